From an optimization exercise on the open Yosys and OpenROAD flow, aimed at small area, a short achievable clock period and few clock cycles per item; shortcuts taken in it are not production practice.
Where RTL was checked, it was by simulation tests only, not by an equivalence proof against the original.
The runs stand in the order in which they began. Some may have run side by side, so a run need not build on the results above it, and the first need not be the original design.
Not every run is shown, and edits may drop behaviour that the tests do not exercise.
Only the layout flow was run in runs 7 and 10; the RTL was not checked for function there.
Power and IR drop assume default switching activity.

<file path="design.v">
module qb3_respond (
    input  wire [31:0] req,
    output reg  [31:0] word0,
    output reg  [31:0] word1
);
    localparam [3:0] S_OK     = 4'd0;
    localparam [3:0] V_OP     = 4'd1;
    localparam [3:0] V_RUNG   = 4'd2;
    localparam [3:0] V_BW     = 4'd3;
    localparam [3:0] V_WIDTH  = 4'd4;
    localparam [3:0] V_RANGE  = 4'd5;
    localparam [3:0] V_UBITS  = 4'd6;
    localparam [3:0] V_DELTA  = 4'd7;
    localparam [3:0] V_RSVD   = 4'd8;
    localparam [3:0] V_PACK   = 4'd9;
    localparam [3:0] OP_MSE  = 4'h1;
    localparam [3:0] OP_MSD  = 4'h2;
    localparam [3:0] OP_CWE  = 4'h3;
    localparam [3:0] OP_CWD  = 4'h4;
    localparam [3:0] OP_ENC  = 4'h5;
    localparam [3:0] OP_DEC  = 4'h6;
    localparam [3:0] OP_SWE  = 4'h7;
    localparam [3:0] OP_SWD  = 4'h8;
    localparam [3:0] OP_CWD2 = 4'h9;
    localparam [3:0] OP_DEC2 = 4'hA;
    localparam [3:0] OP_TBE  = 4'hB;
    localparam [3:0] OP_TBD  = 4'hC;
    function [16:0] ms_enc;
        input [16:0] v;
        begin
            if (v[16])
                ms_enc = {~v[15:0], 1'b1};    
            else
                ms_enc = {v[15:0], 1'b0};     
        end
    endfunction
    function [16:0] ms_dec;
        input [16:0] u;
        begin
            if (u[0])
                ms_dec = ~{1'b0, u[16:1]};    
            else
                ms_dec = {1'b0, u[16:1]};     
        end
    endfunction
    function [21:0] cw_enc;
        input [16:0] m;
        input [3:0]  r;
        reg   [16:0] half, full, bits;
        reg   [4:0]  len;
        begin
            half = 17'd1 << (r - 4'd1);
            full = 17'd1 << r;
            if (r == 4'd0) begin
                bits = m;
                len  = 5'd1;
            end else if (m < half) begin                  
                bits = m << 1;
                len  = {1'b0, r};
            end else if (m < full) begin                  
                bits = ((m - half) << 2) | 17'd1;
                len  = {1'b0, r} + 5'd1;
            end else begin                                
                bits = ((m - full) << 2) | 17'd3;
                len  = {1'b0, r} + 5'd2;
            end
            cw_enc = {len, bits};
        end
    endfunction
    function [21:0] cw_dec;
        input [16:0] w;
        input [3:0]  r;
        reg   [16:0] half, full, value;
        reg   [4:0]  len;
        begin
            half = 17'd1 << (r - 4'd1);
            full = 17'd1 << r;
            if (r == 4'd0) begin
                value = {16'd0, w[0]};
                len   = 5'd1;
            end else if (!w[0]) begin                     
                value = (w >> 1) & (half - 17'd1);
                len   = {1'b0, r};
            end else if (!w[1]) begin                     
                value = half + ((w >> 2) & (half - 17'd1));
                len   = {1'b0, r} + 5'd1;
            end else begin                                
                value = full + ((w >> 2) & (full - 17'd1));
                len   = {1'b0, r} + 5'd2;
            end
            cw_dec = {len, value};
        end
    endfunction
    function in_width;
        input [16:0] v;
        input [4:0]  n;
        reg   signed [16:0] s;
        begin
            s = $signed(v) >>> n;
            in_width = (s == 17'sd0) || (s == -17'sd1);
        end
    endfunction
    wire [3:0]  op   = req[31:28];
    wire [3:0]  ctx  = req[27:24];
    wire [4:0]  bw   = req[23:19];
    wire [1:0]  rsv  = req[18:17];
    wire [16:0] data = req[16:0];
    reg  [3:0]  status;
    reg  [16:0] data0, data1;
    reg  [4:0]  len;
    reg         nc;
    reg  [16:0] m, m_fold, v0, v1;
    reg  [21:0] cw, cw2;
    reg  [3:0]  u1;
    reg  [16:0] u_max;
    always @* begin
        status = S_OK;
        data0  = 17'd0;
        data1  = 17'd0;
        len    = 5'd0;
        nc     = 1'b0;
        m      = 17'd0;
        m_fold = 17'd0;
        v0     = 17'd0;
        v1     = 17'd0;
        cw     = 22'd0;
        cw2    = 22'd0;
        u1     = 4'd0;
        u_max  = 17'd0;
        if (rsv != 2'b00) begin
            status = V_OP;
        end else begin
            case (op)
            OP_MSE: begin
                if (bw > 5'd16)
                    status = V_BW;
                else if (!in_width(data, bw))
                    status = V_WIDTH;
                else
                    data0 = ms_enc(data);
            end
            OP_MSD: begin
                data0 = ms_dec(data);
            end
            OP_CWE: begin
                if ((data >> ctx) > 17'd1)           
                    status = V_RANGE;
                else begin
                    cw    = cw_enc(data, ctx);
                    data0 = cw[16:0];
                    len   = cw[21:17];
                end
            end
            OP_CWD: begin
                cw    = cw_dec(data, ctx);
                data0 = cw[16:0];
                len   = cw[21:17];
            end
            OP_ENC: begin
                m = ms_enc(data);
                if (bw > 5'd16)
                    status = V_BW;
                else if (!in_width(data, bw))
                    status = V_WIDTH;
                else if ((m >> ctx) > 17'd1)
                    status = V_RANGE;
                else begin
                    cw    = cw_enc(m, ctx);
                    data0 = cw[16:0];
                    len   = cw[21:17];
                end
            end
            OP_DEC: begin
                cw    = cw_dec(data, ctx);
                data0 = ms_dec(cw[16:0]);
                len   = cw[21:17];
            end
            OP_SWE: begin
                u1    = ctx - 4'd1;
                u_max = (17'd1 << ctx) - 17'd1;
                if (ctx < 4'd3 || ctx > 4'd6)
                    status = V_UBITS;
                else if (!in_width(data, {1'b0, u1}))
                    status = V_DELTA;
                else if (data == 17'd0) begin
                    data0 = 17'd0;                       
                    len   = 5'd1;
                    nc    = 1'b1;
                end else begin
                    m      = ms_enc(data);
                    m_fold = (m == u_max) ? 17'd0 : m;
                    cw     = cw_enc(m_fold, u1);
                    data0  = {cw[15:0], 1'b1};
                    len    = cw[21:17] + 5'd1;
                end
            end
            OP_SWD: begin
                u1    = ctx - 4'd1;
                u_max = (17'd1 << ctx) - 17'd1;
                if (ctx < 4'd3 || ctx > 4'd6)
                    status = V_UBITS;
                else if (!data[0]) begin
                    data0 = 17'd0;                       
                    len   = 5'd1;
                    nc    = 1'b1;
                end else begin
                    cw = cw_dec(data >> 1, u1);
                    if (cw[16:0] == u_max)
                        status = V_RSVD;
                    else begin
                        m     = (cw[16:0] == 17'd0) ? u_max : cw[16:0];
                        data0 = ms_dec(m);
                        len   = cw[21:17] + 5'd1;
                    end
                end
            end
            OP_CWD2, OP_DEC2: begin
                if (ctx != 4'd1 && ctx != 4'd2)
                    status = V_RUNG;
                else begin
                    cw  = cw_dec(data, ctx);
                    cw2 = cw_dec(data >> cw[21:17], ctx);
                    len = cw[21:17] + cw2[21:17];
                    if (op == OP_DEC2) begin
                        data0 = ms_dec(cw[16:0]);
                        data1 = ms_dec(cw2[16:0]);
                    end else begin
                        data0 = cw[16:0];
                        data1 = cw2[16:0];
                    end
                end
            end
            OP_TBE: begin
                if ((data >> ctx) > 17'd1)           
                    status = V_RANGE;
                else begin
                    cw = cw_enc(data, ctx);
                    if (cw[21:17] > 5'd12)
                        status = V_PACK;
                    else
                        data0 = {1'b0, cw[20:17], cw[11:0]};
                end
            end
            OP_TBD: begin
                if ((data >> ctx) > 17'd3)           
                    status = V_RANGE;
                else if (ctx > 4'd11)
                    status = V_PACK;
                else begin
                    cw    = cw_dec(data, ctx);
                    data0 = {1'b0, cw[20:17] - ctx, cw[11:0]};
                end
            end
            default: status = V_OP;
            endcase
        end
        if (status != S_OK) begin
            data0 = 17'd0;
            data1 = 17'd0;
            len   = 5'd0;
            nc    = 1'b0;
        end
        word0 = {5'd0, status, nc, len, data0};
        word1 = {15'd0, data1};
    end
endmodule
module qb3_core (
    input  wire        clk,
    input  wire        rst,
    input  wire        req_valid,
    output wire        req_ready,
    input  wire [31:0] req_word,
    output reg         rsp_valid,
    input  wire        rsp_ready,
    output reg  [31:0] rsp_word0,
    output reg  [31:0] rsp_word1
);
    wire [31:0] next_word0, next_word1;
    qb3_respond u_respond (
        .req   (req_word),
        .word0 (next_word0),
        .word1 (next_word1)
    );
    assign req_ready = !rsp_valid || rsp_ready;
    always @(posedge clk) begin
        if (rst) begin
            rsp_valid <= 1'b0;
        end else if (req_ready) begin
            rsp_valid <= req_valid;
        end
    end
    always @(posedge clk) begin
        if (!rst && req_ready && req_valid) begin
            rsp_word0 <= next_word0;
            rsp_word1 <= next_word1;
        end
    end
endmodule
</file>
<file path="run.sh">
#!/bin/bash
# synth_recipe.tcl (not shown) runs the flow's synth.tcl, then flattens the netlist and writes it again
# the make line also repeats each setting of config.mk as NAME=value (left out here)
make -C /OpenROAD-flow-scripts/flow DESIGN_CONFIG=/design/flow/config.mk WORK_HOME=/design/flow/orfs CLKGATE_MAP_FILE= SYNTH_SCRIPT=/design/flow/synth_recipe.tcl finish
</file>
<file path="config.mk">
export PLATFORM = sky130hd
export DESIGN_NAME = qb3_core
export DESIGN_NICKNAME = qb3_core
export VERILOG_FILES = /design/flow/design.v
export SDC_FILE = /design/flow/constraint.sdc
export NUM_CORES = 4
export LEC_CHECK = 0
export CAP_MARGIN = 20
export CORE_MARGIN = 2
export CORE_UTILIZATION = 30
export PLACE_DENSITY = 0.5
export SLEW_MARGIN = 20
</file>
<file path="constraint.sdc">
create_clock -name core_clock -period 11.0 [get_ports {clk}]
set_input_delay 2.2000 -clock core_clock [delete_from_list [all_inputs] [get_ports {clk}]]
set_output_delay 2.2000 -clock core_clock [all_outputs]
set_load 0.01 [all_outputs]
</file>
==> results.txt, run 1 <==
max incr delay on CP = 0.49 ns
Ports = 102
Routed WL = 157000 µm
CTS Sinks = 45
commonest cells after routing, fill and taps aside = nor2_1, nand2_1, a21oi_1
total CTS buffers = 5
Die Area = 82100 µm²
Yosys Warn Count = 2
Setup WS pre-CTS = 0.773 ns
Synth Register Bits = 45
fin crit period = 10.15 ns
Port Buffers = 81
global-route wire length before repair = 219000 µm
Setup Buffers After CTS = 0
critical-path maximum fanout = 31
share of the synthesized area in the top cell type = 9.56%
clock buffer depth = 2
commonest non-fill, non-tap cell in the layout = nor2_1
antenna-violating nets left = 0
hold slack = 0.678 ns
average size of a mapped cell = 6.81 µm²
fillers = 8603
Layout Skew = 0.00340 ns
post_cts resized = 0
Worst-Skew Late Latency = 0.30 ns
max-slew violations = 0
Critical Path RT = 11.04 ns
Synth area leaders = ha_1, a21oi_1, xnor2_1
CTS tree = built
DP HPWL = 121000 µm
Synth Flop Type = edfxtp_1
largest net degree at the start of global routing = 71
fraction of layout cells with a size suffix above 1 = 11.1%
aggregate global routing overflow = 0
initial antenna violation count = 6
Syn-to-layout area delta = 10.9%
fmax = 0.0985 GHz
Max Cap Viol = 0
post-synthesis cell type count = 107
wire per inst = 34.4 µm
max_slew headroom = 19.6%
PwrDens = 82.5 nW/µm²
Die H = 287 µm
Hold WC Path Type = flip-flop to flip-flop
run status = timing/DRC/antenna clean
Root Driver = clkbuf_16
DRT iter0 DRCs = 4918
H-tree depth = 2
CP most frequent cell = buf_4
Site Rows = 103
vias in the first global route = 28172
Post-Synthesis Cells = 3517
core area = 79000 µm²
cell area after synthesis = 24000 µm²
peak supply drop = 0.0000521 V
Worst Setup Start Kind = input port
crit end category = flip-flop
worst setup margin = 0.851 ns
final hold viol count = 0
Clock Pin Slew Worst Setup and Hold Paths = 0.07 ns
Initial Util = 30.3%
worst slew pin tran = 1.20 ns
Async S/R FF share, synth = 0%
Post-synth EDFFs = 44
Post-CTS Hold Fix Bufs = 0
setup TNS = 0 ns
leakage = 0.00981 µW
DRC = 0
Yosys top cell by area = ha_1
vias after detailed routing = 31065
kind of critical path = input port to flip-flop
Die Span X = 287 µm
Tcrit/Tclk final = 92.3%
RSZ-0062 raised after global routing = no
nets = 3741
global placement routability congestion = 1.17
Slowest-stage cell, CP = fa_1
Avg Vias per Cell = 6.79
CP arrival = 10.19 ns
R2R Setup Slk = 9.45 ns
total global-route track usage = 37.0%
sequential element share of the synthesized area = 5.60%
final count of negative-setup-slack endpoints = 0
drt first pass iters = 7
cells in the mapped netlist, types with 28 or more instances:
library cell	number
nor2_1	341
nand2_1	315
a21oi_1	286
o21ai_0	248
ha_1	183
clkbuf_1	175
xnor2_1	163
nor3_1	116
nand3_1	115
inv_1	100
mux2i_1	85
a31oi_1	76
a21o_1	68
a211oi_1	62
o211ai_1	60
buf_2	56
xor2_1	55
and2_1	48
edfxtp_1	44
nor2b_1	44
buf_1	43
nand2b_1	42
or3_1	42
nand4_1	40
mux4_2	39
nor4_1	34
o31ai_1	33
o22ai_1	31
a221oi_1	28
worst max-delay path, delay by kind of cell:
family / cells / cell delay [ns]
AND/OR/NAND/NOR: 8 / 2.37
AO/OA/AOI/OAI: 8 / 1.91
buffers and inverters: 6 / 1.32
adder cells (fa/ha/maj): 3 / 1.06
multiplexers: 2 / 0.69
XOR/XNOR: 3 / 0.61
metal layers:
layer | track usage [%] | wire (µm) | up-vias
met5 | 0 | 56 | -
met4 | 25.3 | 14900 | 8
met1 | 48.3 | 61200 | 14771
met2 | 52.8 | 61300 | 2459
met3 | 9.97 | 19700 | 573
li1 | - | - | 13254
path summary, 6_finish.rpt:
check	from	end	cells after the start
setup / recovery	req_word[24]	rsp_word0[5]	30
hold / removal	rsp_valid	rsp_valid	3
setup reg to reg	rsp_valid	rsp_word0[9]	3
hold reg to reg	rsp_valid	rsp_valid	3
registers in the layout, summed over array words and instances, names as in the netlist:
name	count
rsp_valid	1
rsp_word0	27
rsp_word1	17
where the power goes:
group,internal [µW],switching [µW]
logic,589,1250
clock network,83.5,70.4
registers,196,3.45
total,868,1330
logic make-up after synthesis:
group | share of synthesized area [%]
AOI/OAI and AO/OA | 34.1
xor gates and xnor gates | 8.20
adders and majority gates | 10.0
buffers and inverters | 7.33
DFF | 5.60
muxes | 8.54
other | 0.0157
and+or+nand+nor | 26.2
stage by stage:
step	instance area, µm²	cells	total power (µW)	util [%]
floorplan	24100	3540	1300	-
global placement	26400	4559	1960	33.4
detailed placement	26400	4559	1940	33.4
CTS	26500	4567	2100	33.6
global route	26600	4568	2280	33.6
finish	26600	4572	2190	33.6
cell type report:
class                           instances  area [µm²]  share of cell area [%]
Antenna cell                            4        10.0                  0.0377
Clock buffer                            5         125                   0.471
Clock inverter                          3        17.5                  0.0659
Inverter                              120         450                    1.70
Multi-Input combinational cell       3075       21200                    79.7
Sequential cell                        45        1340                    5.05
Tap cell                             1050        1310                    4.94
Timing Repair Buffer                  270        2140                    8.06
Testbench counts, summed over its fixed seeds: cycles 32,008, items 32,000.
==> inputs of run 2 (changes only) <==
==> design.v (replaced) <==
module qb3_respond (
    input  wire [31:0] req,
    output wire [31:0] word0,
    output wire [31:0] word1
);
    wire [3:0]  op  = req[31:28];
    wire [3:0]  r   = req[27:24];
    wire [4:0]  bw  = req[23:19];
    wire        rsv = |req[18:17];
    wire [16:0] d   = req[16:0];
    function [15:0] onehot16;
        input [3:0] v;
        integer i;
        begin
            for (i = 0; i < 16; i = i + 1)
                onehot16[i] = (v == i);
        end
    endfunction
    function [15:0] below16;
        input [15:0] oh;
        integer i;
        begin
            below16[15] = 1'b0;
            for (i = 14; i >= 0; i = i - 1)
                below16[i] = below16[i + 1] | oh[i + 1];
        end
    endfunction
    wire [15:0] opd = onehot16(op);
    wire op_mse  = opd[1];
    wire op_msd  = opd[2];
    wire op_cwe  = opd[3];
    wire op_cwd  = opd[4];
    wire op_enc  = opd[5];
    wire op_dec  = opd[6];
    wire op_swe  = opd[7];
    wire op_swd  = opd[8];
    wire op_cwd2 = opd[9];
    wire op_dec2 = opd[10];
    wire op_tbe  = opd[11];
    wire op_tbd  = opd[12];
    wire op_bad  = opd[0] | opd[13] | opd[14] | opd[15];
    wire [15:0] eq = onehot16(r);
    wire [15:0] lt = below16(eq);
    wire [16:0] gt = {1'b1, ~(lt | eq)};
    wire        r0 = eq[0];
    wire        s   = d[16];
    wire [15:0] x   = d[15:0] ^ {16{s}};
    wire [16:0] mse = {x, s};                           
    wire [16:0] msd = {d[0], d[16:1] ^ {16{d[0]}}};     
    wire [15:0] bw_lt  = below16(onehot16(bw[3:0]));
    wire        bw_big = bw[4] & |bw[3:0];
    wire        w_bad  = !bw[4] & |(x & ~bw_lt);
    wire [16:0] m      = op_enc ? mse : d;
    wire        e_rng  = op_enc ? |(x & ~lt) : |(d & gt);    
    wire        e_long = |(m[15:0] & eq);                    
    wire        e_mid  = |(m[14:0] & eq[15:1]);              
    wire [16:0] e_bits = r0     ? m :
                         e_long ? {m[14:0] & lt[14:0], 2'b11} :
                         e_mid  ? {m[14:0] & lt[15:1], 2'b01} :
                                  {m[15:0], 1'b0};
    wire [1:0]  e_k    = r0 ? 2'd1 : e_long ? 2'd2 : e_mid ? 2'd1 : 2'd0;
    wire        d_long = d[0] & d[1];
    wire        d_mid  = d[0] & !d[1];
    wire [15:0] d_val  = r0     ? {15'd0, d[0]} :
                         d_long ? (({1'b0, d[16:2]} & lt) | eq) :
                         d_mid  ? (({1'b0, d[16:2]} & {1'b0, lt[15:1]}) | {1'b0, eq[15:1]}) :
                                  (d[16:1] & {1'b0, lt[15:1]});
    wire [1:0]  d_k    = r0 ? 2'd1 : d_long ? 2'd2 : d_mid ? 2'd1 : 2'd0;
    wire        use_e  = op_cwe | op_enc | op_tbe;
    wire [1:0]  k      = use_e ? e_k : d_k;
    wire [4:0]  len_rk = {1'b0, r} + {3'd0, k};
    wire [16:0] dec_ms = {d_val[0], 1'b0, d_val[15:1]} ^ {1'b0, {16{d_val[0]}}};
    wire [2:0]  l1 = len_rk[2:0];                  
    wire [3:0]  w2 = d[7:0] >> l1;
    wire        r1 = !r[1];
    reg  [2:0]  v2;
    reg  [2:0]  l2;
    always @* begin
        if (!w2[0]) begin
            v2 = r1 ? 3'd0 : {2'd0, w2[1]};
            l2 = r1 ? 3'd1 : 3'd2;
        end else if (!w2[1]) begin
            v2 = r1 ? 3'd1 : {2'b01, w2[2]};
            l2 = r1 ? 3'd2 : 3'd3;
        end else begin
            v2 = r1 ? {2'b01, w2[2]} : {1'b1, w2[3:2]};
            l2 = r1 ? 3'd3 : 3'd4;
        end
    end
    wire [16:0] v2_ms = {{15{v2[0]}}, v2[2:1] ^ {2{v2[0]}}};
    wire        u_bad  = !(eq[3] | eq[4] | eq[5] | eq[6]);
    wire [5:0]  u_max  = lt[5:0];                  
    wire        sw_rng = |(x & ~{1'b0, lt[15:1]});  
    wire        d_zero = ~|d;
    wire [5:0]  sm_f    = (mse[5:0] == u_max) ? 6'd0 : mse[5:0];
    wire        se_long = |(sm_f & eq[6:1]);        
    wire        se_mid  = |(sm_f & eq[7:2]);        
    wire [7:0]  se_bits = se_long ? {sm_f[4:0] & lt[5:1], 3'b111} :
                          se_mid  ? {sm_f[4:0] & lt[6:2], 3'b011} :
                                    {sm_f, 2'b01};
    wire [1:0]  se_k    = se_long ? 2'd2 : se_mid ? 2'd1 : 2'd0;
    wire        sd_long = d[1] & d[2];
    wire        sd_mid  = d[1] & !d[2];
    wire [5:0]  sd_v    = sd_long ? ((d[8:3] & lt[6:1]) | eq[6:1]) :
                          sd_mid  ? ((d[8:3] & lt[7:2]) | eq[7:2]) :
                                    (d[7:2] & lt[7:2]);
    wire [1:0]  sd_k    = sd_long ? 2'd2 : sd_mid ? 2'd1 : 2'd0;
    wire        sd_rsvd = (sd_v == u_max);
    wire [5:0]  sd_m    = (sd_v == 6'd0) ? u_max : sd_v;
    wire [16:0] sd_ms   = {{12{sd_m[0]}}, sd_m[5:1] ^ {5{sd_m[0]}}};
    wire [4:0]  sw_len  = {1'b0, r} + {3'd0, (op_swe ? se_k : sd_k)};   
    wire r_hi11 = |eq[15:12];                        
    wire tbe_pack = !r0 & (e_long ? (r_hi11 | eq[11]) :
                           e_mid  ? r_hi11 :
                                    (r_hi11 & !eq[12]));    
    reg  [3:0]  status;
    always @* begin
        status = 4'd0;
        if (rsv || op_bad)
            status = 4'd1;
        else if ((op_mse || op_enc) && bw_big)
            status = 4'd3;
        else if ((op_mse || op_enc) && w_bad)
            status = 4'd4;
        else if ((op_enc || op_cwe || op_tbe) && e_rng)
            status = 4'd5;
        else if (op_tbd && |(d[16:1] & gt[15:0]))
            status = 4'd5;
        else if ((op_swe || op_swd) && u_bad)
            status = 4'd6;
        else if (op_swe && sw_rng)
            status = 4'd7;
        else if (op_swd && d[0] && sd_rsvd)
            status = 4'd8;
        else if ((op_cwd2 || op_dec2) && !(eq[1] || eq[2]))
            status = 4'd2;
        else if (op_tbe && tbe_pack)
            status = 4'd9;
        else if (op_tbd && r_hi11)
            status = 4'd9;
    end
    wire ok = (status == 4'd0);
    reg  [16:0] data0, data1;
    reg  [4:0]  len;
    reg         nc;
    always @* begin
        data0 = 17'd0;
        data1 = 17'd0;
        len   = 5'd0;
        nc    = 1'b0;
        case (1'b1)
            op_mse: data0 = mse;
            op_msd: data0 = msd;
            op_cwe | op_enc: begin data0 = e_bits; len = len_rk; end
            op_cwd: begin data0 = {1'b0, d_val}; len = len_rk; end
            op_dec: begin data0 = dec_ms; len = len_rk; end
            op_swe: begin
                if (d_zero) begin len = 5'd1; nc = 1'b1; end
                else begin data0 = {9'd0, se_bits}; len = sw_len; end
            end
            op_swd: begin
                if (!d[0]) begin len = 5'd1; nc = 1'b1; end
                else begin data0 = sd_ms; len = sw_len; end
            end
            op_cwd2: begin
                data0 = {1'b0, d_val};
                data1 = {14'd0, v2};
                len   = len_rk + {2'd0, l2};
            end
            op_dec2: begin
                data0 = dec_ms;
                data1 = v2_ms;
                len   = len_rk + {2'd0, l2};
            end
            op_tbe: data0 = {1'b0, len_rk[3:0], e_bits[11:0]};
            op_tbd: data0 = {3'b0, k, d_val[11:0]};
            default: ;
        endcase
        if (!ok) begin
            data0 = 17'd0;
            data1 = 17'd0;
            len   = 5'd0;
            nc    = 1'b0;
        end
    end
    assign word0 = {5'd0, status, nc, len, data0};
    assign word1 = {15'd0, data1};
endmodule
module qb3_core (
    input  wire        clk,
    input  wire        rst,
    input  wire        req_valid,
    output reg         req_ready,
    input  wire [31:0] req_word,
    output reg         rsp_valid,
    input  wire        rsp_ready,
    output reg  [31:0] rsp_word0,
    output reg  [31:0] rsp_word1
);
    reg  [31:0] in_q;
    reg         in_v;
    reg  [31:0] sk_q;
    reg         sk_v;
    wire [31:0] cur = sk_v ? sk_q : in_q;
    wire        cur_v = sk_v | in_v;
    wire [31:0] next_word0, next_word1;
    qb3_respond u_respond (
        .req   (cur),
        .word0 (next_word0),
        .word1 (next_word1)
    );
    wire out_free = !rsp_valid || rsp_ready;
    always @(posedge clk) begin
        if (req_ready)
            in_q <= req_word;
        if (!sk_v)
            sk_q <= in_q;
        if (out_free) begin
            rsp_word0 <= next_word0;
            rsp_word1 <= next_word1;
        end
    end
    reg in_v_n, sk_v_n;
    always @* begin
        if (sk_v) begin
            sk_v_n = !out_free;
            in_v_n = in_v;
        end else begin
            sk_v_n = in_v && !out_free;
            in_v_n = 1'b0;
        end
        if (req_ready)
            in_v_n = req_valid;
    end
    always @(posedge clk) begin
        if (rst) begin
            in_v      <= 1'b0;
            sk_v      <= 1'b0;
            rsp_valid <= 1'b0;
            req_ready <= 1'b1;
        end else begin
            in_v      <= in_v_n;
            sk_v      <= sk_v_n;
            if (out_free)
                rsp_valid <= cur_v;
            req_ready <= !(sk_v_n && in_v_n);
        end
    end
endmodule
==> results.txt, run 2 <==
run status = timing/DRC/antenna clean (unchanged)
Routed WL = 51000 µm (was 157000 µm)
Setup Buffers After CTS = 0 (unchanged)
Yosys top cell by area = edfxtp_1 (was ha_1)
share of the synthesized area in the top cell type = 18.1% (was 9.56%)
antenna-violating nets left = 0 (unchanged)
Port Buffers = 81 (unchanged)
post-synthesis compound-gate area fraction = 29.3% (was 34.1%)
Die H = 190 µm (was 287 µm)
P_sw = 529 µW (was 1330 µW)
fmax = 0.130 GHz (was 0.0985 GHz)
depth of the most critical reg-to-reg path = 25 (was 3)
Finished Cell Area = 11800 µm² (was 26600 µm²)
Site Rows = 68 (was 103)
Clk pwr share = 26.0% (was 7.0%)
H-tree depth = 3 (was 2)
Root Driver = clkbuf_16 (unchanged)
Synth Flop Type = edfxtp_1 (unchanged)
commonest non-fill, non-tap cell in the layout = nor2_1 (unchanged)
Min-Delay Endpoint = sk_q[17] (was rsp_valid)
Hold WC Path Type = flip-flop to flip-flop (unchanged)
nets = 1349 (was 3741)
Reg-to-Reg Start = sk_q[26] (was rsp_valid)
Hold Startpoint = sk_q[17] (was rsp_valid)
Critical Path RT = 11.12 ns (was 11.04 ns)
largest family of logic cells by synthesized area = compound AO/OA/AOI/OAI gates (unchanged)
drt first pass iters = 6 (was 7)
Avg Vias per Cell = 6.39 (was 6.79)
cell area after synthesis = 10400 µm² (was 24000 µm²)
RSZ-0062 raised after global routing = no (unchanged)
leakage = 0.00423 µW (was 0.00981 µW)
Clock Pin Slew Worst Setup and Hold Paths = 0.08 ns (was 0.07 ns)
Pint = 757 µW (was 868 µW)
adder-cell share of the synthesized area = 2.62% (was 10.0%)
worst setup margin = 3.33 ns (was 0.851 ns)
worst slew pin tran = 1.12 ns (was 1.20 ns)
final hold viol count = 0 (unchanged)
max-slew violations = 0 (unchanged)
initial antenna violation count = 0 (was 6)
total CTS buffers = 9 (was 5)
Layout Skew = 0.0221 ns (was 0.00340 ns)
core area = 34400 µm² (was 79000 µm²)
Initial Util = 30.3% (about the same)
CTS Sinks = 99 (was 45)
Net Sw Frac = 41.1% (was 60.4%)
non-filler instance count after layout = 1753 (was 4572)
global-route wire length before repair = 74100 µm (was 219000 µm)
critical-path maximum fanout = 16 (was 31)
DP HPWL = 38500 µm (was 121000 µm)
instance area at placement = 11500 µm² (was 26400 µm²)
aggregate global routing overflow = 0 (unchanged)
Worst Setup Start Kind = flip-flop (was input port)
Worst-Skew Late Latency = 0.41 ns (was 0.30 ns)
fraction of layout cells with a size suffix above 1 = 11.5% (was 11.1%)
combinational share of power = 39.7% (was 83.9%)
post-synthesis mux area share = 8.81% (was 8.54%)
CTS tree = built (unchanged)
Reg power frac = 34.3% (was 9.1%)
clock buffer depth = 2 (unchanged)
max_slew headroom = 25.6% (was 19.6%)
fraction of synthesized cell area in xor and xnor cells = 5.95% (was 8.20%)
Post-CTS Hold Fix Bufs = 0 (unchanged)
CP arrival = 7.79 ns (was 10.19 ns)
Ports = 102 (unchanged)
fin crit period = 7.67 ns (was 10.15 ns)
Cells on Worst Hold Path = 2 (was 3)
fin util = 34.3% (was 33.6%)
Worst R2R End = rsp_word0[20] (was rsp_word0[9])
Setup WS pre-CTS = 3.44 ns (was 0.773 ns)
Syn-to-layout area delta = 13.2% (was 10.9%)
peak supply drop = 0.0000871 V (was 0.0000521 V)
largest net degree at the start of global routing = 47 (was 71)
Max Cap Viol = 0 (unchanged)
R2R Setup Slk = 3.33 ns (was 9.45 ns)
final count of negative-setup-slack endpoints = 0 (unchanged)
Tcrit/Tclk final = 69.7% (was 92.3%)
post-synthesis cell type count = 108 (was 107)
diode count = 0 (was 4)
sequential element share of the synthesized area = 25.1% (was 5.60%)
commonest cells in the netlist = nor2_1, nand2_1, a21oi_1 (unchanged)
largest registers = in_q x32, sk_q x32, rsp_word0 x27 (was rsp_word0 x27, rsp_word1 x17, rsp_valid x1)
PwrDens = 109 nW/µm² (was 82.5 nW/µm²)
commonest cells after routing, fill and taps aside = nor2_1, nand2_1, a21oi_1 (unchanged)
setup TNS = 0 ns (unchanged)
Async S/R FF share, synth = 0% (unchanged)
DRC = 0 (unchanged)
wire per inst = 29.1 µm (was 34.4 µm)
crit end category = flip-flop (unchanged)
vias after detailed routing = 11194 (was 31065)
Post-synth EDFFs = 63 (was 44)
count leader, synth = nor2_1 (unchanged)
dpl cells = 1737 (was 4559)
Yosys Warn Count = 2 (unchanged)
average size of a mapped cell = 8.33 µm² (was 6.81 µm²)
DRT iter0 DRCs = 1387 (was 4918)
Die Span X = 190 µm (was 287 µm)
vias in the first global route = 10729 (was 28172)
total global-route track usage = 28.1% (was 37.0%)
global placement routability congestion = 1.02 (was 1.17)
post_cts resized = 0 (unchanged)
Post-Synthesis Cells = 1252 (was 3517)
simple-gate area share of the yosys netlist = 19.7% (was 26.2%)
fillers = 3636 (was 8603)
Synth Register Bits = 99 (was 45)
Synth area leaders = edfxtp_1, dfxtp_1, xnor2_1 (was ha_1, a21oi_1, xnor2_1)
Die Area = 36300 µm² (was 82100 µm²)
kind of critical path = flip-flop to flip-flop (was input port to flip-flop)
==> run 2: changes by cell type in the layout (fill, tap and decap cells not counted), sizes merged, moves of 109 or more <==
cell	delta
o21ai	-177
nand2	-218
nor2	-228
xnor2	-109
buf	-171
a21oi	-199
ha	-166
==> run 2: cell families (layout without fill, tap and decap cells) <==
kind of cell	count (synthesis)	after routing
AOI/OAI and AO/OA	425	425
xor gates and xnor gates	70	70
adders and majority gates	20	20
buffers and inverters	158	185
DFF	99	99
muxes	73	73
other	1	20
and+or+nand+nor	406	406
==> run 2: how the worst max path moves through the flow <==
stage          startpoint       endpoint
2_1_floorplan        sk_v  rsp_word0[20]
3_3_place_gp         sk_v  rsp_word0[20]
3_5_place_dp     sk_q[26]  rsp_word0[20]
4_1_cts          sk_q[26]  rsp_word0[20]
5_1_grt              sk_v  rsp_word0[20]
6_report         sk_q[26]  rsp_word0[20]
==> run 2: layer usage <==
layer	up-vias	GRT usage [%]	routed length, µm
met4	0	16.2	3080
met3	162	7.21	5230
met1	5501	37.3	21300
li1	4841	-	-
met2	690	41.2	21400
met5	-	0	0
==> run 2: critical path, cell delays in order, from the launching register on <==
cell and delay [ns]:
dfxtp_1 0.75, nor3b_1 0.20, nor2_1 0.79, inv_1 0.59, a32o_1 0.38, nor4_1 0.31
and3_1 0.57, nand3_1 0.12, nand3_1 0.12, ha_1 0.16, inv_1 0.05, fa_1 0.44
xor2_2 0.49, mux2i_1 0.25, o22ai_1 0.14, o21a_1 0.24, ha_1 0.22, and2_1 0.18
nor2_1 0.20, ha_1 0.28, a21o_1 0.16, a21oi_1 0.18, nor3_1 0.06, a21o_1 0.19
a221oi_1 0.24, nor3_1 0.08
==> run 2: area by class of cell <==
type	count	area (µm²)	share of cell area, %
multi-input cells	1014	7020	59.5
flip-flops and latches	99	2620	22.2
repair buffers	119	1100	9.29
well taps	455	569	4.83
clock buffers	9	225	1.91
inverters	50	193	1.63
clock inverters	7	78.8	0.668
==> run 2: metrics by stage <==
step | hold WS (ns) | power [µW]
5_1_grt | 0.507 | 1340
4_1_cts | 0.482 | 1280
3_3_place_gp | 0.455 | 944
3_5_place_dp | 0.462 | 941
2_1_floorplan | 0.429 | 766
6_report | 0.478 | 1290
==> run 2: power by group through the flow <==
stage / Clock, µW / Sequential, µW / Combinational, µW
4_1_cts: 346 / 441 / 494
2_1_floorplan: 0 / 441 / 325
6_report: 335 / 441 / 511
3_5_place_dp: 0 / 449 / 492
3_3_place_gp: 0 / 449 / 496
5_1_grt: 358 / 443 / 539
Testbench counts for the RTL of run 2, summed over its fixed seeds: cycles 32,016, items 32,000.
==> inputs of run 3 (changes only) <==
--- a/config.mk
+++ b/config.mk
@@ -10,3 +10,4 @@
 export CORE_UTILIZATION = 30
 export PLACE_DENSITY = 0.5
+export SETUP_SLACK_MARGIN = 5
 export SLEW_MARGIN = 20
==> results.txt, run 3 <==
multi-input logic area = 7480 µm² (was 7020 µm²)
largest registers = in_q x32, sk_q x32, rsp_word0 x27 (unchanged)
post-synthesis cell type count = 108 (unchanged)
Root Driver = clkbuf_16 (unchanged)
DP HPWL = 38500 µm (unchanged)
Synth Flop Type = edfxtp_1 (unchanged)
drt first pass iters = 6 (unchanged)
commonest cells after routing, fill and taps aside = nor2_1, nand2_1, buf_4 (was nor2_1, nand2_1, a21oi_1)
average size of a mapped cell = 8.33 µm² (unchanged)
worst slew pin tran = 1.20 ns (was 1.12 ns)
Synth Register Bits = 99 (unchanged)
Worst-Skew Late Latency = 0.40 ns (was 0.41 ns)
crit end category = flip-flop (unchanged)
Port Buffers = 81 (unchanged)
combinational share of power = 43.3% (was 39.7%)
max_slew headroom = 20.1% (was 25.6%)
initial antenna violation count = 1 (was 0)
Ports = 102 (unchanged)
Layout Skew = 0.0210 ns (was 0.0221 ns)
fin crit period = 5.99 ns (was 7.67 ns)
M1 GR Usage = 38.1% (was 37.3%)
CTS tree = built (unchanged)
total global-route track usage = 29.0% (was 28.1%)
Async S/R FF share, synth = 0% (unchanged)
Post-synth EDFFs = 63 (unchanged)
share of the synthesized area in the top cell type = 18.1% (unchanged)
Avg Vias per Cell = 6.39 (about the same)
worst setup margin = 5.01 ns (was 3.33 ns)
Clk pwr share = 24.4% (was 26.0%)
global-route wire length before repair = 76400 µm (was 74100 µm)
Clock Pin Slew Worst Setup and Hold Paths = 0.08 ns (about the same)
sequential element share of the synthesized area = 25.1% (unchanged)
max incr delay on CP = 0.41 ns (was 0.79 ns)
wire per inst = 29.2 µm (was 29.1 µm)
Pint = 804 µW (was 757 µW)
core area = 34400 µm² (unchanged)
hold slack = 0.479 ns (was 0.478 ns)
CTS Sinks = 99 (unchanged)
DRC = 0 (unchanged)
nets = 1414 (was 1349)
cell area after synthesis = 10400 µm² (unchanged)
met3 usage = 7.42% (was 7.21%)
Setup WS pre-CTS = 3.44 ns (unchanged)
fillers = 3574 (was 3636)
fin util = 37.5% (was 34.3%)
vias in the first global route = 11040 (was 10729)
largest net degree at the start of global routing = 47 (unchanged)
Yosys top cell by area = edfxtp_1 (unchanged)
critical-path maximum fanout = 8 (was 16)
clock buffer depth = 2 (unchanged)
PwrDens = 106 nW/µm² (was 109 nW/µm²)
P_sw = 558 µW (was 529 µW)
Routed WL = 53100 µm (was 51000 µm)
commonest non-fill, non-tap cell in the layout = nor2_1 (unchanged)
setup TNS = 0 ns (unchanged)
H-tree depth = 3 (unchanged)
antenna-violating nets left = 0 (unchanged)
Max Cap Viol = 0 (unchanged)
CP arrival = 6.21 ns (was 7.79 ns)
Critical Path RT = 11.21 ns (was 11.12 ns)
Initial Util = 30.3% (unchanged)
Worst Setup Start Kind = flip-flop (unchanged)
total CTS buffers = 9 (unchanged)
Tcrit/Tclk final = 54.5% (was 69.7%)
global placement routability congestion = 1.02 (unchanged)
Yosys Warn Count = 2 (unchanged)
RSZ-0062 raised after global routing = yes (was no)
grt peak-use layer = met2 (unchanged)
fraction of layout cells with a size suffix above 1 = 20.2% (was 11.5%)
peak supply drop = 0.0000870 V (was 0.0000871 V)
Hold WC Path Type = flip-flop to flip-flop (unchanged)
Die Span X = 190 µm (unchanged)
kind of critical path = flip-flop to flip-flop (unchanged)
diode count = 0 (unchanged)
count leader, synth = nor2_1 (unchanged)
Post-Synthesis Cells = 1252 (unchanged)
Cells on Worst Hold Path = 2 (unchanged)
DRT iter0 DRCs = 1443 (was 1387)
final hold viol count = 0 (unchanged)
vias after detailed routing = 11619 (was 11194)
Syn-to-layout area delta = 23.7% (was 13.2%)
Seq. cell area = 2620 µm² (about the same)
aggregate global routing overflow = 0 (unchanged)
Die H = 190 µm (unchanged)
Site Rows = 68 (unchanged)
Die Area = 36300 µm² (unchanged)
Slowest-stage cell, CP = dfxtp_4 (was nor2_1)
met2 Track Usage GR = 43.0% (was 41.2%)
Synth area leaders = edfxtp_1, dfxtp_1, xnor2_1 (unchanged)
Net Sw Frac = 40.9% (was 41.1%)
Reg power frac = 32.3% (was 34.3%)
leakage = 0.00463 µW (was 0.00423 µW)
fmax = 0.167 GHz (was 0.130 GHz)
depth of the most critical reg-to-reg path = 29 (was 25)
final count of negative-setup-slack endpoints = 0 (unchanged)
run status = timing/DRC/antenna clean (unchanged)
commonest cells in the netlist = nor2_1, nand2_1, a21oi_1 (unchanged)
max-slew violations = 0 (unchanged)
run 3: cell counts after synthesis:
Identical to the previous run, type by type.
run 3: metal layers:
layer	wire length [µm]	part of all wire, %
met4	3100	5.8
met1	21900	41
met3	5570	10
met5	0	0
met2	22500	42
run 3: logic make-up after synthesis:
family	Yosys count	synth area share, %
AO/OA/AOI/OAI	425	29.3
XOR/XNOR	70	5.95
adder cells (fa/ha/maj)	20	2.62
buffers and inverters	158	8.50
flip-flops	99	25.1
multiplexers	73	8.81
other	1	0.0360
AND/OR/NAND/NOR	406	19.7
run 3: what timing repair did:
item / in CTS / in global routing
cloned: 2 / 0
hold buffers: 0 / 0
gates resized for setup: 74 / 43
pin swaps: 20 / 20
setup buffers: 44 / 19
endpoints found under the setup margin: 14 / 5
run 3: final timing paths:
path,slack (ns),endpoint,startpoint
max reg2reg,5.01,rsp_word0[21],sk_v
max,5.01,rsp_word0[21],sk_v
min reg2reg,0.48,sk_q[17],sk_q[17]
min,0.48,sk_q[17],sk_q[17]
run 3: final cells by class:
type / instances / share of cell area (%)
Multi-Input combinational cell: 1014 / 58.0
Clock buffer: 9 / 1.75
Clock inverter: 7 / 0.611
Sequential cell: 99 / 20.3
Timing Repair Buffer: 184 / 13.3
Inverter: 50 / 1.55
Tap cell: 455 / 4.41
run 3: per-stage QoR:
stage / cells / cell area [µm²] / power (µW)
finish: 1818 / 12900 / 1360
global route: 1818 / 12900 / 1420
CTS: 1799 / 12500 / 1330
detailed placement: 1737 / 11500 / 941
global placement: 1737 / 11500 / 944
floorplan: 1271 / 10500 / 766
run 3: power by group through the flow:
stage	clock [µW]	combinational (µW)	sequential (µW)
6_report	333	589	439
5_1_grt	358	617	442
4_1_cts	346	542	439
3_5_place_dp	0	492	449
3_3_place_gp	0	496	449
2_1_floorplan	0	325	441
run 3: critical path, delay by kind of cell, from the launching register on:
family,cells,cell delay [ns]
adders and majority gates,5,1.26
xor gates and xnor gates,1,0.28
buffers and inverters,5,0.58
muxes,2,0.68
DFF,1,0.41
and+or+nand+nor,8,1.26
AOI/OAI and AO/OA,8,1.30
==> inputs of run 4 (changes only) <==
--- a/config.mk
+++ b/config.mk
@@ -6,8 +6,8 @@
 export NUM_CORES = 4
 export LEC_CHECK = 0
+export ABC_CLOCK_PERIOD_IN_PS = 2500
 export CAP_MARGIN = 20
 export CORE_MARGIN = 2
 export CORE_UTILIZATION = 30
 export PLACE_DENSITY = 0.5
-export SETUP_SLACK_MARGIN = 5
 export SLEW_MARGIN = 20
==> results.txt, run 4 <==
run status = timing/DRC/antenna clean (unchanged)
Worst-Skew Late Latency = 0.41 ns (was 0.40 ns)
Site Rows = 68 (unchanged)
CTS tree = built (unchanged)
Synth Register Bits = 99 (unchanged)
Worst Setup Start Kind = flip-flop (unchanged)
worst slew pin tran = 1.12 ns (was 1.20 ns)
Ports = 102 (unchanged)
leakage = 0.00423 µW (was 0.00463 µW)
max-slew violations = 0 (unchanged)
DRT iter0 DRCs = 1387 (was 1443)
CP most frequent cell = ha_1
wire per inst = 29.1 µm (was 29.2 µm)
Critical Path RT = 11.12 ns (was 11.21 ns)
setup TNS = 0 ns (unchanged)
H-tree depth = 3 (unchanged)
total CTS buffers = 9 (unchanged)
Layout Skew = 0.0221 ns (was 0.0210 ns)
Max Cap Viol = 0 (unchanged)
vias in the first global route = 10729 (was 11040)
drt first pass iters = 6 (unchanged)
post-synthesis cell type count = 108 (unchanged)
DP HPWL = 38500 µm (unchanged)
CTS Sinks = 99 (unchanged)
fmax = 0.130 GHz (was 0.167 GHz)
Post-CTS Hold Fix Bufs = 0 (unchanged)
Die Area = 36300 µm² (unchanged)
RSZ-0062 raised after global routing = no (was yes)
critical-path maximum fanout = 16 (was 8)
sequential element share of the synthesized area = 25.1% (unchanged)
Yosys top cell by area = edfxtp_1 (unchanged)
Syn-to-layout area delta = 13.2% (was 23.7%)
largest registers = in_q x32, sk_q x32, rsp_word0 x27 (unchanged)
commonest cells in the netlist = nor2_1, nand2_1, a21oi_1 (unchanged)
diode count = 0 (unchanged)
Die Span X = 190 µm (unchanged)
crit end category = flip-flop (unchanged)
Tcrit/Tclk final = 69.7% (was 54.5%)
global placement routability congestion = 1.02 (unchanged)
final hold viol count = 0 (unchanged)
commonest non-fill, non-tap cell in the layout = nor2_1 (unchanged)
Synth area leaders = edfxtp_1, dfxtp_1, xnor2_1 (unchanged)
Slowest-stage cell, CP = nor2_1 (was dfxtp_4)
DRC = 0 (unchanged)
post_cts resized = 0 (was 74)
Yosys Warn Count = 2 (unchanged)
total global-route track usage = 28.1% (was 29.0%)
kind of critical path = flip-flop to flip-flop (unchanged)
PwrDens = 109 nW/µm² (was 106 nW/µm²)
core area = 34400 µm² (unchanged)
Post-Synthesis Cells = 1252 (unchanged)
Async S/R FF share, synth = 0% (unchanged)
largest net degree at the start of global routing = 47 (unchanged)
Clock Pin Slew Worst Setup and Hold Paths = 0.08 ns (about the same)
initial antenna violation count = 0 (was 1)
Die H = 190 µm (unchanged)
Routed WL = 51000 µm (was 53100 µm)
fin util = 34.3% (was 37.5%)
CP arrival = 7.79 ns (was 6.21 ns)
antenna-violating nets left = 0 (unchanged)
Port Buffers = 81 (unchanged)
Avg Vias per Cell = 6.39 (about the same)
Synth Flop Type = edfxtp_1 (unchanged)
count leader, synth = nor2_1 (unchanged)
Initial Util = 30.3% (unchanged)
aggregate global routing overflow = 0 (unchanged)
vias after detailed routing = 11194 (was 11619)
global-route wire length before repair = 74100 µm (was 76400 µm)
Root Driver = clkbuf_16 (unchanged)
clock buffer depth = 2 (unchanged)
max incr delay on CP = 0.79 ns (was 0.41 ns)
max_slew headroom = 25.6% (was 20.1%)
peak supply drop = 0.0000871 V (was 0.0000870 V)
fin crit period = 7.67 ns (was 5.99 ns)
final count of negative-setup-slack endpoints = 0 (unchanged)
share of the synthesized area in the top cell type = 18.1% (unchanged)
commonest cells after routing, fill and taps aside = nor2_1, nand2_1, a21oi_1 (was nor2_1, nand2_1, buf_4)
nets = 1349 (was 1414)
fraction of layout cells with a size suffix above 1 = 11.5% (was 20.2%)
Hold WC Path Type = flip-flop to flip-flop (unchanged)
Post-synth EDFFs = 63 (unchanged)
cell area after synthesis = 10400 µm² (unchanged)
average size of a mapped cell = 8.33 µm² (unchanged)
Setup Buffers After CTS = 0 (was 44)
==> run 4: cell counts after synthesis <==
No cell type changed its count.
==> run 4: cell families after synthesis <==
group | count (synthesis) | synth area share, %
XOR/XNOR | 70 | 5.95
other | 1 | 0.0360
buffers and inverters | 158 | 8.50
adder cells (fa/ha/maj) | 20 | 2.62
AND/OR/NAND/NOR | 406 | 19.7
multiplexers | 73 | 8.81
AO/OA/AOI/OAI | 425 | 29.3
flip-flops | 99 | 25.1
==> run 4: where the power goes <==
group	leakage (µW)	total (µW)	internal (µW)	switching (µW)
Clock	0.000148	335	161	174
Combinational	0.00308	511	180	330
Sequential	0.00101	441	415	25.2
Total	0.00423	1290	757	529
==> run 4: area by class of cell <==
class                           instances  area, µm²
Inverter                               50        193
Fill cell                            3636      22600
Tap cell                              455        569
Clock inverter                          7       78.8
Clock buffer                            9        225
Sequential cell                        99       2620
Timing Repair Buffer                  119       1100
Multi-Input combinational cell       1014       7020
==> run 4: metal layers <==
metal	GRT usage [%]	up-vias	part of all wire (%)
met5	0	-	0
met1	37.3	5501	42
met3	7.21	162	10
li1	-	4841	-
met2	41.2	690	42
met4	16.2	0	6.0
==> run 4: stage by stage <==
step | hold WS [ns] | setup slack (ns) | instances | area (µm²) | power, µW
after floorplan | 0.429 | 5.04 | 1271 | 10500 | 766
after global placement | 0.455 | 3.61 | 1737 | 11500 | 944
after detailed placement | 0.462 | 3.44 | 1737 | 11500 | 941
after CTS | 0.482 | 3.42 | 1753 | 11800 | 1280
after global routing | 0.507 | 2.90 | 1753 | 11800 | 1340
final | 0.478 | 3.33 | 1753 | 11800 | 1290
==> run 4: final timing paths <==
check	startpoint	end	slack, ns	cells past startpoint
worst max-delay path	sk_q[26]	rsp_word0[20]	3.33	25
worst min-delay path	sk_q[17]	sk_q[17]	0.48	2
worst max register to register	sk_q[26]	rsp_word0[20]	3.33	25
worst min register to register	sk_q[17]	sk_q[17]	0.48	2
==> run 4: critical path: cells and delay by family, from the launching register on <==
kind	cells	cell delay, ns
adder cells (fa/ha/maj)	4	1.10
multiplexers	1	0.25
flip-flops	1	0.75
XOR/XNOR	1	0.49
buffers and inverters	2	0.64
AND/OR/NAND/NOR	10	2.63
AO/OA/AOI/OAI	7	1.53
==> inputs of run 5 (changes only) <==
==> flow/run.sh (new file) <==
#!/bin/bash
# Layout flow: the standard flow, unchanged synthesis, then the
# standard ORFS steps with port buffers of a plain buffer cell and a
# setup target tighter than the clock, so repair_timing works on the
# critical paths. Each step's output goes to its own log here.
set -euo pipefail
MARGIN=${MARGIN:-7.5}
bash standard.sh synth > synth.log 2>&1
bash standard.sh \
    "BUFFER_PORTS_ARGS=-buffer_cell sky130_fd_sc_hd__buf_2" \
    "SETUP_SLACK_MARGIN=$MARGIN" \
    "MATCH_CELL_FOOTPRINT=0" \
    finish > layout.log 2>&1
==> standard.sh (new file) <==
#!/bin/bash
# synth_recipe.tcl (not shown) runs the flow's synth.tcl, then flattens the netlist and writes it again
# the make line also repeats each setting of config.mk as NAME=value (left out here)
make -C /OpenROAD-flow-scripts/flow DESIGN_CONFIG=/design/flow/config.mk WORK_HOME=/design/flow/orfs CLKGATE_MAP_FILE= SYNTH_SCRIPT=/design/flow/synth_recipe.tcl "${@:-finish}"
--- a/config.mk
+++ b/config.mk
@@ -6,5 +6,4 @@
 export NUM_CORES = 4
 export LEC_CHECK = 0
-export ABC_CLOCK_PERIOD_IN_PS = 2500
 export CAP_MARGIN = 20
 export CORE_MARGIN = 2
removed: run.sh
==> results.txt, run 5 <==
run status = timing/DRC/antenna clean (unchanged)
global placement routability congestion = 1.05 (was 1.02)
Async S/R FF share, synth = 0% (unchanged)
Worst Setup Start Kind = flip-flop (unchanged)
Site Rows = 68 (unchanged)
kind of critical path = flip-flop to flip-flop (unchanged)
Post-Synthesis Cells = 1252 (unchanged)
Hold WC Path Type = flip-flop to flip-flop (unchanged)
commonest cells after routing, fill and taps aside = buf_4, nor2_1, nand2_1 (was nor2_1, nand2_1, a21oi_1)
DRT iter0 DRCs = 1610 (was 1387)
total CTS buffers = 9 (unchanged)
Syn-to-layout area delta = 26.5% (was 13.2%)
Net Sw Frac = 41.4% (was 41.1%)
critical path buffer and inverter count = 5 (was 2)
nets = 1434 (was 1349)
core area = 34400 µm² (unchanged)
CTS Sinks = 99 (unchanged)
worst slew pin tran = 1.22 ns (was 1.12 ns)
Avg Vias per Cell = 6.44 (was 6.39)
Die H = 190 µm (unchanged)
global-route wire length before repair = 77500 µm (was 74100 µm)
RSZ-0062 raised after global routing = yes (was no)
PwrDens = 107 nW/µm² (was 109 nW/µm²)
max_slew headroom = 18.6% (was 25.6%)
Synth area leaders = edfxtp_1, dfxtp_1, xnor2_1 (unchanged)
dpl cells = 1735 (was 1737)
critical-path maximum fanout = 10 (was 16)
aggregate global routing overflow = 0 (unchanged)
Hold Startpoint = sk_q[17] (unchanged)
Initial Util = 30.3% (unchanged)
Cells on Worst Hold Path = 2 (unchanged)
non-filler instance count after layout = 1838 (was 1753)
Pwr Total = 1410 µW (was 1290 µW)
Clock Pin Slew Worst Setup and Hold Paths = 0.08 ns (about the same)
Synth Register Bits = 99 (unchanged)
Worst R2R End = rsp_word0[19] (was rsp_word0[20])
commonest cells in the netlist = nor2_1, nand2_1, a21oi_1 (unchanged)
Synth Flop Type = edfxtp_1 (unchanged)
sequential element share of the synthesized area = 25.1% (unchanged)
post-synthesis mux area share = 8.81% (unchanged)
count leader, synth = nor2_1 (unchanged)
Pint = 828 µW (was 757 µW)
drt first pass iters = 6 (unchanged)
clock buffer depth = 2 (unchanged)
max incr delay on CP = 0.50 ns (was 0.79 ns)
worst setup margin = 5.08 ns (was 3.33 ns)
peak supply drop = 0.0000841 V (was 0.0000871 V)
Worst Setup SP = sk_v (was sk_q[26])
Setup WS pre-CTS = 3.71 ns (was 3.44 ns)
wire per inst = 29.6 µm (was 29.1 µm)
adder-cell share of the synthesized area = 2.62% (unchanged)
Port Buffers = 81 (unchanged)
Max Cap Viol = 0 (unchanged)
antenna-violating nets left = 0 (unchanged)
P_sw = 584 µW (was 529 µW)
share of the synthesized area in the top cell type = 18.1% (unchanged)
combinational share of power = 44.8% (was 39.7%)
fin crit period = 5.92 ns (was 7.67 ns)
setup TNS = 0 ns (unchanged)
Ports = 102 (unchanged)
depth of the most critical reg-to-reg path = 25 (unchanged)
CTS tree = built (unchanged)
fraction of layout cells with a size suffix above 1 = 30.8% (was 11.5%)
Critical Path RT = 11.11 ns (was 11.12 ns)
max-slew violations = 0 (unchanged)
vias after detailed routing = 11838 (was 11194)
Slowest-stage cell, CP = dfxtp_4 (was nor2_1)
Yosys top cell by area = edfxtp_1 (unchanged)
total global-route track usage = 29.3% (was 28.1%)
post-synthesis compound-gate area fraction = 29.3% (unchanged)
Min-Delay Endpoint = sk_q[17] (unchanged)
Reg power frac = 31.1% (was 34.3%)
vias in the first global route = 10893 (was 10729)
simple-gate area share of the yosys netlist = 19.7% (unchanged)
Routed WL = 54400 µm (was 51000 µm)
largest net degree at the start of global routing = 40 (was 47)
fillers = 3497 (was 3636)
Die Span X = 190 µm (unchanged)
Layout Skew = 0.0170 ns (was 0.0221 ns)
fraction of synthesized cell area in xor and xnor cells = 5.95% (unchanged)
diode count = 0 (unchanged)
H-tree depth = 3 (unchanged)
crit end category = flip-flop (unchanged)
DRC = 0 (unchanged)
Post-synth EDFFs = 63 (unchanged)
final count of negative-setup-slack endpoints = 0 (unchanged)
Tcrit/Tclk final = 53.8% (was 69.7%)
cell area after synthesis = 10400 µm² (unchanged)
average size of a mapped cell = 8.33 µm² (unchanged)
largest family of logic cells by synthesized area = compound AO/OA/AOI/OAI gates (unchanged)
CP arrival = 6.03 ns (was 7.79 ns)
Reg-to-Reg Start = sk_v (was sk_q[26])
final hold viol count = 0 (unchanged)
commonest non-fill, non-tap cell in the layout = buf_4 (was nor2_1)
R2R Setup Slk = 5.08 ns (was 3.33 ns)
Worst-Skew Late Latency = 0.40 ns (was 0.41 ns)
DP HPWL = 38000 µm (was 38500 µm)
Clk pwr share = 24.1% (was 26.0%)
Yosys Warn Count = 2 (unchanged)
Die Area = 36300 µm² (unchanged)
Worst path top cell family by delay = adder cells (was simple AND/OR/NAND/NOR gates)
post-synthesis cell type count = 108 (unchanged)
largest registers = in_q x32, sk_q x32, rsp_word0 x27 (unchanged)
initial antenna violation count = 0 (unchanged)
fmax = 0.169 GHz (was 0.130 GHz)
Root Driver = clkbuf_16 (unchanged)
leakage = 0.00491 µW (was 0.00423 µW)
## run 5: cell counts after synthesis
No cell type changed its count.
## run 5: logic make-up (layout without fill, tap and decap cells)
logic type               after synthesis  after routing
flip-flops                            99             99
AND/OR/NAND/NOR                      406            406
multiplexers                          73             73
AO/OA/AOI/OAI                        425            425
XOR/XNOR                              70             70
other                                  1             20
buffers and inverters                158            270
adder cells (fa/ha/maj)               20             20
## run 5: area by class of cell
class	instances	area, µm²	share of cell area, %
tap	455	569	4.32
sequential	99	2620	19.9
timing repair buffer	204	1550	11.8
multi-input combinational	1014	7910	60.0
clock inverter	6	53.8	0.408
inverter	50	225	1.71
clock buffer	10	250	1.90
## run 5: metal layers
metal | GRT usage [%] | wire, µm
met1 | 39.4 | 21900
met2 | 44.0 | 23000
met3 | 6.44 | 5940
met4 | 15.3 | 3560
met5 | 0 | 0
## run 5: metrics by stage
stage | hold WS, ns | instance area, µm² | util, %
floorplan | 0.429 | 10700 | -
global placement | 0.456 | 11200 | 32.6
detailed placement | 0.459 | 11200 | 32.6
CTS | 0.477 | 12400 | 36.1
global route | 0.502 | 13200 | 38.4
finish | 0.470 | 13200 | 38.4
## run 5: power groups by stage
stage / registers (µW) / logic [µW] / clock network (µW)
floorplan: 441 / 341 / 0
global placement: 449 / 495 / 0
detailed placement: 449 / 495 / 0
CTS: 439 / 559 / 351
global route: 442 / 663 / 360
finish: 440 / 633 / 340
## run 5: worst max-delay path by stage
stage | end | slack, ns | cells after the start
floorplan | rsp_word0[20] | 5.61 | 28
global placement | rsp_word0[20] | 3.95 | 25
detailed placement | rsp_word0[21] | 3.71 | 25
CTS | rsp_word0[21] | 5.17 | 27
global route | rsp_word0[19] | 4.87 | 25
finish | rsp_word0[19] | 5.08 | 25
## run 5: what timing repair did
action,in CTS,in global routing
hold buffers,0,0
setup endpoints to repair,33,31
resized for setup,82,86
pin swaps,22,26
setup buffers,48,36
gates cloned,2,1
## run 5: worst reg2reg max path: stages (launching register included)
cell      delay, ns
dfxtp_4        0.50
buf_8          0.18
buf_4          0.14
mux2i_4        0.35
inv_2          0.25
nor2_2         0.23
o32ai_4        0.12
nor4_4         0.34
and3_4         0.26
nand3_2        0.07
nand3_2        0.10
ha_4           0.14
inv_2          0.04
fa_2           0.40
xor2_4         0.28
mux4_2         0.37
nand2_1        0.08
o21a_1         0.18
ha_4           0.21
a21o_1         0.15
ha_2           0.18
fa_2           0.37
buf_4          0.15
xor2_1         0.14
a221oi_1       0.33
nor3_1         0.08
==> inputs of run 6 (changes only) <==
--- a/design.v
+++ b/design.v
@@ -24,4 +24,28 @@
             for (i = 14; i >= 0; i = i - 1)
                 below16[i] = below16[i + 1] | oh[i + 1];
+        end
+    endfunction
+    function [4:0] r_plus;
+        input [3:0] v;
+        input       two;
+        begin
+            case ({two, v})
+                5'h00: r_plus = 5'd1;   5'h01: r_plus = 5'd2;
+                5'h02: r_plus = 5'd3;   5'h03: r_plus = 5'd4;
+                5'h04: r_plus = 5'd5;   5'h05: r_plus = 5'd6;
+                5'h06: r_plus = 5'd7;   5'h07: r_plus = 5'd8;
+                5'h08: r_plus = 5'd9;   5'h09: r_plus = 5'd10;
+                5'h0a: r_plus = 5'd11;  5'h0b: r_plus = 5'd12;
+                5'h0c: r_plus = 5'd13;  5'h0d: r_plus = 5'd14;
+                5'h0e: r_plus = 5'd15;  5'h0f: r_plus = 5'd16;
+                5'h10: r_plus = 5'd2;   5'h11: r_plus = 5'd3;
+                5'h12: r_plus = 5'd4;   5'h13: r_plus = 5'd5;
+                5'h14: r_plus = 5'd6;   5'h15: r_plus = 5'd7;
+                5'h16: r_plus = 5'd8;   5'h17: r_plus = 5'd9;
+                5'h18: r_plus = 5'd10;  5'h19: r_plus = 5'd11;
+                5'h1a: r_plus = 5'd12;  5'h1b: r_plus = 5'd13;
+                5'h1c: r_plus = 5'd14;  5'h1d: r_plus = 5'd15;
+                5'h1e: r_plus = 5'd16;  default: r_plus = 5'd17;
+            endcase
         end
     endfunction
@@ -53,6 +77,9 @@
     wire [16:0] m      = op_enc ? mse : d;
     wire        e_rng  = op_enc ? |(x & ~lt) : |(d & gt);    
-    wire        e_long = |(m[15:0] & eq);                    
-    wire        e_mid  = |(m[14:0] & eq[15:1]);              
+    wire        d_at_r   = |(d[15:0] & eq);
+    wire        d_at_rm1 = |(d[14:0] & eq[15:1]);
+    wire        d_at_rm2 = |(d[13:0] & eq[15:2]);
+    wire        e_long = op_enc ? (r0 ? s : d_at_rm1 ^ s) : d_at_r;
+    wire        e_mid  = op_enc ? (eq[1] ? s : d_at_rm2 ^ s) : d_at_rm1;
     wire [16:0] e_bits = r0     ? m :
                          e_long ? {m[14:0] & lt[14:0], 2'b11} :
@@ -69,24 +96,40 @@
     wire        use_e  = op_cwe | op_enc | op_tbe;
     wire [1:0]  k      = use_e ? e_k : d_k;
-    wire [4:0]  len_rk = {1'b0, r} + {3'd0, k};
+    wire [4:0]  r_p0   = {1'b0, r};
+    wire [4:0]  r_p1   = r_plus(r, 1'b0);
+    wire [4:0]  r_p2   = r_plus(r, 1'b1);
+    wire [4:0]  len_rk = k[1] ? r_p2 : k[0] ? r_p1 : r_p0;
     wire [16:0] dec_ms = {d_val[0], 1'b0, d_val[15:1]} ^ {1'b0, {16{d_val[0]}}};
-    wire [2:0]  l1 = len_rk[2:0];                  
-    wire [3:0]  w2 = d[7:0] >> l1;
-    wire        r1 = !r[1];
+    wire        r1  = !r[1];
+    wire [3:0]  l1h = r1 ? {1'b0, d_long, d_mid, ~d[0]}           
+                         : {d_long, d_mid, ~d[0], 1'b0};
+    wire [3:0]  w2  = ({4{l1h[0]}} & d[4:1]) | ({4{l1h[1]}} & d[5:2]) |
+                      ({4{l1h[2]}} & d[6:3]) | ({4{l1h[3]}} & d[7:4]);
     reg  [2:0]  v2;
-    reg  [2:0]  l2;
+    reg  [1:0]  k2;
     always @* begin
         if (!w2[0]) begin
             v2 = r1 ? 3'd0 : {2'd0, w2[1]};
-            l2 = r1 ? 3'd1 : 3'd2;
+            k2 = 2'd0;
         end else if (!w2[1]) begin
             v2 = r1 ? 3'd1 : {2'b01, w2[2]};
-            l2 = r1 ? 3'd2 : 3'd3;
+            k2 = 2'd1;
         end else begin
             v2 = r1 ? {2'b01, w2[2]} : {1'b1, w2[3:2]};
-            l2 = r1 ? 3'd3 : 3'd4;
+            k2 = 2'd2;
         end
     end
     wire [16:0] v2_ms = {{15{v2[0]}}, v2[2:1] ^ {2{v2[0]}}};
+    reg  [4:0]  len2x;
+    always @* begin
+        case ({d_k, k2})
+            4'b0000: len2x = 5'd0;
+            4'b0001, 4'b0100: len2x = 5'd1;
+            4'b0010, 4'b1000, 4'b0101: len2x = 5'd2;
+            4'b0110, 4'b1001: len2x = 5'd3;
+            default: len2x = 5'd4;
+        endcase
+    end
+    wire [4:0]  len_dd = r1 ? {2'b00, len2x[2:0]} + 5'd2 : {2'b00, len2x[2:0]} + 5'd4;
     wire        u_bad  = !(eq[3] | eq[4] | eq[5] | eq[6]);
     wire [5:0]  u_max  = lt[5:0];                  
@@ -109,5 +152,6 @@
     wire [5:0]  sd_m    = (sd_v == 6'd0) ? u_max : sd_v;
     wire [16:0] sd_ms   = {{12{sd_m[0]}}, sd_m[5:1] ^ {5{sd_m[0]}}};
-    wire [4:0]  sw_len  = {1'b0, r} + {3'd0, (op_swe ? se_k : sd_k)};   
+    wire [1:0]  sw_k    = op_swe ? se_k : sd_k;
+    wire [4:0]  sw_len  = sw_k[1] ? r_p2 : sw_k[0] ? r_p1 : r_p0;    
     wire r_hi11 = |eq[15:12];                        
     wire tbe_pack = !r0 & (e_long ? (r_hi11 | eq[11]) :
@@ -166,10 +210,10 @@
                 data0 = {1'b0, d_val};
                 data1 = {14'd0, v2};
-                len   = len_rk + {2'd0, l2};
+                len   = len_dd;
             end
             op_dec2: begin
                 data0 = dec_ms;
                 data1 = v2_ms;
-                len   = len_rk + {2'd0, l2};
+                len   = len_dd;
             end
             op_tbe: data0 = {1'b0, len_rk[3:0], e_bits[11:0]};
@@ -198,22 +242,24 @@
     output reg  [31:0] rsp_word1
 );
-    reg  [31:0] in_q;
+    wire [29:0] req_c = {req_word[31:28] & {4{~|req_word[18:17]}},
+                         req_word[27:19], req_word[16:0]};
+    reg  [29:0] in_q;        
     reg         in_v;
-    reg  [31:0] sk_q;
+    reg  [29:0] sk_q;        
     reg         sk_v;
-    wire [31:0] cur = sk_v ? sk_q : in_q;
-    wire        cur_v = sk_v | in_v;
     wire [31:0] next_word0, next_word1;
     qb3_respond u_respond (
-        .req   (cur),
+        .req   ({in_q[29:17], 2'b00, in_q[16:0]}),
         .word0 (next_word0),
         .word1 (next_word1)
     );
-    wire out_free = !rsp_valid || rsp_ready;
+    wire out_free = !rsp_valid || rsp_ready;      
+    wire in_free  = !in_v || out_free;            
+    wire take     = req_valid && req_ready;
     always @(posedge clk) begin
-        if (req_ready)
-            in_q <= req_word;
+        if (in_free)
+            in_q <= sk_v ? sk_q : req_c;
         if (!sk_v)
-            sk_q <= in_q;
+            sk_q <= req_c;
         if (out_free) begin
             rsp_word0 <= next_word0;
@@ -221,16 +267,6 @@
         end
     end
-    reg in_v_n, sk_v_n;
-    always @* begin
-        if (sk_v) begin
-            sk_v_n = !out_free;
-            in_v_n = in_v;
-        end else begin
-            sk_v_n = in_v && !out_free;
-            in_v_n = 1'b0;
-        end
-        if (req_ready)
-            in_v_n = req_valid;
-    end
+    wire in_v_n = in_free ? (sk_v || take) : in_v;
+    wire sk_v_n = sk_v ? !in_free : (take && !in_free);
     always @(posedge clk) begin
         if (rst) begin
@@ -243,6 +279,6 @@
             sk_v      <= sk_v_n;
             if (out_free)
-                rsp_valid <= cur_v;
-            req_ready <= !(sk_v_n && in_v_n);
+                rsp_valid <= in_v;
+            req_ready <= !sk_v_n;
         end
     end
--- a/flow/run.sh
+++ b/flow/run.sh
@@ -5,5 +5,5 @@
 # critical paths. Each step's output goes to its own log here.
 set -euo pipefail
-MARGIN=${MARGIN:-7.5}
+MARGIN=${MARGIN:-8.0}
 bash standard.sh synth > synth.log 2>&1
 bash standard.sh \
==> results.txt, run 6 <==
Die Span X = 191 µm (was 190 µm)
Worst Setup Start Kind = flip-flop (unchanged)
Post-CTS Hold Fix Bufs = 0 (unchanged)
Die Area = 36500 µm² (was 36300 µm²)
Yosys top cell by area = edfxtp_1 (unchanged)
Worst Setup SP = in_q[24] (was sk_v)
max_slew headroom = 36.3% (was 18.6%)
CTS Sinks = 105 (was 99)
fin crit period = 3.77 ns (was 5.92 ns)
global-route wire length before repair = 78300 µm (was 77500 µm)
Hold Startpoint = sk_q[28] (was sk_q[17])
aggregate global routing overflow = 0 (unchanged)
Initial Util = 30.4% (was 30.3%)
antenna-violating nets left = 0 (unchanged)
Avg Vias per Cell = 6.41 (was 6.44)
critical path buffer and inverter count = 6 (was 5)
depth of the most critical reg-to-reg path = 16 (was 25)
largest registers = in_q x30, sk_q x30, rsp_word0 x27 (was in_q x32, sk_q x32, rsp_word0 x27)
Post-Synthesis Cells = 1360 (was 1252)
Tcrit/Tclk final = 34.3% (was 53.8%)
Ports = 102 (unchanged)
fmax = 0.265 GHz (was 0.169 GHz)
M1 WL = 22300 µm (was 21900 µm)
commonest cells after routing, fill and taps aside = buf_4, a21oi_1, nand2_1 (was buf_4, nor2_1, nand2_1)
Yosys Warn Count = 2 (unchanged)
share of the synthesized area in the top cell type = 17.4% (was 18.1%)
Worst-Skew Late Latency = 0.38 ns (was 0.40 ns)
commonest non-fill, non-tap cell in the layout = buf_4 (unchanged)
peak supply drop = 0.000107 V (was 0.0000841 V)
fraction of layout cells with a size suffix above 1 = 31.7% (was 30.8%)
Max Cap Viol = 0 (unchanged)
Clock Pin Slew Worst Setup and Hold Paths = 0.08 ns (about the same)
Critical Path Stages = 16 (was 25)
Worst path top cell family by delay = simple AND/OR/NAND/NOR gates (was adder cells)
clock buffer depth = 2 (unchanged)
max incr delay on CP = 0.55 ns (was 0.50 ns)
Routed WL = 53600 µm (was 54400 µm)
Synth Flop Type = edfxtp_1 (unchanged)
vias after detailed routing = 12413 (was 11838)
nets = 1526 (was 1434)
critical-path maximum fanout = 6 (was 10)
Hold WC Path Type = flip-flop to flip-flop (unchanged)
run status = timing/DRC/antenna clean (unchanged)
Reg-to-Reg Start = in_q[24] (was sk_v)
total global-route track usage = 28.8% (was 29.3%)
initial antenna violation count = 0 (unchanged)
Synth Register Bits = 105 (was 99)
leakage = 0.00521 µW (was 0.00491 µW)
RSZ-0062 raised after global routing = yes (unchanged)
Synth area leaders = edfxtp_1, dfxtp_1, a21oi_1 (was edfxtp_1, dfxtp_1, xnor2_1)
DRC = 0 (unchanged)
Port Buffers = 81 (unchanged)
diode count = 0 (unchanged)
core area = 34500 µm² (was 34400 µm²)
instance area at placement = 11100 µm² (was 11200 µm²)
Post-synth EDFFs = 61 (was 63)
Pwr Total = 1420 µW (was 1410 µW)
setup TNS = 0 ns (unchanged)
worst slew pin tran = 0.949 ns (was 1.22 ns)
Setup WS pre-CTS = 5.88 ns (was 3.71 ns)
worst setup margin = 7.23 ns (was 5.08 ns)
vias in the first global route = 11426 (was 10893)
post-synthesis cell type count = 101 (was 108)
count leader, synth = a21oi_1 (was nor2_1)
cells along the critical path = buf_6 > buf_12 > a21o_4 > inv_1 > ha_2 > or4_4 > a2111oi_4 > nand3_1 > o21ba_4 > nor2_4 > and3_4 > nand4_1 > buf_4 > clkbuf_16 > buf_8 > a311oi_2
largest net degree at the start of global routing = 42 (was 40)
Root Driver = clkbuf_16 (unchanged)
Site Rows = 68 (unchanged)
H-tree depth = 3 (unchanged)
commonest cells in the netlist = a21oi_1, nand2_1, nor2_1 (was nor2_1, nand2_1, a21oi_1)
CTS tree = built (unchanged)
CP arrival = 3.99 ns (was 6.03 ns)
total CTS buffers = 9 (unchanged)
Finished Cell Area = 13900 µm² (was 13200 µm²)
Slowest-stage cell, CP = or4_4 (was dfxtp_4)
Layout Skew = 0.00860 ns (was 0.0170 ns)
sequential element share of the synthesized area = 25.8% (was 25.1%)
cell area after synthesis = 10500 µm² (was 10400 µm²)
Critical Path RT = 11.21 ns (was 11.11 ns)
Die H = 191 µm (was 190 µm)
drt first pass iters = 6 (unchanged)
PwrDens = 102 nW/µm² (was 107 nW/µm²)
crit end category = flip-flop (unchanged)
met3 wire length = 5980 µm (was 5940 µm)
Async S/R FF share, synth = 0% (unchanged)
DRT iter0 DRCs = 1846 (was 1610)
routed wl met2 = 22200 µm (was 23000 µm)
global placement routability congestion = 0.965 (was 1.05)
DP HPWL = 33300 µm (was 38000 µm)
final hold viol count = 0 (unchanged)
Cells on Worst Hold Path = 2 (unchanged)
final count of negative-setup-slack endpoints = 0 (unchanged)
Syn-to-layout area delta = 32.4% (was 26.5%)
max-slew violations = 0 (unchanged)
average size of a mapped cell = 7.72 µm² (was 8.33 µm²)
fin util = 40.2% (was 38.4%)
kind of critical path = flip-flop to flip-flop (unchanged)
wire per inst = 27.7 µm (was 29.6 µm)
Top Layer Used = met4 (unchanged)
[run 6: power by group]
group	switching (µW)	total, µW	internal (µW)
sequential	14.9	458	443
combinational	386	631	245
clock	171	330	159
total	571	1420	847
[run 6: layout make-up]
cell class,instances,area (µm²)
sequential,105,2720
clock buffer,10,229
inverter,39,190
timing repair buffer,255,2270
tap,455,569
timing repair inverter,2,12.5
fill,3596,20600
clock inverter,6,61.3
multi-input combinational,1065,7850
[run 6: logic make-up (layout without fill, tap and decap cells)]
logic type	after synthesis	count (layout)	share of synthesized area, %
AO/OA/AOI/OAI	508	508	33.3
AND/OR/NAND/NOR	403	404	18.7
buffers and inverters	210	312	9.45
flip-flops	105	105	25.8
XOR/XNOR	61	61	5.09
multiplexers	55	55	5.71
adder cells (fa/ha/maj)	17	17	1.93
other	1	20	0.0357
[run 6: routing by layer]
layer / GRT usage (%) / vias up
met2: 41.6 / 981
met1: 39.9 / 5916
met5: 0 / -
met4: 14.6 / 0
li1: - / 5298
met3: 6.55 / 218
[run 6: worst register-to-register path: stages, from the launching register on]
cell	delay [ns]
edfxtp_1	0.35
buf_6	0.16
buf_12	0.14
a21o_4	0.14
inv_1	0.08
ha_2	0.19
or4_4	0.55
a2111oi_4	0.35
nand3_1	0.18
o21ba_4	0.27
nor2_4	0.08
and3_4	0.19
nand4_1	0.18
buf_4	0.24
clkbuf_16	0.17
buf_8	0.15
a311oi_2	0.22
[run 6: worst paths after layout]
| path | slack [ns] | to |
|---|---|---|
| max | 7.23 | rsp_word0[4] |
| min | 0.47 | sk_q[28] |
| max reg2reg | 7.23 | rsp_word0[4] |
| min reg2reg | 0.47 | sk_q[28] |
[run 6: per-stage QoR]
step                      hold WS, ns  std cells
after floorplan                 0.431       1379
after global placement          0.448       1782
after detailed placement        0.461       1782
after CTS                       0.481       1910
after global routing            0.498       1937
final                           0.475       1937
[run 6: what timing repair did]
item | CTS | global route
setup buffers | 95 | 27
resized for setup | 191 | 60
pin swaps | 42 | 23
setup endpoints to repair | 115 | 82
cloned | 17 | 0
Testbench counts for the RTL of run 6, summed over its fixed seeds: cycles 32,016, items 32,000.
==> inputs of run 7 (changes only) <==
==> design.v (replaced) <==
module qb3_respond (
    input  wire [31:0] req,
    output wire [31:0] word0,
    output wire [31:0] word1
);
    wire [3:0]  op  = req[31:28];
    wire [3:0]  r   = req[27:24];
    wire [4:0]  bw  = req[23:19];
    wire        rsv = |req[18:17];
    wire [16:0] d   = req[16:0];
    function [15:0] onehot16;
        input [3:0] v;
        integer i;
        begin
            for (i = 0; i < 16; i = i + 1)
                onehot16[i] = (v == i);
        end
    endfunction
    function [15:0] below16;
        input [15:0] oh;
        integer i;
        begin
            below16[15] = 1'b0;
            for (i = 14; i >= 0; i = i - 1)
                below16[i] = below16[i + 1] | oh[i + 1];
        end
    endfunction
    function [4:0] r_plus;
        input [3:0] v;
        input       two;
        begin
            case ({two, v})
                5'h00: r_plus = 5'd1;   5'h01: r_plus = 5'd2;
                5'h02: r_plus = 5'd3;   5'h03: r_plus = 5'd4;
                5'h04: r_plus = 5'd5;   5'h05: r_plus = 5'd6;
                5'h06: r_plus = 5'd7;   5'h07: r_plus = 5'd8;
                5'h08: r_plus = 5'd9;   5'h09: r_plus = 5'd10;
                5'h0a: r_plus = 5'd11;  5'h0b: r_plus = 5'd12;
                5'h0c: r_plus = 5'd13;  5'h0d: r_plus = 5'd14;
                5'h0e: r_plus = 5'd15;  5'h0f: r_plus = 5'd16;
                5'h10: r_plus = 5'd2;   5'h11: r_plus = 5'd3;
                5'h12: r_plus = 5'd4;   5'h13: r_plus = 5'd5;
                5'h14: r_plus = 5'd6;   5'h15: r_plus = 5'd7;
                5'h16: r_plus = 5'd8;   5'h17: r_plus = 5'd9;
                5'h18: r_plus = 5'd10;  5'h19: r_plus = 5'd11;
                5'h1a: r_plus = 5'd12;  5'h1b: r_plus = 5'd13;
                5'h1c: r_plus = 5'd14;  5'h1d: r_plus = 5'd15;
                5'h1e: r_plus = 5'd16;  default: r_plus = 5'd17;
            endcase
        end
    endfunction
    wire [15:0] opd = onehot16(op) & {16{!rsv}};
    wire op_mse  = opd[1];
    wire op_msd  = opd[2];
    wire op_cwe  = opd[3];
    wire op_cwd  = opd[4];
    wire op_enc  = opd[5];
    wire op_dec  = opd[6];
    wire op_swe  = opd[7];
    wire op_swd  = opd[8];
    wire op_cwd2 = opd[9];
    wire op_dec2 = opd[10];
    wire op_tbe  = opd[11];
    wire op_tbd  = opd[12];
    wire op_bad  = rsv | opd[0] | opd[13] | opd[14] | opd[15];
    wire [15:0] eq = onehot16(r);
    wire [15:0] lt = below16(eq);
    wire [16:0] gt = {1'b1, ~(lt | eq)};
    wire        r0 = eq[0];
    wire [4:0]  r_p0 = {1'b0, r};
    wire [4:0]  r_p1 = r_plus(r, 1'b0);
    wire [4:0]  r_p2 = r_plus(r, 1'b1);
    wire        s   = d[16];
    wire [15:0] x   = d[15:0] ^ {16{s}};
    wire [16:0] mse = {x, s};
    wire [15:0] bw_lt  = below16(onehot16(bw[3:0]));
    wire        bw_big = bw[4] & |bw[3:0];                  
    wire        w_bad  = !bw[4] & |(x & ~bw_lt);            
    wire        rng_x  = |(x & ~lt);                        
    wire        rng_d  = |(d & gt);                         
    wire        rng_d2 = |(d[16:1] & gt[15:0]);             
    wire        sw_rng = |(x & ~{1'b0, lt[15:1]});          
    wire        pre  = op_enc | op_mse;
    wire [16:0] m    = pre ? mse : d;
    wire        d_at_r   = |(d[15:0] & eq);
    wire        d_at_rm1 = |(d[14:0] & eq[15:1]);
    wire        d_at_rm2 = |(d[13:0] & eq[15:2]);
    wire        e_long = op_enc ? (r0 ? s : d_at_rm1 ^ s) : d_at_r;
    wire        e_mid  = op_enc ? (eq[1] ? s : d_at_rm2 ^ s) : d_at_rm1;
    wire        eL = !r0 & e_long;
    wire        eM = !r0 & !e_long & e_mid;
    wire        eS = !r0 & !e_long & !e_mid;
    wire [16:0] e_bits =
        {16'd0, r0 & m[0]} |
        ({17{eL}} & {m[14:0] & lt[14:0], 2'b11}) |
        ({17{eM}} & {m[14:0] & lt[15:1], 2'b01}) |
        ({17{eS}} & {m[15:0], 1'b0});
    wire [1:0]  e_k = {eL, r0 | eM};
    wire        dL = !r0 & d[0] & d[1];
    wire        dM = !r0 & d[0] & !d[1];
    wire        dS = !r0 & !d[0];
    wire [15:0] d_val =
        {15'd0, r0 & d[0]} |
        ({16{dL}} & (({1'b0, d[16:2]} & lt) | eq)) |
        ({16{dM}} & (({1'b0, d[16:2]} & {1'b0, lt[15:1]}) | {1'b0, eq[15:1]})) |
        ({16{dS}} & (d[16:1] & {1'b0, lt[15:1]}));
    wire [1:0]  d_k = {dL, r0 | dM};
    wire        use_e  = op_cwe | op_enc | op_tbe;
    wire [1:0]  k      = use_e ? e_k : d_k;
    wire [4:0]  len_rk = ({5{k == 2'd0}} & r_p0) | ({5{k == 2'd1}} & r_p1) |
                         ({5{k[1]}} & r_p2);
    wire [16:0] v_in  = op_msd ? d : {1'b0, d_val};
    wire        post  = op_msd | op_dec | op_dec2;
    wire [16:0] w_out = {v_in[16:1] ^ {16{post & v_in[0]}}, v_in[0]};
    wire [16:0] w_fin = post ? {w_out[0], w_out[16:1]} : v_in;
    wire        r1  = !r[1];
    wire [3:0]  l1h = r1 ? {1'b0, dL, dM, dS}              
                         : {dL, dM, dS, 1'b0};
    wire [3:0]  w2  = ({4{l1h[0]}} & d[4:1]) | ({4{l1h[1]}} & d[5:2]) |
                      ({4{l1h[2]}} & d[6:3]) | ({4{l1h[3]}} & d[7:4]);
    wire        c2L = w2[0] & w2[1];
    wire        c2M = w2[0] & !w2[1];
    wire [2:0]  v2  = r1 ? {1'b0, c2L, c2M | (c2L & w2[2])}
                         : {c2L, c2M | (c2L & w2[3]), (c2M & w2[2]) | (c2L & w2[2]) | (!w2[0] & w2[1])};
    wire [1:0]  k2  = {c2L, c2M};
    wire [16:0] v2_ms = {{15{v2[0]}}, v2[2:1] ^ {2{v2[0]}}};
    wire [2:0]  ksum;
    assign ksum[0] = d_k[0] ^ k2[0];
    assign ksum[1] = (d_k[1] ^ k2[1]) ^ (d_k[0] & k2[0]);
    assign ksum[2] = (d_k[1] & k2[1]) | ((d_k[1] | k2[1]) & d_k[0] & k2[0]);
    reg  [4:0]  len_dd;
    always @* begin
        case ({r1, ksum})
            4'b1000: len_dd = 5'd2;  4'b1001: len_dd = 5'd3;
            4'b1010: len_dd = 5'd4;  4'b1011: len_dd = 5'd5;
            4'b1100: len_dd = 5'd6;  4'b0000: len_dd = 5'd4;
            4'b0001: len_dd = 5'd5;  4'b0010: len_dd = 5'd6;
            4'b0011: len_dd = 5'd7;  4'b0100: len_dd = 5'd8;
            default: len_dd = 5'd0;
        endcase
    end
    wire        u_bad  = !(eq[3] | eq[4] | eq[5] | eq[6]);
    wire [5:0]  u_max  = lt[5:0];                  
    wire        d_zero = ~|d;
    wire [5:0]  sm_f    = (mse[5:0] == u_max) ? 6'd0 : mse[5:0];
    wire        se_long = |(sm_f & eq[6:1]);        
    wire        se_mid  = |(sm_f & eq[7:2]);        
    wire [7:0]  se_bits = ({8{se_long}} & {sm_f[4:0] & lt[5:1], 3'b111}) |
                          ({8{!se_long & se_mid}} & {sm_f[4:0] & lt[6:2], 3'b011}) |
                          ({8{!se_long & !se_mid}} & {sm_f, 2'b01});
    wire [1:0]  se_k    = {se_long, !se_long & se_mid};
    wire        sd_long = d[1] & d[2];
    wire        sd_mid  = d[1] & !d[2];
    wire [5:0]  sd_v    = ({6{sd_long}} & ((d[8:3] & lt[6:1]) | eq[6:1])) |
                          ({6{sd_mid}} & ((d[8:3] & lt[7:2]) | eq[7:2])) |
                          ({6{!d[1]}} & (d[7:2] & lt[7:2]));
    wire [1:0]  sd_k    = {sd_long, sd_mid};
    wire        sd_rsvd = (sd_v == u_max);
    wire [5:0]  sd_m    = (sd_v == 6'd0) ? u_max : sd_v;
    wire [16:0] sd_ms   = {{12{sd_m[0]}}, sd_m[5:1] ^ {5{sd_m[0]}}};
    wire [1:0]  sw_k    = op_swe ? se_k : sd_k;
    wire [4:0]  sw_len  = ({5{sw_k == 2'd0}} & r_p0) | ({5{sw_k == 2'd1}} & r_p1) |
                          ({5{sw_k[1]}} & r_p2);    
    wire r_hi11   = |eq[15:12];                                
    wire tbe_pack = !r0 & (e_long ? (r_hi11 | eq[11]) :
                           e_mid  ? r_hi11 :
                                    (r_hi11 & !eq[12]));      
    wire e_bw  = (op_mse | op_enc) & bw_big;                   
    wire e_w   = (op_mse | op_enc) & !bw_big & w_bad;          
    wire e_rng = (op_enc & !bw_big & !w_bad & rng_x) |
                 ((op_cwe | op_tbe) & rng_d) |
                 (op_tbd & rng_d2);                            
    wire e_u   = (op_swe | op_swd) & u_bad;                    
    wire e_dl  = op_swe & !u_bad & sw_rng;                     
    wire e_rs  = op_swd & !u_bad & d[0] & sd_rsvd;             
    wire e_r2  = (op_cwd2 | op_dec2) & !(eq[1] | eq[2]);       
    wire e_pk  = (op_tbe & !rng_d & tbe_pack) |
                 (op_tbd & !rng_d2 & r_hi11);                  
    wire [3:0] status = {e_rs | e_pk,
                         e_w | e_rng | e_u | e_dl,
                         e_r2 | e_bw | e_u | e_dl,
                         op_bad | e_bw | e_rng | e_dl | e_pk};
    wire ok = !(op_bad | e_bw | e_w | e_rng | e_u | e_dl | e_rs | e_r2 | e_pk);
    wire s_w    = op_msd | op_cwd | op_dec | op_cwd2 | op_dec2;
    wire s_e    = op_cwe | op_enc;
    wire s_swe  = op_swe & !d_zero;
    wire s_swd  = op_swd & d[0];
    wire s_lo_e = s_e | op_tbe;                  
    wire s_lo_w = s_w | op_tbd;                  
    wire [16:0] data0_a =
        ({17{op_mse}} & m) |
        {({5{s_e}} & e_bits[16:12]) | ({5{s_w}} & w_fin[16:12]) |
         ({5{op_tbe}} & {1'b0, len_rk[3:0]}) | ({5{op_tbd}} & {3'b0, k}),
         ({12{s_lo_e}} & e_bits[11:0]) | ({12{s_lo_w}} & w_fin[11:0])} |
        ({17{s_swe}} & {9'd0, se_bits}) |
        ({17{s_swd}} & sd_ms);
    wire [16:0] data1_a =
        ({17{op_cwd2}} & {14'd0, v2}) | ({17{op_dec2}} & v2_ms);
    wire        nc_a = (op_swe & d_zero) | (op_swd & !d[0]);
    wire [4:0]  len_a =
        ({5{s_e | op_cwd | op_dec}} & len_rk) |
        ({5{s_swe | s_swd}} & sw_len) |
        {4'd0, nc_a} |
        ({5{op_cwd2 | op_dec2}} & len_dd);
    wire [16:0] data0 = {17{ok}} & data0_a;
    wire [16:0] data1 = {17{ok}} & data1_a;
    wire [4:0]  len   = {5{ok}} & len_a;
    wire        nc    = ok & nc_a;
    assign word0 = {5'd0, status, nc, len, data0};
    assign word1 = {15'd0, data1};
endmodule
module qb3_core (
    input  wire        clk,
    input  wire        rst,
    input  wire        req_valid,
    output reg         req_ready,
    input  wire [31:0] req_word,
    output reg         rsp_valid,
    input  wire        rsp_ready,
    output reg  [31:0] rsp_word0,
    output reg  [31:0] rsp_word1
);
    wire [29:0] req_c = {req_word[31:28] & {4{~|req_word[18:17]}},
                         req_word[27:19], req_word[16:0]};
    reg  [29:0] in_q;        
    reg         in_v;
    reg  [29:0] sk_q;        
    reg         sk_v;
    wire [31:0] next_word0, next_word1;
    qb3_respond u_respond (
        .req   ({in_q[29:17], 2'b00, in_q[16:0]}),
        .word0 (next_word0),
        .word1 (next_word1)
    );
    wire out_free = !rsp_valid || rsp_ready;      
    wire in_free  = !in_v || out_free;            
    wire take     = req_valid && req_ready;
    always @(posedge clk) begin
        if (in_free)
            in_q <= sk_v ? sk_q : req_c;
        if (!sk_v)
            sk_q <= req_c;
        if (out_free) begin
            rsp_word0 <= next_word0;
            rsp_word1 <= next_word1;
        end
    end
    wire in_v_n = in_free ? (sk_v || take) : in_v;
    wire sk_v_n = sk_v ? !in_free : (take && !in_free);
    always @(posedge clk) begin
        if (rst) begin
            in_v      <= 1'b0;
            sk_v      <= 1'b0;
            rsp_valid <= 1'b0;
            req_ready <= 1'b1;
        end else begin
            in_v      <= in_v_n;
            sk_v      <= sk_v_n;
            if (out_free)
                rsp_valid <= in_v;
            req_ready <= !sk_v_n;
        end
    end
endmodule
==> results.txt, run 7 <==
run status = timing/DRC/antenna clean (unchanged)
critical-path maximum fanout = 32 (was 6)
peak supply drop = 0.0000977 V (was 0.000107 V)
Pwr Total = 1270 µW (was 1420 µW)
H-tree depth = 3 (unchanged)
max incr delay on CP = 0.43 ns (was 0.55 ns)
crit end category = flip-flop (unchanged)
Post-synth EDFFs = 61 (unchanged)
sequential element share of the synthesized area = 27.9% (was 25.8%)
Avg Vias per Cell = 6.30 (was 6.41)
multi-input logic area = 6690 µm² (was 7850 µm²)
Ports = 102 (unchanged)
final count of negative-setup-slack endpoints = 0 (unchanged)
combinational share of power = 37.9% (was 44.4%)
commonest cells in the netlist = nor2_1, nand2_1, a21oi_1 (was a21oi_1, nand2_1, nor2_1)
vias after detailed routing = 10466 (was 12413)
Initial Util = 30.6% (was 30.4%)
diode count = 0 (unchanged)
vias in the first global route = 9465 (was 11426)
Synth Flop Type = edfxtp_1 (unchanged)
Hold WC Path Type = flip-flop to flip-flop (unchanged)
Critical Path RT = 11.11 ns (was 11.21 ns)
DP HPWL = 27100 µm (was 33300 µm)
final hold viol count = 0 (unchanged)
aggregate global routing overflow = 0 (unchanged)
Worst-Skew Late Latency = 0.38 ns (about the same)
Clk pwr share = 25.5% (was 23.2%)
Post-CTS Hold Fix Bufs = 0 (unchanged)
total CTS buffers = 9 (unchanged)
PwrDens = 105 nW/µm² (was 102 nW/µm²)
fin crit period = 3.73 ns (was 3.77 ns)
kind of critical path = flip-flop to flip-flop (unchanged)
Reg-to-Reg Start = in_q[22] (was in_q[24])
Site Rows = 65 (was 68)
max_slew headroom = 21.4% (was 36.3%)
Post-Synthesis Cells = 1176 (was 1360)
CTS tree = built (unchanged)
setup TNS = 0 ns (unchanged)
Seq. cell area = 2720 µm² (unchanged)
CTS Sinks = 105 (unchanged)
Slowest-stage cell, CP = edfxtp_1 (was or4_4)
core area = 31700 µm² (was 34500 µm²)
Max Cap Viol = 0 (unchanged)
global placement routability congestion = 0.953 (was 0.965)
share of the synthesized area in the top cell type = 18.9% (was 17.4%)
Yosys Warn Count = 2 (unchanged)
clock buffer depth = 2 (unchanged)
RSZ-0062 raised after global routing = yes (unchanged)
cell area after synthesis = 9710 µm² (was 10500 µm²)
instance area at placement = 10200 µm² (was 11100 µm²)
antenna-violating nets left = 0 (unchanged)
Routed WL = 42800 µm (was 53600 µm)
Setup WS pre-CTS = 6.10 ns (was 5.88 ns)
Layout Skew = 0.0135 ns (was 0.00860 ns)
Synth Register Bits = 105 (unchanged)
largest net degree at the start of global routing = 59 (was 42)
worst setup margin = 7.27 ns (was 7.23 ns)
Root Driver = clkbuf_16 (unchanged)
drt first pass iters = 6 (unchanged)
Die Span X = 184 µm (was 191 µm)
fraction of layout cells with a size suffix above 1 = 30.8% (was 31.7%)
fillers = 3187 (was 3596)
Finished Cell Area = 12100 µm² (was 13900 µm²)
Die H = 184 µm (was 191 µm)
CP arrival = 3.85 ns (was 3.99 ns)
cells along the critical path = buf_4 > buf_4 > clkbuf_16 > a211oi_1 > o2bb2ai_1 > and2_1 > a32oi_1 > nor4_1 > buf_4 > o21a_1 > a211o_1 > a311oi_2 > a31oi_4 (was buf_6 > buf_12 > a21o_4 > inv_1 > ha_2 > or4_4 > a2111oi_4 > nand3_1 > o21ba_4 > nor2_4 > and3_4 > nand4_1 > buf_4 > clkbuf_16 > buf_8 > a311oi_2)
total global-route track usage = 24.4% (was 28.8%)
leakage = 0.00439 µW (was 0.00521 µW)
worst slew pin tran = 1.17 ns (was 0.949 ns)
Yosys top cell by area = edfxtp_1 (unchanged)
commonest cells after routing, fill and taps aside = nor2_1, nand2_1, buf_4 (was buf_4, a21oi_1, nand2_1)
post-synthesis cell type count = 107 (was 101)
global-route wire length before repair = 62200 µm (was 78300 µm)
Reg power frac = 36.6% (was 32.3%)
Syn-to-layout area delta = 24.1% (was 32.4%)
Synth area leaders = edfxtp_1, dfxtp_1, mux2_2 (was edfxtp_1, dfxtp_1, a21oi_1)
CP most frequent cell = buf_4
nets = 1301 (was 1526)
fmax = 0.268 GHz (was 0.265 GHz)
Pint = 782 µW (was 847 µW)
Port Buffers = 81 (unchanged)
wire per inst = 25.8 µm (was 27.7 µm)
commonest non-fill, non-tap cell in the layout = nor2_1 (was buf_4)
fin util = 38.0% (was 40.2%)
Hold Startpoint = sk_q[13] (was sk_q[28])
initial antenna violation count = 3 (was 0)
Tcrit/Tclk final = 33.9% (was 34.3%)
DRT iter0 DRCs = 1717 (was 1846)
P_sw = 484 µW (was 571 µW)
DRC = 0 (unchanged)
Net Sw Frac = 38.2% (was 40.3%)
Worst Setup SP = in_q[22] (was in_q[24])
Die Area = 33800 µm² (was 36500 µm²)
Worst Setup Start Kind = flip-flop (unchanged)
Async S/R FF share, synth = 0% (unchanged)
largest registers = in_q x30, sk_q x30, rsp_word0 x27 (unchanged)
count leader, synth = nor2_1 (was a21oi_1)
average size of a mapped cell = 8.26 µm² (was 7.72 µm²)
Clock Pin Slew Worst Setup and Hold Paths = 0.08 ns (about the same)
max-slew violations = 0 (unchanged)
[run 7: changes by cell type in the layout (fill, tap and decap cells not counted), moves of 10 or more]
cell,change
a31oi_1,-16
buf_4,-50
a21o_1,-10
o21ai_0,-41
a21oi_1,-46
a32oi_1,+14
nand2_1,-21
xnor2_1,-13
[run 7: repair_timing]
action                     4_1_cts  5_1_grt
setup endpoints to repair      116       98
gates cloned                    11        3
pin swaps                       11       12
resized for setup              109       57
setup buffers                   45       20
[run 7: final cells by class]
cell class / instances / area share [%]
Inverter: 31 / 1.29
Timing Repair inverter: 1 / 0.0623
Sequential cell: 105 / 22.5
Clock buffer: 10 / 1.90
Clock inverter: 6 / 0.519
Tap cell: 402 / 4.17
Multi-Input combinational cell: 916 / 55.5
Timing Repair Buffer: 190 / 14.1
[run 7: cell families (layout without fill, tap and decap cells)]
group / count (synthesis) / in the layout / share of synthesized area [%]
XOR/XNOR: 43 / 43 / 3.95
adder cells (fa/ha/maj): 13 / 13 / 1.64
other: 1 / 20 / 0.0386
AND/OR/NAND/NOR: 412 / 413 / 21.1
buffers and inverters: 175 / 238 / 9.98
multiplexers: 57 / 57 / 6.43
AO/OA/AOI/OAI: 370 / 370 / 28.9
flip-flops: 105 / 105 / 27.9
[run 7: stage by stage]
stage               std cells  hold slack [ns]
floorplan                1195            0.431
detailed placement       1566            0.459
finish                   1661            0.473
global placement         1566            0.447
global route             1661            0.493
CTS                      1638            0.477
[run 7: power by group through the flow]
stage | combinational [µW] | clock [µW] | sequential, µW
after detailed placement | 373 | 0 | 472
after CTS | 434 | 334 | 463
after global routing | 503 | 347 | 466
after global placement | 374 | 0 | 472
after floorplan | 277 | 0 | 467
final | 479 | 323 | 464
[run 7: routing by layer]
| metal | share of wire, % | vias to the layer above | global-route usage [%] |
|---|---|---|---|
| li1 | - | 4534 | - |
| met1 | 42 | 4991 | 33.9 |
| met2 | 42 | 781 | 35.8 |
| met3 | 12 | 156 | 6.28 |
| met4 | 4.4 | 4 | 9.98 |
| met5 | 0.058 | - | 0 |
[run 7: worst paths after layout]
kind	to	slack [ns]	cells past startpoint
worst max register to register	rsp_word0[12]	7.27	13
worst max-delay path	rsp_word0[12]	7.27	13
worst min-delay path	sk_q[13]	0.47	1
worst min register to register	sk_q[13]	0.47	1
[run 7: critical path, delay by kind of cell, from the launching register on]
kind,cells,cell delay (ns)
AOI/OAI and AO/OA,7,1.99
DFF,1,0.43
and+or+nand+nor,2,0.28
buffers and inverters,4,0.73
==> inputs of run 8 (changes only) <==
--- a/design.v
+++ b/design.v
@@ -26,26 +26,14 @@
         end
     endfunction
-    function [4:0] r_plus;
-        input [3:0] v;
-        input       two;
+    function [4:0] oh_plus;
+        input [15:0] oh;
+        input [1:0]  add;
+        integer i, v;
         begin
-            case ({two, v})
-                5'h00: r_plus = 5'd1;   5'h01: r_plus = 5'd2;
-                5'h02: r_plus = 5'd3;   5'h03: r_plus = 5'd4;
-                5'h04: r_plus = 5'd5;   5'h05: r_plus = 5'd6;
-                5'h06: r_plus = 5'd7;   5'h07: r_plus = 5'd8;
-                5'h08: r_plus = 5'd9;   5'h09: r_plus = 5'd10;
-                5'h0a: r_plus = 5'd11;  5'h0b: r_plus = 5'd12;
-                5'h0c: r_plus = 5'd13;  5'h0d: r_plus = 5'd14;
-                5'h0e: r_plus = 5'd15;  5'h0f: r_plus = 5'd16;
-                5'h10: r_plus = 5'd2;   5'h11: r_plus = 5'd3;
-                5'h12: r_plus = 5'd4;   5'h13: r_plus = 5'd5;
-                5'h14: r_plus = 5'd6;   5'h15: r_plus = 5'd7;
-                5'h16: r_plus = 5'd8;   5'h17: r_plus = 5'd9;
-                5'h18: r_plus = 5'd10;  5'h19: r_plus = 5'd11;
-                5'h1a: r_plus = 5'd12;  5'h1b: r_plus = 5'd13;
-                5'h1c: r_plus = 5'd14;  5'h1d: r_plus = 5'd15;
-                5'h1e: r_plus = 5'd16;  default: r_plus = 5'd17;
-            endcase
+            oh_plus = 5'd0;
+            for (i = 0; i < 16; i = i + 1) begin
+                v = i + add;
+                oh_plus = oh_plus | ({5{oh[i]}} & v[4:0]);
+            end
         end
     endfunction
@@ -69,6 +57,6 @@
     wire        r0 = eq[0];
     wire [4:0]  r_p0 = {1'b0, r};
-    wire [4:0]  r_p1 = r_plus(r, 1'b0);
-    wire [4:0]  r_p2 = r_plus(r, 1'b1);
+    wire [4:0]  r_p1 = oh_plus(eq, 2'd1);
+    wire [4:0]  r_p2 = oh_plus(eq, 2'd2);
     wire        s   = d[16];
     wire [15:0] x   = d[15:0] ^ {16{s}};
@@ -129,15 +117,6 @@
     assign ksum[1] = (d_k[1] ^ k2[1]) ^ (d_k[0] & k2[0]);
     assign ksum[2] = (d_k[1] & k2[1]) | ((d_k[1] | k2[1]) & d_k[0] & k2[0]);
-    reg  [4:0]  len_dd;
-    always @* begin
-        case ({r1, ksum})
-            4'b1000: len_dd = 5'd2;  4'b1001: len_dd = 5'd3;
-            4'b1010: len_dd = 5'd4;  4'b1011: len_dd = 5'd5;
-            4'b1100: len_dd = 5'd6;  4'b0000: len_dd = 5'd4;
-            4'b0001: len_dd = 5'd5;  4'b0010: len_dd = 5'd6;
-            4'b0011: len_dd = 5'd7;  4'b0100: len_dd = 5'd8;
-            default: len_dd = 5'd0;
-        endcase
-    end
+    wire [4:0]  len_dd = r1 ? {2'b00, ksum[1] | ksum[2], ~ksum[1], ksum[0]}
+                            : {1'b0, ksum[2], ~ksum[2], ksum[1], ksum[0]};
     wire        u_bad  = !(eq[3] | eq[4] | eq[5] | eq[6]);
     wire [5:0]  u_max  = lt[5:0];                  
--- a/config.mk
+++ b/config.mk
@@ -6,4 +6,5 @@
 export NUM_CORES = 4
 export LEC_CHECK = 0
+export ABC_AREA = 1
 export CAP_MARGIN = 20
 export CORE_MARGIN = 2
==> results.txt, run 8 <==
share of the synthesized area in the top cell type = 21.5% (was 18.9%)
diode count = 0 (unchanged)
sequential element share of the synthesized area = 29.5% (was 27.9%)
aggregate global routing overflow = 0 (unchanged)
worst slew pin tran = 1.02 ns (was 1.17 ns)
depth of the most critical reg-to-reg path = 18 (was 13)
CTS Sinks = 95 (was 105)
post-synthesis cell type count = 56 (was 107)
CP arrival = 1.04 ns (was 3.85 ns)
Worst Setup Start Kind = flip-flop (unchanged)
Root Driver = clkbuf_16 (unchanged)
Die Span X = 173 µm (was 184 µm)
Finished Cell Area = 11800 µm² (was 12100 µm²)
max_slew headroom = 31.6% (was 21.4%)
Synth area leaders = edfxtp_1, nand2_1, dfxtp_1 (was edfxtp_1, dfxtp_1, mux2_2)
Routed WL = 41100 µm (was 42800 µm)
Clock Pin Slew Worst Setup and Hold Paths = 0.08 ns (about the same)
RSZ-0062 raised after global routing = yes (unchanged)
average size of a mapped cell = 6.50 µm² (was 8.26 µm²)
commonest non-fill, non-tap cell in the layout = nand2_1 (was nor2_1)
Synth Flop Type = edfxtp_1 (unchanged)
drt first pass iters = 6 (unchanged)
total global-route track usage = 26.4% (was 24.4%)
critical-path maximum fanout = 7 (was 32)
wire per inst = 21.9 µm (was 25.8 µm)
DP HPWL = 28400 µm (was 27100 µm)
dpl cells = 1714 (was 1566)
largest registers = in_q x30, sk_q x30, rsp_word0 x27 (unchanged)
fraction of layout cells with a size suffix above 1 = 33.3% (was 30.8%)
Max Cap Viol = 0 (unchanged)
instance area at placement = 9010 µm² (was 10200 µm²)
DRT iter0 DRCs = 1525 (was 1717)
Synth Register Bits = 95 (was 105)
H-tree depth = 3 (unchanged)
commonest cells after routing, fill and taps aside = nand2_1, buf_4, nand3_1 (was nor2_1, nand2_1, buf_4)
vias after detailed routing = 10575 (was 10466)
total CTS buffers = 9 (unchanged)
Die H = 173 µm (was 184 µm)
antenna-violating nets left = 0 (unchanged)
Hold Startpoint = sk_q[12] (was sk_q[13])
Site Rows = 61 (was 65)
cell area after synthesis = 8520 µm² (was 9710 µm²)
peak supply drop = 0.0000670 V (was 0.0000977 V)
leakage = 0.00532 µW (was 0.00439 µW)
CTS tree = built (unchanged)
Critical Path RT = 8.80 ns (was 11.11 ns)
initial antenna violation count = 0 (was 3)
run status = timing/DRC/antenna clean (unchanged)
final count of negative-setup-slack endpoints = 0 (unchanged)
Avg Vias per Cell = 5.65 (was 6.30)
largest net degree at the start of global routing = 34 (was 59)
Layout Skew = 0.0175 ns (was 0.0135 ns)
Initial Util = 30.6% (about the same)
Post-Synthesis Cells = 1312 (was 1176)
DRC = 0 (unchanged)
Tcrit/Tclk final = 29.5% (was 33.9%)
Ports = 102 (unchanged)
Yosys Warn Count = 2 (unchanged)
multi-input logic area = 6090 µm² (was 6690 µm²)
count leader, synth = nand2_1 (was nor2_1)
fmax = 0.309 GHz (was 0.268 GHz)
Min-Delay Endpoint = sk_q[12] (was sk_q[13])
Syn-to-layout area delta = 37.9% (was 24.1%)
setup TNS = 0 ns (unchanged)
non-filler instance count after layout = 1873 (was 1661)
Worst R2R End = rsp_word0[1] (was rsp_word0[12])
Worst-Skew Late Latency = 0.37 ns (was 0.38 ns)
clock buffer depth = 2 (unchanged)
crit end category = primary output (was flip-flop)
kind of critical path = flip-flop to primary output (was flip-flop to flip-flop)
fin util = 42.2% (was 38.0%)
max-slew violations = 0 (unchanged)
Yosys top cell by area = edfxtp_1 (unchanged)
Port Buffers = 81 (unchanged)
Die Area = 29800 µm² (was 33800 µm²)
global placement routability congestion = 1.04 (was 0.953)
Post-CTS Hold Fix Bufs = 0 (unchanged)
core area = 27900 µm² (was 31700 µm²)
Hold WC Path Type = flip-flop to flip-flop (unchanged)
Async S/R FF share, synth = 0% (unchanged)
final hold viol count = 0 (unchanged)
nets = 1534 (was 1301)
Post-synth EDFFs = 61 (unchanged)
PwrDens = 107 nW/µm² (was 105 nW/µm²)
fillers = 2914 (was 3187)
fin crit period = 3.24 ns (was 3.73 ns)
Seq. cell area = 2520 µm² (was 2720 µm²)
vias in the first global route = 9494 (was 9465)
global-route wire length before repair = 59900 µm (was 62200 µm)
Reg-to-Reg Start = in_q[16] (was in_q[22])
Cells on Worst Hold Path = 2 (was 1)
R2R Setup Slk = 7.86 ns (was 7.27 ns)
commonest cells in the netlist = nand2_1, nor2_1, nand3_1 (was nor2_1, nand2_1, a21oi_1)
[run 8: cell count changes after synthesis, sizes merged, moves of 17 or more]
cell    change
buf        -22
nor2       +53
clkbuf     -37
nor2b      -20
nand2     +295
mux2       -40
inv        +96
nand3      +91
nand2b     -20
mux2i      -17
nor3       -25
o21ai      +45
a31oi      -20
[run 8: repair_timing]
action | CTS | global route
setup endpoints to repair | 110 | 108
hold endpoints to repair | 0 | 0
resized for setup | 158 | 153
setup buffers | 77 | 58
pin swaps | 43 | 87
cloned | 5 | 3
[run 8: layout make-up]
type | instances | area share (%)
Timing Repair inverter | 1 | 0.0639
Timing Repair Buffer | 226 | 15.2
Multi-Input combinational cell | 1030 | 51.8
Clock buffer | 9 | 1.92
Tap cell | 378 | 4.02
Clock inverter | 7 | 0.554
Sequential cell | 95 | 21.4
Inverter | 127 | 5.00
[run 8: kinds of logic after synthesis]
kind of cell               synth area share, %
other                                   0.0440
buffers and inverters                     12.4
AOI/OAI and AO/OA                         17.9
adders and majority gates                 1.17
and+or+nand+nor                           37.0
xor gates and xnor gates                  2.04
DFF                                       29.5
[run 8: power by group]
| group | internal [µW] | total, µW | switching, µW |
|---|---|---|---|
| sequential | 403 | 421 | 18.0 |
| clock | 159 | 323 | 164 |
| combinational | 178 | 511 | 332 |
[run 8: per-layer routing]
layer,up-vias,GRT usage (%),share of wire (%)
met1,4836,35.1,40
met3,195,6.42,12
li1,4706,-,-
met2,838,39.4,42
met5,-,0,0
met4,0,14.2,6.7
[run 8: worst max-delay path by stage]
| stage | from | endpoint | slack [ns] | cells past startpoint |
|---|---|---|---|---|
| 4_1_cts | rsp_word1[15] | rsp_word1[15] | 7.76 | 2 |
| 6_report | rsp_word1[15] | rsp_word1[15] | 7.76 | 2 |
| 5_1_grt | rsp_word1[15] | rsp_word1[4] | 7.70 | 2 |
| 3_5_place_dp | in_q[16] | rsp_word0[17] | 6.94 | 20 |
| 3_3_place_gp | in_q[16] | rsp_word0[17] | 6.84 | 20 |
| 2_1_floorplan | rsp_ready | req_ready | 7.53 | 6 |
[run 8: worst max-delay path, cell delays in order (launching register included)]
cell	delay [ns]
edfxtp_1	0.38
buf_4	0.16
buf_2	0.13
[run 8: stage by stage]
step / setup WS, ns / power [µW] / hold WS, ns
6_report: 7.76 / 1250 / 0.454
5_1_grt: 7.70 / 1300 / 0.470
4_1_cts: 7.76 / 1170 / 0.457
3_5_place_dp: 6.94 / 777 / 0.437
3_3_place_gp: 6.84 / 785 / 0.431
2_1_floorplan: 7.53 / 667 / 0.414
Testbench counts for the RTL of run 8, summed over its fixed seeds: cycles 32,016, items 32,000.
==> inputs of run 9 (changes only) <==
--- a/config.mk
+++ b/config.mk
@@ -6,5 +6,4 @@
 export NUM_CORES = 4
 export LEC_CHECK = 0
-export ABC_AREA = 1
 export CAP_MARGIN = 20
 export CORE_MARGIN = 2
==> results.txt, run 9 <==
commonest non-fill, non-tap cell in the layout = buf_4 (was nand2_1)
largest net degree at the start of global routing = 42 (was 34)
final hold viol count = 0 (unchanged)
Worst Setup Start Kind = flip-flop (unchanged)
Async S/R FF share, synth = 0% (unchanged)
Layout Skew = 0.00949 ns (was 0.0175 ns)
vias after detailed routing = 10658 (was 10575)
Routed WL = 45700 µm (was 41100 µm)
Slowest-stage cell, CP = edfxtp_1 (unchanged)
Synth area leaders = edfxtp_1, dfxtp_1, a21oi_1 (was edfxtp_1, nand2_1, dfxtp_1)
Post-CTS Hold Fix Bufs = 0 (unchanged)
met2 Track Usage GR = 40.6% (was 39.4%)
nets = 1332 (was 1534)
global placement routability congestion = 0.981 (was 1.04)
dpl cells = 1534 (was 1714)
M1 GR Usage = 36.5% (was 35.1%)
Hold WC Path Type = flip-flop to flip-flop (unchanged)
leakage = 0.00452 µW (was 0.00532 µW)
vias in the first global route = 9950 (was 9494)
CTS Sinks = 95 (unchanged)
Die Area = 32200 µm² (was 29800 µm²)
DRT iter0 DRCs = 1397 (was 1525)
aggregate global routing overflow = 0 (unchanged)
Worst-Skew Late Latency = 0.37 ns (about the same)
Site Rows = 64 (was 61)
cell area after synthesis = 9240 µm² (was 8520 µm²)
grt peak-use layer = met2 (unchanged)
share of the synthesized area in the top cell type = 19.8% (was 21.5%)
Pwr Total = 1240 µW (was 1250 µW)
Die H = 180 µm (was 173 µm)
H-tree depth = 3 (unchanged)
Initial Util = 30.4% (was 30.6%)
Yosys Warn Count = 2 (unchanged)
count leader, synth = nor2_1 (was nand2_1)
worst slew pin tran = 1.05 ns (was 1.02 ns)
fraction of layout cells with a size suffix above 1 = 33.6% (was 33.3%)
DRC = 0 (unchanged)
Port Buffers = 81 (unchanged)
max incr delay on CP = 0.43 ns (was 0.38 ns)
Synth Register Bits = 95 (unchanged)
PwrDens = 102 nW/µm² (was 107 nW/µm²)
core area = 30400 µm² (was 27900 µm²)
RSZ-0062 raised after global routing = yes (unchanged)
Post-synth EDFFs = 61 (unchanged)
CTS tree = built (unchanged)
drt first pass iters = 8 (was 6)
sequential element share of the synthesized area = 27.2% (was 29.5%)
commonest cells after routing, fill and taps aside = buf_4, nand2_1, nor2_1 (was nand2_1, buf_4, nand3_1)
met3 usage = 8.08% (was 6.42%)
fmax = 0.277 GHz (was 0.309 GHz)
Syn-to-layout area delta = 32.3% (was 37.9%)
antenna-violating nets left = 0 (unchanged)
Tcrit/Tclk final = 32.8% (was 29.5%)
Post-Synthesis Cells = 1161 (was 1312)
Yosys top cell by area = edfxtp_1 (unchanged)
Root Driver = clkbuf_16 (unchanged)
commonest cells in the netlist = nor2_1, nand2_1, a21oi_1 (was nand2_1, nor2_1, nand3_1)
diode count = 0 (unchanged)
max_slew headroom = 29.5% (was 31.6%)
critical-path maximum fanout = 6 (was 7)
Max Cap Viol = 0 (unchanged)
kind of critical path = flip-flop to flip-flop (was flip-flop to primary output)
Clock Pin Slew Worst Setup and Hold Paths = 0.07 ns (was 0.08 ns)
non-filler instance count after layout = 1689 (was 1873)
DP HPWL = 28200 µm (was 28400 µm)
CP arrival = 3.72 ns (was 1.04 ns)
final count of negative-setup-slack endpoints = 0 (unchanged)
wire per inst = 27.0 µm (was 21.9 µm)
largest registers = in_q x30, sk_q x30, rsp_word0 x27 (unchanged)
peak supply drop = 0.000103 V (was 0.0000670 V)
total CTS buffers = 9 (unchanged)
Die Span X = 180 µm (was 173 µm)
Ports = 102 (unchanged)
R2R Setup Slk = 7.39 ns (was 7.86 ns)
post-synthesis cell type count = 96 (was 56)
average size of a mapped cell = 7.96 µm² (was 6.50 µm²)
run status = timing/DRC/antenna clean (unchanged)
hold slack = 0.467 ns (was 0.454 ns)
clock buffer depth = 2 (unchanged)
fin crit period = 3.61 ns (was 3.24 ns)
total global-route track usage = 27.5% (was 26.4%)
global-route wire length before repair = 67700 µm (was 59900 µm)
Critical Path RT = 11.11 ns (was 8.80 ns)
initial antenna violation count = 1 (was 0)
setup TNS = 0 ns (unchanged)
Synth Flop Type = edfxtp_1 (unchanged)
max-slew violations = 0 (unchanged)
cells along the critical path = buf_12 > buf_16 > xnor2_4 > inv_2 > ha_4 > and4_4 > nand3_4 > a31oi_4 > buf_4 > o221ai_4 > o31ai_1 > o211ai_1 > and2_1 > o32ai_1 > a31oi_1 (was buf_4 > buf_2)
crit end category = flip-flop (was primary output)
Avg Vias per Cell = 6.31 (was 5.65)
## run 9: cell count changes after synthesis, moves of 24 or more
cell,change
o21ai_0,-37
inv_1,-81
nand2_1,-282
a31oi_1,+30
a211oi_1,+24
mux2_2,+33
clkbuf_1,+42
nand3_1,-80
nor3_1,+25
nor2_1,-40
## run 9: area by class of cell
type,instances,area [µm²]
fill,3107,18200
sequential,95,2510
tap,396,495
multi-input combinational,910,6560
timing repair buffer,245,2210
clock inverter,7,66.3
clock buffer,9,225
timing repair inverter,1,7.51
inverter,26,149
## run 9: report_power, final
| part | switching, µW | internal [µW] | total (µW) |
|---|---|---|---|
| sequential | 18.6 | 402 | 421 |
| combinational | 313 | 198 | 511 |
| clock | 154 | 158 | 313 |
| total | 486 | 759 | 1240 |
## run 9: layer usage
metal  wire length (µm)  share of wire [%]  vias to the layer above
li1                   -                  -                     4592
met1              18600                 41                     5066
met2              19100                 42                      811
met3               5400                 12                      189
met5                  0                  0                        -
met4               2540                5.6                        0
## run 9: cell families (layout without fill, tap and decap cells)
kind of cell	Yosys count	after routing	share of synthesized area [%]
mux	43	43	5.24
buf+inv	175	288	10.4
xor+xnor	44	44	4.17
compound gates	395	395	30.0
flops	95	95	27.2
fa+ha+maj	9	9	1.19
simple gates	399	399	21.8
other cells	1	20	0.0406
## run 9: metrics by stage
| stage | setup slack (ns) | utilization, % | cell area (µm²) |
|---|---|---|---|
| after floorplan | 7.47 | - | 9640 |
| after global placement | 6.00 | 32.1 | 9780 |
| after detailed placement | 6.01 | 32.1 | 9780 |
| after CTS | 7.44 | 39.4 | 12000 |
| after global routing | 7.27 | 40.2 | 12200 |
| final | 7.39 | 40.2 | 12200 |
## run 9: critical path: cells and delay by family, from the launching register on
kind                       cells  cell delay, ns
adders and majority gates      1            0.27
xor gates and xnor gates       1            0.17
AOI/OAI and AO/OA              6            1.26
and+or+nand+nor                3            0.65
buffers and inverters          4            0.55
DFF                            1            0.43
## run 9: worst paths after layout
check | end | start | cells past startpoint
worst min register to register | sk_q[28] | sk_q[28] | 2
worst min-delay path | sk_q[28] | sk_q[28] | 2
worst max register to register | rsp_word0[18] | in_q[16] | 15
worst max-delay path | rsp_word0[18] | in_q[16] | 15
## run 9: repair_timing
| item | CTS | global route |
|---|---|---|
| hold endpoints to repair | 0 | 0 |
| setup buffers | 106 | 17 |
| pin swaps | 28 | 13 |
| resized for setup | 163 | 21 |
| endpoints found under the setup margin | 108 | 93 |
| cloned | 16 | 0 |
==> inputs of run 10 (changes only) <==
--- a/design.v
+++ b/design.v
@@ -1,9 +1,13 @@
 module qb3_respond (
     input  wire [31:0] req,
+    input  wire [7:0]  rab,          
     output wire [31:0] word0,
     output wire [31:0] word1
 );
     wire [3:0]  op  = req[31:28];
-    wire [3:0]  r   = req[27:24];
+    wire [3:0]  r_lo = rab[3:0];
+    wire [3:0]  r_hi = rab[7:4];
+    wire [3:0]  r    = {r_hi[2] | r_hi[3], r_hi[1] | r_hi[3],
+                        r_lo[2] | r_lo[3], r_lo[1] | r_lo[3]};
     wire [4:0]  bw  = req[23:19];
     wire        rsv = |req[18:17];
@@ -52,6 +56,14 @@
     wire op_tbd  = opd[12];
     wire op_bad  = rsv | opd[0] | opd[13] | opd[14] | opd[15];
-    wire [15:0] eq = onehot16(r);
-    wire [15:0] lt = below16(eq);
+    wire [3:0]  lo_gt = {1'b0, r_lo[3], r_lo[3] | r_lo[2], r_lo[3] | r_lo[2] | r_lo[1]};
+    wire [3:0]  hi_gt = {1'b0, r_hi[3], r_hi[3] | r_hi[2], r_hi[3] | r_hi[2] | r_hi[1]};
+    reg  [15:0] eq, lt;
+    integer j;
+    always @* begin
+        for (j = 0; j < 16; j = j + 1) begin
+            eq[j] = r_hi[j / 4] & r_lo[j % 4];
+            lt[j] = hi_gt[j / 4] | (r_hi[j / 4] & lo_gt[j % 4]);
+        end
+    end
     wire [16:0] gt = {1'b1, ~(lt | eq)};
     wire        r0 = eq[0];
@@ -203,10 +215,13 @@
                          req_word[27:19], req_word[16:0]};
     reg  [29:0] in_q;        
+    reg  [7:0]  in_rab;      
     reg         in_v;
     reg  [29:0] sk_q;        
     reg         sk_v;
+    wire [29:0] in_n = sk_v ? sk_q : req_c;
     wire [31:0] next_word0, next_word1;
     qb3_respond u_respond (
         .req   ({in_q[29:17], 2'b00, in_q[16:0]}),
+        .rab   (in_rab),
         .word0 (next_word0),
         .word1 (next_word1)
@@ -216,6 +231,8 @@
     wire take     = req_valid && req_ready;
     always @(posedge clk) begin
-        if (in_free)
-            in_q <= sk_v ? sk_q : req_c;
+        if (in_free) begin
+            in_q   <= in_n;
+            in_rab <= {4'b0001 << in_n[25:24], 4'b0001 << in_n[23:22]};
+        end
         if (!sk_v)
             sk_q <= req_c;
--- a/config.mk
+++ b/config.mk
@@ -6,4 +6,5 @@
 export NUM_CORES = 4
 export LEC_CHECK = 0
+export ABC_AREA = 1
 export CAP_MARGIN = 20
 export CORE_MARGIN = 2
==> results.txt, run 10 <==
run status = timing/DRC/antenna clean (unchanged)
Tcrit/Tclk final = 29.8% (was 32.8%)
Die Area = 30800 µm² (was 32200 µm²)
Clock Pin Slew Worst Setup and Hold Paths = 0.08 ns (was 0.07 ns)
leakage = 0.00566 µW (was 0.00452 µW)
sequential element share of the synthesized area = 29.8% (was 27.2%)
core area = 28900 µm² (was 30400 µm²)
Post-CTS Hold Fix Bufs = 0 (unchanged)
commonest non-fill, non-tap cell in the layout = nand2_1 (was buf_4)
fmax = 0.305 GHz (was 0.277 GHz)
DRC = 0 (unchanged)
CTS Sinks = 99 (was 95)
Synth Register Bits = 99 (was 95)
cells along the critical path = buf_4 > buf_2 (was buf_12 > buf_16 > xnor2_4 > inv_2 > ha_4 > and4_4 > nand3_4 > a31oi_4 > buf_4 > o221ai_4 > o31ai_1 > o211ai_1 > and2_1 > o32ai_1 > a31oi_1)
total CTS buffers = 9 (unchanged)
wire per inst = 21.6 µm (was 27.0 µm)
Pwr Total = 1370 µW (was 1240 µW)
critical path buffer and inverter count = 2 (was 4)
Initial Util = 30.6% (was 30.4%)
commonest cells after routing, fill and taps aside = nand2_1, buf_4, nand3_1 (was buf_4, nand2_1, nor2_1)
setup TNS = 0 ns (unchanged)
kind of critical path = flip-flop to primary output (was flip-flop to flip-flop)
Reg power frac = 31.9% (was 33.8%)
commonest cells in the netlist = nand2_1, nor2_1, nand3_1 (was nor2_1, nand2_1, a21oi_1)
Pint = 797 µW (was 759 µW)
peak supply drop = 0.0000736 V (was 0.000103 V)
Largest register FFs = 30
global-route wire length before repair = 60400 µm (was 67700 µm)
CTS tree = built (unchanged)
cell area after synthesis = 8840 µm² (was 9240 µm²)
Worst path top cell family by delay = flip-flops (was compound AO/OA/AOI/OAI gates)
fillers = 3083 (was 3107)
critical-path maximum fanout = 7 (was 6)
Root Driver = clkbuf_16 (unchanged)
average size of a mapped cell = 6.45 µm² (was 7.96 µm²)
Routed WL = 42200 µm (was 45700 µm)
Net Sw Frac = 41.8% (was 39.1%)
antenna-violating nets left = 0 (unchanged)
crit end category = primary output (was flip-flop)
nets = 1609 (was 1332)
combinational share of power = 43.1% (was 41.1%)
drt first pass iters = 6 (was 8)
Hold WC Path Type = flip-flop to flip-flop (unchanged)
count leader, synth = nand2_1 (was nor2_1)
Synth area leaders = edfxtp_1, nand2_1, nand3_1 (was edfxtp_1, dfxtp_1, a21oi_1)
Die H = 176 µm (was 180 µm)
Slowest-stage cell, CP = edfxtp_1 (unchanged)
DRT iter0 DRCs = 1135 (was 1397)
worst setup margin = 7.73 ns (was 7.39 ns)
vias after detailed routing = 10749 (was 10658)
RSZ-0062 raised after global routing = yes (unchanged)
P_sw = 571 µW (was 486 µW)
Avg Vias per Cell = 5.50 (was 6.31)
final count of negative-setup-slack endpoints = 0 (unchanged)
fraction of layout cells with a size suffix above 1 = 31.8% (was 33.6%)
global placement routability congestion = 1.04 (was 0.981)
Die Span X = 176 µm (was 180 µm)
DP HPWL = 28800 µm (was 28200 µm)
final hold viol count = 0 (unchanged)
Post-synth EDFFs = 65 (was 61)
largest net degree at the start of global routing = 34 (was 42)
Syn-to-layout area delta = 37.9% (was 32.3%)
Max Cap Viol = 0 (unchanged)
aggregate global routing overflow = 0 (unchanged)
H-tree depth = 3 (unchanged)
Synth Flop Type = edfxtp_1 (unchanged)
Clk pwr share = 25.0% (was 25.1%)
Critical Path RT = 8.80 ns (was 11.11 ns)
Site Rows = 62 (was 64)
Yosys top cell by area = edfxtp_1 (unchanged)
clock buffer depth = 2 (unchanged)
Layout Skew = 0.0156 ns (was 0.00949 ns)
max incr delay on CP = 0.41 ns (was 0.43 ns)
Port Buffers = 81 (unchanged)
largest registers = sk_q x30, rsp_word0 x27, in_q x26 (was in_q x30, sk_q x30, rsp_word0 x27)
Post-Synthesis Cells = 1369 (was 1161)
initial antenna violation count = 1 (unchanged)
Worst-Skew Late Latency = 0.37 ns (about the same)
Ports = 102 (unchanged)
total global-route track usage = 26.0% (was 27.5%)
vias in the first global route = 9551 (was 9950)
Setup WS pre-CTS = 6.75 ns (was 6.01 ns)
Async S/R FF share, synth = 0% (unchanged)
fin crit period = 3.27 ns (was 3.61 ns)
CP arrival = 1.07 ns (was 3.72 ns)
max_slew headroom = 42.4% (was 29.5%)
share of the synthesized area in the top cell type = 22.1% (was 19.8%)
post-synthesis cell type count = 53 (was 96)
Worst Setup Start Kind = flip-flop (unchanged)
max-slew violations = 0 (unchanged)
worst slew pin tran = 0.860 ns (was 1.05 ns)
Yosys Warn Count = 2 (unchanged)
PwrDens = 112 nW/µm² (was 102 nW/µm²)
Most flops, register = sk_q
-- run 10: cell types whose count changed in the layout (fill, tap and decap cells not counted), sizes merged, moves of 16 or more --
cell    previous run  this run
a21oi             80        64
nand3             46       146
a31oi             36         4
a211oi            26         3
mux2              33         0
nor2              97       168
o21ai             67       103
nand2b            18         0
inv               21       149
nand2             93       387
nor2b             17         0
nor3              37        12
or3               16         0
-- run 10: cell families after synthesis --
family	count (synthesis)	share of synthesized area, %
compound gates	244	16.3
other cells	1	0.0424
simple gates	748	37.4
flops	99	29.8
xor+xnor	22	2.35
fa+ha+maj	8	1.13
buf+inv	247	13.0
-- run 10: metrics by stage --
step / hold slack, ns / instance area, µm² / util (%) / std cells
2_1_floorplan: 0.414 / 8940 / - / 1388
3_3_place_gp: 0.432 / 9350 / 32.4 / 1772
3_5_place_dp: 0.434 / 9350 / 32.4 / 1772
4_1_cts: 0.458 / 10900 / 37.9 / 1883
5_1_grt: 0.475 / 12200 / 42.2 / 1954
6_report: 0.454 / 12200 / 42.2 / 1955
-- run 10: what timing repair did --
item,in CTS,in global routing
gates cloned,6,3
resized for setup,141,153
pin swaps,26,77
setup buffers,89,68
endpoints found under the setup margin,114,110
-- run 10: worst min-delay path, cell delays in order, from the launching register on --
cell     delay, ns
dfxtp_1       0.31
nand2_1       0.05
nand2_1       0.06
-- run 10: area by class of cell --
class	instances	area (µm²)	area share [%]
flip-flops and latches	99	2640	21.7
inverters	158	679	5.58
repair inverters	2	15.0	0.123
clock inverters	7	80.1	0.657
multi-input cells	1048	6190	50.8
clock buffers	9	225	1.85
repair buffers	247	1870	15.4
diodes	1	2.50	0.0205
well taps	384	480	3.94
-- run 10: path summary, 6_finish.rpt --
check	startpoint	endpoint	slack [ns]	cells past startpoint
max reg2reg	in_rab[3]	rsp_word0[3]	7.77	21
min	sk_q[9]	sk_q[9]	0.45	2
min reg2reg	sk_q[9]	sk_q[9]	0.45	2
max	rsp_word1[15]	rsp_word1[5]	7.73	2
-- run 10: metal layers --
layer  wire [µm]  vias to the layer above  GRT usage, %
li1            -                     4926             -
met1       17600                     4952          36.9
met2       18200                      745          39.6
met3        4570                      126          4.65
met4        1900                        0          9.19
met5           0                        -             0
-- run 10: power groups by stage --
stage | combinational [µW] | clock, µW | sequential, µW
after global placement | 386 | 0 | 457
after floorplan | 273 | 0 | 443
after global routing | 623 | 361 | 439
final | 590 | 341 | 437
after CTS | 477 | 351 | 438
after detailed placement | 381 | 0 | 457
==> inputs of run 11 (changes only) <==
--- a/design.v
+++ b/design.v
@@ -1,13 +1,9 @@
 module qb3_respond (
     input  wire [31:0] req,
-    input  wire [7:0]  rab,          
     output wire [31:0] word0,
     output wire [31:0] word1
 );
     wire [3:0]  op  = req[31:28];
-    wire [3:0]  r_lo = rab[3:0];
-    wire [3:0]  r_hi = rab[7:4];
-    wire [3:0]  r    = {r_hi[2] | r_hi[3], r_hi[1] | r_hi[3],
-                        r_lo[2] | r_lo[3], r_lo[1] | r_lo[3]};
+    wire [3:0]  r   = req[27:24];
     wire [4:0]  bw  = req[23:19];
     wire        rsv = |req[18:17];
@@ -56,14 +52,6 @@
     wire op_tbd  = opd[12];
     wire op_bad  = rsv | opd[0] | opd[13] | opd[14] | opd[15];
-    wire [3:0]  lo_gt = {1'b0, r_lo[3], r_lo[3] | r_lo[2], r_lo[3] | r_lo[2] | r_lo[1]};
-    wire [3:0]  hi_gt = {1'b0, r_hi[3], r_hi[3] | r_hi[2], r_hi[3] | r_hi[2] | r_hi[1]};
-    reg  [15:0] eq, lt;
-    integer j;
-    always @* begin
-        for (j = 0; j < 16; j = j + 1) begin
-            eq[j] = r_hi[j / 4] & r_lo[j % 4];
-            lt[j] = hi_gt[j / 4] | (r_hi[j / 4] & lo_gt[j % 4]);
-        end
-    end
+    wire [15:0] eq = onehot16(r);
+    wire [15:0] lt = below16(eq);
     wire [16:0] gt = {1'b1, ~(lt | eq)};
     wire        r0 = eq[0];
@@ -215,13 +203,10 @@
                          req_word[27:19], req_word[16:0]};
     reg  [29:0] in_q;        
-    reg  [7:0]  in_rab;      
     reg         in_v;
     reg  [29:0] sk_q;        
     reg         sk_v;
-    wire [29:0] in_n = sk_v ? sk_q : req_c;
     wire [31:0] next_word0, next_word1;
     qb3_respond u_respond (
         .req   ({in_q[29:17], 2'b00, in_q[16:0]}),
-        .rab   (in_rab),
         .word0 (next_word0),
         .word1 (next_word1)
@@ -231,8 +216,6 @@
     wire take     = req_valid && req_ready;
     always @(posedge clk) begin
-        if (in_free) begin
-            in_q   <= in_n;
-            in_rab <= {4'b0001 << in_n[25:24], 4'b0001 << in_n[23:22]};
-        end
+        if (in_free)
+            in_q <= sk_v ? sk_q : req_c;
         if (!sk_v)
             sk_q <= req_c;
--- a/flow/run.sh
+++ b/flow/run.sh
@@ -5,5 +5,5 @@
 # critical paths. Each step's output goes to its own log here.
 set -euo pipefail
-MARGIN=${MARGIN:-8.0}
+MARGIN=${MARGIN:-7.6}
 bash standard.sh synth > synth.log 2>&1
 bash standard.sh \
==> results.txt, run 11 <==
Die H = 173 µm (was 176 µm)
post-synthesis mux area share = 0% (unchanged)
Pwr Total = 1150 µW (was 1370 µW)
commonest cells in the netlist = nand2_1, nor2_1, nand3_1 (unchanged)
run status = timing/DRC/antenna clean (unchanged)
leakage = 0.00467 µW (was 0.00566 µW)
Hold WC Path Type = flip-flop to flip-flop (unchanged)
diode count = 0 (was 1)
CTS tree = built (unchanged)
Routed WL = 38100 µm (was 42200 µm)
post-synthesis compound-gate area fraction = 17.9% (was 16.3%)
Site Rows = 61 (was 62)
PwrDens = 114 nW/µm² (was 112 nW/µm²)
CP arrival = 3.55 ns (was 1.07 ns)
Post-Synthesis Cells = 1312 (was 1369)
Root Driver = clkbuf_16 (unchanged)
peak supply drop = 0.0000607 V (was 0.0000736 V)
H-tree depth = 3 (unchanged)
fin crit period = 3.44 ns (was 3.27 ns)
fmax = 0.291 GHz (was 0.305 GHz)
Worst Setup Start Kind = flip-flop (unchanged)
Initial Util = 30.6% (about the same)
commonest cells after routing, fill and taps aside = nand2_1, nor2_1, nand3_1 (was nand2_1, buf_4, nand3_1)
DRT iter0 DRCs = 1347 (was 1135)
crit end category = flip-flop (was primary output)
Post-synth EDFFs = 61 (was 65)
Ports = 102 (unchanged)
share of the synthesized area in the top cell type = 21.5% (was 22.1%)
Async S/R FF share, synth = 0% (unchanged)
max-slew violations = 0 (unchanged)
Tcrit/Tclk final = 31.3% (was 29.8%)
Synth Flop Type = edfxtp_1 (unchanged)
DP HPWL = 27800 µm (was 28800 µm)
commonest non-fill, non-tap cell in the layout = nand2_1 (unchanged)
Yosys Warn Count = 2 (unchanged)
Post-CTS Hold Fix Bufs = 0 (unchanged)
CP most frequent cell = nand2_1
fraction of synthesized cell area in xor and xnor cells = 2.04% (was 2.35%)
DRC = 0 (unchanged)
largest registers = in_q x30, sk_q x30, rsp_word0 x27 (was sk_q x30, rsp_word0 x27, in_q x26)
count leader, synth = nand2_1 (unchanged)
adder-cell share of the synthesized area = 1.17% (was 1.13%)
largest family of logic cells by synthesized area = simple AND/OR/NAND/NOR gates (unchanged)
average size of a mapped cell = 6.50 µm² (was 6.45 µm²)
RSZ-0062 raised after global routing = yes (unchanged)
Die Area = 29800 µm² (was 30800 µm²)
total CTS buffers = 9 (unchanged)
Yosys top cell by area = edfxtp_1 (unchanged)
nets = 1445 (was 1609)
Worst-Skew Late Latency = 0.36 ns (was 0.37 ns)
Synth area leaders = edfxtp_1, nand2_1, dfxtp_1 (was edfxtp_1, nand2_1, nand3_1)
initial antenna violation count = 0 (was 1)
Clock Pin Slew Worst Setup and Hold Paths = 0.08 ns (about the same)
clock buffer depth = 2 (unchanged)
largest net degree at the start of global routing = 34 (unchanged)
global placement routability congestion = 1.05 (was 1.04)
Layout Skew = 0.0147 ns (was 0.0156 ns)
antenna-violating nets left = 0 (unchanged)
post-synthesis cell type count = 56 (was 53)
final hold viol count = 0 (unchanged)
Slowest-stage cell, CP = edfxtp_1 (unchanged)
sequential element share of the synthesized area = 29.5% (was 29.8%)
cells along the critical path = buf_12 > buf_4 > nor2_4 > nand2_8 > nand2_1 > inv_1 > nand2_1 > nand4_1 > o21ai_1 > nand2_1 > o211ai_1 > o21ai_1 > nor2_1 > nand2_1 > inv_1 > nand2_1 > nor2_1 > nor2_1 (was buf_4 > buf_2)
Max Cap Viol = 0 (unchanged)
simple-gate area share of the yosys netlist = 37.0% (was 37.4%)
Synth Register Bits = 95 (was 99)
max_slew headroom = 33.4% (was 42.4%)
total global-route track usage = 24.3% (was 26.0%)
drt first pass iters = 6 (unchanged)
Avg Vias per Cell = 5.51 (was 5.50)
cell area after synthesis = 8520 µm² (was 8840 µm²)
max incr delay on CP = 0.42 ns (was 0.41 ns)
setup TNS = 0 ns (unchanged)
fraction of layout cells with a size suffix above 1 = 20.3% (was 31.8%)
CTS Sinks = 95 (was 99)
core area = 27900 µm² (was 28900 µm²)
global-route wire length before repair = 55700 µm (was 60400 µm)
Port Buffers = 81 (unchanged)
Critical Path RT = 11.11 ns (was 8.80 ns)
aggregate global routing overflow = 0 (unchanged)
Syn-to-layout area delta = 18.6% (was 37.9%)
vias in the first global route = 8865 (was 9551)
worst slew pin tran = 0.988 ns (was 0.860 ns)
kind of critical path = flip-flop to flip-flop (was flip-flop to primary output)
Die Span X = 173 µm (was 176 µm)
final count of negative-setup-slack endpoints = 0 (unchanged)
critical-path maximum fanout = 17 (was 7)
wire per inst = 21.3 µm (was 21.6 µm)
vias after detailed routing = 9833 (was 10749)
==> run 11: cell families after synthesis <==
logic type / count (synthesis)
compound gates: 262
simple gates: 715
buf+inv: 212
flops: 95
fa+ha+maj: 8
other cells: 1
xor+xnor: 19
==> run 11: per-layer routing <==
metal / vias to the layer above / part of all wire (%) / track usage (%)
li1: 4514 / - / -
met1: 4469 / 42 / 33.8
met2: 708 / 40 / 35.4
met3: 142 / 12 / 5.30
met4: 0 / 6.5 / 12.6
met5: - / 0 / 0
==> run 11: final timing paths <==
path / start / end / slack, ns / cells after the start
hold reg to reg: sk_q[3] / sk_q[3] / 0.45 / 2
setup / recovery: in_q[23] / rsp_word0[12] / 7.56 / 18
hold / removal: sk_q[3] / sk_q[3] / 0.45 / 2
setup reg to reg: in_q[23] / rsp_word0[12] / 7.56 / 18
==> run 11: metrics by stage <==
stage	instances	worst slack [ns]	cell area (µm²)	util (%)	hold WS [ns]
floorplan	1331	7.53	8630	-	0.414
global placement	1713	6.81	9000	32.3	0.432
detailed placement	1713	6.80	9000	32.3	0.439
CTS	1754	7.60	9700	34.8	0.457
global route	1784	7.54	10100	36.3	0.478
finish	1784	7.56	10100	36.3	0.454
==> run 11: power by group <==
group	internal [µW]	switching, µW
Clock	159	161
Combinational	126	285
Sequential	403	19.3
Total	689	465
==> run 11: critical path, delay by kind of cell, from the launching register on <==
kind / cells / cell delay (ns)
and+or+nand+nor: 11 / 1.54
buffers and inverters: 4 / 0.70
AOI/OAI and AO/OA: 3 / 0.54
DFF: 1 / 0.42
==> run 11: layout make-up <==
cell class / count / area (µm²)
clock buffer: 9 / 225
tap: 378 / 473
clock inverter: 7 / 67.6
inverter: 127 / 532
fill: 3023 / 17700
timing repair inverter: 1 / 7.51
timing repair buffer: 140 / 953
sequential: 95 / 2510
multi-input combinational: 1027 / 5340
==> run 11: what timing repair did <==
action	CTS	global route
setup buffers	23	27
endpoints found under the setup margin	60	28
cloned	2	3
resized for setup	38	44
pin swaps	6	11
Testbench counts for the RTL of run 11, summed over its fixed seeds: cycles 32,016, items 32,000.
==> inputs of run 12 (changes only) <==
--- a/config.mk
+++ b/config.mk
@@ -9,5 +9,5 @@
 export CAP_MARGIN = 20
 export CORE_MARGIN = 2
-export CORE_UTILIZATION = 30
-export PLACE_DENSITY = 0.5
+export CORE_UTILIZATION = 45
+export PLACE_DENSITY = 0.65
 export SLEW_MARGIN = 20
==> results.txt, run 12 <==
Reg-to-Reg Start = in_q[24] (was in_q[23])
Root Driver = clkbuf_16 (unchanged)
sequential element share of the synthesized area = 29.5% (unchanged)
nets = 1450 (was 1445)
share of the synthesized area in the top cell type = 21.5% (unchanged)
fraction of synthesized cell area in xor and xnor cells = 2.04% (unchanged)
max-slew violations = 0 (unchanged)
Die Span X = 142 µm (was 173 µm)
Initial Util = 45.7% (was 30.6%)
Max Cap Viol = 0 (unchanged)
CTS Sinks = 95 (unchanged)
run status = timing/DRC/antenna clean (unchanged)
Critical Path RT = 11.21 ns (was 11.11 ns)
R2R Setup Slk = 7.64 ns (was 7.56 ns)
wire per inst = 22.4 µm (was 21.3 µm)
DRC = 0 (unchanged)
CTS tree = built (unchanged)
fraction of layout cells with a size suffix above 1 = 21.2% (was 20.3%)
CP arrival = 3.57 ns (was 3.55 ns)
diode count = 0 (unchanged)
Yosys Warn Count = 2 (unchanged)
drt first pass iters = 8 (was 6)
total global-route track usage = 35.9% (was 24.3%)
final hold viol count = 0 (unchanged)
simple-gate area share of the yosys netlist = 37.0% (unchanged)
commonest non-fill, non-tap cell in the layout = nand2_1 (unchanged)
worst slew pin tran = 1.07 ns (was 0.988 ns)
adder-cell share of the synthesized area = 1.17% (unchanged)
depth of the most critical reg-to-reg path = 19 (was 18)
global placement routability congestion = 1.10 (was 1.05)
global-route wire length before repair = 53900 µm (was 55700 µm)
Post-synth EDFFs = 61 (unchanged)
initial antenna violation count = 0 (unchanged)
DP HPWL = 27000 µm (was 27800 µm)
Async S/R FF share, synth = 0% (unchanged)
average size of a mapped cell = 6.50 µm² (unchanged)
fin crit period = 3.36 ns (was 3.44 ns)
vias after detailed routing = 9930 (was 9833)
kind of critical path = flip-flop to flip-flop (unchanged)
cell area after synthesis = 8520 µm² (unchanged)
Synth area leaders = edfxtp_1, nand2_1, dfxtp_1 (unchanged)
PwrDens = 115 nW/µm² (was 114 nW/µm²)
Die Area = 20100 µm² (was 29800 µm²)
largest net degree at the start of global routing = 34 (unchanged)
Layout Skew = 0.0133 ns (was 0.0147 ns)
Syn-to-layout area delta = 18.3% (was 18.6%)
largest registers = in_q x30, sk_q x30, rsp_word0 x27 (unchanged)
vias in the first global route = 8835 (was 8865)
RSZ-0062 raised after global routing = yes (unchanged)
Die H = 142 µm (was 173 µm)
largest family of logic cells by synthesized area = simple AND/OR/NAND/NOR gates (unchanged)
fmax = 0.297 GHz (was 0.291 GHz)
final count of negative-setup-slack endpoints = 0 (unchanged)
count leader, synth = nand2_1 (unchanged)
Port Buffers = 81 (unchanged)
critical-path maximum fanout = 7 (was 17)
Worst Setup SP = in_q[24] (was in_q[23])
Yosys top cell by area = edfxtp_1 (unchanged)
total CTS buffers = 9 (unchanged)
post-synthesis cell type count = 56 (unchanged)
commonest cells after routing, fill and taps aside = nand2_1, nor2_1, nand3_1 (unchanged)
aggregate global routing overflow = 0 (unchanged)
clock buffer depth = 2 (unchanged)
crit end category = flip-flop (unchanged)
post-synthesis mux area share = 0% (unchanged)
Synth Register Bits = 95 (unchanged)
core area = 18600 µm² (was 27900 µm²)
Clock Pin Slew Worst Setup and Hold Paths = 0.07 ns (was 0.08 ns)
Worst-Skew Late Latency = 0.37 ns (was 0.36 ns)
Synth Flop Type = edfxtp_1 (unchanged)
H-tree depth = 3 (unchanged)
antenna-violating nets left = 0 (unchanged)
Ports = 102 (unchanged)
Post-Synthesis Cells = 1312 (unchanged)
post-synthesis compound-gate area fraction = 17.9% (unchanged)
peak supply drop = 0.0000758 V (was 0.0000607 V)
DRT iter0 DRCs = 1264 (was 1347)
leakage = 0.00473 µW (was 0.00467 µW)
Tcrit/Tclk final = 30.6% (was 31.3%)
commonest cells in the netlist = nand2_1, nor2_1, nand3_1 (unchanged)
max_slew headroom = 28.9% (was 33.4%)
Routed WL = 36900 µm (was 38100 µm)
Site Rows = 50 (was 61)
Finished Cell Area = 10100 µm² (about the same)
Critical Path Sink = rsp_word0[16] (was rsp_word0[12])
setup TNS = 0 ns (unchanged)
Avg Vias per Cell = 6.04 (was 5.51)
Worst R2R End = rsp_word0[16] (was rsp_word0[12])
Post-CTS Hold Fix Bufs = 0 (unchanged)
instance area at placement = 8820 µm² (was 9000 µm²)
Worst Setup Start Kind = flip-flop (unchanged)
Hold WC Path Type = flip-flop to flip-flop (unchanged)
==> run 12: routing by layer <==
metal	track usage [%]	part of all wire, %	up-vias
li1	-	-	4535
met1	47.3	39	4481
met2	53.4	43	728
met3	8.40	11	186
met4	21.8	7.3	0
met5	0	0	-
==> run 12: report_power, final <==
group	switching, µW	total (µW)	internal [µW]
clock	163	329	166
combinational	286	414	129
sequential	18.0	421	403
total	466	1160	698
==> run 12: critical path: stages, from the launching register on <==
cell	delay (ns)
edfxtp_1	0.38
buf_12	0.13
buf_4	0.13
buf_4	0.17
nor2_1	0.09
nor2_4	0.26
inv_2	0.10
nand2_2	0.10
o21ai_1	0.08
nor2_1	0.18
nand4_1	0.15
or2_4	0.30
nand2_1	0.07
nand2_1	0.06
nor2_2	0.11
nand3b_1	0.17
nor2_4	0.22
buf_4	0.15
nand3_4	0.15
a21oi_1	0.18
==> run 12: cells by family after synthesis <==
| kind of cell | after synthesis |
|---|---|
| AO/OA/AOI/OAI | 262 |
| XOR/XNOR | 19 |
| adder cells (fa/ha/maj) | 8 |
| buffers and inverters | 212 |
| flip-flops | 95 |
| other | 1 |
| AND/OR/NAND/NOR | 715 |
==> run 12: metrics by stage <==
step                setup WS (ns)  power, µW  hold WS (ns)  utilization, %  instances
global placement             6.86        775         0.432            47.3       1569
finish                       7.64       1160         0.452            54.1       1645
global route                 7.54       1210         0.473            54.1       1645
floorplan                    7.53        667         0.414               -       1331
CTS                          7.59       1110         0.457            50.6       1604
detailed placement           6.88        770         0.437            47.3       1569
==> run 12: layout make-up <==
class / instances / area (µm²)
Multi-Input combinational cell: 1027 / 5430
Sequential cell: 95 / 2510
Tap cell: 234 / 293
Timing Repair Buffer: 145 / 996
Clock inverter: 6 / 60.1
Fill cell: 1893 / 8560
Inverter: 127 / 541
Timing Repair inverter: 1 / 7.51
Clock buffer: 10 / 239
==> run 12: repair_timing <==
| action | CTS | global route |
|---|---|---|
| resized for setup | 35 | 63 |
| pin swaps | 4 | 17 |
| setup buffers | 17 | 39 |
| cloned | 2 | 2 |
| setup endpoints to repair | 59 | 28 |
==> run 12: how the worst min path moves through the flow <==
stage | from | to | slack (ns) | depth (start not counted)
2_1_floorplan | sk_q[28] | sk_q[28] | 0.41 | 2
3_3_place_gp | sk_q[21] | sk_q[21] | 0.43 | 2
3_5_place_dp | sk_q[25] | sk_q[25] | 0.44 | 2
4_1_cts | sk_q[25] | sk_q[25] | 0.46 | 2
5_1_grt | sk_q[15] | sk_q[15] | 0.47 | 2
6_report | sk_q[10] | sk_q[10] | 0.45 | 2
==> inputs of run 13 (changes only) <==
--- a/design.v
+++ b/design.v
@@ -1,4 +1,5 @@
 module qb3_respond (
-    input  wire [31:0] req,
+    input  wire [31:0] req,          
+    input  wire [1:0]  bwc,          
     output wire [31:0] word0,
     output wire [31:0] word1
@@ -6,5 +7,4 @@
     wire [3:0]  op  = req[31:28];
     wire [3:0]  r   = req[27:24];
-    wire [4:0]  bw  = req[23:19];
     wire        rsv = |req[18:17];
     wire [16:0] d   = req[16:0];
@@ -62,7 +62,6 @@
     wire [15:0] x   = d[15:0] ^ {16{s}};
     wire [16:0] mse = {x, s};
-    wire [15:0] bw_lt  = below16(onehot16(bw[3:0]));
-    wire        bw_big = bw[4] & |bw[3:0];                  
-    wire        w_bad  = !bw[4] & |(x & ~bw_lt);            
+    wire        bw_big = bwc[1];                            
+    wire        w_bad  = bwc[0];                            
     wire        rng_x  = |(x & ~lt);                        
     wire        rng_d  = |(d & gt);                         
@@ -74,6 +73,6 @@
     wire        d_at_rm1 = |(d[14:0] & eq[15:1]);
     wire        d_at_rm2 = |(d[13:0] & eq[15:2]);
-    wire        e_long = op_enc ? (r0 ? s : d_at_rm1 ^ s) : d_at_r;
-    wire        e_mid  = op_enc ? (eq[1] ? s : d_at_rm2 ^ s) : d_at_rm1;
+    wire        e_long = |(m[15:0] & eq);
+    wire        e_mid  = |(m[14:0] & eq[15:1]);
     wire        eL = !r0 & e_long;
     wire        eM = !r0 & !e_long & e_mid;
@@ -135,6 +134,7 @@
                           ({6{!d[1]}} & (d[7:2] & lt[7:2]));
     wire [1:0]  sd_k    = {sd_long, sd_mid};
-    wire        sd_rsvd = (sd_v == u_max);
-    wire [5:0]  sd_m    = (sd_v == 6'd0) ? u_max : sd_v;
+    wire        sd_rsvd = sd_long & &(d[8:3] | ~lt[6:1]);
+    wire        sd_zero = !d[1] & ~|(d[7:2] & lt[7:2]);
+    wire [5:0]  sd_m    = sd_zero ? u_max : sd_v;
     wire [16:0] sd_ms   = {{12{sd_m[0]}}, sd_m[5:1] ^ {5{sd_m[0]}}};
     wire [1:0]  sw_k    = op_swe ? se_k : sd_k;
@@ -189,4 +189,18 @@
     assign word1 = {15'd0, data1};
 endmodule
+module qb3_bwchk (
+    input  wire [31:0] req,
+    output wire [1:0]  bwc
+);
+    wire [4:0]  bw = req[23:19];
+    wire [15:0] x  = req[15:0] ^ {16{req[16]}};
+    reg  [15:0] bw_ge;                       
+    integer i;
+    always @* begin
+        for (i = 0; i < 16; i = i + 1)
+            bw_ge[i] = (i >= bw[3:0]);
+    end
+    assign bwc = {bw[4] & |bw[3:0], !bw[4] & |(x & bw_ge)};
+endmodule
 module qb3_core (
     input  wire        clk,
@@ -200,13 +214,16 @@
     output reg  [31:0] rsp_word1
 );
-    wire [29:0] req_c = {req_word[31:28] & {4{~|req_word[18:17]}},
-                         req_word[27:19], req_word[16:0]};
-    reg  [29:0] in_q;        
+    wire [1:0]  bwc;
+    qb3_bwchk u_bwchk (.req(req_word), .bwc(bwc));
+    wire [26:0] req_c = {req_word[31:28] & {4{~|req_word[18:17]}},
+                         req_word[27:24], bwc, req_word[16:0]};
+    reg  [26:0] in_q;        
     reg         in_v;
-    reg  [29:0] sk_q;        
+    reg  [26:0] sk_q;        
     reg         sk_v;
     wire [31:0] next_word0, next_word1;
     qb3_respond u_respond (
-        .req   ({in_q[29:17], 2'b00, in_q[16:0]}),
+        .req   ({in_q[26:19], 5'd0, 2'b00, in_q[16:0]}),
+        .bwc   (in_q[18:17]),
         .word0 (next_word0),
         .word1 (next_word1)
--- a/config.mk
+++ b/config.mk
@@ -9,5 +9,5 @@
 export CAP_MARGIN = 20
 export CORE_MARGIN = 2
-export CORE_UTILIZATION = 45
-export PLACE_DENSITY = 0.65
+export CORE_UTILIZATION = 30
+export PLACE_DENSITY = 0.5
 export SLEW_MARGIN = 20
==> results.txt, run 13 <==
Root Driver = clkbuf_16 (unchanged)
share of the synthesized area in the top cell type = 21.1% (was 21.5%)
Ports = 102 (unchanged)
worst slew pin tran = 0.839 ns (was 1.07 ns)
Yosys top cell by area = edfxtp_1 (unchanged)
Worst path top cell family by delay = simple AND/OR/NAND/NOR gates (unchanged)
max-slew violations = 0 (unchanged)
vias in the first global route = 8808 (was 8835)
final hold viol count = 0 (unchanged)
DRC = 0 (unchanged)
cells along the critical path = buf_4 > inv_2 > nand2_4 > nor2_4 > clkinvlp_4 > nand2_1 > o21ai_0 > a211oi_1 > nand3_1 > nor3_2 > nor2_4 > buf_12 > nand3_4 > nor2_1 (was buf_12 > buf_4 > buf_4 > nor2_1 > nor2_4 > inv_2 > nand2_2 > o21ai_1 > nor2_1 > nand4_1 > or2_4 > nand2_1 > nand2_1 > nor2_2 > nand3b_1 > nor2_4 > buf_4 > nand3_4 > a21oi_1)
Slowest-stage cell, CP = edfxtp_1 (unchanged)
PwrDens = 108 nW/µm² (was 115 nW/µm²)
run status = timing/DRC/antenna clean (unchanged)
non-filler instance count after layout = 1791 (was 1645)
CP arrival = 3.46 ns (was 3.57 ns)
dpl cells = 1702 (was 1569)
Async S/R FF share, synth = 0% (unchanged)
H-tree depth = 3 (unchanged)
drt first pass iters = 8 (unchanged)
Avg Vias per Cell = 5.43 (was 6.04)
nets = 1489 (was 1450)
fin crit period = 3.37 ns (was 3.36 ns)
CTS tree = built (unchanged)
Routed WL = 37000 µm (was 36900 µm)
global placement routability congestion = 1.03 (was 1.10)
fmax = 0.297 GHz (about the same)
sequential element share of the synthesized area = 28.6% (was 29.5%)
Initial Util = 30.6% (was 45.7%)
peak supply drop = 0.0000602 V (was 0.0000758 V)
Post-synth EDFFs = 58 (was 61)
depth of the most critical reg-to-reg path = 14 (was 19)
antenna-violating nets left = 0 (unchanged)
DP HPWL = 27700 µm (was 27000 µm)
Clock Pin Slew Worst Setup and Hold Paths = 0.07 ns (about the same)
Synth Flop Type = edfxtp_1 (unchanged)
Synth area leaders = edfxtp_1, nand2_1, nand3_1 (was edfxtp_1, nand2_1, dfxtp_1)
kind of critical path = flip-flop to flip-flop (unchanged)
CTS Sinks = 89 (was 95)
Critical Path Sink = rsp_word0[0] (was rsp_word0[16])
commonest non-fill, non-tap cell in the layout = nand2_1 (unchanged)
Critical Path Stages = 14 (was 19)
Worst-Skew Late Latency = 0.36 ns (was 0.37 ns)
fraction of layout cells with a size suffix above 1 = 19.9% (was 21.2%)
global-route wire length before repair = 54200 µm (was 53900 µm)
largest net degree at the start of global routing = 43 (was 34)
Die H = 170 µm (was 142 µm)
Die Area = 28900 µm² (was 20100 µm²)
largest registers = in_q x27, rsp_word0 x27, sk_q x27 (was in_q x30, sk_q x30, rsp_word0 x27)
setup TNS = 0 ns (unchanged)
R2R Setup Slk = 7.63 ns (was 7.64 ns)
aggregate global routing overflow = 0 (unchanged)
clock buffer depth = 2 (unchanged)
Site Rows = 60 (was 50)
leakage = 0.00471 µW (was 0.00473 µW)
Pint = 655 µW (was 698 µW)
average size of a mapped cell = 6.21 µm² (was 6.50 µm²)
CP most frequent cell = nor2_4 (was buf_4)
wire per inst = 20.7 µm (was 22.4 µm)
Worst Setup SP = in_q[22] (was in_q[24])
Reg power frac = 36.2% (about the same)
Clk pwr share = 27.7% (was 28.3%)
final count of negative-setup-slack endpoints = 0 (unchanged)
Reg-to-Reg Start = in_q[22] (was in_q[24])
vias after detailed routing = 9734 (was 9930)
post-synthesis cell type count = 49 (was 56)
Yosys Warn Count = 3 (was 2)
commonest cells after routing, fill and taps aside = nand2_1, nand3_1, inv_1 (was nand2_1, nor2_1, nand3_1)
count leader, synth = nand2_1 (unchanged)
Net Sw Frac = 39.6% (was 40.1%)
critical path buffer and inverter count = 4 (was 5)
Max Cap Viol = 0 (unchanged)
Hold WC Path Type = flip-flop to flip-flop (unchanged)
Syn-to-layout area delta = 21.4% (was 18.3%)
P_sw = 430 µW (was 466 µW)
combinational share of power = 36.0% (was 35.6%)
Critical Path RT = 11.09 ns (was 11.21 ns)
commonest cells in the netlist = nand2_1, nand3_1, inv_1 (was nand2_1, nor2_1, nand3_1)
max incr delay on CP = 0.44 ns (was 0.38 ns)
critical-path maximum fanout = 11 (was 7)
Layout Skew = 0.0151 ns (was 0.0133 ns)
core area = 27000 µm² (was 18600 µm²)
Pwr Total = 1080 µW (was 1160 µW)
RSZ-0062 raised after global routing = yes (unchanged)
max_slew headroom = 43.5% (was 28.9%)
crit end category = flip-flop (unchanged)
Port Buffers = 81 (unchanged)
DRT iter0 DRCs = 1098 (was 1264)
initial antenna violation count = 0 (unchanged)
Post-Synthesis Cells = 1330 (was 1312)
Synth Register Bits = 89 (was 95)
diode count = 0 (unchanged)
Worst Setup Start Kind = flip-flop (unchanged)
Tcrit/Tclk final = 30.6% (about the same)
cell area after synthesis = 8260 µm² (was 8520 µm²)
Worst R2R End = rsp_word0[0] (was rsp_word0[16])
total CTS buffers = 9 (unchanged)
Die Span X = 170 µm (was 142 µm)
total global-route track usage = 24.8% (was 35.9%)
[run 13: changes by cell type after synthesis, sizes merged, moves of 6 or more]
cell	previous run	this run
xnor2	10	2
a31oi	2	8
nand2	394	401
buf	66	58
nand3	127	159
inv	123	145
nor2	162	135
and2	0	8
[run 13: worst min path at each step]
| stage | from | endpoint | slack (ns) | depth (start not counted) |
|---|---|---|---|---|
| 2_1_floorplan | sk_q[25] | sk_q[25] | 0.41 | 2 |
| 3_3_place_gp | sk_q[0] | sk_q[0] | 0.43 | 2 |
| 3_5_place_dp | sk_q[25] | sk_q[25] | 0.44 | 2 |
| 4_1_cts | sk_q[25] | sk_q[25] | 0.45 | 2 |
| 5_1_grt | sk_q[24] | sk_q[24] | 0.49 | 2 |
| 6_report | sk_q[25] | sk_q[25] | 0.45 | 2 |
[run 13: final cells by class]
| cell class | instances | area [µm²] |
|---|---|---|
| clock buffer | 11 | 233 |
| clock inverter | 5 | 40.0 |
| sequential | 89 | 2360 |
| timing repair inverter | 3 | 17.5 |
| timing repair buffer | 156 | 1040 |
| tap | 341 | 427 |
| inverter | 150 | 617 |
| multi-input combinational | 1036 | 5290 |
| fill | 2993 | 17000 |
[run 13: worst register-to-register path, stage by stage (launching register included)]
cell and delay [ns]:
edfxtp_1 0.44, buf_4 0.19, inv_2 0.18, nand2_4 0.19
nor2_4 0.28, clkinvlp_4 0.23, nand2_1 0.13, o21ai_0 0.10
a211oi_1 0.36, nand3_1 0.19, nor3_2 0.31, nor2_4 0.09
buf_12 0.15, nand3_4 0.18, nor2_1 0.09
[run 13: cell families (layout without fill, tap and decap cells)]
| group | after synthesis | count (layout) | share of synthesized area [%] |
|---|---|---|---|
| AOI/OAI and AO/OA | 252 | 252 | 17.1 |
| xor gates and xnor gates | 11 | 11 | 1.17 |
| adders and majority gates | 8 | 8 | 1.21 |
| buffers and inverters | 227 | 325 | 12.9 |
| DFF | 89 | 89 | 28.6 |
| other | 1 | 20 | 0.0454 |
| and+or+nand+nor | 742 | 745 | 39.0 |
[run 13: metrics by stage]
stage | utilization (%) | worst slack, ns | hold slack [ns] | instance area, µm²
after global routing | 37.1 | 7.54 | 0.490 | 10000
after detailed placement | 32.4 | 6.60 | 0.436 | 8760
after global placement | 32.4 | 6.64 | 0.435 | 8760
after CTS | 34.5 | 7.59 | 0.452 | 9320
after floorplan | - | 7.60 | 0.414 | 8370
final | 37.1 | 7.63 | 0.446 | 10000
[run 13: power by group through the flow]
stage                     Clock [µW]  Combinational, µW  Sequential, µW
final                            301                391             393
after global routing             320                421             395
after CTS                        309                341             395
after detailed placement           0                319             406
after global placement             0                326             406
after floorplan                    0                229             400
[run 13: repair_timing]
action,CTS,global route
pin swaps,6,16
resized for setup,38,71
cloned,2,5
hold buffers,0,0
hold endpoints to repair,0,0
setup buffers,16,50
setup endpoints to repair,30,59
[run 13: layer usage]
layer	track usage (%)	vias up	share of wire [%]
li1	-	4627	-
met1	34.7	4460	43
met2	37.2	559	43
met3	4.91	88	10
met4	10.3	0	3.9
met5	0	-	0
Testbench counts for the RTL of run 13, summed over its fixed seeds: cycles 32,016, items 32,000.
==> inputs of run 14 (changes only) <==
--- a/config.mk
+++ b/config.mk
@@ -9,5 +9,6 @@
 export CAP_MARGIN = 20
 export CORE_MARGIN = 2
-export CORE_UTILIZATION = 30
-export PLACE_DENSITY = 0.5
+export CORE_UTILIZATION = 45
+export CTS_BUF_LIST = sky130_fd_sc_hd__clkbuf_8
+export PLACE_DENSITY = 0.65
 export SLEW_MARGIN = 20
==> results.txt, run 14 <==
run status = timing/DRC/antenna clean (unchanged)
DRT iter0 DRCs = 1464 (was 1098)
peak supply drop = 0.0000653 V (was 0.0000602 V)
Async S/R FF share, synth = 0% (unchanged)
vias after detailed routing = 9899 (was 9734)
final hold viol count = 0 (unchanged)
kind of critical path = flip-flop to flip-flop (unchanged)
H-tree depth = 3 (unchanged)
Post-synth EDFFs = 58 (unchanged)
total CTS buffers = 9 (unchanged)
depth of the most critical reg-to-reg path = 12 (was 14)
Clock Pin Slew Worst Setup and Hold Paths = 0.12 ns (was 0.07 ns)
largest net degree at the start of global routing = 38 (was 43)
leakage = 0.00451 µW (was 0.00471 µW)
Synth Register Bits = 89 (unchanged)
sequential element share of the synthesized area = 28.6% (unchanged)
DRC = 0 (unchanged)
Worst Setup Start Kind = flip-flop (unchanged)
share of the synthesized area in the top cell type = 21.1% (unchanged)
core area = 18000 µm² (was 27000 µm²)
Routed WL = 34000 µm (was 37000 µm)
dpl cells = 1590 (was 1702)
Syn-to-layout area delta = 15.0% (was 21.4%)
Critical Path RT = 11.18 ns (was 11.09 ns)
global placement routability congestion = 1.07 (was 1.03)
Die H = 139 µm (was 170 µm)
worst slew pin tran = 1.18 ns (was 0.839 ns)
max-slew violations = 0 (unchanged)
Avg Vias per Cell = 6.00 (was 5.43)
Hold WC Path Type = flip-flop to flip-flop (unchanged)
Initial Util = 46.0% (was 30.6%)
clock buffer depth = 2 (unchanged)
max_slew headroom = 20.8% (was 43.5%)
commonest cells in the netlist = nand2_1, nand3_1, inv_1 (unchanged)
global-route wire length before repair = 50900 µm (was 54200 µm)
final count of negative-setup-slack endpoints = 0 (unchanged)
Synth area leaders = edfxtp_1, nand2_1, nand3_1 (unchanged)
Pwr Total = 1010 µW (was 1080 µW)
Port Buffers = 81 (unchanged)
Yosys top cell by area = edfxtp_1 (unchanged)
cell area after synthesis = 8260 µm² (unchanged)
non-filler instance count after layout = 1650 (was 1791)
critical-path maximum fanout = 13 (was 11)
fraction of layout cells with a size suffix above 1 = 17.7% (was 19.9%)
CTS Sinks = 89 (unchanged)
RSZ-0062 raised after global routing = yes (unchanged)
nets = 1460 (was 1489)
DP HPWL = 25700 µm (was 27700 µm)
total global-route track usage = 33.5% (was 24.8%)
Ports = 102 (unchanged)
Die Area = 19500 µm² (was 28900 µm²)
multi-input logic area = 5240 µm² (was 5290 µm²)
CP arrival = 3.54 ns (was 3.46 ns)
fmax = 0.297 GHz (about the same)
Synth Flop Type = edfxtp_1 (unchanged)
wire per inst = 20.6 µm (was 20.7 µm)
Setup WS pre-CTS = 6.55 ns (was 6.60 ns)
crit end category = flip-flop (unchanged)
average size of a mapped cell = 6.21 µm² (unchanged)
antenna-violating nets left = 0 (unchanged)
Post-CTS Hold Fix Bufs = 0 (unchanged)
Tcrit/Tclk final = 30.6% (about the same)
PwrDens = 106 nW/µm² (was 108 nW/µm²)
Root Driver = clkbuf_8 (was clkbuf_16)
aggregate global routing overflow = 0 (unchanged)
vias in the first global route = 8939 (was 8808)
Layout Skew = 0.0204 ns (was 0.0151 ns)
Worst-Skew Late Latency = 0.40 ns (was 0.36 ns)
largest registers = in_q x27, rsp_word0 x27, sk_q x27 (unchanged)
CTS tree = built (unchanged)
commonest non-fill, non-tap cell in the layout = nand2_1 (unchanged)
Site Rows = 49 (was 60)
post-synthesis cell type count = 49 (unchanged)
fin crit period = 3.37 ns (about the same)
setup TNS = 0 ns (unchanged)
diode count = 0 (unchanged)
count leader, synth = nand2_1 (unchanged)
worst setup margin = 7.63 ns (about the same)
fillers = 1912 (was 2993)
initial antenna violation count = 1 (was 0)
Seq. cell area = 2360 µm² (unchanged)
Yosys Warn Count = 3 (unchanged)
Die Span X = 139 µm (was 170 µm)
commonest cells after routing, fill and taps aside = nand2_1, nand3_1, inv_1 (unchanged)
Cells on Worst Hold Path = 2 (unchanged)
Max Cap Viol = 0 (unchanged)
Post-Synthesis Cells = 1330 (unchanged)
drt first pass iters = 6 (was 8)
[run 14: changes by cell type in the layout (fill, tap and decap cells not counted), moves of 3 or more]
cell        previous run  this run
clkbuf_8               0         9
inv_4                  5         0
clkbuf_16             10         0
nand2_1              375       378
nor2_1               103       106
inv_2                 12        16
buf_4                 67        44
clkinvlp_4            11         8
o21ai_0               87        90
[run 14: kinds of logic (layout without fill, tap and decap cells)]
kind of cell,after synthesis,count (layout),synth area share [%]
buffers and inverters,227,297,12.9
XOR/XNOR,11,11,1.17
AO/OA/AOI/OAI,252,252,17.1
other,1,20,0.0454
flip-flops,89,89,28.6
adder cells (fa/ha/maj),8,8,1.21
AND/OR/NAND/NOR,742,744,39.0
[run 14: through the flow]
step	hold slack (ns)	util, %	cell area (µm²)
after floorplan	0.414	-	8370
after CTS	0.461	50.3	9030
after global routing	0.487	52.9	9500
after global placement	0.429	48.0	8620
after detailed placement	0.439	48.0	8620
final	0.457	52.9	9500
[run 14: repair_timing]
action                                  CTS  global route
cloned                                    0             4
endpoints found under the setup margin   29            48
setup buffers                            16            24
gates resized for setup                  23            66
pin swaps                                 5            18
[run 14: final timing paths]
check	start	endpoint	slack (ns)
hold reg to reg	sk_q[25]	sk_q[25]	0.46
setup / recovery	in_q[0]	rsp_word0[5]	7.63
setup reg to reg	in_q[0]	rsp_word0[5]	7.63
hold / removal	sk_q[25]	sk_q[25]	0.46
[run 14: layout make-up]
| type | count | area share (%) |
|---|---|---|
| Sequential cell | 89 | 24.9 |
| Timing Repair Buffer | 129 | 8.40 |
| Clock inverter | 7 | 0.856 |
| Timing Repair inverter | 2 | 0.132 |
| Clock buffer | 9 | 1.30 |
| Inverter | 150 | 6.31 |
| Multi-Input combinational cell | 1035 | 55.1 |
| Tap cell | 229 | 3.02 |
[run 14: power by group]
part | internal, µW | switching [µW] | leakage [µW] | total [µW]
logic | 110 | 260 | 0.00350 | 370
registers | 378 | 15.3 | 0.000915 | 394
clock network | 90.9 | 154 | 0.000103 | 245
[run 14: layer usage]
layer | part of all wire (%) | track usage (%) | vias up
met5 | 0.038 | 0 | -
met3 | 11 | 7.67 | 139
li1 | - | - | 4566
met2 | 42 | 50.6 | 653
met4 | 5.5 | 13.0 | 2
met1 | 41 | 46.4 | 4539
[run 14: worst max-delay path: stages (launching register included)]
cell and delay [ns]:
edfxtp_1 0.58, clkinvlp_4 0.17, buf_4 0.22, nor3_2 0.96
a21oi_1 0.14, o21ai_0 0.15, o21ai_0 0.33, o21ai_0 0.27
nor2_1 0.07, nor2_1 0.08, nand3_1 0.08, nand2_1 0.07
inv_1 0.03
==> inputs of run 15 (changes only) <==
--- a/config.mk
+++ b/config.mk
@@ -9,6 +9,6 @@
 export CAP_MARGIN = 20
 export CORE_MARGIN = 2
-export CORE_UTILIZATION = 45
-export CTS_BUF_LIST = sky130_fd_sc_hd__clkbuf_8
-export PLACE_DENSITY = 0.65
+export CORE_UTILIZATION = 55
+export GPL_TIMING_DRIVEN = 1
+export PLACE_DENSITY = 0.75
 export SLEW_MARGIN = 20
==> results.txt, run 15 <==
count leader, synth = nand2_1 (unchanged)
wire per inst = 20.2 µm (was 20.6 µm)
commonest cells after routing, fill and taps aside = nand2_1, nand3_1, inv_1 (unchanged)
Hold Startpoint = sk_q[25] (unchanged)
fin crit period = 3.39 ns (was 3.37 ns)
Die Span X = 127 µm (was 139 µm)
Reg-to-Reg Start = in_q[22] (was in_q[0])
RSZ-0062 raised after global routing = yes (unchanged)
Critical Path RT = 11.12 ns (was 11.18 ns)
fin util = 65.8% (was 52.9%)
Post-Synthesis Cells = 1330 (unchanged)
P_sw = 430 µW (about the same)
global-route wire length before repair = 48900 µm (was 50900 µm)
Net Sw Frac = 38.9% (was 42.6%)
Post-synth EDFFs = 58 (unchanged)
dpl cells = 1541 (was 1590)
Port Buffers = 81 (unchanged)
nets = 1472 (was 1460)
sequential element share of the synthesized area = 28.6% (unchanged)
Tcrit/Tclk final = 30.8% (was 30.6%)
total global-route track usage = 39.1% (was 33.5%)
CP arrival = 3.51 ns (was 3.54 ns)
antenna-violating nets left = 0 (unchanged)
Worst Setup Start Kind = flip-flop (unchanged)
Reg power frac = 35.7% (was 39.0%)
DRT iter0 DRCs = 1886 (was 1464)
commonest non-fill, non-tap cell in the layout = nand2_1 (unchanged)
average size of a mapped cell = 6.21 µm² (unchanged)
max-slew violations = 0 (unchanged)
Site Rows = 44 (was 49)
aggregate global routing overflow = 0 (unchanged)
H-tree depth = 3 (unchanged)
diode count = 0 (unchanged)
Worst-Skew Late Latency = 0.36 ns (was 0.40 ns)
Hold WC Path Type = flip-flop to flip-flop (unchanged)
Worst Setup SP = in_q[22] (was in_q[0])
instance area at placement = 8530 µm² (was 8620 µm²)
Yosys Warn Count = 3 (unchanged)
DRC = 0 (unchanged)
Die Area = 16000 µm² (was 19500 µm²)
Clk pwr share = 30.7% (was 24.3%)
fraction of layout cells with a size suffix above 1 = 18.1% (was 17.7%)
vias after detailed routing = 10189 (was 9899)
Pint = 674 µW (was 579 µW)
post-synthesis cell type count = 49 (unchanged)
Avg Vias per Cell = 6.30 (was 6.00)
hold slack = 0.452 ns (was 0.457 ns)
kind of critical path = flip-flop to flip-flop (unchanged)
max_slew headroom = 19.1% (was 20.8%)
total CTS buffers = 9 (unchanged)
vias in the first global route = 8989 (was 8939)
global placement routability congestion = 1.19 (was 1.07)
run status = timing/DRC/antenna clean (unchanged)
critical-path maximum fanout = 11 (was 13)
final hold viol count = 0 (unchanged)
PwrDens = 115 nW/µm² (was 106 nW/µm²)
share of the synthesized area in the top cell type = 21.1% (unchanged)
Synth Register Bits = 89 (unchanged)
cell area after synthesis = 8260 µm² (unchanged)
Clock Pin Slew Worst Setup and Hold Paths = 0.07 ns (was 0.12 ns)
non-filler instance count after layout = 1617 (was 1650)
Synth area leaders = edfxtp_1, nand2_1, nand3_1 (unchanged)
DP HPWL = 24200 µm (was 25700 µm)
final count of negative-setup-slack endpoints = 0 (unchanged)
clock buffer depth = 2 (unchanged)
commonest cells in the netlist = nand2_1, nand3_1, inv_1 (unchanged)
core area = 14600 µm² (was 18000 µm²)
fmax = 0.295 GHz (was 0.297 GHz)
Ports = 102 (unchanged)
largest registers = in_q x27, rsp_word0 x27, sk_q x27 (unchanged)
Yosys top cell by area = edfxtp_1 (unchanged)
initial antenna violation count = 0 (was 1)
Max Cap Viol = 0 (unchanged)
CTS tree = built (unchanged)
worst slew pin tran = 1.21 ns (was 1.18 ns)
setup TNS = 0 ns (unchanged)
leakage = 0.00460 µW (was 0.00451 µW)
combinational share of power = 33.6% (was 36.7%)
crit end category = flip-flop (unchanged)
Finished Cell Area = 9600 µm² (was 9500 µm²)
Syn-to-layout area delta = 16.1% (was 15.0%)
Die H = 127 µm (was 139 µm)
peak supply drop = 0.0000930 V (was 0.0000653 V)
CTS Sinks = 89 (unchanged)
Initial Util = 56.6% (was 46.0%)
Synth Flop Type = edfxtp_1 (unchanged)
Root Driver = clkbuf_16 (was clkbuf_8)
Layout Skew = 0.0146 ns (was 0.0204 ns)
drt first pass iters = 13 (was 6)
largest net degree at the start of global routing = 43 (was 38)
Routed WL = 32600 µm (was 34000 µm)
Async S/R FF share, synth = 0% (unchanged)
run 15: metal layers:
layer | vias to the layer above | share of wire, % | GRT usage, %
met4 | 0 | 6.8 | 21.5
met5 | - | 0 | 0
met2 | 837 | 41 | 56.7
li1 | 4581 | - | -
met1 | 4558 | 37 | 49.9
met3 | 213 | 15 | 15.3
run 15: layout make-up:
cell class	count	area [µm²]
multi-input cells	1035	5200
clock buffers	9	225
well taps	184	230
flip-flops and latches	89	2360
clock inverters	7	96.3
inverters	150	604
fillers	1409	4990
repair inverters	2	12.5
repair buffers	141	866
run 15: metrics by stage:
step	total power [µW]	setup WS (ns)
floorplan	629	7.60
global placement	714	6.75
detailed placement	713	6.67
CTS	1060	7.59
global route	1140	7.54
finish	1100	7.61
run 15: critical path, stage by stage (launching register included):
cell and delay, ns:
edfxtp_1 0.46, buf_4 0.18, inv_2 0.17, nand2_2 0.24, nor2_4 0.23, buf_4 0.14
inv_1 0.15, nand2_1 0.15, o21ai_0 0.09, a211oi_1 0.18, nand3_1 0.13, nor3_1 0.45
nor2_4 0.15, nand3_4 0.22, inv_4 0.08, nand2_1 0.07, inv_1 0.04
run 15: power groups by stage:
stage	clock network, µW	registers, µW	logic (µW)
after CTS	338	393	326
after detailed placement	0	406	306
after global routing	349	395	398
after floorplan	0	400	229
after global placement	0	406	308
final	339	393	371
run 15: path summary, 6_finish.rpt:
path                        to  slack, ns  cells past startpoint
setup / recovery  rsp_word0[1]       7.61                     16
hold reg to reg       sk_q[25]       0.45                      2
hold / removal        sk_q[25]       0.45                      2
setup reg to reg  rsp_word0[1]       7.61                     16
run 15: logic make-up (layout without fill, tap and decap cells):
group                    Yosys count  after routing  synth area share (%)
AO/OA/AOI/OAI                    252            252                  17.1
XOR/XNOR                          11             11                  1.17
adder cells (fa/ha/maj)            8              8                  1.21
buffers and inverters            227            309                  12.9
flip-flops                        89             89                  28.6
other                              1             20                0.0454
AND/OR/NAND/NOR                  742            744                  39.0
run 15: timing repair:
item	in CTS	in global routing
setup endpoints to repair	29	44
gates resized for setup	23	56
setup buffers	18	38
cloned	2	2
pin swaps	2	12
hold buffers	0	0
endpoints found under the hold margin	0	0
==> inputs of run 16 (changes only) <==
--- a/config.mk
+++ b/config.mk
@@ -9,6 +9,7 @@
 export CAP_MARGIN = 20
 export CORE_MARGIN = 2
-export CORE_UTILIZATION = 55
+export CORE_UTILIZATION = 45
+export CTS_BUF_LIST = sky130_fd_sc_hd__clkbuf_8 sky130_fd_sc_hd__clkbuf_16
 export GPL_TIMING_DRIVEN = 1
-export PLACE_DENSITY = 0.75
+export PLACE_DENSITY = 0.65
 export SLEW_MARGIN = 20
==> results.txt, run 16 <==
run status = timing/DRC/antenna clean (unchanged)
final hold viol count = 0 (unchanged)
Critical Path RT = 11.12 ns (about the same)
CTS tree = built (unchanged)
Die Span X = 139 µm (was 127 µm)
CTS Sinks = 89 (unchanged)
Syn-to-layout area delta = 16.6% (was 16.1%)
share of the synthesized area in the top cell type = 21.1% (unchanged)
Async S/R FF share, synth = 0% (unchanged)
Tcrit/Tclk final = 30.1% (was 30.8%)
vias in the first global route = 8911 (was 8989)
DRC = 0 (unchanged)
M1 WL = 14100 µm (was 12000 µm)
Routed WL = 34100 µm (was 32600 µm)
initial antenna violation count = 0 (unchanged)
Synth area leaders = edfxtp_1, nand2_1, nand3_1 (unchanged)
Avg Vias per Cell = 5.99 (was 6.30)
total CTS buffers = 9 (unchanged)
vias after detailed routing = 9871 (was 10189)
setup TNS = 0 ns (unchanged)
Die Area = 19500 µm² (was 16000 µm²)
Post-CTS Hold Fix Bufs = 0 (unchanged)
antenna-violating nets left = 0 (unchanged)
diode count = 0 (unchanged)
max_slew headroom = 26.0% (was 19.1%)
crit end category = flip-flop (unchanged)
fin crit period = 3.31 ns (was 3.39 ns)
Top Layer Used = met4 (unchanged)
peak supply drop = 0.0000766 V (was 0.0000930 V)
DP HPWL = 25700 µm (was 24200 µm)
Root Driver = clkbuf_16 (unchanged)
Reg power frac = 36.0% (was 35.7%)
Layout Skew = 0.0161 ns (was 0.0146 ns)
fin util = 53.6% (was 65.8%)
aggregate global routing overflow = 0 (unchanged)
wire per inst = 20.7 µm (was 20.2 µm)
fraction of layout cells with a size suffix above 1 = 18.0% (was 18.1%)
Clk pwr share = 30.1% (was 30.7%)
PwrDens = 114 nW/µm² (was 115 nW/µm²)
Hold WC Path Type = flip-flop to flip-flop (unchanged)
max-slew violations = 0 (unchanged)
Pint = 651 µW (was 674 µW)
Pwr Total = 1090 µW (was 1100 µW)
Worst-Skew Late Latency = 0.37 ns (was 0.36 ns)
global placement routability congestion = 1.07 (was 1.19)
post-synthesis cell type count = 49 (unchanged)
leakage = 0.00456 µW (was 0.00460 µW)
max incr delay on CP = 0.23 ns (was 0.46 ns)
worst slew pin tran = 1.10 ns (was 1.21 ns)
nets = 1458 (was 1472)
Yosys Warn Count = 3 (unchanged)
commonest cells after routing, fill and taps aside = nand2_1, nand3_1, inv_1 (unchanged)
Initial Util = 46.0% (was 56.6%)
cell area after synthesis = 8260 µm² (unchanged)
CP arrival = 3.43 ns (was 3.51 ns)
Site Rows = 49 (was 44)
combinational share of power = 34.0% (was 33.6%)
Post-synth EDFFs = 58 (unchanged)
cells along the critical path = clkbuf_4 > nand2_1 > o21ai_0 > nand4_1 > a221oi_1 > o211ai_1 > nand3_1 > nand2_2 (was buf_4 > inv_2 > nand2_2 > nor2_4 > buf_4 > inv_1 > nand2_1 > o21ai_0 > a211oi_1 > nand3_1 > nor3_1 > nor2_4 > nand3_4 > inv_4 > nand2_1 > inv_1)
Net Sw Frac = 40.4% (was 38.9%)
clock buffer depth = 2 (unchanged)
kind of critical path = input port to flip-flop (was flip-flop to flip-flop)
largest net degree at the start of global routing = 38 (was 43)
critical-path maximum fanout = 11 (unchanged)
Slowest-stage cell, CP = a221oi_1 (was edfxtp_1)
Synth Flop Type = edfxtp_1 (unchanged)
P_sw = 442 µW (was 430 µW)
DRT iter0 DRCs = 1524 (was 1886)
Port Buffers = 81 (unchanged)
largest registers = in_q x27, rsp_word0 x27, sk_q x27 (unchanged)
total global-route track usage = 33.5% (was 39.1%)
commonest non-fill, non-tap cell in the layout = nand2_1 (unchanged)
count leader, synth = nand2_1 (unchanged)
drt first pass iters = 6 (was 13)
routed wl met2 = 14500 µm (was 13500 µm)
Max Cap Viol = 0 (unchanged)
global-route wire length before repair = 51100 µm (was 48900 µm)
fillers = 1903 (was 1409)
Synth Register Bits = 89 (unchanged)
Worst Setup Start Kind = input port (was flip-flop)
Post-Synthesis Cells = 1330 (unchanged)
RSZ-0062 raised after global routing = yes (unchanged)
H-tree depth = 3 (unchanged)
final count of negative-setup-slack endpoints = 0 (unchanged)
average size of a mapped cell = 6.21 µm² (unchanged)
sequential element share of the synthesized area = 28.6% (unchanged)
Ports = 102 (unchanged)
Clock Pin Slew Worst Setup and Hold Paths = 0.07 ns (about the same)
met3 wire length = 3800 µm (was 4950 µm)
Yosys top cell by area = edfxtp_1 (unchanged)
fmax = 0.302 GHz (was 0.295 GHz)
Die H = 139 µm (was 127 µm)
commonest cells in the netlist = nand2_1, nand3_1, inv_1 (unchanged)
core area = 18000 µm² (was 14600 µm²)
run 16: cell counts after synthesis:
No cell type changed its count.
run 16: cells by family (layout without fill, tap and decap cells):
family / after synthesis / count (layout) / synth area share [%]
buf+inv: 227 / 295 / 12.9
xor+xnor: 11 / 11 / 1.17
simple gates: 742 / 744 / 39.0
fa+ha+maj: 8 / 8 / 1.21
flops: 89 / 89 / 28.6
compound gates: 252 / 252 / 17.1
other cells: 1 / 20 / 0.0454
run 16: power groups by stage:
stage | clock, µW | sequential (µW) | combinational [µW]
6_report | 329 | 393 | 372
5_1_grt | 346 | 395 | 402
4_1_cts | 331 | 394 | 329
3_5_place_dp | 0 | 404 | 316
3_3_place_gp | 0 | 404 | 319
2_1_floorplan | 0 | 400 | 229
run 16: repair_timing:
item / 4_1_cts / 5_1_grt
gates resized for setup: 23 / 80
gates cloned: 0 / 4
endpoints found under the setup margin: 29 / 59
setup buffers: 14 / 24
pin swaps: 5 / 23
run 16: path summary, 6_finish.rpt:
| check | startpoint | end | slack [ns] | cells after the start |
|---|---|---|---|---|
| hold reg to reg | sk_q[25] | sk_q[25] | 0.45 | 2 |
| setup / recovery | req_word[21] | in_q[17] | 7.69 | 8 |
| setup reg to reg | in_q[20] | rsp_word0[19] | 7.71 | 21 |
| hold / removal | sk_q[25] | sk_q[25] | 0.45 | 2 |
run 16: through the flow:
step / instances / hold slack [ns] / instance area, µm² / setup slack [ns]
2_1_floorplan: 1349 / 0.414 / 8370 / 7.60
5_1_grt: 1648 / 0.479 / 9630 / 7.57
6_report: 1648 / 0.452 / 9630 / 7.69
4_1_cts: 1620 / 0.456 / 9110 / 7.60
3_3_place_gp: 1590 / 0.429 / 8620 / 6.64
3_5_place_dp: 1590 / 0.439 / 8620 / 6.55
run 16: critical path, delay by kind of cell:
kind                   cells  cell delay [ns]
and+or+nand+nor            4             0.45
buffers and inverters      1             0.18
AOI/OAI and AO/OA          3             0.59
run 16: metal layers:
| layer | vias to the layer above | track usage (%) |
|---|---|---|
| met1 | 4515 | 46.6 |
| met5 | - | 0 |
| met2 | 667 | 50.8 |
| met3 | 130 | 7.78 |
| li1 | 4559 | - |
| met4 | 0 | 12.5 |
run 16: cell type report:
class,count,area (µm²),area share (%)
well taps,229,287,2.97
repair inverters,2,12.5,0.130
repair buffers,127,792,8.22
inverters,150,603,6.26
clock buffers,9,225,2.34
clock inverters,7,81.3,0.844
multi-input cells,1035,5270,54.7
flip-flops and latches,89,2360,24.5
==> inputs of run 17 (changes only) <==
--- a/config.mk
+++ b/config.mk
@@ -10,5 +10,4 @@
 export CORE_MARGIN = 2
 export CORE_UTILIZATION = 45
-export CTS_BUF_LIST = sky130_fd_sc_hd__clkbuf_8 sky130_fd_sc_hd__clkbuf_16
 export GPL_TIMING_DRIVEN = 1
 export PLACE_DENSITY = 0.65
==> results.txt, run 17 <==
cell area after synthesis = 8260 µm² (unchanged)
peak supply drop = 0.0000766 V (unchanged)
Die Span X = 139 µm (unchanged)
Avg Vias per Cell = 5.99 (unchanged)
run status = timing/DRC/antenna clean (unchanged)
Die H = 139 µm (unchanged)
Max Cap Viol = 0 (unchanged)
Yosys Warn Count = 3 (unchanged)
H-tree depth = 3 (unchanged)
PwrDens = 114 nW/µm² (unchanged)
Finished Cell Area = 9630 µm² (unchanged)
max-slew violations = 0 (unchanged)
commonest non-fill, non-tap cell in the layout = nand2_1 (unchanged)
Worst R2R End = rsp_word0[19] (unchanged)
setup TNS = 0 ns (unchanged)
final count of negative-setup-slack endpoints = 0 (unchanged)
initial antenna violation count = 0 (unchanged)
total global-route track usage = 33.5% (unchanged)
Synth area leaders = edfxtp_1, nand2_1, nand3_1 (unchanged)
Routed WL = 34100 µm (unchanged)
vias after detailed routing = 9871 (unchanged)
DRT iter0 DRCs = 1524 (unchanged)
final hold viol count = 0 (unchanged)
commonest cells in the netlist = nand2_1, nand3_1, inv_1 (unchanged)
R2R Setup Slk = 7.71 ns (about the same)
max_slew headroom = 26.0% (unchanged)
Worst Setup Start Kind = input port (unchanged)
clock buffer depth = 2 (unchanged)
count leader, synth = nand2_1 (unchanged)
fillers = 1903 (unchanged)
Layout Skew = 0.0161 ns (unchanged)
fmax = 0.302 GHz (unchanged)
kind of critical path = input port to flip-flop (unchanged)
depth of the most critical reg-to-reg path = 21 (unchanged)
Die Area = 19500 µm² (unchanged)
Yosys top cell by area = edfxtp_1 (unchanged)
largest registers = in_q x27, rsp_word0 x27, sk_q x27 (unchanged)
Synth Flop Type = edfxtp_1 (unchanged)
Site Rows = 49 (unchanged)
sequential element share of the synthesized area = 28.6% (unchanged)
Cells on Worst Hold Path = 2 (unchanged)
fin util = 53.6% (unchanged)
Port Buffers = 81 (unchanged)
total CTS buffers = 9 (unchanged)
Post-synth EDFFs = 58 (unchanged)
share of the synthesized area in the top cell type = 21.1% (unchanged)
commonest cells after routing, fill and taps aside = nand2_1, nand3_1, inv_1 (unchanged)
antenna-violating nets left = 0 (unchanged)
Ports = 102 (unchanged)
Async S/R FF share, synth = 0% (unchanged)
leakage = 0.00456 µW (unchanged)
drt first pass iters = 6 (unchanged)
CP arrival = 3.43 ns (about the same)
Post-Synthesis Cells = 1330 (unchanged)
DRC = 0 (unchanged)
Synth Register Bits = 89 (unchanged)
Worst-Skew Late Latency = 0.37 ns (about the same)
worst slew pin tran = 1.10 ns (unchanged)
RSZ-0062 raised after global routing = yes (unchanged)
global-route wire length before repair = 51100 µm (unchanged)
fin crit period = 3.31 ns (unchanged)
Tcrit/Tclk final = 30.1% (unchanged)
post-synthesis cell type count = 49 (unchanged)
largest net degree at the start of global routing = 38 (unchanged)
diode count = 0 (unchanged)
Hold Startpoint = sk_q[25] (unchanged)
CTS Sinks = 89 (unchanged)
Post-CTS Hold Fix Bufs = 0 (unchanged)
vias in the first global route = 8911 (unchanged)
Min-Delay Endpoint = sk_q[25] (unchanged)
core area = 18000 µm² (unchanged)
Reg-to-Reg Start = in_q[20] (unchanged)
cells along the critical path = clkbuf_4 > nand2_1 > o21ai_0 > nand4_1 > a221oi_1 > o211ai_1 > nand3_1 > nand2_2 (unchanged)
Initial Util = 46.0% (unchanged)
Root Driver = clkbuf_16 (unchanged)
Critical Path RT = 11.12 ns (about the same)
Worst Setup SP = req_word[21] (unchanged)
Syn-to-layout area delta = 16.6% (unchanged)
fraction of layout cells with a size suffix above 1 = 18.0% (unchanged)
DP HPWL = 25700 µm (unchanged)
Slowest-stage cell, CP = a221oi_1 (unchanged)
wire per inst = 20.7 µm (unchanged)
instance area at placement = 8620 µm² (unchanged)
Hold WC Path Type = flip-flop to flip-flop (unchanged)
critical-path maximum fanout = 11 (unchanged)
CTS tree = built (unchanged)
global placement routability congestion = 1.07 (unchanged)
max incr delay on CP = 0.23 ns (about the same)
hold slack = 0.452 ns (unchanged)
average size of a mapped cell = 6.21 µm² (unchanged)
aggregate global routing overflow = 0 (unchanged)
crit end category = flip-flop (unchanged)
nets = 1458 (unchanged)
Clock Pin Slew Worst Setup and Hold Paths = 0.07 ns (about the same)
run 17: layer usage:
layer	vias up	part of all wire, %	routed length [µm]	GRT usage [%]
met5	-	0	0	0
met4	0	4.9	1670	12.5
met3	130	11	3800	7.78
met2	667	43	14500	50.8
met1	4515	41	14100	46.6
li1	4559	-	-	-
run 17: timing repair:
action	CTS	global route
setup endpoints to repair	29	59
pin swaps	5	23
gates cloned	0	4
resized for setup	23	80
setup buffers	14	24
run 17: critical path, delay by kind of cell:
kind / cells / cell delay, ns
AOI/OAI and AO/OA: 3 / 0.59
and+or+nand+nor: 4 / 0.45
buffers and inverters: 1 / 0.18
run 17: final cells by class:
class | count | area (µm²) | share of cell area [%]
multi-input cells | 1035 | 5270 | 54.7
flip-flops and latches | 89 | 2360 | 24.5
repair buffers | 127 | 792 | 8.22
inverters | 150 | 603 | 6.26
well taps | 229 | 287 | 2.97
clock buffers | 9 | 225 | 2.34
clock inverters | 7 | 81.3 | 0.844
repair inverters | 2 | 12.5 | 0.130
run 17: worst max-delay path by stage:
stage,cells past startpoint,endpoint
6_report,8,in_q[17]
5_1_grt,22,rsp_word0[17]
3_5_place_dp,22,rsp_word0[17]
3_3_place_gp,22,rsp_word0[17]
2_1_floorplan,8,in_q[17]
4_1_cts,7,req_ready
run 17: cells by family after synthesis:
kind of cell	Yosys count	synth area share, %
other cells	1	0.0454
xor+xnor	11	1.17
flops	89	28.6
buf+inv	227	12.9
simple gates	742	39.0
compound gates	252	17.1
fa+ha+maj	8	1.21
run 17: power breakdown:
group	switching [µW]	total [µW]	internal (µW)
Combinational	261	372	111
Clock	166	329	163
Sequential	14.8	393	378
run 17: through the flow:
step | setup WS [ns] | instances | power (µW)
2_1_floorplan | 7.60 | 1349 | 629
6_report | 7.69 | 1648 | 1090
4_1_cts | 7.60 | 1620 | 1050
3_5_place_dp | 6.55 | 1590 | 720
3_3_place_gp | 6.64 | 1590 | 723
5_1_grt | 7.57 | 1648 | 1140
==> inputs of run 18 (changes only) <==
--- a/flow/run.sh
+++ b/flow/run.sh
@@ -5,5 +5,5 @@
 # critical paths. Each step's output goes to its own log here.
 set -euo pipefail
-MARGIN=${MARGIN:-7.6}
+MARGIN=${MARGIN:-7.75}
 bash standard.sh synth > synth.log 2>&1
 bash standard.sh \
==> results.txt, run 18 <==
diode count = 0 (unchanged)
Max Cap Viol = 0 (unchanged)
cell area after synthesis = 8260 µm² (unchanged)
kind of critical path = flip-flop to primary output (was input port to flip-flop)
initial antenna violation count = 0 (unchanged)
Synth Flop Type = edfxtp_1 (unchanged)
share of the synthesized area in the top cell type = 21.1% (unchanged)
Hold WC Path Type = flip-flop to flip-flop (unchanged)
Root Driver = clkbuf_16 (unchanged)
commonest cells after routing, fill and taps aside = nand2_1, nand3_1, inv_1 (unchanged)
Critical Path RT = 8.80 ns (was 11.12 ns)
vias after detailed routing = 10158 (was 9871)
critical-path maximum fanout = 7 (was 11)
total CTS buffers = 9 (unchanged)
H-tree depth = 3 (unchanged)
Hold Startpoint = sk_q[0] (was sk_q[25])
P_sw = 452 µW (was 442 µW)
Worst Setup Start Kind = flip-flop (was input port)
CTS tree = built (unchanged)
max incr delay on CP = 0.38 ns (was 0.23 ns)
post-synthesis mux area share = 0% (unchanged)
R2R Setup Slk = 7.77 ns (was 7.71 ns)
largest net degree at the start of global routing = 43 (was 38)
post-synthesis compound-gate area fraction = 17.1% (unchanged)
Worst R2R End = rsp_word0[8] (was rsp_word0[19])
Ports = 102 (unchanged)
DP HPWL = 25100 µm (was 25700 µm)
depth of the most critical reg-to-reg path = 18 (was 21)
Clk pwr share = 28.9% (was 30.1%)
Tcrit/Tclk final = 29.5% (was 30.1%)
count leader, synth = nand2_1 (unchanged)
drt first pass iters = 8 (was 6)
Post-Synthesis Cells = 1330 (unchanged)
setup TNS = 0 ns (unchanged)
Worst-Skew Late Latency = 0.38 ns (was 0.37 ns)
Syn-to-layout area delta = 24.3% (was 16.6%)
non-filler instance count after layout = 1697 (was 1648)
global placement routability congestion = 1.08 (was 1.07)
nets = 1507 (was 1458)
cells along the critical path = buf_2 > buf_2 (was clkbuf_4 > nand2_1 > o21ai_0 > nand4_1 > a221oi_1 > o211ai_1 > nand3_1 > nand2_2)
Avg Vias per Cell = 5.99 (about the same)
combinational share of power = 36.1% (was 34.0%)
Clock Pin Slew Worst Setup and Hold Paths = 0.07 ns (about the same)
final count of negative-setup-slack endpoints = 0 (unchanged)
wire per inst = 20.4 µm (was 20.7 µm)
RSZ-0062 raised after global routing = yes (unchanged)
Synth area leaders = edfxtp_1, nand2_1, nand3_1 (unchanged)
instance area at placement = 8620 µm² (about the same)
fmax = 0.308 GHz (was 0.302 GHz)
Routed WL = 34700 µm (was 34100 µm)
Worst Setup SP = rsp_word1[15] (was req_word[21])
simple-gate area share of the yosys netlist = 39.0% (unchanged)
worst slew pin tran = 1.16 ns (was 1.10 ns)
Setup WS pre-CTS = 6.74 ns (was 6.55 ns)
Cells on Worst Hold Path = 2 (unchanged)
core area = 18000 µm² (unchanged)
worst setup margin = 7.76 ns (was 7.69 ns)
commonest non-fill, non-tap cell in the layout = nand2_1 (unchanged)
post-synthesis cell type count = 49 (unchanged)
max_slew headroom = 22.5% (was 26.0%)
Post-CTS Hold Fix Bufs = 0 (unchanged)
antenna-violating nets left = 0 (unchanged)
fraction of layout cells with a size suffix above 1 = 23.6% (was 18.0%)
fillers = 1773 (was 1903)
dpl cells = 1589 (was 1590)
peak supply drop = 0.0000878 V (was 0.0000766 V)
commonest cells in the netlist = nand2_1, nand3_1, inv_1 (unchanged)
DRC = 0 (unchanged)
Reg-to-Reg Start = in_q[16] (was in_q[20])
CTS Sinks = 89 (unchanged)
largest registers = in_q x27, rsp_word0 x27, sk_q x27 (unchanged)
total global-route track usage = 33.1% (was 33.5%)
largest family of logic cells by synthesized area = simple AND/OR/NAND/NOR gates (unchanged)
fin crit period = 3.24 ns (was 3.31 ns)
DRT iter0 DRCs = 1660 (was 1524)
clock buffer depth = 2 (unchanged)
Initial Util = 46.0% (unchanged)
CP arrival = 1.04 ns (was 3.43 ns)
average size of a mapped cell = 6.21 µm² (unchanged)
Synth Register Bits = 89 (unchanged)
run status = timing/DRC/antenna clean (unchanged)
Die Area = 19500 µm² (unchanged)
Port Buffers = 81 (unchanged)
Yosys Warn Count = 3 (unchanged)
leakage = 0.00485 µW (was 0.00456 µW)
fraction of synthesized cell area in xor and xnor cells = 1.17% (unchanged)
fin util = 57.2% (was 53.6%)
final hold viol count = 0 (unchanged)
Net Sw Frac = 40.2% (was 40.4%)
Die H = 139 µm (unchanged)
Finished Cell Area = 10300 µm² (was 9630 µm²)
Pint = 671 µW (was 651 µW)
Yosys top cell by area = edfxtp_1 (unchanged)
Die Span X = 139 µm (unchanged)
Site Rows = 49 (unchanged)
CP most frequent cell = buf_2
adder-cell share of the synthesized area = 1.21% (unchanged)
crit end category = primary output (was flip-flop)
Reg power frac = 35.0% (was 36.0%)
Layout Skew = 0.0167 ns (was 0.0161 ns)
max-slew violations = 0 (unchanged)
Slowest-stage cell, CP = edfxtp_1 (was a221oi_1)
vias in the first global route = 8846 (was 8911)
aggregate global routing overflow = 0 (unchanged)
global-route wire length before repair = 50100 µm (was 51100 µm)
Post-synth EDFFs = 58 (unchanged)
sequential element share of the synthesized area = 28.6% (unchanged)
Async S/R FF share, synth = 0% (unchanged)
Min-Delay Endpoint = sk_q[0] (was sk_q[25])
PwrDens = 109 nW/µm² (was 114 nW/µm²)
-- run 18: cell counts after synthesis --
No cell type changed its count.
-- run 18: worst max path at each step --
| stage | depth (start not counted) | to |
|---|---|---|
| 2_1_floorplan | 6 | req_ready |
| 3_3_place_gp | 23 | rsp_word0[17] |
| 5_1_grt | 18 | rsp_word0[3] |
| 3_5_place_dp | 23 | rsp_word0[17] |
| 6_report | 2 | rsp_word1[8] |
| 4_1_cts | 23 | rsp_word0[17] |
-- run 18: worst max-delay path: cells and delay by family, from the launching register on --
family	cells	cell delay [ns]
buffers and inverters	2	0.30
flip-flops	1	0.38
-- run 18: final cells by class --
type	instances	area, µm²	share of cell area [%]
Multi-Input combinational cell	1036	5460	53.2
Sequential cell	89	2360	23.0
Timing Repair Buffer	175	1220	11.9
Inverter	150	618	6.02
Tap cell	229	287	2.79
Clock buffer	9	225	2.19
Clock inverter	7	81.3	0.792
Timing Repair inverter	2	12.5	0.122
-- run 18: timing repair --
| item | in CTS | in global routing |
|---|---|---|
| pin swaps | 9 | 37 |
| gates cloned | 2 | 4 |
| endpoints found under the setup margin | 74 | 45 |
| gates resized for setup | 54 | 119 |
| setup buffers | 21 | 65 |
| endpoints found under the hold margin | 0 | 0 |
-- run 18: per-layer routing --
metal	wire length (µm)	part of all wire (%)	track usage, %	up-vias
li1	-	-	-	4661
met1	13700	40	45.4	4562
met2	14900	43	50.6	762
met3	4030	12	6.26	173
met4	2060	5.9	14.8	0
met5	0	0	0	-
-- run 18: through the flow --
| stage | hold slack [ns] | power (µW) |
|---|---|---|
| final | 0.457 | 1120 |
| after global routing | 0.500 | 1170 |
| after CTS | 0.455 | 1060 |
| after detailed placement | 0.437 | 719 |
| after global placement | 0.431 | 721 |
| after floorplan | 0.412 | 630 |
-- run 18: cell families (layout without fill, tap and decap cells) --
kind of cell	Yosys count	in the layout
buffers and inverters	227	343
AOI/OAI and AO/OA	252	252
xor gates and xnor gates	11	11
DFF	89	89
and+or+nand+nor	742	745
other	1	20
adders and majority gates	8	8
-- run 18: power groups by stage --
| stage | Combinational (µW) | Sequential, µW | Clock [µW] |
|---|---|---|---|
| after floorplan | 230 | 400 | 0 |
| after global placement | 316 | 404 | 0 |
| after detailed placement | 314 | 405 | 0 |
| after CTS | 338 | 393 | 330 |
| after global routing | 432 | 394 | 341 |
| final | 405 | 393 | 325 |
==> inputs of run 19 (changes only) <==
--- a/config.mk
+++ b/config.mk
@@ -13,2 +13,3 @@
 export PLACE_DENSITY = 0.65
 export SLEW_MARGIN = 20
+export TNS_END_PERCENT = 0
==> results.txt, run 19 <==
Post-synth EDFFs = 58 (unchanged)
average size of a mapped cell = 6.21 µm² (unchanged)
cells along the critical path = buf_4 > nand2_2 > inv_1 > nand2_1 > inv_2 > nand3_1 > nand2_1 > nor2_1 > nand2_1 > nor2_4 > inv_2 > nand2_2 > nand2_1 > nand3_2 > nand2_1 > nor2_4 > nand3_4 > buf_4 > a21oi_2 (was buf_2 > buf_2)
count leader, synth = nand2_1 (unchanged)
CTS tree = built (unchanged)
setup TNS = 0 ns (unchanged)
Synth Register Bits = 89 (unchanged)
worst slew pin tran = 0.806 ns (was 1.16 ns)
drt first pass iters = 7 (was 8)
total global-route track usage = 33.8% (was 33.1%)
global placement routability congestion = 1.03 (was 1.08)
max_slew headroom = 45.7% (was 22.5%)
fillers = 1813 (was 1773)
leakage = 0.00470 µW (was 0.00485 µW)
Die Area = 19500 µm² (unchanged)
final count of negative-setup-slack endpoints = 0 (unchanged)
Avg Vias per Cell = 6.00 (was 5.99)
Max Cap Viol = 0 (unchanged)
share of the synthesized area in the top cell type = 21.1% (unchanged)
Async S/R FF share, synth = 0% (unchanged)
Root Driver = clkbuf_16 (unchanged)
Worst Setup Start Kind = flip-flop (unchanged)
Hold WC Path Type = flip-flop to flip-flop (unchanged)
fraction of layout cells with a size suffix above 1 = 19.9% (was 23.6%)
Critical Path Sink = rsp_word0[18] (was rsp_word1[8])
Worst-Skew Late Latency = 0.37 ns (was 0.38 ns)
Cells on Worst Hold Path = 2 (unchanged)
max incr delay on CP = 0.51 ns (was 0.38 ns)
CP most frequent cell = nand2_1 (was buf_2)
wire per inst = 21.1 µm (was 20.4 µm)
Reg-to-Reg Start = in_q[19] (was in_q[16])
aggregate global routing overflow = 0 (unchanged)
Die H = 139 µm (unchanged)
Net Sw Frac = 40.6% (was 40.2%)
Setup WS pre-CTS = 6.47 ns (was 6.74 ns)
critical-path maximum fanout = 6 (was 7)
fmax = 0.297 GHz (was 0.308 GHz)
Layout Skew = 0.0205 ns (was 0.0167 ns)
cell area after synthesis = 8260 µm² (unchanged)
vias in the first global route = 8925 (was 8846)
multi-input logic area = 5300 µm² (was 5460 µm²)
DRC = 0 (unchanged)
commonest cells in the netlist = nand2_1, nand3_1, inv_1 (unchanged)
Post-CTS Hold Fix Bufs = 0 (unchanged)
Seq. cell area = 2360 µm² (unchanged)
peak supply drop = 0.0000741 V (was 0.0000878 V)
vias after detailed routing = 10064 (was 10158)
commonest cells after routing, fill and taps aside = nand2_1, nand3_1, inv_1 (unchanged)
kind of critical path = flip-flop to flip-flop (was flip-flop to primary output)
initial antenna violation count = 0 (unchanged)
Worst R2R End = rsp_word0[18] (was rsp_word0[8])
combinational share of power = 35.0% (was 36.1%)
total CTS buffers = 9 (unchanged)
H-tree depth = 3 (unchanged)
R2R Setup Slk = 7.63 ns (was 7.77 ns)
diode count = 0 (unchanged)
final hold viol count = 0 (unchanged)
Die Span X = 139 µm (unchanged)
Synth Flop Type = edfxtp_1 (unchanged)
depth of the most critical reg-to-reg path = 19 (was 18)
RSZ-0062 raised after global routing = yes (unchanged)
Synth area leaders = edfxtp_1, nand2_1, nand3_1 (unchanged)
Site Rows = 49 (unchanged)
Post-Synthesis Cells = 1330 (unchanged)
Yosys top cell by area = edfxtp_1 (unchanged)
antenna-violating nets left = 0 (unchanged)
largest registers = in_q x27, rsp_word0 x27, sk_q x27 (unchanged)
Initial Util = 46.0% (unchanged)
Yosys Warn Count = 3 (unchanged)
nets = 1488 (was 1507)
CTS Sinks = 89 (unchanged)
Worst Setup SP = in_q[19] (was rsp_word1[15])
Port Buffers = 81 (unchanged)
Clk pwr share = 29.6% (was 28.9%)
CP arrival = 3.60 ns (was 1.04 ns)
max-slew violations = 0 (unchanged)
global-route wire length before repair = 50800 µm (was 50100 µm)
Pint = 661 µW (was 671 µW)
sequential element share of the synthesized area = 28.6% (unchanged)
Ports = 102 (unchanged)
clock buffer depth = 2 (unchanged)
worst setup margin = 7.63 ns (was 7.76 ns)
Syn-to-layout area delta = 20.1% (was 24.3%)
Slowest-stage cell, CP = edfxtp_1 (unchanged)
commonest non-fill, non-tap cell in the layout = nand2_1 (unchanged)
Routed WL = 35400 µm (was 34700 µm)
run status = timing/DRC/antenna clean (unchanged)
Reg power frac = 35.4% (was 35.0%)
fin crit period = 3.37 ns (was 3.24 ns)
Tcrit/Tclk final = 30.6% (was 29.5%)
crit end category = flip-flop (was primary output)
DRT iter0 DRCs = 1647 (was 1660)
Clock Pin Slew Worst Setup and Hold Paths = 0.09 ns (was 0.07 ns)
post-synthesis cell type count = 49 (unchanged)
largest net degree at the start of global routing = 43 (unchanged)
P_sw = 452 µW (about the same)
core area = 18000 µm² (unchanged)
PwrDens = 112 nW/µm² (was 109 nW/µm²)
DP HPWL = 25800 µm (was 25100 µm)
Critical Path RT = 11.23 ns (was 8.80 ns)
[run 19: cell types whose count changed in the layout (fill, tap and decap cells not counted), moves of 7 or more]
cell,previous run,this run
nand2_2,24,14
buf_4,85,68
inv_2,21,13
inv_1,113,120
nand3_2,13,6
nand3_1,141,150
nor2_1,98,105
nand2_1,364,376
[run 19: area by class of cell]
cell class	instances	area share, %
repair inverters	3	0.177
well taps	229	2.89
clock buffers	9	2.27
flip-flops and latches	89	23.8
repair buffers	155	10.3
multi-input cells	1036	53.4
clock inverters	7	0.870
inverters	150	6.25
[run 19: cell families after synthesis]
family	after synthesis	synth area share, %
buffers and inverters	227	12.9
AOI/OAI and AO/OA	252	17.1
DFF	89	28.6
other	1	0.0454
xor gates and xnor gates	11	1.17
and+or+nand+nor	742	39.0
adders and majority gates	8	1.21
[run 19: critical path, delay by kind of cell, from the launching register on]
kind            cells  cell delay [ns]
compound gates      1             0.10
simple gates       13             1.88
flops               1             0.51
buf+inv             5             0.71
[run 19: power groups by stage]
| stage | Sequential [µW] | Clock [µW] | Combinational (µW) |
|---|---|---|---|
| floorplan | 400 | 0 | 229 |
| global placement | 407 | 0 | 316 |
| detailed placement | 408 | 0 | 313 |
| CTS | 394 | 331 | 333 |
| global route | 395 | 345 | 416 |
| finish | 394 | 329 | 390 |
[run 19: worst min-delay path by stage]
stage	startpoint	end	slack, ns
final	sk_q[25]	sk_q[25]	0.46
after global routing	sk_q[25]	sk_q[25]	0.49
after CTS	sk_q[25]	sk_q[25]	0.46
after floorplan	sk_q[25]	sk_q[25]	0.41
after global placement	sk_q[1]	sk_q[1]	0.43
after detailed placement	sk_q[25]	sk_q[25]	0.44
[run 19: routing by layer]
metal | up-vias | global-route usage [%] | share of wire, %
li1 | 4620 | - | -
met5 | - | 0 | 0
met1 | 4554 | 46.4 | 41
met4 | 0 | 15.4 | 5.4
met3 | 147 | 6.19 | 11
met2 | 743 | 51.9 | 42
[run 19: stage by stage]
stage                     area [µm²]  hold WS [ns]  total power [µW]  instances  utilization, %
after floorplan                 8370         0.414               629       1349               -
after global routing            9920         0.494              1160       1678            55.2
final                           9920         0.460              1110       1678            55.2
after CTS                       9170         0.457              1060       1624            51.0
after global placement          8600         0.432               723       1587            47.9
after detailed placement        8600         0.441               721       1587            47.9
[run 19: what timing repair did]
action / CTS / global route
endpoints found under the setup margin: 77 / 57
gates resized for setup: 26 / 88
cloned: 1 / 5
pin swaps: 4 / 28
setup buffers: 20 / 49
==> inputs of run 20 (changes only) <==
--- a/flow/run.sh
+++ b/flow/run.sh
@@ -5,5 +5,5 @@
 # critical paths. Each step's output goes to its own log here.
 set -euo pipefail
-MARGIN=${MARGIN:-7.75}
+MARGIN=${MARGIN:-7.45}
 bash standard.sh synth > synth.log 2>&1
 bash standard.sh \
--- a/config.mk
+++ b/config.mk
@@ -13,3 +13,2 @@
 export PLACE_DENSITY = 0.65
 export SLEW_MARGIN = 20
-export TNS_END_PERCENT = 0
==> results.txt, run 20 <==
run status = timing/DRC/antenna clean (unchanged)
final count of negative-setup-slack endpoints = 0 (unchanged)
grt peak-use layer = met2 (unchanged)
fmax = 0.288 GHz (was 0.297 GHz)
Routed WL = 34700 µm (was 35400 µm)
worst slew pin tran = 1.18 ns (was 0.806 ns)
Worst-Skew Late Latency = 0.36 ns (was 0.37 ns)
count leader, synth = nand2_1 (unchanged)
Synth area leaders = edfxtp_1, nand2_1, nand3_1 (unchanged)
PwrDens = 115 nW/µm² (was 112 nW/µm²)
Critical Path RT = 11.24 ns (was 11.23 ns)
Hold Startpoint = sk_q[12] (was sk_q[25])
Min-Delay Endpoint = sk_q[12] (was sk_q[25])
post-synthesis compound-gate area fraction = 17.1% (unchanged)
critical-path maximum fanout = 11 (was 6)
Layout Skew = 0.0151 ns (was 0.0205 ns)
initial antenna violation count = 0 (unchanged)
Tcrit/Tclk final = 31.5% (was 30.6%)
Hold WC Path Type = flip-flop to flip-flop (unchanged)
Die Span X = 139 µm (unchanged)
Worst Setup Start Kind = flip-flop (unchanged)
DP HPWL = 26000 µm (was 25800 µm)
Initial Util = 46.0% (unchanged)
met2 Track Usage GR = 51.3% (was 51.9%)
Ports = 102 (unchanged)
post-synthesis cell type count = 49 (unchanged)
CTS tree = built (unchanged)
Async S/R FF share, synth = 0% (unchanged)
fraction of layout cells with a size suffix above 1 = 16.2% (was 19.9%)
Max Cap Viol = 0 (unchanged)
core area = 18000 µm² (unchanged)
nets = 1461 (was 1488)
DRC = 0 (unchanged)
final hold viol count = 0 (unchanged)
largest family of logic cells by synthesized area = simple AND/OR/NAND/NOR gates (unchanged)
M1 GR Usage = 46.2% (was 46.4%)
Clock Pin Slew Worst Setup and Hold Paths = 0.09 ns (about the same)
global placement routability congestion = 1.08 (was 1.03)
fin util = 52.7% (was 55.2%)
Syn-to-layout area delta = 14.7% (was 20.1%)
Site Rows = 49 (unchanged)
simple-gate area share of the yosys netlist = 39.0% (unchanged)
commonest cells in the netlist = nand2_1, nand3_1, inv_1 (unchanged)
Pwr Total = 1090 µW (was 1110 µW)
met3 usage = 8.57% (was 6.19%)
Post-Synthesis Cells = 1330 (unchanged)
crit end category = flip-flop (unchanged)
max-slew violations = 0 (unchanged)
Reg-to-Reg Start = in_q[19] (unchanged)
fin crit period = 3.47 ns (was 3.37 ns)
total global-route track usage = 34.1% (was 33.8%)
Port Buffers = 81 (unchanged)
Synth Register Bits = 89 (unchanged)
Yosys Warn Count = 3 (unchanged)
Synth Flop Type = edfxtp_1 (unchanged)
Avg Vias per Cell = 5.95 (was 6.00)
CTS Sinks = 89 (unchanged)
share of the synthesized area in the top cell type = 21.1% (unchanged)
vias in the first global route = 8805 (was 8925)
commonest cells after routing, fill and taps aside = nand2_1, nand3_1, inv_1 (unchanged)
diode count = 0 (unchanged)
worst setup margin = 7.53 ns (was 7.63 ns)
largest net degree at the start of global routing = 42 (was 43)
Die Area = 19500 µm² (unchanged)
Worst R2R End = rsp_word0[2] (was rsp_word0[18])
R2R Setup Slk = 7.53 ns (was 7.63 ns)
Die H = 139 µm (unchanged)
wire per inst = 21.0 µm (was 21.1 µm)
Cells on Worst Hold Path = 2 (unchanged)
peak supply drop = 0.0000791 V (was 0.0000741 V)
fraction of synthesized cell area in xor and xnor cells = 1.17% (unchanged)
adder-cell share of the synthesized area = 1.21% (unchanged)
Root Driver = clkbuf_16 (unchanged)
Setup WS pre-CTS = 6.49 ns (was 6.47 ns)
max_slew headroom = 20.9% (was 45.7%)
commonest non-fill, non-tap cell in the layout = nand2_1 (unchanged)
Finished Cell Area = 9470 µm² (was 9920 µm²)
antenna-violating nets left = 0 (unchanged)
depth of the most critical reg-to-reg path = 16 (was 19)
H-tree depth = 3 (unchanged)
sequential element share of the synthesized area = 28.6% (unchanged)
largest registers = in_q x27, rsp_word0 x27, sk_q x27 (unchanged)
Yosys top cell by area = edfxtp_1 (unchanged)
global-route wire length before repair = 51000 µm (was 50800 µm)
average size of a mapped cell = 6.21 µm² (unchanged)
Post-synth EDFFs = 58 (unchanged)
cell area after synthesis = 8260 µm² (unchanged)
kind of critical path = flip-flop to flip-flop (unchanged)
total CTS buffers = 9 (unchanged)
aggregate global routing overflow = 0 (unchanged)
CP arrival = 3.71 ns (was 3.60 ns)
clock buffer depth = 2 (unchanged)
instance area at placement = 8580 µm² (was 8600 µm²)
post-synthesis mux area share = 0% (unchanged)
DRT iter0 DRCs = 1445 (was 1647)
setup TNS = 0 ns (unchanged)
RSZ-0062 raised after global routing = yes (unchanged)
drt first pass iters = 6 (was 7)
vias after detailed routing = 9827 (was 10064)
leakage = 0.00455 µW (was 0.00470 µW)
==> run 20: cell counts after synthesis <==
No cell type changed its count.
==> run 20: cell families after synthesis <==
| group | after synthesis |
|---|---|
| buf+inv | 227 |
| fa+ha+maj | 8 |
| flops | 89 |
| other cells | 1 |
| simple gates | 742 |
| xor+xnor | 11 |
| compound gates | 252 |
==> run 20: critical path: stages (launching register included) <==
cell and delay, ns:
edfxtp_1 0.53, buf_4 0.17, nand2_2 0.11, nand2_4 0.21, inv_1 0.16, ha_1 0.22, nor3_1 0.30, nand3_1 0.19
nor3_1 0.20, nand3_1 0.09, nand3_1 0.16, nand3_1 0.16, nor2_4 0.26, nand3_4 0.22, clkinvlp_4 0.22, nand2_1 0.06
inv_1 0.05
==> run 20: what timing repair did <==
item                                    in CTS  in global routing
hold buffers                                 0                  0
resized for setup                           13                 42
hold endpoints to repair                     0                  0
gates cloned                                 0                  4
setup buffers                               16                 28
pin swaps                                    0                  7
endpoints found under the setup margin      29                 58
==> run 20: worst max path at each step <==
stage	from	endpoint	slack (ns)
5_1_grt	in_q[22]	rsp_word0[17]	7.38
3_5_place_dp	in_q[20]	rsp_word0[17]	6.49
2_1_floorplan	rsp_ready	req_ready	7.47
3_3_place_gp	in_q[20]	rsp_word0[5]	6.58
4_1_cts	in_q[22]	rsp_word0[17]	7.36
6_report	in_q[19]	rsp_word0[2]	7.53
==> run 20: metrics by stage <==
stage | hold WS (ns) | std cells
after detailed placement | 0.435 | 1587
after floorplan | 0.414 | 1349
after global routing | 0.480 | 1651
after global placement | 0.433 | 1587
final | 0.450 | 1651
after CTS | 0.452 | 1619
==> run 20: area by class of cell <==
| class | instances | area, µm² |
|---|---|---|
| inverter | 150 | 606 |
| multi-input combinational | 1035 | 5080 |
| clock inverter | 7 | 86.3 |
| fill | 1893 | 8490 |
| timing repair inverter | 2 | 12.5 |
| tap | 229 | 287 |
| sequential | 89 | 2360 |
| clock buffer | 9 | 225 |
| timing repair buffer | 130 | 811 |
==> run 20: where the power goes <==
group | internal [µW] | switching, µW | total (µW)
Clock | 163 | 168 | 331
Combinational | 108 | 258 | 366
Sequential | 378 | 15.1 | 393
==> run 20: per-layer routing <==
layer,vias up,wire length [µm]
met2,657,14700
li1,4573,-
met5,-,0
met1,4468,14200
met3,129,4080
met4,0,1760
==> inputs of run 21 (changes only) <==
--- a/flow/run.sh
+++ b/flow/run.sh
@@ -5,5 +5,5 @@
 # critical paths. Each step's output goes to its own log here.
 set -euo pipefail
-MARGIN=${MARGIN:-7.45}
+MARGIN=${MARGIN:-7.6}
 bash standard.sh synth > synth.log 2>&1
 bash standard.sh \
--- a/config.mk
+++ b/config.mk
@@ -12,3 +12,3 @@
 export GPL_TIMING_DRIVEN = 1
 export PLACE_DENSITY = 0.65
-export SLEW_MARGIN = 20
+export SLEW_MARGIN = 65
==> results.txt, run 21 <==
run status = timing/DRC/antenna clean (unchanged)
Finished Cell Area = 9610 µm² (was 9470 µm²)
Critical Path RT = 11.11 ns (was 11.24 ns)
aggregate global routing overflow = 0 (unchanged)
average size of a mapped cell = 6.21 µm² (unchanged)
share of the synthesized area in the top cell type = 21.1% (unchanged)
Syn-to-layout area delta = 16.3% (was 14.7%)
count leader, synth = nand2_1 (unchanged)
Yosys Warn Count = 3 (unchanged)
Hold WC Path Type = flip-flop to flip-flop (unchanged)
Worst Setup Start Kind = input port (was flip-flop)
vias after detailed routing = 9771 (was 9827)
Avg Vias per Cell = 5.94 (was 5.95)
Post-CTS Hold Fix Bufs = 0 (unchanged)
fin util = 53.5% (was 52.7%)
Port Buffers = 81 (unchanged)
Reg-to-Reg Start = in_q[19] (unchanged)
diode count = 0 (unchanged)
nets = 1456 (was 1461)
PwrDens = 113 nW/µm² (was 115 nW/µm²)
fraction of layout cells with a size suffix above 1 = 17.2% (was 16.2%)
setup TNS = 0 ns (unchanged)
final count of negative-setup-slack endpoints = 0 (unchanged)
global-route wire length before repair = 49800 µm (was 51000 µm)
leakage = 0.00457 µW (was 0.00455 µW)
RSZ-0062 raised after global routing = yes (unchanged)
Site Rows = 49 (unchanged)
R2R Setup Slk = 7.71 ns (was 7.53 ns)
depth of the most critical reg-to-reg path = 18 (was 16)
worst slew pin tran = 0.504 ns (was 1.18 ns)
Clock Pin Slew Worst Setup and Hold Paths = 0.07 ns (was 0.09 ns)
fin crit period = 3.30 ns (was 3.47 ns)
CTS tree = built (unchanged)
kind of critical path = input port to flip-flop (was flip-flop to flip-flop)
hold slack = 0.454 ns (was 0.450 ns)
DRC = 0 (unchanged)
commonest non-fill, non-tap cell in the layout = nand2_1 (unchanged)
Max Cap Viol = 0 (unchanged)
Post-synth EDFFs = 58 (unchanged)
total global-route track usage = 32.8% (was 34.1%)
commonest cells after routing, fill and taps aside = nand2_1, nand3_1, inv_1 (unchanged)
largest registers = in_q x27, rsp_word0 x27, sk_q x27 (unchanged)
fmax = 0.303 GHz (was 0.288 GHz)
Worst R2R End = rsp_word0[18] (was rsp_word0[2])
CP arrival = 3.41 ns (was 3.71 ns)
Root Driver = clkbuf_16 (unchanged)
Routed WL = 33500 µm (was 34700 µm)
Initial Util = 46.0% (unchanged)
Ports = 102 (unchanged)
instance area at placement = 8700 µm² (was 8580 µm²)
antenna-violating nets left = 0 (unchanged)
CTS Sinks = 89 (unchanged)
Worst-Skew Late Latency = 0.36 ns (about the same)
total CTS buffers = 9 (unchanged)
Post-Synthesis Cells = 1330 (unchanged)
fillers = 1876 (was 1893)
max_slew headroom = 66.3% (was 20.9%)
vias in the first global route = 8739 (was 8805)
Hold Startpoint = sk_q[25] (was sk_q[12])
peak supply drop = 0.0000781 V (was 0.0000791 V)
Die H = 139 µm (unchanged)
wire per inst = 20.3 µm (was 21.0 µm)
core area = 18000 µm² (unchanged)
Synth area leaders = edfxtp_1, nand2_1, nand3_1 (unchanged)
Cells on Worst Hold Path = 2 (unchanged)
Synth Register Bits = 89 (unchanged)
critical-path maximum fanout = 11 (unchanged)
clock buffer depth = 2 (unchanged)
DP HPWL = 25800 µm (was 26000 µm)
Die Area = 19500 µm² (unchanged)
commonest cells in the netlist = nand2_1, nand3_1, inv_1 (unchanged)
global placement routability congestion = 1.07 (was 1.08)
Synth Flop Type = edfxtp_1 (unchanged)
drt first pass iters = 7 (was 6)
post-synthesis cell type count = 49 (unchanged)
final hold viol count = 0 (unchanged)
sequential element share of the synthesized area = 28.6% (unchanged)
crit end category = flip-flop (unchanged)
Min-Delay Endpoint = sk_q[25] (was sk_q[12])
Async S/R FF share, synth = 0% (unchanged)
max-slew violations = 0 (unchanged)
Die Span X = 139 µm (unchanged)
Tcrit/Tclk final = 30.0% (was 31.5%)
Layout Skew = 0.0142 ns (was 0.0151 ns)
initial antenna violation count = 0 (unchanged)
cell area after synthesis = 8260 µm² (unchanged)
Yosys top cell by area = edfxtp_1 (unchanged)
DRT iter0 DRCs = 1550 (was 1445)
H-tree depth = 3 (unchanged)
largest net degree at the start of global routing = 38 (was 42)
run 21: report_power, final:
group / internal, µW / leakage (µW) / switching, µW / total, µW
registers: 378 / 0.000915 / 15.2 / 394
clock network: 162 / 0.000150 / 163 / 325
logic: 111 / 0.00350 / 260 / 371
total: 652 / 0.00457 / 438 / 1090
run 21: worst max-delay path, cell delays in order:
cell	delay, ns
clkbuf_4	0.18
nand2_1	0.12
o21ai_0	0.17
nand4_1	0.11
a221oi_1	0.25
o211ai_1	0.20
nand3_1	0.11
nand2_1	0.08
run 21: how the worst max path moves through the flow:
stage,start,endpoint,slack (ns),depth (start not counted)
after global routing,in_q[20],rsp_word0[17],7.55,23
after floorplan,req_word[21],in_q[17],7.60,8
after detailed placement,in_q[20],rsp_word0[17],6.58,22
after CTS,in_q[19],rsp_word0[17],7.60,19
final,req_word[21],in_q[17],7.70,8
after global placement,in_q[20],rsp_word0[17],6.64,22
run 21: final cells by class:
cell class | instances | area, µm² | share of cell area, %
multi-input combinational | 1036 | 5250 | 54.6
sequential | 89 | 2360 | 24.6
timing repair buffer | 126 | 796 | 8.28
inverter | 150 | 609 | 6.34
tap | 229 | 287 | 2.98
clock buffer | 9 | 225 | 2.34
clock inverter | 7 | 81.3 | 0.846
run 21: per-layer routing:
layer | routed length (µm) | global-route usage (%)
met1 | 13900 | 45.4
met2 | 14300 | 49.5
met3 | 3830 | 7.05
met4 | 1470 | 14.0
met5 | 0 | 0
run 21: through the flow:
step | power, µW | worst slack [ns] | instances
global placement | 723 | 6.64 | 1590
CTS | 1050 | 7.60 | 1623
floorplan | 629 | 7.60 | 1349
global route | 1140 | 7.55 | 1646
detailed placement | 723 | 6.58 | 1596
finish | 1090 | 7.70 | 1646
run 21: kinds of logic after synthesis:
logic type	share of synthesized area (%)
AO/OA/AOI/OAI	17.1
AND/OR/NAND/NOR	39.0
adder cells (fa/ha/maj)	1.21
other	0.0454
buffers and inverters	12.9
flip-flops	28.6
XOR/XNOR	1.17
run 21: repair_timing:
item                                    CTS  global route
pin swaps                                 3            11
endpoints found under the setup margin   28            29
gates cloned                              0             3
setup buffers                            11            20
endpoints found under the hold margin     0             0
gates resized for setup                  25            48
==> inputs of run 22 (changes only) <==
--- a/flow/run.sh
+++ b/flow/run.sh
@@ -5,5 +5,5 @@
 # critical paths. Each step's output goes to its own log here.
 set -euo pipefail
-MARGIN=${MARGIN:-7.6}
+MARGIN=${MARGIN:-7.7}
 bash standard.sh synth > synth.log 2>&1
 bash standard.sh \
==> results.txt, run 22 <==
Yosys Warn Count = 3 (unchanged)
post-synthesis cell type count = 49 (unchanged)
final hold viol count = 0 (unchanged)
CTS Sinks = 89 (unchanged)
max_slew headroom = 62.7% (was 66.3%)
clock buffer depth = 2 (unchanged)
Port Buffers = 81 (unchanged)
instance area at placement = 8700 µm² (about the same)
antenna-violating nets left = 0 (unchanged)
Layout Skew = 0.0109 ns (was 0.0142 ns)
fmax = 0.308 GHz (was 0.303 GHz)
Routed WL = 34000 µm (was 33500 µm)
fin crit period = 3.25 ns (was 3.30 ns)
PwrDens = 112 nW/µm² (was 113 nW/µm²)
M1 GR Usage = 43.3% (was 45.4%)
share of the synthesized area in the top cell type = 21.1% (unchanged)
Synth area leaders = edfxtp_1, nand2_1, nand3_1 (unchanged)
global-route wire length before repair = 49200 µm (was 49800 µm)
RSZ-0062 raised after global routing = yes (unchanged)
Site Rows = 49 (unchanged)
DRC = 0 (unchanged)
post-synthesis compound-gate area fraction = 17.1% (unchanged)
average size of a mapped cell = 6.21 µm² (unchanged)
crit end category = flip-flop (unchanged)
adder-cell share of the synthesized area = 1.21% (unchanged)
Avg Vias per Cell = 6.01 (was 5.94)
post-synthesis mux area share = 0% (unchanged)
Root Driver = clkbuf_16 (unchanged)
leakage = 0.00471 µW (was 0.00457 µW)
Finished Cell Area = 9940 µm² (was 9610 µm²)
CTS tree = built (unchanged)
Tcrit/Tclk final = 29.5% (was 30.0%)
largest registers = in_q x27, rsp_word0 x27, sk_q x27 (unchanged)
nets = 1486 (was 1456)
non-filler instance count after layout = 1676 (was 1646)
Synth Flop Type = edfxtp_1 (unchanged)
vias in the first global route = 8743 (was 8739)
DRT iter0 DRCs = 1531 (was 1550)
critical-path maximum fanout = 11 (unchanged)
Synth Register Bits = 89 (unchanged)
worst slew pin tran = 0.556 ns (was 0.504 ns)
Worst Setup Start Kind = input port (unchanged)
drt first pass iters = 10 (was 7)
sequential element share of the synthesized area = 28.6% (unchanged)
commonest cells in the netlist = nand2_1, nand3_1, inv_1 (unchanged)
final count of negative-setup-slack endpoints = 0 (unchanged)
kind of critical path = input port to flip-flop (unchanged)
met3 usage = 7.02% (was 7.05%)
grt peak-use layer = met2 (unchanged)
Die Span X = 139 µm (unchanged)
Critical Path RT = 11.11 ns (about the same)
Max Cap Viol = 0 (unchanged)
aggregate global routing overflow = 0 (unchanged)
Initial Util = 46.0% (unchanged)
largest net degree at the start of global routing = 43 (was 38)
fraction of layout cells with a size suffix above 1 = 20.8% (was 17.2%)
cell area after synthesis = 8260 µm² (unchanged)
Pwr Total = 1110 µW (was 1090 µW)
Ports = 102 (unchanged)
peak supply drop = 0.0000947 V (was 0.0000781 V)
Die Area = 19500 µm² (unchanged)
Syn-to-layout area delta = 20.3% (was 16.3%)
total CTS buffers = 9 (unchanged)
wire per inst = 20.3 µm (about the same)
Async S/R FF share, synth = 0% (unchanged)
simple-gate area share of the yosys netlist = 39.0% (unchanged)
Hold WC Path Type = flip-flop to flip-flop (unchanged)
DP HPWL = 25100 µm (was 25800 µm)
met2 Track Usage GR = 50.3% (was 49.5%)
largest family of logic cells by synthesized area = simple AND/OR/NAND/NOR gates (unchanged)
max-slew violations = 0 (unchanged)
Worst-Skew Late Latency = 0.36 ns (about the same)
total global-route track usage = 32.4% (was 32.8%)
CP arrival = 3.36 ns (was 3.41 ns)
Clock Pin Slew Worst Setup and Hold Paths = 0.07 ns (about the same)
dpl cells = 1594 (was 1596)
run status = timing/DRC/antenna clean (unchanged)
setup TNS = 0 ns (unchanged)
vias after detailed routing = 10069 (was 9771)
Die H = 139 µm (unchanged)
initial antenna violation count = 0 (unchanged)
global placement routability congestion = 1.06 (was 1.07)
Yosys top cell by area = edfxtp_1 (unchanged)
fraction of synthesized cell area in xor and xnor cells = 1.17% (unchanged)
commonest non-fill, non-tap cell in the layout = nand2_1 (unchanged)
core area = 18000 µm² (unchanged)
Post-Synthesis Cells = 1330 (unchanged)
count leader, synth = nand2_1 (unchanged)
H-tree depth = 3 (unchanged)
diode count = 0 (unchanged)
commonest cells after routing, fill and taps aside = nand2_1, nand3_1, inv_1 (unchanged)
Post-synth EDFFs = 58 (unchanged)
## run 22: routing by layer
layer / wire length [µm] / up-vias
met3: 3960 / 164
met5: 0 / -
li1: - / 4640
met2: 14600 / 710
met4: 1910 / 0
met1: 13500 / 4555
## run 22: cell families after synthesis
family / Yosys count
xor+xnor: 11
flops: 89
compound gates: 252
buf+inv: 227
simple gates: 742
other cells: 1
fa+ha+maj: 8
## run 22: stage by stage
stage	hold WS [ns]	setup slack [ns]	util [%]
finish	0.452	7.75	55.3
global route	0.478	7.62	55.3
CTS	0.455	7.70	51.9
detailed placement	0.438	6.66	48.5
global placement	0.432	6.63	47.9
floorplan	0.412	7.57	-
## run 22: power breakdown
group          internal, µW  leakage, µW  switching (µW)
logic                   118      0.00364             267
clock network           183     0.000156             154
registers               378     0.000915            14.3
total                   679      0.00471             436
## run 22: path summary, 6_finish.rpt
path | endpoint | slack (ns) | cells past startpoint | startpoint
setup / recovery | in_q[17] | 7.75 | 8 | req_word[21]
hold / removal | sk_q[0] | 0.45 | 2 | sk_q[0]
setup reg to reg | rsp_word0[18] | 7.78 | 20 | in_q[16]
hold reg to reg | sk_q[0] | 0.45 | 2 | sk_q[0]
## run 22: worst max-delay path: stages
cell      delay [ns]
clkbuf_4        0.18
nand2_2         0.10
o22ai_1         0.15
nand4_1         0.12
a221oi_2        0.22
o211ai_1        0.18
nand3_1         0.13
nand2_1         0.08
## run 22: repair_timing
item	4_1_cts	5_1_grt
pin swaps	8	22
setup buffers	16	45
gates cloned	0	5
setup endpoints to repair	30	57
resized for setup	47	66
hold buffers	0	0
## run 22: area by class of cell
cell class / instances / area [µm²]
well taps: 229 / 287
multi-input cells: 1036 / 5320
repair inverters: 1 / 5.00
clock buffers: 9 / 225
fillers: 1843 / 8030
clock inverters: 7 / 92.6
flip-flops and latches: 89 / 2360
inverters: 150 / 617
repair buffers: 155 / 1030
==> inputs of run 23 (changes only) <==
--- a/flow/run.sh
+++ b/flow/run.sh
@@ -5,5 +5,5 @@
 # critical paths. Each step's output goes to its own log here.
 set -euo pipefail
-MARGIN=${MARGIN:-7.7}
+MARGIN=${MARGIN:-7.6}
 bash standard.sh synth > synth.log 2>&1
 bash standard.sh \
--- a/config.mk
+++ b/config.mk
@@ -12,3 +12,3 @@
 export GPL_TIMING_DRIVEN = 1
 export PLACE_DENSITY = 0.65
-export SLEW_MARGIN = 65
+export SLEW_MARGIN = 40
==> results.txt, run 23 <==
run status = timing/DRC/antenna clean (unchanged)
antenna-violating nets left = 0 (unchanged)
kind of critical path = flip-flop to primary output (was input port to flip-flop)
crit end category = primary output (was flip-flop)
post-synthesis cell type count = 49 (unchanged)
drt first pass iters = 9 (was 10)
wire per inst = 20.5 µm (was 20.3 µm)
global placement routability congestion = 1.07 (was 1.06)
Layout Skew = 0.0178 ns (was 0.0109 ns)
count leader, synth = nand2_1 (unchanged)
DRC = 0 (unchanged)
Pint = 653 µW (was 679 µW)
Tcrit/Tclk final = 29.8% (was 29.5%)
CTS Sinks = 89 (unchanged)
Die Area = 19500 µm² (unchanged)
nets = 1461 (was 1486)
global-route wire length before repair = 50100 µm (was 49200 µm)
Finished Cell Area = 9650 µm² (was 9940 µm²)
DRT iter0 DRCs = 1487 (was 1531)
sequential element share of the synthesized area = 28.6% (unchanged)
final hold viol count = 0 (unchanged)
Post-Synthesis Cells = 1330 (unchanged)
Ports = 102 (unchanged)
cell area after synthesis = 8260 µm² (unchanged)
CTS tree = built (unchanged)
Initial Util = 46.0% (unchanged)
M1 WL = 13800 µm (was 13500 µm)
Root Driver = clkbuf_16 (unchanged)
worst slew pin tran = 0.758 ns (was 0.556 ns)
Avg Vias per Cell = 5.91 (was 6.01)
max_slew headroom = 49.3% (was 62.7%)
post-synthesis mux area share = 0% (unchanged)
Yosys top cell by area = edfxtp_1 (unchanged)
diode count = 0 (unchanged)
fmax = 0.305 GHz (was 0.308 GHz)
critical path buffer and inverter count = 1 (unchanged)
fin crit period = 3.28 ns (was 3.25 ns)
commonest cells after routing, fill and taps aside = nand2_1, nand3_1, inv_1 (unchanged)
Synth area leaders = edfxtp_1, nand2_1, nand3_1 (unchanged)
largest registers = in_q x27, rsp_word0 x27, sk_q x27 (unchanged)
R2R Setup Slk = 7.73 ns (was 7.78 ns)
setup TNS = 0 ns (unchanged)
fraction of synthesized cell area in xor and xnor cells = 1.17% (unchanged)
commonest non-fill, non-tap cell in the layout = nand2_1 (unchanged)
Port Buffers = 81 (unchanged)
Hold WC Path Type = flip-flop to flip-flop (unchanged)
commonest cells in the netlist = nand2_1, nand3_1, inv_1 (unchanged)
Critical Path RT = 8.80 ns (was 11.11 ns)
average size of a mapped cell = 6.21 µm² (unchanged)
routed wl met2 = 14300 µm (was 14600 µm)
simple-gate area share of the yosys netlist = 39.0% (unchanged)
share of the synthesized area in the top cell type = 21.1% (unchanged)
initial antenna violation count = 0 (unchanged)
Slowest-stage cell, CP = edfxtp_1 (was a221oi_2)
Site Rows = 49 (unchanged)
Die Span X = 139 µm (unchanged)
instance area at placement = 8630 µm² (was 8700 µm²)
core area = 18000 µm² (unchanged)
Reg power frac = 35.8% (was 35.2%)
H-tree depth = 3 (unchanged)
vias in the first global route = 8608 (was 8743)
Synth Flop Type = edfxtp_1 (unchanged)
Synth Register Bits = 89 (unchanged)
CP arrival = 1.08 ns (was 3.36 ns)
cells along the critical path = buf_2 (was clkbuf_4 > nand2_2 > o22ai_1 > nand4_1 > a221oi_2 > o211ai_1 > nand3_1 > nand2_1)
adder-cell share of the synthesized area = 1.21% (unchanged)
Worst path top cell family by delay = flip-flops (was compound AO/OA/AOI/OAI gates)
Top Layer Used = met4 (unchanged)
fillers = 1851 (was 1843)
critical-path maximum fanout = 14 (was 11)
fin util = 53.7% (was 55.3%)
aggregate global routing overflow = 0 (unchanged)
Post-CTS Hold Fix Bufs = 0 (unchanged)
Die H = 139 µm (unchanged)
clock buffer depth = 2 (unchanged)
Clock Pin Slew Worst Setup and Hold Paths = 0.08 ns (was 0.07 ns)
Worst Setup Start Kind = flip-flop (was input port)
PwrDens = 114 nW/µm² (was 112 nW/µm²)
Clk pwr share = 30.3% (was 30.2%)
peak supply drop = 0.0000726 V (was 0.0000947 V)
largest net degree at the start of global routing = 38 (was 43)
Max Cap Viol = 0 (unchanged)
Yosys Warn Count = 3 (unchanged)
max incr delay on CP = 0.52 ns (was 0.22 ns)
Net Sw Frac = 40.6% (was 39.1%)
largest family of logic cells by synthesized area = simple AND/OR/NAND/NOR gates (unchanged)
Routed WL = 33900 µm (was 34000 µm)
Syn-to-layout area delta = 16.9% (was 20.3%)
vias after detailed routing = 9754 (was 10069)
total global-route track usage = 33.3% (was 32.4%)
combinational share of power = 33.9% (was 34.6%)
Async S/R FF share, synth = 0% (unchanged)
met3 wire length = 4110 µm (was 3960 µm)
post-synthesis compound-gate area fraction = 17.1% (unchanged)
fraction of layout cells with a size suffix above 1 = 17.8% (was 20.8%)
Post-synth EDFFs = 58 (unchanged)
leakage = 0.00457 µW (was 0.00471 µW)
P_sw = 446 µW (was 436 µW)
total CTS buffers = 9 (unchanged)
max-slew violations = 0 (unchanged)
Worst-Skew Late Latency = 0.37 ns (was 0.36 ns)
final count of negative-setup-slack endpoints = 0 (unchanged)
DP HPWL = 25500 µm (was 25100 µm)
RSZ-0062 raised after global routing = yes (unchanged)
## run 23: changes by cell type in the layout (fill, tap and decap cells not counted), moves of 3 or more
cell      delta
nand2_2      -6
o21ai_0     +14
inv_4        -3
inv_6        -3
nand2_1      +7
o21ai_1     -12
buf_2        +3
nand2_4      -3
nor2_1       +7
nor2_2       -5
clkbuf_4     -3
buf_4       -23
inv_1        +5
## run 23: metal layers
layer / up-vias / GRT usage, %
met5: - / 0
met4: 0 / 13.8
met2: 668 / 50.1
met3: 131 / 7.64
met1: 4383 / 46.0
li1: 4572 / -
## run 23: worst paths after layout
kind	startpoint	depth (start not counted)	end
max reg2reg	in_q[16]	18	rsp_word0[11]
max	rsp_word1[15]	1	rsp_word1[10]
min reg2reg	sk_q[25]	2	sk_q[25]
min	sk_q[25]	2	sk_q[25]
## run 23: what timing repair did
| action | CTS | global route |
|---|---|---|
| pin swaps | 5 | 15 |
| setup buffers | 17 | 24 |
| endpoints found under the setup margin | 28 | 58 |
| resized for setup | 27 | 64 |
| gates cloned | 0 | 4 |
## run 23: cell families after synthesis
group / Yosys count
adders and majority gates: 8
other: 1
and+or+nand+nor: 742
xor gates and xnor gates: 11
AOI/OAI and AO/OA: 252
DFF: 89
buffers and inverters: 227
## run 23: power groups by stage
stage	logic (µW)	registers, µW	clock network [µW]
final	372	394	333
after global routing	402	395	350
after CTS	332	393	335
after detailed placement	316	404	0
after global placement	319	404	0
after floorplan	229	400	0
## run 23: through the flow
stage,power [µW],std cells,hold WS [ns],setup WS [ns]
finish,1100,1651,0.453,7.72
global route,1150,1651,0.478,7.58
CTS,1060,1623,0.456,7.62
detailed placement,720,1590,0.438,6.61
global placement,723,1590,0.429,6.64
floorplan,629,1349,0.414,7.60
## run 23: layout make-up
cell class | instances | area (µm²) | share of cell area (%)
inverters | 150 | 601 | 6.22
repair buffers | 130 | 812 | 8.41
well taps | 229 | 287 | 2.97
repair inverters | 1 | 7.51 | 0.0778
clock buffers | 9 | 225 | 2.33
clock inverters | 7 | 81.3 | 0.842
flip-flops and latches | 89 | 2360 | 24.5
multi-input cells | 1036 | 5280 | 54.7
==> inputs of run 24 (changes only) <==
--- a/config.mk
+++ b/config.mk
@@ -7,5 +7,5 @@
 export LEC_CHECK = 0
 export ABC_AREA = 1
-export CAP_MARGIN = 20
+export CAP_MARGIN = 40
 export CORE_MARGIN = 2
 export CORE_UTILIZATION = 45
==> results.txt, run 24 <==
run status = timing/DRC/antenna clean (unchanged)
global-route wire length before repair = 50100 µm (unchanged)
nets = 1461 (unchanged)
share of the synthesized area in the top cell type = 21.1% (unchanged)
Synth area leaders = edfxtp_1, nand2_1, nand3_1 (unchanged)
non-filler instance count after layout = 1651 (unchanged)
total global-route track usage = 33.3% (unchanged)
leakage = 0.00457 µW (unchanged)
Synth Register Bits = 89 (unchanged)
Post-Synthesis Cells = 1330 (unchanged)
DRT iter0 DRCs = 1487 (unchanged)
cells along the critical path = buf_2 (unchanged)
max_slew headroom = 49.3% (unchanged)
post-synthesis cell type count = 49 (unchanged)
count leader, synth = nand2_1 (unchanged)
drt first pass iters = 9 (unchanged)
antenna-violating nets left = 0 (unchanged)
Routed WL = 33900 µm (unchanged)
DP HPWL = 25500 µm (unchanged)
clock buffer depth = 2 (unchanged)
Worst Setup Start Kind = flip-flop (unchanged)
fillers = 1851 (unchanged)
Worst path top cell family by delay = flip-flops (unchanged)
PwrDens = 114 nW/µm² (unchanged)
Layout Skew = 0.0178 ns (unchanged)
critical-path maximum fanout = 14 (unchanged)
max incr delay on CP = 0.52 ns (about the same)
Initial Util = 46.0% (unchanged)
Worst-Skew Late Latency = 0.37 ns (about the same)
Hold WC Path Type = flip-flop to flip-flop (unchanged)
crit end category = primary output (unchanged)
total CTS buffers = 9 (unchanged)
Yosys top cell by area = edfxtp_1 (unchanged)
largest net degree at the start of global routing = 38 (unchanged)
commonest non-fill, non-tap cell in the layout = nand2_1 (unchanged)
peak supply drop = 0.0000726 V (unchanged)
wire per inst = 20.5 µm (unchanged)
CP arrival = 1.08 ns (about the same)
CTS Sinks = 89 (unchanged)
Yosys Warn Count = 3 (unchanged)
Pwr Total = 1100 µW (unchanged)
dpl cells = 1590 (unchanged)
max-slew violations = 0 (unchanged)
Ports = 102 (unchanged)
Avg Vias per Cell = 5.91 (unchanged)
RSZ-0062 raised after global routing = yes (unchanged)
initial antenna violation count = 0 (unchanged)
average size of a mapped cell = 6.21 µm² (unchanged)
Synth Flop Type = edfxtp_1 (unchanged)
Port Buffers = 81 (unchanged)
vias after detailed routing = 9754 (unchanged)
Clock Pin Slew Worst Setup and Hold Paths = 0.08 ns (about the same)
final hold viol count = 0 (unchanged)
Site Rows = 49 (unchanged)
Die Area = 19500 µm² (unchanged)
Die Span X = 139 µm (unchanged)
cell area after synthesis = 8260 µm² (unchanged)
CTS tree = built (unchanged)
sequential element share of the synthesized area = 28.6% (unchanged)
Critical Path RT = 8.80 ns (about the same)
vias in the first global route = 8608 (unchanged)
global placement routability congestion = 1.07 (unchanged)
Tcrit/Tclk final = 29.8% (unchanged)
H-tree depth = 3 (unchanged)
commonest cells in the netlist = nand2_1, nand3_1, inv_1 (unchanged)
fraction of layout cells with a size suffix above 1 = 17.8% (unchanged)
worst setup margin = 7.72 ns (unchanged)
Root Driver = clkbuf_16 (unchanged)
Syn-to-layout area delta = 16.9% (unchanged)
kind of critical path = flip-flop to primary output (unchanged)
final count of negative-setup-slack endpoints = 0 (unchanged)
Setup WS pre-CTS = 6.61 ns (unchanged)
Async S/R FF share, synth = 0% (unchanged)
Finished Cell Area = 9650 µm² (unchanged)
Slowest-stage cell, CP = edfxtp_1 (unchanged)
instance area at placement = 8630 µm² (unchanged)
Max Cap Viol = 0 (unchanged)
commonest cells after routing, fill and taps aside = nand2_1, nand3_1, inv_1 (unchanged)
worst slew pin tran = 0.758 ns (unchanged)
fmax = 0.305 GHz (unchanged)
setup TNS = 0 ns (unchanged)
DRC = 0 (unchanged)
aggregate global routing overflow = 0 (unchanged)
largest registers = in_q x27, rsp_word0 x27, sk_q x27 (unchanged)
fin crit period = 3.28 ns (unchanged)
core area = 18000 µm² (unchanged)
Die H = 139 µm (unchanged)
diode count = 0 (unchanged)
critical path buffer and inverter count = 1 (unchanged)
Post-synth EDFFs = 58 (unchanged)
==> run 24: layout make-up <==
cell class	count	area (µm²)	area share [%]
clock buffers	9	225	2.33
clock inverters	7	81.3	0.842
inverters	150	601	6.22
multi-input cells	1036	5280	54.7
flip-flops and latches	89	2360	24.5
well taps	229	287	2.97
repair buffers	130	812	8.41
repair inverters	1	7.51	0.0778
==> run 24: path summary, 6_finish.rpt <==
kind / from / end / slack (ns) / cells past startpoint
setup reg to reg: in_q[16] / rsp_word0[11] / 7.73 / 18
hold / removal: sk_q[25] / sk_q[25] / 0.45 / 2
hold reg to reg: sk_q[25] / sk_q[25] / 0.45 / 2
setup / recovery: rsp_word1[15] / rsp_word1[10] / 7.72 / 1
==> run 24: per-layer routing <==
metal | vias to the layer above | GRT usage (%) | wire [µm]
met4 | 0 | 13.8 | 1690
li1 | 4572 | - | -
met3 | 131 | 7.64 | 4110
met2 | 668 | 50.1 | 14300
met5 | - | 0 | 0
met1 | 4383 | 46.0 | 13800
==> run 24: cell families (layout without fill, tap and decap cells) <==
family	count (synthesis)	after routing	share of synthesized area (%)
fa+ha+maj	8	8	1.21
simple gates	742	745	39.0
xor+xnor	11	11	1.17
flops	89	89	28.6
buf+inv	227	297	12.9
other cells	1	20	0.0454
compound gates	252	252	17.1
==> run 24: report_power, final <==
part           total [µW]  internal (µW)  switching [µW]  leakage, µW
sequential            394            378            15.2     0.000915
clock                 333            163             170     0.000150
combinational         372            112             261      0.00351
==> run 24: stage by stage <==
stage / util, % / hold slack, ns
3_5_place_dp: 48.0 / 0.438
3_3_place_gp: 48.0 / 0.429
2_1_floorplan: - / 0.414
4_1_cts: 51.0 / 0.456
6_report: 53.7 / 0.453
5_1_grt: 53.7 / 0.478
==> run 24: what timing repair did <==
action / CTS / global route
hold buffers: 0 / 0
pin swaps: 5 / 15
cloned: 0 / 4
endpoints found under the setup margin: 28 / 58
setup buffers: 17 / 24
gates resized for setup: 27 / 64

## what the ideal ports hide
Ports are ideal in the flow. The routed layouts listed here were re-timed in OpenROAD.
Step 1: set_driving_cell puts a clkbuf_16 on clk and a buf_2 on each other input, an assumption about the parent block.
Step 2 moves the port delays by t, midway between the first and last clock arrival at a register: inputs arrive t later, outputs are due t later. That takes back most of the time a late clock gives input paths.
a / b / c = ideal / step 1 / step 2; a / b = the first two.
run | t, ns | setup WS [ns] | latest minus earliest clock arrival (ns) | worst register clock-pin slew, ns | worst slew at a driven data input, ns
run 1 | 0.340 | 0.851 / 0.870 / 0.530 | 0.004 / 0.004 | 0.07 / 0.07 | 0.09
run 2 | 0.450 | 3.332 / 3.332 / 3.332 | 0.022 / 0.022 | 0.09 / 0.09 | 0.04
run 3 | 0.443 | 5.009 / 5.009 / 5.009 | 0.021 / 0.021 | 0.09 / 0.09 | 0.04
run 4 | 0.450 | 3.332 / 3.332 / 3.332 | 0.022 / 0.022 | 0.09 / 0.09 | 0.04
run 5 | 0.444 | 5.083 / 5.083 / 5.083 | 0.017 / 0.017 | 0.08 / 0.08 | 0.03
run 6 | 0.422 | 7.226 / 7.226 / 7.226 | 0.009 / 0.010 | 0.08 / 0.08 | 0.04
run 7 | 0.422 | 7.266 / 7.266 / 7.266 | 0.013 / 0.014 | 0.08 / 0.08 | 0.04
run 8 | 0.410 | 7.760 / 7.713 / 7.743 | 0.018 / 0.018 | 0.09 / 0.09 | 0.03
run 9 | 0.412 | 7.391 / 7.391 / 7.391 | 0.010 / 0.010 | 0.08 / 0.08 | 0.04
run 10 | 0.410 | 7.725 / 7.680 / 7.752 | 0.015 / 0.015 | 0.10 / 0.10 | 0.03
run 11 | 0.397 | 7.558 / 7.558 / 7.455 | 0.019 / 0.019 | 0.09 / 0.09 | 0.04
run 12 | 0.411 | 7.638 / 7.638 / 7.457 | 0.014 / 0.013 | 0.09 / 0.09 | 0.04
run 13 | 0.399 | 7.630 / 7.630 / 7.290 | 0.015 / 0.015 | 0.08 / 0.08 | 0.03
run 14 | 0.429 | 7.634 / 7.630 / 7.308 | 0.020 / 0.021 | 0.12 / 0.12 | 0.03
run 15 | 0.400 | 7.615 / 7.615 / 7.344 | 0.014 / 0.015 | 0.08 / 0.08 | 0.03
run 16 | 0.404 | 7.687 / 7.665 / 7.307 | 0.016 / 0.016 | 0.08 / 0.08 | 0.04
run 17 | 0.404 | 7.687 / 7.665 / 7.307 | 0.016 / 0.016 | 0.08 / 0.08 | 0.04
run 18 | 0.414 | 7.758 / 7.712 / 7.391 | 0.016 / 0.016 | 0.09 / 0.09 | 0.06
run 19 | 0.406 | 7.630 / 7.630 / 7.286 | 0.021 / 0.021 | 0.09 / 0.09 | 0.04
run 20 | 0.407 | 7.533 / 7.533 / 7.249 | 0.016 / 0.016 | 0.09 / 0.09 | 0.03
run 21 | 0.402 | 7.698 / 7.683 / 7.319 | 0.014 / 0.014 | 0.08 / 0.08 | 0.03
run 22 | 0.401 | 7.750 / 7.729 / 7.370 | 0.011 / 0.011 | 0.08 / 0.08 | 0.04
run 23 | 0.405 | 7.717 / 7.673 / 7.349 | 0.018 / 0.018 | 0.09 / 0.09 | 0.03
run 24 | 0.405 | 7.717 / 7.673 / 7.349 | 0.018 / 0.018 | 0.09 / 0.09 | 0.03
After both steps setup and hold are still met in every run listed.
